This design comes from an exercise in tuning for small area, a short achievable clock period and few clock cycles on the open sky130 flow, not from production work. RTL that was checked went through simulation tests only; none was proved equivalent to the original. The runs stand in the order in which they began. Some may have run side by side, so a run need not build on the results above it, and the first need not be the original design. Not every run is shown, and edits may drop behaviour that the tests do not exercise. The RTL of runs 16 to 19 and 21 was laid out without a check of its function. Power figures rest on the tool's default switching activity, not on a simulated workload.

--- flow/constraint.sdc ---
create_clock -name core_clock -period 8.0 [get_ports {clk}]
set_input_delay 1.6000 -clock core_clock [delete_from_list [all_inputs] [get_ports {clk}]]
set_output_delay 1.6000 -clock core_clock [all_outputs]
set_load 0.01 [all_outputs]
--- flow/design.v ---
module lz77_dec (
    input  wire        clk,
    input  wire        rst,              
    input  wire        start,
    input  wire [15:0] npix,             
    output wire        busy,
    output wire        done,             
    output wire        err,              
    input  wire        in_valid,
    output wire        in_ready,
    input  wire [7:0]  in_byte,
    output wire        out_valid,
    input  wire        out_ready,
    output wire [23:0] out_pixel         
);
    localparam SW_N = 17;
    localparam S_IDLE = 3'd0,            
               S_SEED = 3'd1,            
               S_TOK  = 3'd2,            
               S_COPY = 3'd3,            
               S_PIX  = 3'd4,            
               S_DONE = 3'd5;            
    reg [2:0]        state;
    reg [2:0]        ret_state;          
    reg [4*SW_N-1:0] sw;                 
    reg [17:0]       n_nib;              
    reg [17:0]       t;                  
    reg [7:0]        trip;               
    reg [1:0]        trip_cnt;
    reg [3:0]        cp_off;
    reg [3:0]        cp_rem;
    reg [23:0]       pix;
    reg              err_r;
    wire [3:0] lit_nib = in_byte[6:3];
    wire [3:0] cp_len  = {1'b0, in_byte[6:4]} + 4'd2;
    wire [3:0] cp_nib  = sw[4*cp_off +: 4];
    wire idle      = (state == S_IDLE) || (state == S_DONE);
    assign busy      = !idle;
    assign done      = (state == S_DONE);
    assign err       = err_r;
    assign in_ready  = (state == S_SEED) || ((state == S_TOK) && (t != n_nib));
    assign out_valid = (state == S_PIX);
    assign out_pixel = pix;
    wire take_in = in_valid && in_ready;
    task put(input [3:0] x, input [2:0] next_state);
        begin
            sw <= {x, sw[4*SW_N-1:4]};
            t  <= t + 18'd1;
            if (trip_cnt == 2'd2) begin
                pix      <= {trip[7:4], 4'h0, trip[3:0], 4'h0, x, 4'h0};
                trip_cnt <= 2'd0;
                ret_state <= next_state;
                state    <= S_PIX;
            end else begin
                trip     <= {trip[3:0], x};
                trip_cnt <= trip_cnt + 2'd1;
                state    <= next_state;
            end
        end
    endtask
    always @(posedge clk) begin
        if (rst) begin
            state     <= S_IDLE;
            ret_state <= S_IDLE;
            sw        <= {4*SW_N{1'b0}};
            n_nib     <= 18'd0;
            t         <= 18'd0;
            trip      <= 8'd0;
            trip_cnt  <= 2'd0;
            cp_off    <= 4'd0;
            cp_rem    <= 4'd0;
            pix       <= 24'd0;
            err_r     <= 1'b0;
        end else begin
            case (state)
                S_IDLE, S_DONE: begin
                    if (start) begin
                        n_nib    <= {npix, 1'b0} + {2'b00, npix};
                        t        <= 18'd0;
                        trip_cnt <= 2'd0;
                        err_r    <= 1'b0;
                        state    <= (npix == 16'd0) ? S_DONE : S_SEED;
                    end else begin
                        state    <= S_IDLE;
                    end
                end
                S_SEED: begin
                    if (take_in) begin
                        if (in_byte[7]) begin
                            err_r <= 1'b1;
                            state <= S_DONE;
                        end else begin
                            sw       <= {SW_N{lit_nib}};
                            t        <= 18'd1;
                            trip     <= {4'h0, lit_nib};
                            trip_cnt <= 2'd1;
                            state    <= S_TOK;
                        end
                    end
                end
                S_TOK: begin
                    if (t == n_nib) begin
                        state <= S_DONE;
                    end else if (take_in) begin
                        if (!in_byte[7]) begin
                            put(lit_nib, S_TOK);
                        end else if (t + {14'd0, cp_len} > n_nib) begin
                            err_r <= 1'b1;
                            state <= S_DONE;
                        end else begin
                            cp_off <= in_byte[3:0];
                            cp_rem <= cp_len;
                            state  <= S_COPY;
                        end
                    end
                end
                S_COPY: begin
                    cp_rem <= cp_rem - 4'd1;
                    put(cp_nib, (cp_rem == 4'd1) ? S_TOK : S_COPY);
                end
                S_PIX: begin
                    if (out_ready)
                        state <= ret_state;
                end
                default: state <= S_IDLE;
            endcase
        end
    end
endmodule
--- flow/config.mk ---
export PLATFORM = sky130hd
export DESIGN_NAME = lz77_dec
export DESIGN_NICKNAME = lz77_dec
export VERILOG_FILES = /design/flow/design.v
export SDC_FILE = /design/flow/constraint.sdc
export NUM_CORES = 4
export LEC_CHECK = 0
export CAP_MARGIN = 20
export CORE_MARGIN = 2
export CORE_UTILIZATION = 40
export SLEW_MARGIN = 20
--- flow/run.sh ---
#!/bin/bash
# synth_recipe.tcl (not shown) runs the flow's synth.tcl, then flattens the netlist and writes it again
# the make line also repeats each setting of config.mk as NAME=value (left out here)
make -C /OpenROAD-flow-scripts/flow DESIGN_CONFIG=/design/flow/config.mk WORK_HOME=/design/flow/orfs CLKGATE_MAP_FILE= SYNTH_SCRIPT=/design/flow/synth_recipe.tcl finish
==> results.cfg, run 1 <==
[placed_design]
pre_cts_slack_ns = 2.012
detailed_place_hpwl_um = 13890
portBuffers = 45
dp.cells = 1274
gp_congestion = 0.8727
dpl_cell_area_um2 = 8956

[worst_setup_path]
worst_setup_path_end_kind = flip-flop
setup.worst_path.class = input pin to flip-flop
r2r_cells = 16
cp.required_ns = 8.32
max_stage_delay_ns = 0.61
path_cells = clkdlybuf4s50_1 -> ha_1 -> ha_1 -> a21o_1 -> a21oi_1 -> nand2b_1 -> nor2_1 -> xor2_1 -> ha_1 -> nand4_1 -> nor3_1 -> a41oi_1 -> o41ai_2 -> nand2_1 -> o211a_1
crit_fanout = 6
crit_path_start_kind = input pin
cp_slowest_cell = o41ai_2
cp_data_arrival_time_ns = 5.86
cp_common_cell = ha_1

[finish]
layout.cells.non_filler = 1306
nets = 1101
mostFrequentLayoutCell = dfxtp_1
final_area_um2 = 9542
antenna_cells = 0
utilization_pct = 45.68
layout_common_cells = dfxtp_1, nor2_1, nor3_1
area_growth_pct = 12.68
layout-drive-gt1-share_pct = 7.468

[detailed_routing]
postRouteAntennaNets = 0
drc = 0
routedWlPerCell_um = 15.83
wl_um = 20680
via_per_inst = 5.469
drt-initial-drc-count = 438
drtPass1Iterations = 5
vias = 7143

[floorplan]
boundaryPins = 58
core_um2 = 20890
die_h_um = 149.5
dieArea_um2 = 22350
core.rowCount = 53
die_x_um = 149.5
initial_core_util_pct = 40.54

[timing]
hold_violations = 0
final.setup.worst_slack_ns = 2.455
fin_setup_tns_ns = 0
relSlewSlack_pct = 37.49
rsz0062_at_grt = false
finalClockSkew_ns = 0.01584
tightest_slew_ns = 0.9363
max_freq_ghz = 0.1804
finalCritPeriodShare_pct = 69.31
maxSlewViolCount = 0
whs_ns = 0.4519
fin_crit_ns = 5.545
setup-violations-final = 0

[worst_hold_path]
hold_path_depth = 2
hp-class = flip-flop to flip-flop

[global_routing]
grt_pass1_vias = 6829
grt_usage_pct = 19.42
grt-ovfl-total = 0
grt_max_degree = 103
antenna_found_initial = 0
grt_first_pass_wirelength_um = 35250

[flow_run]
drv_cap = 0

[clock_tree]
cts.clk_slew.worst_paths_ns = 0.07
clock-root-buffer = clkbuf_16
post-cts-setup-buffers = 0
insertion_delay_ns = 0.43
clock_path_buffers = 2
cts_resized = 0
clock_sinks = 140
cts_buffers = 17
tritoncts = done
htree_num_levels = 4
ctsHoldBuffers = 0

[logic_synthesis]
synth_ff_type = dfxtp_1
synth.avg_cell_area_um2 = 8.286
ys_ff_latch = 140
mappedNetlistArea_um2 = 8468
synth_top_area_cell = dfxtp_1
ys_async_sr_fraction_pct = 0
synth.area.top_cells = dfxtp_1, ha_1, a211oi_1
synth_top_area_share_pct = 33.10
synth_enable_flop_cells = 0
yosysWarnings = 1
ys_seq_area_share_pct = 33.10
synth_cells = 1022
yosysUniqueCellTypes = 65

[power]
ir_drop_uv = 149.0
power.static_leakage_nw = 3.600
p_per_area_nw_per_um2 = 268.1
power_mw = 2.558

[outcome]
status = complete, no violations
flip-flops by register name, indices dropped and copies added (netlist names):
name       flops
trip_cnt       2
state          3
n_nib         18
err_r          1
cp_off         4
cp_rem         4
t             18
ret_state      2
sw            68
pix           12
trip           8
report_power, final:
| part | internal [mW] | leakage, nW | switching [mW] |
|---|---|---|---|
| Combinational | 0.328 | 2.18 | 0.508 |
| Clock | 0.444 | 0.277 | 0.334 |
| Sequential | 0.827 | 1.14 | 0.116 |
| Total | 1.60 | 3.60 | 0.959 |
area by class of cell:
class	count	area [um2]
fill	2084	11350
sequential	140	2803
multi-input combinational	744	5080
timing repair buffer	52	504.2
clock inverter	13	131.4
clock buffer	19	442.9
tap	275	344.1
inverter	63	236.5
critical path, delay by kind of cell:
kind	cells	cell delay (ns)
AOI/OAI and AO/OA	5	1.67
adders and majority gates	3	0.95
and+or+nand+nor	5	0.95
xor gates and xnor gates	1	0.14
buffers and inverters	1	0.55
cell families (layout without fill, tap and decap cells):
group / Yosys count / after routing / share of synthesized area, %
other: 1 / 12 / 0.04428
adders and majority gates: 54 / 54 / 8.156
xor gates and xnor gates: 44 / 44 / 4.551
muxes: 48 / 48 / 8.658
and+or+nand+nor: 368 / 368 / 20.48
DFF: 140 / 140 / 33.10
buffers and inverters: 149 / 147 / 7.757
AOI/OAI and AO/OA: 218 / 218 / 17.26
cells in the mapped netlist (all sizes together), types with 8 or more instances:
master and instances:
o31ai 11, nor4 13, nor2b 8, buf 39
dfxtp 140, nand2b 11, or3 10, ha 52
a211oi 67, mux2i 26, mux4 20, xor2 26
nand2 57, xnor2 18, o21ai 26, inv 62
nand3 13, nor3 90, a21o 9, clkbuf 47
a21oi 61, nand4 14, nor2 131
layer usage:
metal | routed length (um) | track usage (%)
met5 | 0 | 0
met4 | 249 | 4.810
met3 | 625 | 3.506
met2 | 10200 | 32.09
met1 | 9597 | 26.26
worst paths after layout:
kind / start / end / slack (ns)
worst min register to register: ret_state[1]$_SDFFE_PP0P_ / ret_state[1]$_SDFFE_PP0P_ / 0.45
worst max-delay path: in_byte[6] / cp_rem[0]$_SDFFE_PP0P_ / 2.46
worst min-delay path: ret_state[1]$_SDFFE_PP0P_ / ret_state[1]$_SDFFE_PP0P_ / 0.45
worst max register to register: t[0]$_SDFFE_PP0P_ / cp_rem[0]$_SDFFE_PP0P_ / 3.79
Testbench counts, summed over its fixed seeds: cycles 126,106.
==> run 2: changes to the inputs <==
==> flow/design.v (replaced) <==
module lz77_dec (
    input  wire        clk,
    input  wire        rst,              
    input  wire        start,
    input  wire [15:0] npix,             
    output wire        busy,
    output wire        done,             
    output wire        err,              
    input  wire        in_valid,
    output wire        in_ready,
    input  wire [7:0]  in_byte,
    output wire        out_valid,
    input  wire        out_ready,
    output wire [23:0] out_pixel         
);
    localparam SW_N = 17;
    reg              busy_r;             
    reg              fin;                
    reg              err_r;
    reg              first;              
    reg [17:0]       rem;                
    reg [7:0]        tok;                
    reg              tok_v;
    reg [1:0]        chunk;              
    reg [7:0]        q;                  
    reg              q_v;
    reg [4*SW_N-1:0] sw;                 
    reg [1:0]        ph;                 
    reg [7:0]        pend;               
    reg              ov;
    reg [23:0]       pix;
    assign done      = busy_r && fin && !ov;
    assign busy      = busy_r && !done;
    assign err       = err_r;
    assign out_valid = ov;
    assign out_pixel = pix;
    wire       is_copy = tok[7];
    wire [3:0] lit_nib = tok[6:3];
    wire [3:0] off     = tok[3:0];
    wire [3:0] cp_len  = {1'b0, tok[6:4]} + 4'd2;
    reg  [3:0] tok_rem;
    always @* begin
        case (chunk)
            2'd0:    tok_rem = cp_len;
            2'd1:    tok_rem = cp_len - 4'd3;
            default: tok_rem = cp_len - 4'd6;
        endcase
        if (!is_copy) tok_rem = 4'd1;
    end
    wire       tok_last = (tok_rem <= 4'd3);
    wire [1:0] n        = tok_last ? tok_rem[1:0] : 2'd3;
    wire       tok_err  = is_copy && (first || ({14'd0, tok_rem} > rem));
    wire       more     = !tok_err && ({14'd0, tok_rem} != rem);
    wire [3:0] x0 = is_copy ? sw[4*off +: 4] : lit_nib;
    wire [3:0] x1 = sw[4*off + 4 +: 4];
    wire [3:0] x2 = (off == 4'd15) ? sw[4*15 +: 4] : sw[4*off + 8 +: 4];
    wire stall = ov && !out_ready;
    wire go    = busy_r && !fin && tok_v && !stall;
    wire dec   = go && !tok_err;         
    wire tok_free = !tok_v || (go && (tok_last || tok_err));
    assign in_ready = busy_r && !fin && !q_v && (tok_v ? more : 1'b1);
    wire take_in = in_valid && in_ready;
    wire take_cmd = start && !busy;
    wire [2:0] tot = {1'b0, ph} + {1'b0, n};
    wire       pix_done = dec && (tot >= 3'd3);
    reg  [11:0] pix_n;
    reg  [7:0]  pend_n;
    always @* begin
        case (ph)
            2'd0:    pix_n = {x0, x1, x2};
            2'd1:    pix_n = {pend[3:0], x0, x1};
            default: pix_n = {pend[7:4], pend[3:0], x0};
        endcase
        case (tot)
            3'd1:    pend_n = {4'h0, x0};                    
            3'd2:    pend_n = (ph == 2'd0) ? {x0, x1} : {pend[3:0], x0};
            3'd4:    pend_n = {4'h0, (ph == 2'd1) ? x2 : x1};
            3'd5:    pend_n = {x1, x2};                      
            default: pend_n = pend;
        endcase
    end
    always @(posedge clk) begin
        if (dec) begin
            if (first)
                sw <= {SW_N{lit_nib}};
            else case (n)
                2'd1:    sw <= {x0, sw[4*SW_N-1:4]};
                2'd2:    sw <= {x1, x0, sw[4*SW_N-1:8]};
                default: sw <= {x2, x1, x0, sw[4*SW_N-1:12]};
            endcase
            pend <= pend_n;
        end
        if (pix_done)
            pix <= {pix_n[11:8], 4'h0, pix_n[7:4], 4'h0, pix_n[3:0], 4'h0};
        if (take_in && !(tok_free && !q_v))
            q <= in_byte;
        if (tok_free)
            tok <= q_v ? q : in_byte;
    end
    always @(posedge clk) begin
        if (rst) begin
            busy_r <= 1'b0;
            fin    <= 1'b0;
            err_r  <= 1'b0;
            first  <= 1'b0;
            rem    <= 18'd0;
            tok_v  <= 1'b0;
            chunk  <= 2'd0;
            q_v    <= 1'b0;
            ph     <= 2'd0;
            ov     <= 1'b0;
        end else begin
            if (ov && out_ready)
                ov <= 1'b0;
            if (pix_done)
                ov <= 1'b1;
            if (take_cmd) begin
                busy_r <= 1'b1;
                fin    <= (npix == 16'd0);
                err_r  <= 1'b0;
                first  <= 1'b1;
                rem    <= {npix, 1'b0} + {2'b00, npix};
                tok_v  <= 1'b0;
                chunk  <= 2'd0;
                q_v    <= 1'b0;
                ph     <= 2'd0;
            end else begin
                if (done)
                    busy_r <= 1'b0;
                if (go) begin
                    if (tok_err) begin
                        err_r <= 1'b1;
                        fin   <= 1'b1;
                    end else begin
                        first <= 1'b0;
                        rem   <= rem - {16'd0, n};
                        ph    <= (tot >= 3'd3) ? tot[1:0] - 2'd3 : tot[1:0];
                        if (rem == {16'd0, n})
                            fin <= 1'b1;
                    end
                    chunk <= tok_last ? 2'd0 : chunk + 2'd1;
                end
                if (tok_free) begin
                    tok_v <= q_v || take_in;
                    q_v   <= 1'b0;
                    if (q_v && take_in) q_v <= 1'b1;
                end else if (take_in) begin
                    q_v <= 1'b1;
                end
            end
        end
    end
endmodule
==> results.cfg, run 2 <==
[detailed_routing]
vias = 8411
routedWlPerCell_um = 17.76
drt-initial-drc-count = 750
drtPass1Iterations = 5
via_per_inst = 5.961
postRouteAntennaNets = 0
wl_um = 25060
drc = 0

[finish]
area_growth_pct = 11.54
antenna_cells = 0
final_area_um2 = 11320
nets = 1145
layout-drive-gt1-share_pct = 10.82
largest_reg_flops = 68
top_register = sw
mostFrequentLayoutCell = nor2_1
biggestRegsByFlops = sw (68), rem (18), pix (12)
layout_common_cells = nor2_1, edfxtp_1, a21oi_1

[logic_synthesis]
synth_top_area_share_pct = 30.77
yosysMostFrequentCell = nor2_1
synth_adder_area_share_pct = 6.017
synth_comb_area_leader = compound AO/OA/AOI/OAI gates
synthMuxAreaShare_pct = 12.27
yosysUniqueCellTypes = 80
yosysWarnings = 1
ys_async_sr_fraction_pct = 0
ys_seq_area_share_pct = 36.49
ys_ff_latch = 133
synth.avg_cell_area_um2 = 9.467
synth_enable_flop_cells = 104
synthSimpleGateAreaFrac_pct = 12.74
yosys-top-cells-count = nor2_1, edfxtp_1, a21oi_1
synthXorXnorAreaFrac_pct = 1.812
synth_compound_area_share_pct = 24.09
synth_ff_type = edfxtp_1
synth.area.top_cells = edfxtp_1, mux4_2, dfxtp_1
synth_top_area_cell = edfxtp_1
synth_cells = 1072
mappedNetlistArea_um2 = 10150

[placed_design]
portBuffers = 45
detailed_place_hpwl_um = 16400
dpl_cell_area_um2 = 10710
gp_congestion = 0.8511

[clock_tree]
clock_sinks = 133
post-cts-setup-buffers = 0
htree_num_levels = 4
clock-root-buffer = clkbuf_16
insertion_delay_ns = 0.42
clock_path_buffers = 2
tritoncts = done
cts.clk_slew.worst_paths_ns = 0.06
ctsHoldBuffers = 0
cts_resized = 0
cts_buffers = 17

[worst_setup_path]
cp.depth = 14
setup.worst_path.class = flip-flop to output port
r2r_cells = 16
path_cells = inv_1 -> ha_1 -> a21oi_1 -> xor2_1 -> o221ai_1 -> inv_1 -> ha_1 -> a21o_1 -> nand2_1 -> nand3_1 -> a21oi_1 -> o21ai_0 -> nor2_1 -> clkdlybuf4s50_1
rrSetupSlack_ns = 3.33
cp_data_arrival_time_ns = 3.87
crit_fanout = 8
crit_path_start_kind = flip-flop
crit_end = in_ready
cp_slowest_cell = clkdlybuf4s50_1
timing.rr.start = tok[5]$_DFFE_PN_
worst_setup_path_end_kind = output port
max_stage_delay_ns = 0.55
cp.required_ns = 6.40
crit_start = tok[5]$_DFFE_PN_
critical-path-top-delay-family = compound AO/OA/AOI/OAI gates
reg2reg_to = pend[1]$_DFFE_PP_
critPathBufInv = 3

[power]
internal-power_mw = 1.551
pwr-share-comb_pct = 29.1
p_switching_uw = 734.5
p_sw_share_pct = 32.13
clockPowerShare_pct = 34.7
power.static_leakage_nw = 4.008
p_per_area_nw_per_um2 = 201.9
p_seq_share_pct = 36.3
ir_drop_uv = 131.1

[timing]
rsz0062_at_grt = false
whs_ns = 0.4583
tightest_slew_ns = 0.9631
finalCritPeriodShare_pct = 68.39
relSlewSlack_pct = 35.79
hold_violations = 0
max_freq_ghz = 0.1828
setup-violations-final = 0
maxSlewViolCount = 0
fin_crit_ns = 5.471
fin_setup_tns_ns = 0
finalClockSkew_ns = 0.01033

[floorplan]
die_x_um = 163.3
core.rowCount = 58
dieArea_um2 = 26660
boundaryPins = 58
initial_core_util_pct = 40.53
core_um2 = 25040
die_h_um = 163.3

[outcome]
status = complete, no violations

[global_routing]
antenna_found_initial = 0
grt_max_degree = 120
grt-ovfl-total = 0
grt_first_pass_wirelength_um = 40880
grt_usage_pct = 18.84
grt_pass1_vias = 7821

[flow_run]
drv_cap = 0

[worst_hold_path]
hp-class = flip-flop to flip-flop
==> run 2: changes by cell type after synthesis, moves of 11 or more <==
cell      previous run  this run
edfxtp_1             0       104
dfxtp_1            140        29
o21ai_0             22        93
mux4_2              20        34
a221oi_1             1        12
a21oi_1             61       103
a211oi_1            67        20
a22oi_1              1        68
xor2_1              26         2
nor3_1              90        12
nor2_1             131       115
==> run 2: cell type report <==
class | instances | area (um2)
fill | 2384 | 13720
multi-input combinational | 803 | 5837
sequential | 133 | 3705
timing repair buffer | 58 | 568.0
clock buffer | 17 | 425.4
tap | 330 | 412.9
inverter | 56 | 210.2
clock inverter | 14 | 161.4
==> run 2: power by group through the flow <==
stage	combinational (mW)	sequential [mW]	clock, mW
after floorplan	0.517	0.833	0
after global placement	0.641	0.842	0
after detailed placement	0.650	0.843	0
after CTS	0.654	0.829	0.802
after global routing	0.741	0.832	0.834
final	0.664	0.829	0.792
==> run 2: worst min-delay path: stages, from the launching register on <==
cell and delay (ns):
dfxtp_1 0.31, nand2_1 0.05, a21oi_1 0.05
==> run 2: cell families after synthesis <==
logic type	count (synthesis)
adder cells (fa/ha/maj)	47
AND/OR/NAND/NOR	267
AO/OA/AOI/OAI	376
other	1
XOR/XNOR	21
multiplexers	80
buffers and inverters	147
flip-flops	133
==> run 2: worst min path at each step <==
stage | cells past startpoint | endpoint | from
floorplan | 2 | chunk[1]$_SDFFE_PP0P_ | chunk[1]$_SDFFE_PP0P_
global placement | 2 | chunk[1]$_SDFFE_PP0P_ | chunk[1]$_SDFFE_PP0P_
detailed placement | 2 | chunk[1]$_SDFFE_PP0P_ | chunk[1]$_SDFFE_PP0P_
CTS | 2 | chunk[1]$_SDFFE_PP0P_ | chunk[1]$_SDFFE_PP0P_
global route | 2 | chunk[1]$_SDFFE_PP0P_ | chunk[1]$_SDFFE_PP0P_
finish | 2 | chunk[1]$_SDFFE_PP0P_ | chunk[1]$_SDFFE_PP0P_
==> run 2: layer usage <==
layer / up-vias / GRT usage (%) / routed length [um]
li1: 4036 / - / -
met1: 4092 / 26.88 / 11800
met2: 258 / 30.02 / 11630
met3: 25 / 3.504 / 1308
met4: 0 / 3.701 / 321
met5: - / 0 / 0
==> run 2: metrics by stage <==
step / setup slack [ns] / total power [mW] / instances / utilization, %
3_3_place_gp: 3.160 / 1.483 / 1379 / 42.76
6_report: 2.529 / 2.286 / 1411 / 45.21
3_5_place_dp: 3.005 / 1.493 / 1379 / 42.76
5_1_grt: 2.315 / 2.408 / 1411 / 45.21
2_1_floorplan: 3.781 / 1.350 / 1083 / -
4_1_cts: 2.540 / 2.285 / 1410 / 45.10
Testbench counts for the RTL of run 2, summed over its fixed seeds: cycles 47,934.
==> run 3: changes to the inputs <==
==> flow/design.v (replaced) <==
module lz77_dec (
    input  wire        clk,
    input  wire        rst,              
    input  wire        start,
    input  wire [15:0] npix,             
    output wire        busy,
    output wire        done,             
    output wire        err,              
    input  wire        in_valid,
    output wire        in_ready,
    input  wire [7:0]  in_byte,
    output wire        out_valid,
    input  wire        out_ready,
    output wire [23:0] out_pixel         
);
    localparam SW_N = 17;
    reg              busy_r;             
    reg              fin;                
    reg              err_r;
    reg              first;              
    reg [15:0]       prem;               
    reg [3:0]        rs;                 
    reg              t_v;                
    reg              t_copy;             
    reg [3:0]        t_val;              
    reg [3:0]        t_rem;              
    reg [7:0]        q;                  
    reg              q_v;
    reg [4*SW_N-1:0] sw;                 
    reg [1:0]        ph;                 
    reg [7:0]        pend;               
    reg              ov;
    reg [11:0]       pix;
    assign done      = busy_r && fin && !ov;
    assign busy      = busy_r && !done;
    assign err       = err_r;
    assign out_valid = ov;
    assign out_pixel = {pix[11:8], 4'h0, pix[7:4], 4'h0, pix[3:0], 4'h0};
    wire       t_last  = (t_rem <= 4'd3);
    wire [1:0] n       = t_last ? t_rem[1:0] : 2'd3;
    wire       t_err   = t_copy && (first || (t_rem > rs));
    wire       more    = !(t_copy && first) && (rs > t_rem);
    wire [3:0] x0 = t_copy ? sw[4*t_val +: 4] : t_val;
    wire [3:0] x1 = sw[4*t_val + 4 +: 4];
    wire [3:0] x2 = (t_val == 4'd15) ? sw[4*15 +: 4] : sw[4*t_val + 8 +: 4];
    wire stall = ov && !out_ready;
    wire go    = busy_r && !fin && t_v && !stall;
    wire dec   = go && !t_err;           
    wire t_free = !t_v || (go && (t_last || t_err));
    assign in_ready = busy_r && !fin && !q_v && (!t_v || more);
    wire take_in = in_valid && in_ready;
    wire take_cmd = start && !busy;
    wire [2:0] tot = {1'b0, ph} + {1'b0, n};
    wire       pix_done = dec && (tot >= 3'd3);
    reg  [11:0] pix_n;
    reg  [7:0]  pend_n;
    always @* begin
        case (ph)
            2'd0:    pix_n = {x0, x1, x2};
            2'd1:    pix_n = {pend[3:0], x0, x1};
            default: pix_n = {pend[7:4], pend[3:0], x0};
        endcase
        case (tot)
            3'd1:    pend_n = {4'h0, x0};                    
            3'd2:    pend_n = (ph == 2'd0) ? {x0, x1} : {pend[3:0], x0};
            3'd4:    pend_n = {4'h0, (ph == 2'd1) ? x2 : x1};
            3'd5:    pend_n = {x1, x2};                      
            default: pend_n = pend;
        endcase
    end
    wire [1:0] ph_n = (tot >= 3'd3) ? tot[1:0] - 2'd3 : tot[1:0];
    wire [15:0] prem_n = prem - {15'd0, pix_done};
    wire [5:0]  r3     = {prem_n[2:0], 1'b0} + {1'b0, prem_n[2:0]};
    wire [3:0]  rs_n   = (prem_n[15:3] != 13'd0 || r3 > 6'd17)
                         ? 4'd15 : (r3[3:0] - {2'b00, ph_n});
    wire [5:0]  r3s    = {npix[2:0], 1'b0} + {1'b0, npix[2:0]};
    wire [3:0]  rs_s   = (npix[15:3] != 13'd0 || r3s > 6'd15) ? 4'd15 : r3s[3:0];
    wire [7:0] nb = q_v ? q : in_byte;
    always @(posedge clk) begin
        if (dec) begin
            if (first)
                sw <= {SW_N{t_val}};
            else case (n)
                2'd1:    sw <= {x0, sw[4*SW_N-1:4]};
                2'd2:    sw <= {x1, x0, sw[4*SW_N-1:8]};
                default: sw <= {x2, x1, x0, sw[4*SW_N-1:12]};
            endcase
            pend <= pend_n;
        end
        if (pix_done)
            pix <= pix_n;
        if (take_in && !(t_free && !q_v))
            q <= in_byte;
        if (t_free) begin
            t_copy <= nb[7];
            t_val  <= nb[7] ? nb[3:0] : nb[6:3];
            t_rem  <= nb[7] ? {1'b0, nb[6:4]} + 4'd2 : 4'd1;
        end else if (go) begin
            t_rem  <= t_rem - 4'd3;
        end
    end
    always @(posedge clk) begin
        if (rst) begin
            busy_r <= 1'b0;
            fin    <= 1'b0;
            err_r  <= 1'b0;
            first  <= 1'b0;
            prem   <= 16'd0;
            rs     <= 4'd0;
            t_v    <= 1'b0;
            q_v    <= 1'b0;
            ph     <= 2'd0;
            ov     <= 1'b0;
        end else begin
            if (ov && out_ready)
                ov <= 1'b0;
            if (pix_done)
                ov <= 1'b1;
            if (take_cmd) begin
                busy_r <= 1'b1;
                fin    <= (npix == 16'd0);
                err_r  <= 1'b0;
                first  <= 1'b1;
                prem   <= npix;
                rs     <= rs_s;
                t_v    <= 1'b0;
                q_v    <= 1'b0;
                ph     <= 2'd0;
            end else begin
                if (done)
                    busy_r <= 1'b0;
                if (go) begin
                    if (t_err) begin
                        err_r <= 1'b1;
                        fin   <= 1'b1;
                    end else begin
                        first <= 1'b0;
                        prem  <= prem_n;
                        rs    <= rs_n;
                        ph    <= ph_n;
                        if (rs == {2'b00, n})
                            fin <= 1'b1;
                    end
                end
                if (t_free) begin
                    t_v <= q_v || take_in;
                    q_v <= 1'b0;
                end else if (take_in) begin
                    q_v <= 1'b1;
                end
            end
        end
    end
endmodule
==> results.cfg, run 3 <==
[clock_tree]
cts_buffers = 17
ctsHoldBuffers = 0
tritoncts = done
clock-root-buffer = clkbuf_16
insertion_delay_ns = 0.43
cts.clk_slew.worst_paths_ns = 0.06
post-cts-setup-buffers = 0
cts_resized = 0
clock_sinks = 134
clock_path_buffers = 2
htree_num_levels = 4

[finish]
mostFrequentLayoutCell = edfxtp_1
nets = 1038
biggestRegsByFlops = sw (68), prem (16), pix (12)
utilization_pct = 45.21
layout.cells.non_filler = 1312
top_register = sw
layout-drive-gt1-share_pct = 8.359
layout_common_cells = edfxtp_1, nor2_1, a21oi_1
n_fill_cell = 2242
largest_reg_flops = 68
antenna_cells = 0
area_growth_pct = 12.11
final_area_um2 = 10520

[power]
power_mw = 2.355
internal-power_mw = 1.568
ir_drop_uv = 136.8
p_switching_uw = 787.6
p_per_area_nw_per_um2 = 224.0
power.static_leakage_nw = 3.679
pwr-share-comb_pct = 31.6
p_seq_share_pct = 35.8
clockPowerShare_pct = 32.6
p_sw_share_pct = 33.44

[logic_synthesis]
synthMuxAreaShare_pct = 13.10
synth_compound_area_share_pct = 24.00
mappedNetlistArea_um2 = 9380
synth_comb_area_leader = compound AO/OA/AOI/OAI gates
synth.avg_cell_area_um2 = 9.542
yosysMostFrequentCell = edfxtp_1
synth_adder_area_share_pct = 4.108
synthSimpleGateAreaFrac_pct = 11.94
yosysWarnings = 1
synth_ff_type = edfxtp_1
synth_enable_flop_cells = 105
ys_async_sr_fraction_pct = 0
synth_cells = 983
synth.area.top_cells = edfxtp_1, dfxtp_1, mux4_2
yosys-top-cells-count = edfxtp_1, nor2_1, a21oi_1
ys_seq_area_share_pct = 39.80
synth_top_area_share_pct = 33.61
ys_ff_latch = 134
synthXorXnorAreaFrac_pct = 0.8403
synth_top_area_cell = edfxtp_1
yosysUniqueCellTypes = 74

[placed_design]
detailed_place_hpwl_um = 14480
gp_congestion = 0.8289
dpl_cell_area_um2 = 9915
portBuffers = 45
dp.cells = 1278

[worst_hold_path]
hold_path_depth = 2
whs_endpoint = err_r$_SDFFE_PP0P_
hp-start = err_r$_SDFFE_PP0P_
hp-class = flip-flop to flip-flop

[global_routing]
antenna_found_initial = 0
grt-ovfl-total = 0
grt_first_pass_wirelength_um = 37980
grt_pass1_vias = 7175
grt_usage_pct = 19.03
grt_max_degree = 125

[detailed_routing]
postRouteAntennaNets = 0
wl_met2_um = 10770
wl_um = 23250
top_layer = met4
drc = 0
routedWlPerCell_um = 17.72
m1WireLength_um = 10990
via_per_inst = 5.949
vias = 7805
drt-initial-drc-count = 726
routed-wl-met3_um = 1113
drtPass1Iterations = 6

[timing]
hold_violations = 0
tightest_slew_ns = 0.8701
relSlewSlack_pct = 41.23
maxSlewViolCount = 0
fin_crit_ns = 5.688
finalClockSkew_ns = 0.01360
setup-violations-final = 0
fin_setup_tns_ns = 0
finalCritPeriodShare_pct = 71.10
max_freq_ghz = 0.1758
rsz0062_at_grt = false

[worst_setup_path]
reg2reg_to = rs[2]$_SDFFE_PP0P_
r2r_cells = 18
crit_fanout = 20
crit_path_start_kind = input pin
worst_setup_path_end_kind = flip-flop
setup.worst_path.class = input pin to flip-flop
cp.required_ns = 8.33
cp_data_arrival_time_ns = 6.02
rrSetupSlack_ns = 2.67
timing.rr.start = ph[1]$_SDFFE_PP0P_

[floorplan]
core.rowCount = 56
initial_core_util_pct = 40.32
boundaryPins = 58
dieArea_um2 = 24690
die_h_um = 157.1
die_x_um = 157.1
core_um2 = 23260

[flow_run]
drv_cap = 0

[outcome]
status = complete, no violations
## run 3: how the worst max path moves through the flow
stage                          from                  to  slack (ns)  cells past startpoint
after floorplan           out_ready  rs[2]$_SDFFE_PP0P_        0.76                     18
after global placement    out_ready  rs[2]$_SDFFE_PP0P_        2.02                     18
after detailed placement  out_ready  rs[2]$_SDFFE_PP0P_        1.84                     18
after CTS                 out_ready  rs[2]$_SDFFE_PP0P_        2.27                     18
after global routing      out_ready  rs[1]$_SDFFE_PP0P_        1.80                     18
final                     out_ready  rs[2]$_SDFFE_PP0P_        2.31                     18
## run 3: kinds of logic after synthesis
family,after synthesis
xor+xnor,9
flops,134
simple gates,248
fa+ha+maj,29
buf+inv,126
other cells,1
mux,83
compound gates,353
## run 3: power by group through the flow
stage | combinational [mW] | sequential [mW] | clock (mW)
finish | 0.745 | 0.842 | 0.768
global route | 0.834 | 0.846 | 0.805
CTS | 0.735 | 0.842 | 0.777
detailed placement | 0.732 | 0.856 | 0
global placement | 0.722 | 0.856 | 0
floorplan | 0.592 | 0.844 | 0
## run 3: layout make-up
| cell class | count | area [um2] | share of cell area [%] |
|---|---|---|---|
| inverter | 37 | 138.9 | 1.321 |
| clock buffer | 25 | 529.3 | 5.033 |
| sequential | 134 | 3735 | 35.51 |
| timing repair buffer | 56 | 549.3 | 5.223 |
| clock inverter | 7 | 41.29 | 0.3926 |
| multi-input combinational | 734 | 5124 | 48.72 |
| tap | 319 | 399.1 | 3.795 |
## run 3: stage by stage
stage / hold WS [ns] / setup WS, ns
floorplan: 0.4583 / 0.7594
global placement: 0.4869 / 2.024
detailed placement: 0.4851 / 1.835
CTS: 0.5034 / 2.271
global route: 0.5498 / 1.805
finish: 0.5050 / 2.312
## run 3: metal layers
metal	GRT usage, %	vias to the layer above
met3	2.836	23
li1	-	3736
met4	6.061	0
met2	29.51	224
met5	0	-
met1	27.40	3822
## run 3: worst max-delay path, cell delays in order
cell and delay (ns):
clkdlybuf4s50_1 0.45, nand2b_1 0.17, and4_1 0.22, nand2_1 0.42
inv_2 0.19, o21ai_0 0.15, inv_1 0.48, ha_1 0.28
nor2b_1 0.17, xnor2_1 0.21, inv_1 0.08, ha_1 0.30
ha_1 0.33, o21bai_1 0.15, a21oi_1 0.09, o221a_2 0.31
a21boi_0 0.13, a221oi_1 0.27
Testbench counts for the RTL of run 3, summed over its fixed seeds: cycles 47,934.
==> run 4: changes to the inputs <==
--- a/flow/config.mk
+++ b/flow/config.mk
@@ -8,4 +8,5 @@
 export CAP_MARGIN = 20
 export CORE_MARGIN = 2
 export CORE_UTILIZATION = 40
+export SETUP_SLACK_MARGIN = 4
 export SLEW_MARGIN = 20
==> results.cfg, run 4 <==
[outcome]
status = complete, no violations

[logic_synthesis]
mappedNetlistArea_um2 = 9380
synth.area.top_cells = edfxtp_1, dfxtp_1, mux4_2
yosysWarnings = 1
ys_ff_latch = 134
synth_enable_flop_cells = 105
synth_top_area_share_pct = 33.61
synth_ff_type = edfxtp_1
ys_seq_area_share_pct = 39.80
synth_top_area_cell = edfxtp_1
yosysMostFrequentCell = edfxtp_1
yosysUniqueCellTypes = 74
ys_async_sr_fraction_pct = 0
yosys-top-cells-count = edfxtp_1, nor2_1, a21oi_1
synth_cells = 983
synth.avg_cell_area_um2 = 9.542

[clock_tree]
tritoncts = done
clock_sinks = 134
ctsHoldBuffers = 0
cts.clk_slew.worst_paths_ns = 0.06
htree_num_levels = 4
insertion_delay_ns = 0.43
clock-root-buffer = clkbuf_16
cts_buffers = 17
clock_path_buffers = 2

[finish]
antenna_cells = 0
biggestRegsByFlops = sw (68), prem (16), pix (12)
mostFrequentLayoutCell = edfxtp_1
multi_input_area_um2 = 5364
largest_reg_flops = 68
n_fill_cell = 2205
area_growth_pct = 17.27
nets = 1062
regArea_um2 = 3742
top_register = sw
layout-drive-gt1-share_pct = 14.45
layout_common_cells = edfxtp_1, nor2_1, a21oi_1

[worst_setup_path]
worst_setup_path_end_kind = flip-flop
cp_common_cell = ha_4
setup.worst_path.class = flip-flop to flip-flop
crit_path_start_kind = flip-flop
path_cells = or3_4 -> ha_4 -> inv_2 -> fa_2 -> inv_2 -> ha_4 -> nand2b_4 -> o21ai_4 -> clkinv_4 -> ha_4 -> nor2b_4 -> xnor2_2 -> inv_2 -> ha_4 -> ha_4 -> o21bai_4 -> a21oi_2 -> o221a_2 -> a21boi_2 -> a221oi_2
cp_data_arrival_time_ns = 4.28
cp_slowest_cell = or3_4
max_stage_delay_ns = 0.44
crit_fanout = 3
cp.required_ns = 8.32

[timing]
setup-violations-final = 0
fin_setup_tns_ns = 0
fin_crit_ns = 3.957
tightest_slew_ns = 1.045
finalClockSkew_ns = 0.01529
finalCritPeriodShare_pct = 49.46
rsz0062_at_grt = true
relSlewSlack_pct = 30.11
final.setup.worst_slack_ns = 4.043
max_freq_ghz = 0.2527
maxSlewViolCount = 0
hold_violations = 0

[global_routing]
grt_pass1_vias = 7300
grt_max_degree = 125
grt_first_pass_wirelength_um = 39310
grt_usage_pct = 19.81
grt-ovfl-total = 0
antenna_found_initial = 0

[floorplan]
initial_core_util_pct = 40.32
core.rowCount = 56
boundaryPins = 58
dieArea_um2 = 24690
core_um2 = 23260
die_x_um = 157.1
die_h_um = 157.1

[placed_design]
pre_cts_slack_ns = 2.401
detailed_place_hpwl_um = 14770
gp_congestion = 0.7995
portBuffers = 45

[detailed_routing]
vias = 7971
drc = 0
via_per_inst = 5.966
drtPass1Iterations = 7
postRouteAntennaNets = 0
wl_um = 24270
routedWlPerCell_um = 18.16
drt-initial-drc-count = 992

[power]
p_per_area_nw_per_um2 = 225.8
ir_drop_uv = 228.5
power.static_leakage_nw = 3.821

[flow_run]
drv_cap = 0

[worst_hold_path]
hp-class = flip-flop to flip-flop
run 4: logic make-up after synthesis:
kind of cell	share of synthesized area, %
muxes	13.10
buffers and inverters	6.176
xor gates and xnor gates	0.8404
DFF	39.80
adders and majority gates	4.108
and+or+nand+nor	11.94
other	0.03998
AOI/OAI and AO/OA	24.00
run 4: metal layers:
| layer | global-route usage [%] | share of wire, % |
|---|---|---|
| met5 | 0 | 0 |
| met4 | 5.325 | 1.1 |
| met3 | 3.001 | 4.9 |
| met2 | 30.87 | 46 |
| met1 | 28.79 | 48 |
run 4: through the flow:
step                      util [%]  hold slack [ns]  power [mW]  instance area [um2]  instances
final                        47.29           0.5005       2.484                11000       1336
after global placement       42.94           0.4874       1.586                 9990       1277
after global routing         47.29           0.5402       2.623                11000       1336
after detailed placement     42.94           0.4892       1.597                 9990       1277
after CTS                    46.56           0.5050       2.460                10830       1326
after floorplan                  -           0.4583       1.442                 9525        994
run 4: path summary, 6_finish.rpt:
path,from,to,slack (ns),cells past startpoint
setup / recovery,t_rem[0]$_DFFE_PP_,rs[2]$_SDFFE_PP0P_,4.04,20
hold / removal,prem[13]$_SDFFE_PP0P_,prem[13]$_SDFFE_PP0P_,0.50,2
setup reg to reg,t_rem[0]$_DFFE_PP_,rs[2]$_SDFFE_PP0P_,4.04,20
hold reg to reg,prem[13]$_SDFFE_PP0P_,prem[13]$_SDFFE_PP0P_,0.50,2
run 4: critical path, delay by kind of cell, from the launching register on:
family | cells | cell delay (ns)
xor+xnor | 1 | 0.22
buf+inv | 4 | 0.28
flops | 1 | 0.40
simple gates | 3 | 0.71
compound gates | 6 | 1.06
fa+ha+maj | 6 | 1.18
run 4: power breakdown:
part	internal (mW)	switching, mW	total (mW)
sequential	0.812	0.0299	0.842
combinational	0.328	0.478	0.806
clock	0.520	0.314	0.835
total	1.66	0.822	2.48
run 4: area by class of cell:
type	instances	area share, %
Timing Repair Buffer	79	6.574
Clock buffer	19	3.935
Sequential cell	134	34.02
Tap cell	319	3.628
Clock inverter	13	1.649
Inverter	37	1.433
Multi-Input combinational cell	735	48.76
run 4: repair_timing:
action | in CTS | in global routing
setup endpoints to repair | 18 | 9
setup buffers | 16 | 9
gates resized for setup | 33 | 16
pin swaps | 14 | 16
hold endpoints to repair | 0 | 0
cloned | 1 | 0
==> run 5: changes to the inputs <==
--- a/flow/design.v
+++ b/flow/design.v
@@ -24,6 +24,8 @@
     reg              t_copy;             
     reg [3:0]        t_val;              
     reg [3:0]        t_rem;              
+    reg              t_err;              
+    reg              t_more;             
     reg [7:0]        q;                  
     reg              q_v;
     reg [4*SW_N-1:0] sw;                 
@@ -38,8 +40,6 @@
     assign out_pixel = {pix[11:8], 4'h0, pix[7:4], 4'h0, pix[3:0], 4'h0};
     wire       t_last  = (t_rem <= 4'd3);
     wire [1:0] n       = t_last ? t_rem[1:0] : 2'd3;
-    wire       t_err   = t_copy && (first || (t_rem > rs));
-    wire       more    = !(t_copy && first) && (rs > t_rem);
     wire [3:0] x0 = t_copy ? sw[4*t_val +: 4] : t_val;
     wire [3:0] x1 = sw[4*t_val + 4 +: 4];
     wire [3:0] x2 = (t_val == 4'd15) ? sw[4*15 +: 4] : sw[4*t_val + 8 +: 4];
@@ -47,7 +47,7 @@
     wire go    = busy_r && !fin && t_v && !stall;
     wire dec   = go && !t_err;           
     wire t_free = !t_v || (go && (t_last || t_err));
-    assign in_ready = busy_r && !fin && !q_v && (!t_v || more);
+    assign in_ready = busy_r && !fin && !q_v && (!t_v || t_more);
     wire take_in = in_valid && in_ready;
     wire take_cmd = start && !busy;
     wire [2:0] tot = {1'b0, ph} + {1'b0, n};
@@ -69,13 +69,15 @@
         endcase
     end
     wire [1:0] ph_n = (tot >= 3'd3) ? tot[1:0] - 2'd3 : tot[1:0];
-    wire [15:0] prem_n = prem - {15'd0, pix_done};
-    wire [5:0]  r3     = {prem_n[2:0], 1'b0} + {1'b0, prem_n[2:0]};
-    wire [3:0]  rs_n   = (prem_n[15:3] != 13'd0 || r3 > 6'd17)
-                         ? 4'd15 : (r3[3:0] - {2'b00, ph_n});
+    wire [5:0]  r3     = {prem[2:0], 1'b0} + {1'b0, prem[2:0]};
+    wire [5:0]  r3d    = r3 - {3'd0, tot};
+    wire [3:0]  rs_d   = (prem[15:3] != 13'd0 || r3d > 6'd15) ? 4'd15 : r3d[3:0];
     wire [5:0]  r3s    = {npix[2:0], 1'b0} + {1'b0, npix[2:0]};
     wire [3:0]  rs_s   = (npix[15:3] != 13'd0 || r3s > 6'd15) ? 4'd15 : r3s[3:0];
     wire [7:0] nb = q_v ? q : in_byte;
+    wire [3:0] nb_len  = nb[7] ? {1'b0, nb[6:4]} + 4'd2 : 4'd1;
+    wire [3:0] rs_a    = t_v ? rs_d : rs;
+    wire       first_a = first && !t_v;
     always @(posedge clk) begin
         if (dec) begin
             if (first)
@@ -94,7 +96,9 @@
         if (t_free) begin
             t_copy <= nb[7];
             t_val  <= nb[7] ? nb[3:0] : nb[6:3];
-            t_rem  <= nb[7] ? {1'b0, nb[6:4]} + 4'd2 : 4'd1;
+            t_rem  <= nb_len;
+            t_err  <= nb[7] && (first_a || (nb_len > rs_a));
+            t_more <= !(nb[7] && first_a) && (rs_a > nb_len);
         end else if (go) begin
             t_rem  <= t_rem - 4'd3;
         end
@@ -135,8 +139,9 @@
                         fin   <= 1'b1;
                     end else begin
                         first <= 1'b0;
-                        prem  <= prem_n;
-                        rs    <= rs_n;
+                        if (pix_done)
+                            prem <= prem - 16'd1;
+                        rs    <= rs_d;
                         ph    <= ph_n;
                         if (rs == {2'b00, n})
                             fin <= 1'b1;
--- a/flow/config.mk
+++ b/flow/config.mk
@@ -8,5 +8,4 @@
 export CAP_MARGIN = 20
 export CORE_MARGIN = 2
 export CORE_UTILIZATION = 40
-export SETUP_SLACK_MARGIN = 4
 export SLEW_MARGIN = 20
==> results.cfg, run 5 <==
[clock_tree]
cts_buffers = 17
post-cts-setup-buffers = 0
htree_num_levels = 4
ctsHoldBuffers = 0
cts_resized = 0
cts.clk_slew.worst_paths_ns = 0.06
clock-root-buffer = clkbuf_16
tritoncts = done
insertion_delay_ns = 0.43
clock_sinks = 136
clock_path_buffers = 2

[logic_synthesis]
yosys-top-cells-count = o21ai_0, edfxtp_1, a221o_1
ys_ff_latch = 136
synth_top_area_share_pct = 34.41
synth.area.top_cells = edfxtp_1, mux4_2, o21ai_0
synth_enable_flop_cells = 107
ys_seq_area_share_pct = 40.62
synth.avg_cell_area_um2 = 10.45
yosysMostFrequentCell = o21ai_0
ys_async_sr_fraction_pct = 0
synth_top_area_cell = edfxtp_1
yosysUniqueCellTypes = 84
synth_ff_type = edfxtp_1
mappedNetlistArea_um2 = 9339
synth_cells = 894
yosysWarnings = 1

[worst_setup_path]
crit_fanout = 19
critical-path-top-delay-family = adder cells
cp.required_ns = 8.17
critPathBufInv = 3
worst_setup_path_end_kind = flip-flop
cp_slowest_cell = dfxtp_1
max_stage_delay_ns = 0.72
path_cells = inv_1 -> fa_1 -> inv_1 -> fa_1 -> inv_1 -> ha_1 -> fa_1 -> nor2_1 -> a211oi_1 -> o211ai_1 -> nor2_1 -> a21oi_1 -> ha_1 -> a21o_1 -> a21oi_1 -> o21ai_0 -> o221a_2
setup.worst_path.class = flip-flop to flip-flop
crit_path_start_kind = flip-flop
cp_data_arrival_time_ns = 4.79

[floorplan]
core.rowCount = 55
initial_core_util_pct = 41.00
dieArea_um2 = 24590
die_h_um = 156.8
boundaryPins = 58
die_x_um = 156.8
core_um2 = 22780

[power]
p_per_area_nw_per_um2 = 215.3
power.static_leakage_nw = 3.601
ir_drop_uv = 144.6

[detailed_routing]
routed-wl-met3_um = 1196
drt-initial-drc-count = 772
drc = 0
top_layer = met4
m1WireLength_um = 11040
routedWlPerCell_um = 19.43
drtPass1Iterations = 5
postRouteAntennaNets = 0
wl_um = 23740
vias = 7583
wl_met2_um = 11230
via_per_inst = 6.205

[flow_run]
drv_cap = 0

[finish]
antenna_cells = 0
largest_reg_flops = 68
area_growth_pct = 12.06
biggestRegsByFlops = sw (68), prem (16), pix (12)
layout-drive-gt1-share_pct = 11.88
layout_common_cells = o21ai_0, edfxtp_1, a221o_1
top_register = sw
mostFrequentLayoutCell = o21ai_0
nets = 952

[timing]
fin_crit_ns = 4.621
relSlewSlack_pct = 45.88
setup-violations-final = 0
max_freq_ghz = 0.2164
maxSlewViolCount = 0
final.setup.worst_slack_ns = 3.379
rsz0062_at_grt = false
tightest_slew_ns = 0.8118
hold_violations = 0
finalCritPeriodShare_pct = 57.76
fin_setup_tns_ns = 0
finalClockSkew_ns = 0.01423

[global_routing]
grt_first_pass_wirelength_um = 38670
antenna_found_initial = 0
grt_max_degree = 70
grt_usage_pct = 19.57
grt-ovfl-total = 0
grt_pass1_vias = 7140

[placed_design]
portBuffers = 45
gp_congestion = 0.8340
detailed_place_hpwl_um = 15320
pre_cts_slack_ns = 3.408

[outcome]
status = complete, no violations

[worst_hold_path]
hp-class = flip-flop to flip-flop
run 5: area by class of cell:
class	instances	area (um2)
fillers	2149	12310
clock buffers	18	429.2
multi-input cells	650	5027
repair buffers	58	548.0
well taps	313	391.6
clock inverters	14	150.1
flip-flops and latches	136	3795
inverters	33	123.9
run 5: per-layer routing:
metal | up-vias | track usage, %
li1 | 3531 | -
met1 | 3747 | 27.85
met2 | 281 | 31.20
met3 | 24 | 2.852
met4 | 0 | 5.286
met5 | - | 0
run 5: power by group:
part	internal, mW	total [mW]	switching, mW
logic	0.263	0.626	0.363
clock network	0.460	0.788	0.328
registers	0.817	0.839	0.0220
run 5: cell families (layout without fill, tap and decap cells):
family / Yosys count / in the layout / synth area share [%]
AO/OA/AOI/OAI: 331 / 331 / 24.80
AND/OR/NAND/NOR: 197 / 197 / 10.36
flip-flops: 136 / 136 / 40.62
buffers and inverters: 119 / 123 / 6.042
multiplexers: 73 / 73 / 13.26
adder cells (fa/ha/maj): 27 / 27 / 3.939
XOR/XNOR: 10 / 10 / 0.9379
other: 1 / 12 / 0.04015
run 5: worst paths after layout:
kind                           start                 end  slack (ns)  cells after the start
hold reg to reg   err_r$_SDFFE_PP0P_  err_r$_SDFFE_PP0P_        0.49                      2
setup / recovery  ph[1]$_SDFFE_PP0P_    t_more$_DFFE_PN_        3.38                     17
hold / removal    err_r$_SDFFE_PP0P_  err_r$_SDFFE_PP0P_        0.49                      2
setup reg to reg  ph[1]$_SDFFE_PP0P_    t_more$_DFFE_PN_        3.38                     17
run 5: stage by stage:
step	hold slack, ns	util, %	power [mW]	std cells	cell area, um2
finish	0.4897	45.94	2.253	1222	10470
global route	0.5132	45.94	2.367	1222	10470
CTS	0.4881	45.94	2.259	1222	10470
detailed placement	0.4764	43.40	1.473	1190	9886
global placement	0.4716	43.40	1.464	1190	9886
floorplan	0.4555	-	1.340	905	9380
run 5: worst register-to-register path, cell delays in order (launching register included):
cell	delay [ns]
dfxtp_1	0.72
inv_1	0.18
fa_1	0.64
inv_1	0.11
fa_1	0.48
inv_1	0.04
ha_1	0.23
fa_1	0.41
nor2_1	0.12
a211oi_1	0.05
o211ai_1	0.28
nor2_1	0.10
a21oi_1	0.16
ha_1	0.26
a21o_1	0.16
a21oi_1	0.13
o21ai_0	0.14
o221a_2	0.16
Testbench counts for the RTL of run 5, summed over its fixed seeds: cycles 47,934.
==> run 6: changes to the inputs <==
--- a/flow/config.mk
+++ b/flow/config.mk
@@ -8,4 +8,5 @@
 export CAP_MARGIN = 20
 export CORE_MARGIN = 2
 export CORE_UTILIZATION = 40
+export SETUP_SLACK_MARGIN = 5
 export SLEW_MARGIN = 20
==> results.cfg, run 6 <==
[clock_tree]
clock-root-buffer = clkbuf_16
tritoncts = done
clock_sinks = 136
ctsHoldBuffers = 0
clock_path_buffers = 2
insertion_delay_ns = 0.43
htree_num_levels = 4
cts_buffers = 17
cts.clk_slew.worst_paths_ns = 0.06

[finish]
antenna_cells = 0
regArea_um2 = 3807
layout_common_cells = o21ai_0, edfxtp_1, a221o_1
nets = 986
area_growth_pct = 19.40
mostFrequentLayoutCell = o21ai_0
n_fill_cell = 2065
final_area_um2 = 11150
layout-drive-gt1-share_pct = 22.06
largest_reg_flops = 68
top_register = sw
multi_input_area_um2 = 5361
layout.cells.non_filler = 1256
biggestRegsByFlops = sw (68), prem (16), pix (12)

[detailed_routing]
postRouteAntennaNets = 0
drc = 0
drt-initial-drc-count = 772
vias = 7772
wl_um = 24620
routedWlPerCell_um = 19.60
via_per_inst = 6.188
drtPass1Iterations = 7

[worst_setup_path]
worst_setup_path_end_kind = flip-flop
cp_slowest_cell = fa_1
timing.rr.start = t_rem[2]$_DFFE_PP_
cp.required_ns = 8.18
crit_path_start_kind = flip-flop
max_stage_delay_ns = 0.44
cp_data_arrival_time_ns = 4.18
reg2reg_to = t_more$_DFFE_PN_
setup.worst_path.class = flip-flop to flip-flop
path_cells = or3_4 -> inv_4 -> fa_1 -> inv_2 -> fa_1 -> inv_2 -> ha_4 -> fa_2 -> nor2_2 -> a211oi_2 -> o211ai_1 -> nor2_1 -> a21oi_1 -> ha_1 -> a21o_1 -> a21oi_2 -> o21ai_2 -> o221a_2
crit_fanout = 3
r2r_cells = 18
rrSetupSlack_ns = 4.00

[logic_synthesis]
synth.area.top_cells = edfxtp_1, mux4_2, o21ai_0
synth_top_area_cell = edfxtp_1
ys_ff_latch = 136
yosys-top-cells-count = o21ai_0, edfxtp_1, a221o_1
synth.avg_cell_area_um2 = 10.45
yosysUniqueCellTypes = 84
yosysMostFrequentCell = o21ai_0
yosysWarnings = 1
mappedNetlistArea_um2 = 9339
synth_cells = 894
ys_seq_area_share_pct = 40.62
ys_async_sr_fraction_pct = 0
synth_enable_flop_cells = 107
synth_ff_type = edfxtp_1
synth_top_area_share_pct = 34.41

[timing]
maxSlewViolCount = 0
finalClockSkew_ns = 0.01315
hold_violations = 0
max_freq_ghz = 0.2501
setup-violations-final = 0
final.setup.worst_slack_ns = 4.002
rsz0062_at_grt = true
fin_setup_tns_ns = 0
relSlewSlack_pct = 45.47
finalCritPeriodShare_pct = 49.97
tightest_slew_ns = 0.8180
fin_crit_ns = 3.998

[floorplan]
die_h_um = 156.8
die_x_um = 156.8
initial_core_util_pct = 41.00
dieArea_um2 = 24590
boundaryPins = 58
core_um2 = 22780
core.rowCount = 55

[worst_hold_path]
hold_path_depth = 2
hp-class = flip-flop to flip-flop
whs_endpoint = err_r$_SDFFE_PP0P_
hp-start = err_r$_SDFFE_PP0P_

[placed_design]
detailed_place_hpwl_um = 15240
dp.cells = 1189
dpl_cell_area_um2 = 9943
pre_cts_slack_ns = 3.552
portBuffers = 45
gp_congestion = 0.8281

[outcome]
status = complete, no violations

[power]
p_per_area_nw_per_um2 = 205.4
power.static_leakage_nw = 3.862
ir_drop_uv = 160.7

[global_routing]
antenna_found_initial = 0
grt_first_pass_wirelength_um = 40220
grt_pass1_vias = 7553
grt_usage_pct = 20.41
grt-ovfl-total = 0
grt_max_degree = 70

[flow_run]
drv_cap = 0
==> run 6: repair_timing <==
action,in CTS,in global routing
pin swaps,27,11
endpoints found under the setup margin,171,128
setup buffers,25,8
cloned,1,1
gates resized for setup,70,39
==> run 6: kinds of logic (layout without fill, tap and decap cells) <==
logic type / count (synthesis) / after routing / synth area share [%]
AO/OA/AOI/OAI: 331 / 331 / 24.80
AND/OR/NAND/NOR: 197 / 197 / 10.36
flip-flops: 136 / 136 / 40.62
buffers and inverters: 119 / 157 / 6.042
multiplexers: 73 / 73 / 13.26
adder cells (fa/ha/maj): 27 / 27 / 3.939
XOR/XNOR: 10 / 10 / 0.9379
other: 1 / 12 / 0.04015
==> run 6: worst max path at each step <==
stage | start | to | slack, ns | cells after the start
finish | t_rem[2]$_DFFE_PP_ | t_more$_DFFE_PN_ | 4.00 | 18
global route | t_rem[2]$_DFFE_PP_ | t_more$_DFFE_PN_ | 3.79 | 18
CTS | t_rem[2]$_DFFE_PP_ | t_more$_DFFE_PN_ | 4.06 | 18
detailed placement | ph[1]$_SDFFE_PP0P_ | t_more$_DFFE_PN_ | 3.55 | 17
global placement | ph[1]$_SDFFE_PP0P_ | t_more$_DFFE_PN_ | 3.66 | 17
floorplan | t_rem[2]$_DFFE_PP_ | t_more$_DFFE_PN_ | 4.02 | 20
==> run 6: through the flow <==
step                      power [mW]  hold WS, ns  util, %
after CTS                      2.278       0.4821    47.90
final                          2.291       0.4774    48.95
after detailed placement       1.475       0.4604    43.65
after floorplan                1.345       0.4555        -
after global routing           2.411       0.5111    48.95
after global placement         1.471       0.4713    43.65
==> run 6: per-layer routing <==
layer	wire, um	vias to the layer above	GRT usage [%]
met4	403	0	6.684
met3	1312	31	3.711
met2	11550	272	31.68
met5	0	-	0
met1	11360	3885	28.81
li1	-	3584	-
==> run 6: cell type report <==
cell class	count	share of cell area [%]
Sequential cell	136	34.14
Inverter	33	1.246
Multi-Input combinational cell	650	48.08
Clock inverter	14	1.133
Timing Repair Buffer	91	7.967
Timing Repair inverter	1	0.06732
Tap cell	313	3.512
Clock buffer	18	3.849
==> run 6: power by group <==
part / total (mW) / internal, mW / switching [mW]
Clock: 0.761 / 0.429 / 0.332
Sequential: 0.841 / 0.817 / 0.0238
Combinational: 0.689 / 0.301 / 0.388
==> run 6: critical path, delay by kind of cell (launching register included) <==
| family | cells | cell delay, ns |
|---|---|---|
| AND/OR/NAND/NOR | 3 | 0.65 |
| buffers and inverters | 3 | 0.24 |
| flip-flops | 1 | 0.43 |
| adder cells (fa/ha/maj) | 5 | 1.51 |
| AO/OA/AOI/OAI | 7 | 0.93 |
==> run 7: changes to the inputs <==
--- a/flow/design.v
+++ b/flow/design.v
@@ -19,11 +19,11 @@
     reg              err_r;
     reg              first;              
     reg [15:0]       prem;               
-    reg [3:0]        rs;                 
     reg              t_v;                
     reg              t_copy;             
     reg [3:0]        t_val;              
     reg [3:0]        t_rem;              
+    reg [2:0]        t_n;                
     reg              t_err;              
     reg              t_more;             
     reg [7:0]        q;                  
@@ -38,14 +38,14 @@
     assign err       = err_r;
     assign out_valid = ov;
     assign out_pixel = {pix[11:8], 4'h0, pix[7:4], 4'h0, pix[3:0], 4'h0};
-    wire       t_last  = (t_rem <= 4'd3);
-    wire [1:0] n       = t_last ? t_rem[1:0] : 2'd3;
+    wire       t_last = (t_rem <= 4'd3);
+    wire [1:0] n      = {t_n[2] | t_n[1], t_n[2] | t_n[0]};
     wire [3:0] x0 = t_copy ? sw[4*t_val +: 4] : t_val;
     wire [3:0] x1 = sw[4*t_val + 4 +: 4];
     wire [3:0] x2 = (t_val == 4'd15) ? sw[4*15 +: 4] : sw[4*t_val + 8 +: 4];
-    wire stall = ov && !out_ready;
-    wire go    = busy_r && !fin && t_v && !stall;
-    wire dec   = go && !t_err;           
+    wire stall  = ov && !out_ready;
+    wire go     = busy_r && !fin && t_v && !stall;
+    wire dec    = go && !t_err;          
     wire t_free = !t_v || (go && (t_last || t_err));
     assign in_ready = busy_r && !fin && !q_v && (!t_v || t_more);
     wire take_in = in_valid && in_ready;
@@ -69,24 +69,33 @@
         endcase
     end
     wire [1:0] ph_n = (tot >= 3'd3) ? tot[1:0] - 2'd3 : tot[1:0];
-    wire [5:0]  r3     = {prem[2:0], 1'b0} + {1'b0, prem[2:0]};
-    wire [5:0]  r3d    = r3 - {3'd0, tot};
-    wire [3:0]  rs_d   = (prem[15:3] != 13'd0 || r3d > 6'd15) ? 4'd15 : r3d[3:0];
-    wire [5:0]  r3s    = {npix[2:0], 1'b0} + {1'b0, npix[2:0]};
-    wire [3:0]  rs_s   = (npix[15:3] != 13'd0 || r3s > 6'd15) ? 4'd15 : r3s[3:0];
+    wire       big = (prem[15:3] != 13'd0) || (prem[2:0] >= 3'd5);
+    reg  [3:0] rx;
+    always @* begin
+        case (prem[2:0])
+            3'd1:    rx = 4'd3;
+            3'd2:    rx = 4'd6;
+            3'd3:    rx = 4'd9;
+            3'd4:    rx = 4'd12;
+            default: rx = 4'd0;
+        endcase
+        rx = rx - {2'b00, ph};
+    end
     wire [7:0] nb = q_v ? q : in_byte;
-    wire [3:0] nb_len  = nb[7] ? {1'b0, nb[6:4]} + 4'd2 : 4'd1;
-    wire [3:0] rs_a    = t_v ? rs_d : rs;
+    wire [3:0] rb      = rx - {2'b00, t_v ? n : 2'd0};   
+    wire [3:0] rb2     = rb - 4'd2;                       
     wire       first_a = first && !t_v;
+    wire       nb_gt   = !big && (rb < 4'd2 || (rb < 4'd10 && nb[6:4] > rb2[2:0]));
+    wire       nb_lt   =  big || (rb > 4'd2 && ({1'b0, nb[6:4]} < rb2));
+    wire       lit_lt  =  big || (rb > 4'd1);
     always @(posedge clk) begin
         if (dec) begin
             if (first)
                 sw <= {SW_N{t_val}};
-            else case (n)
-                2'd1:    sw <= {x0, sw[4*SW_N-1:4]};
-                2'd2:    sw <= {x1, x0, sw[4*SW_N-1:8]};
-                default: sw <= {x2, x1, x0, sw[4*SW_N-1:12]};
-            endcase
+            else
+                sw <= ({4*SW_N{t_n[0]}} & {x0, sw[4*SW_N-1:4]})
+                    | ({4*SW_N{t_n[1]}} & {x1, x0, sw[4*SW_N-1:8]})
+                    | ({4*SW_N{t_n[2]}} & {x2, x1, x0, sw[4*SW_N-1:12]});
             pend <= pend_n;
         end
         if (pix_done)
@@ -96,11 +105,13 @@
         if (t_free) begin
             t_copy <= nb[7];
             t_val  <= nb[7] ? nb[3:0] : nb[6:3];
-            t_rem  <= nb_len;
-            t_err  <= nb[7] && (first_a || (nb_len > rs_a));
-            t_more <= !(nb[7] && first_a) && (rs_a > nb_len);
+            t_rem  <= nb[7] ? {1'b0, nb[6:4]} + 4'd2 : 4'd1;
+            t_n    <= !nb[7] ? 3'b001 : (nb[6:4] == 3'd0) ? 3'b010 : 3'b100;
+            t_err  <= nb[7] && (first_a || nb_gt);
+            t_more <= nb[7] ? (!first_a && nb_lt) : lit_lt;
         end else if (go) begin
             t_rem  <= t_rem - 4'd3;
+            t_n    <= (t_rem == 4'd4) ? 3'b001 : (t_rem == 4'd5) ? 3'b010 : 3'b100;
         end
     end
     always @(posedge clk) begin
@@ -110,7 +121,6 @@
             err_r  <= 1'b0;
             first  <= 1'b0;
             prem   <= 16'd0;
-            rs     <= 4'd0;
             t_v    <= 1'b0;
             q_v    <= 1'b0;
             ph     <= 2'd0;
@@ -126,7 +136,6 @@
                 err_r  <= 1'b0;
                 first  <= 1'b1;
                 prem   <= npix;
-                rs     <= rs_s;
                 t_v    <= 1'b0;
                 q_v    <= 1'b0;
                 ph     <= 2'd0;
@@ -139,11 +148,10 @@
                         fin   <= 1'b1;
                     end else begin
                         first <= 1'b0;
+                        ph    <= ph_n;
                         if (pix_done)
                             prem <= prem - 16'd1;
-                        rs    <= rs_d;
-                        ph    <= ph_n;
-                        if (rs == {2'b00, n})
+                        if (!big && rx == {2'b00, n})
                             fin <= 1'b1;
                     end
                 end
==> results.cfg, run 7 <==
[power]
internal-power_mw = 1.538
p_sw_share_pct = 29.42
pwr-share-comb_pct = 25.4
p_switching_uw = 641.0
ir_drop_uv = 137.7
p_seq_share_pct = 38.0
clockPowerShare_pct = 36.7
p_per_area_nw_per_um2 = 196.5
power.static_leakage_nw = 3.925

[floorplan]
initial_core_util_pct = 40.99
boundaryPins = 58
die_h_um = 154
dieArea_um2 = 23720
core.rowCount = 54
core_um2 = 21960
die_x_um = 154

[clock_tree]
clock_path_buffers = 2
htree_num_levels = 4
ctsHoldBuffers = 0
clock-root-buffer = clkbuf_16
cts.clk_slew.worst_paths_ns = 0.06
clock_sinks = 135
insertion_delay_ns = 0.43
tritoncts = done
cts_buffers = 17

[timing]
maxSlewViolCount = 0
fin_setup_tns_ns = 0
setup-violations-final = 0
relSlewSlack_pct = 33.84
finalCritPeriodShare_pct = 45.83
max_freq_ghz = 0.2728
fin_crit_ns = 3.666
finalClockSkew_ns = 0.01022
rsz0062_at_grt = true
tightest_slew_ns = 0.9878
hold_violations = 0

[placed_design]
portBuffers = 45
dp.cells = 1156
gp_congestion = 0.7643
detailed_place_hpwl_um = 13860

[worst_setup_path]
path_cells = inv_4 -> ha_4 -> o21bai_1 -> ha_2 -> inv_2 -> fa_2 -> inv_2 -> fa_2 -> inv_2 -> ha_4 -> inv_2 -> ha_4 -> nor2b_4 -> a221oi_2 -> a31oi_1 -> o211ai_1 -> a21oi_1
worst_setup_path_end_kind = flip-flop
crit_fanout = 4
rrSetupSlack_ns = 4.33
max_stage_delay_ns = 0.56
cp_data_arrival_time_ns = 3.84
cp_common_cell = inv_2
cp.required_ns = 8.17
critical-path-top-delay-family = adder cells
setup.worst_path.class = flip-flop to flip-flop
crit_path_start_kind = flip-flop
reg2reg_to = t_err$_DFFE_PN_
cp_slowest_cell = fa_2
r2r_cells = 17
timing.rr.start = prem[1]$_SDFFE_PP0P_
critPathBufInv = 5

[finish]
top_register = sw
largest_reg_flops = 68
area_growth_pct = 23.19
nets = 997
n_fill_cell = 1946
layout.cells.non_filler = 1235
antenna_cells = 0
mostFrequentLayoutCell = a21oi_1
layout-drive-gt1-share_pct = 23.04
biggestRegsByFlops = sw (68), prem (16), pix (12)
layout_common_cells = a21oi_1, edfxtp_1, a22oi_1

[logic_synthesis]
mappedNetlistArea_um2 = 9000
ys_ff_latch = 135
synth_adder_area_share_pct = 3.865
synth.avg_cell_area_um2 = 10.07
synth_compound_area_share_pct = 22.49
synth_cells = 894
synthMuxAreaShare_pct = 14.75
yosysUniqueCellTypes = 65
yosysMostFrequentCell = a21oi_1
synthXorXnorAreaFrac_pct = 1.126
ys_seq_area_share_pct = 42.26
synth_comb_area_leader = compound AO/OA/AOI/OAI gates
yosysWarnings = 1
synth_top_area_cell = edfxtp_1
synth_enable_flop_cells = 110
synth_top_area_share_pct = 36.70
synth_ff_type = edfxtp_1
yosys-top-cells-count = a21oi_1, edfxtp_1, a22oi_1
synthSimpleGateAreaFrac_pct = 9.843
synth.area.top_cells = edfxtp_1, a21oi_1, mux4_2
ys_async_sr_fraction_pct = 0

[global_routing]
grt_pass1_vias = 7180
grt_usage_pct = 20.01
antenna_found_initial = 0
grt_first_pass_wirelength_um = 38380
grt_max_degree = 75
grt-ovfl-total = 0

[detailed_routing]
drtPass1Iterations = 5
wl_um = 23810
vias = 7495
routedWlPerCell_um = 19.28
via_per_inst = 6.069
drt-initial-drc-count = 697
drc = 0
postRouteAntennaNets = 0

[worst_hold_path]
hp-class = flip-flop to flip-flop
whs_endpoint = prem[7]$_SDFFE_PP0P_
hp-start = prem[7]$_SDFFE_PP0P_
hold_path_depth = 2

[flow_run]
drv_cap = 0

[outcome]
status = complete, no violations
run 7: cells by family (layout without fill, tap and decap cells):
family,Yosys count,count (layout)
simple gates,179,179
other cells,1,12
buf+inv,118,168
xor+xnor,10,10
compound gates,329,329
fa+ha+maj,26,26
mux,96,96
flops,135,135
run 7: worst min-delay path: cells and delay by family, from the launching register on:
| kind | cells | cell delay, ns |
|---|---|---|
| flops | 1 | 0.32 |
| compound gates | 1 | 0.04 |
| simple gates | 1 | 0.07 |
run 7: what timing repair did:
item / 4_1_cts / 5_1_grt
cloned: 4 / 1
pin swaps: 22 / 22
gates resized for setup: 50 / 39
hold endpoints to repair: 0 / 0
setup endpoints to repair: 139 / 128
setup buffers: 28 / 14
run 7: metrics by stage:
stage / setup slack (ns) / util, % / cell area [um2] / power, mW / hold slack, ns
3_5_place_dp: 4.005 / 44.25 / 9716 / 1.316 / 0.4772
3_3_place_gp: 4.104 / 44.23 / 9713 / 1.307 / 0.4612
2_1_floorplan: 4.423 / - / 9235 / 1.209 / 0.4515
6_report: 4.334 / 50.49 / 11090 / 2.179 / 0.4774
4_1_cts: 4.305 / 49.20 / 10800 / 2.164 / 0.4811
5_1_grt: 4.213 / 50.49 / 11090 / 2.268 / 0.4953
run 7: worst max-delay path by stage:
| stage | startpoint | to | slack [ns] | cells after the start |
|---|---|---|---|---|
| 6_report | prem[1]$_SDFFE_PP0P_ | t_err$_DFFE_PN_ | 4.33 | 17 |
| 3_5_place_dp | t_n[2]$_DFFE_PP_ | prem[6]$_SDFFE_PP0P_ | 4.01 | 12 |
| 4_1_cts | prem[1]$_SDFFE_PP0P_ | t_err$_DFFE_PN_ | 4.31 | 17 |
| 3_3_place_gp | t_n[2]$_DFFE_PP_ | prem[8]$_SDFFE_PP0P_ | 4.10 | 12 |
| 5_1_grt | prem[1]$_SDFFE_PP0P_ | t_err$_DFFE_PN_ | 4.21 | 17 |
| 2_1_floorplan | prem[1]$_SDFFE_PP0P_ | t_err$_DFFE_PN_ | 4.42 | 17 |
run 7: cell type report:
class	count	area, um2	area share (%)
inverter	32	132.6	1.196
timing repair buffer	104	1087	9.807
tap	280	350.3	3.160
multi-input combinational	652	5096	45.97
sequential	135	3827	34.52
clock inverter	11	122.6	1.106
clock buffer	21	470.5	4.243
run 7: power groups by stage:
stage	logic [mW]	registers, mW	clock network, mW
floorplan	0.378	0.831	0
global placement	0.465	0.841	0
detailed placement	0.474	0.841	0
CTS	0.532	0.826	0.806
global route	0.603	0.831	0.834
finish	0.553	0.827	0.799
run 7: per-layer routing:
metal  up-vias  GRT usage, %  part of all wire, %
li1       3535             -                    -
met1      3700         27.93                   46
met2       236         31.73                   47
met3        24         3.579                  5.6
met4         0         6.231                  1.3
met5         -             0                    0
Testbench counts for the RTL of run 7, summed over its fixed seeds: cycles 47,934.
==> run 8: changes to the inputs <==
--- a/flow/design.v
+++ b/flow/design.v
@@ -30,13 +30,19 @@
     reg              q_v;
     reg [4*SW_N-1:0] sw;                 
     reg [1:0]        ph;                 
-    reg [7:0]        pend;               
     reg              ov;
-    reg [11:0]       pix;
     assign done      = busy_r && fin && !ov;
     assign busy      = busy_r && !done;
     assign err       = err_r;
     assign out_valid = ov;
+    reg [11:0] pix;
+    always @* begin
+        case (ph)
+            2'd0:    pix = {sw[4*14 +: 4], sw[4*15 +: 4], sw[4*16 +: 4]};
+            2'd1:    pix = {sw[4*13 +: 4], sw[4*14 +: 4], sw[4*15 +: 4]};
+            default: pix = {sw[4*12 +: 4], sw[4*13 +: 4], sw[4*14 +: 4]};
+        endcase
+    end
     assign out_pixel = {pix[11:8], 4'h0, pix[7:4], 4'h0, pix[3:0], 4'h0};
     wire       t_last = (t_rem <= 4'd3);
     wire [1:0] n      = {t_n[2] | t_n[1], t_n[2] | t_n[0]};
@@ -52,22 +58,6 @@
     wire take_cmd = start && !busy;
     wire [2:0] tot = {1'b0, ph} + {1'b0, n};
     wire       pix_done = dec && (tot >= 3'd3);
-    reg  [11:0] pix_n;
-    reg  [7:0]  pend_n;
-    always @* begin
-        case (ph)
-            2'd0:    pix_n = {x0, x1, x2};
-            2'd1:    pix_n = {pend[3:0], x0, x1};
-            default: pix_n = {pend[7:4], pend[3:0], x0};
-        endcase
-        case (tot)
-            3'd1:    pend_n = {4'h0, x0};                    
-            3'd2:    pend_n = (ph == 2'd0) ? {x0, x1} : {pend[3:0], x0};
-            3'd4:    pend_n = {4'h0, (ph == 2'd1) ? x2 : x1};
-            3'd5:    pend_n = {x1, x2};                      
-            default: pend_n = pend;
-        endcase
-    end
     wire [1:0] ph_n = (tot >= 3'd3) ? tot[1:0] - 2'd3 : tot[1:0];
     wire       big = (prem[15:3] != 13'd0) || (prem[2:0] >= 3'd5);
     reg  [3:0] rx;
@@ -96,10 +86,7 @@
                 sw <= ({4*SW_N{t_n[0]}} & {x0, sw[4*SW_N-1:4]})
                     | ({4*SW_N{t_n[1]}} & {x1, x0, sw[4*SW_N-1:8]})
                     | ({4*SW_N{t_n[2]}} & {x2, x1, x0, sw[4*SW_N-1:12]});
-            pend <= pend_n;
         end
-        if (pix_done)
-            pix <= pix_n;
         if (take_in && !(t_free && !q_v))
             q <= in_byte;
         if (t_free) begin
==> results.cfg, run 8 <==
[detailed_routing]
vias = 7406
drc = 0
via_per_inst = 6.026
postRouteAntennaNets = 0
wl_um = 24240
routedWlPerCell_um = 19.72
drtPass1Iterations = 6
drt-initial-drc-count = 728

[finish]
layout-drive-gt1-share_pct = 26.69
mostFrequentLayoutCell = a21oi_1
antenna_cells = 0
top_register = sw
largest_reg_flops = 68
layout_common_cells = a21oi_1, edfxtp_1, buf_4
area_growth_pct = 28.95
n_fill_cell = 1827
nets = 998
final_area_um2 = 10550
biggestRegsByFlops = sw (68), prem (16), q (8)

[logic_synthesis]
yosysMostFrequentCell = a21oi_1
yosysUniqueCellTypes = 72
synth.avg_cell_area_um2 = 9.614
synth_cells = 851
mappedNetlistArea_um2 = 8182
ys_async_sr_fraction_pct = 0
yosys-top-cells-count = a21oi_1, edfxtp_1, nand2_1
synth_enable_flop_cells = 90
yosysWarnings = 1
synth.area.top_cells = edfxtp_1, a21oi_1, mux4_2
synth_top_area_share_pct = 33.03
ys_ff_latch = 115
synth_top_area_cell = edfxtp_1
ys_seq_area_share_pct = 39.15
synth_ff_type = edfxtp_1

[worst_setup_path]
cp_slowest_cell = fa_2
path_cells = inv_4 -> ha_4 -> o21bai_1 -> ha_2 -> inv_2 -> fa_1 -> inv_2 -> fa_2 -> inv_2 -> ha_4 -> inv_2 -> ha_4 -> o21ai_2 -> nand2b_1 -> nand2_1 -> maj3_2 -> o21bai_1
worst_setup_path_end_kind = flip-flop
critical-path-top-delay-family = adder cells
max_stage_delay_ns = 0.55
crit_path_start_kind = flip-flop
setup.worst_path.class = flip-flop to flip-flop
cp.required_ns = 8.27
cp_common_cell = inv_2
cp_data_arrival_time_ns = 3.75
timing.rr.start = prem[1]$_SDFFE_PP0P_
crit_start = prem[1]$_SDFFE_PP0P_
crit_fanout = 4
critPathBufInv = 5

[global_routing]
grt_pass1_vias = 7083
grt_max_degree = 71
grt_usage_pct = 21.76
grt-ovfl-total = 0
grt_first_pass_wirelength_um = 37760
antenna_found_initial = 0

[placed_design]
pre_cts_slack_ns = 4.119
detailed_place_hpwl_um = 13130
gp_congestion = 0.8212
portBuffers = 45
dpl_cell_area_um2 = 8795

[clock_tree]
clock_sinks = 115
clock-root-buffer = clkbuf_16
ctsHoldBuffers = 0
insertion_delay_ns = 0.42
cts.clk_slew.worst_paths_ns = 0.06
tritoncts = done
htree_num_levels = 4
clock_path_buffers = 2
cts_buffers = 17

[floorplan]
die_h_um = 147.0
die_x_um = 147.0
boundaryPins = 58
dieArea_um2 = 21610
core_um2 = 20170
initial_core_util_pct = 40.56
core.rowCount = 52

[timing]
rsz0062_at_grt = true
whs_ns = 0.4697
max_freq_ghz = 0.2875
tightest_slew_ns = 0.9036
relSlewSlack_pct = 39.57
hold_violations = 0
fin_crit_ns = 3.478
finalClockSkew_ns = 0.007174
final.setup.worst_slack_ns = 4.522
maxSlewViolCount = 0
finalCritPeriodShare_pct = 43.47
fin_setup_tns_ns = 0
setup-violations-final = 0

[power]
power.static_leakage_nw = 3.851
ir_drop_uv = 145.9
power_mw = 1.988
p_per_area_nw_per_um2 = 188.5

[flow_run]
drv_cap = 0

[outcome]
status = complete, no violations

[worst_hold_path]
hp-start = err_r$_SDFFE_PP0P_
hp-class = flip-flop to flip-flop
run 8: cell count changes after synthesis, sizes merged, moves of 6 or more:
cell,before,now
edfxtp,110,90
clkbuf,58,49
nor2,38,48
a221oi,16,10
buf,28,36
mux2i,55,49
nor2b,18,10
a21oi,156,142
run 8: layout make-up:
cell class / instances / area [um2] / share of cell area, %
sequential: 115 / 3231 / 30.62
multi-input combinational: 635 / 4860 / 46.06
clock buffer: 17 / 425.4 / 4.032
clock inverter: 15 / 170.2 / 1.613
timing repair buffer: 149 / 1410 / 13.37
inverter: 28 / 116.4 / 1.103
tap: 270 / 337.8 / 3.202
run 8: per-layer routing:
metal  GRT usage, %  part of all wire (%)  up-vias
met5              0                     0        -
met4          7.740                   2.2        0
met3          3.416                   7.1       41
met2          34.84                    48      304
met1          30.14                    43     3610
li1               -                     -     3451
run 8: worst paths after layout:
| path | endpoint | slack (ns) | cells past startpoint |
|---|---|---|---|
| setup / recovery | t_err$_DFFE_PN_ | 4.52 | 17 |
| hold / removal | err_r$_SDFFE_PP0P_ | 0.47 | 2 |
| setup reg to reg | t_err$_DFFE_PN_ | 4.52 | 17 |
| hold reg to reg | err_r$_SDFFE_PP0P_ | 0.47 | 2 |
run 8: what timing repair did:
action | in CTS | in global routing
setup endpoints to repair | 115 | 113
setup buffers | 54 | 33
pin swaps | 20 | 28
gates cloned | 5 | 1
resized for setup | 113 | 45
endpoints found under the hold margin | 0 | 0
run 8: stage by stage:
step | std cells | util (%)
after floorplan | 862 | -
after global placement | 1103 | 43.55
after detailed placement | 1104 | 43.60
after CTS | 1195 | 50.07
after global routing | 1229 | 52.31
final | 1229 | 52.31
run 8: where the power goes:
part | internal, mW | leakage (nW) | switching, mW | total [mW]
combinational | 0.233 | 2.52 | 0.270 | 0.503
clock | 0.467 | 0.288 | 0.316 | 0.784
sequential | 0.678 | 1.05 | 0.0238 | 0.702
total | 1.38 | 3.85 | 0.610 | 1.99
run 8: cells by family (layout without fill, tap and decap cells):
family	after synthesis	in the layout	synth area share [%]
mux	87	87	14.94
buf+inv	113	209	6.163
xor+xnor	7	7	0.7494
simple gates	192	193	11.36
compound gates	312	312	23.67
flops	115	115	39.15
fa+ha+maj	24	24	3.915
other cells	1	12	0.04583
run 8: tightest hold or removal path: cells and delay by family (launching register included):
kind	cells	cell delay (ns)
flip-flops	1	0.33
AND/OR/NAND/NOR	1	0.07
AO/OA/AOI/OAI	1	0.04
Testbench counts for the RTL of run 8, summed over its fixed seeds: cycles 47,934.
==> run 9: changes to the inputs <==
--- a/flow/design.v
+++ b/flow/design.v
@@ -19,6 +19,7 @@
     reg              err_r;
     reg              first;              
     reg [15:0]       prem;               
+    reg [3:0]        rs;                 
     reg              t_v;                
     reg              t_copy;             
     reg [3:0]        t_val;              
@@ -46,12 +47,17 @@
     assign out_pixel = {pix[11:8], 4'h0, pix[7:4], 4'h0, pix[3:0], 4'h0};
     wire       t_last = (t_rem <= 4'd3);
     wire [1:0] n      = {t_n[2] | t_n[1], t_n[2] | t_n[0]};
-    wire [3:0] x0 = t_copy ? sw[4*t_val +: 4] : t_val;
-    wire [3:0] x1 = sw[4*t_val + 4 +: 4];
-    wire [3:0] x2 = (t_val == 4'd15) ? sw[4*15 +: 4] : sw[4*t_val + 8 +: 4];
-    wire stall  = ov && !out_ready;
-    wire go     = busy_r && !fin && t_v && !stall;
-    wire dec    = go && !t_err;          
+    wire [4*18-1:0] ws = {sw[4*15 +: 4], sw};
+    wire [4*10-1:0] s8 = t_val[3] ? ws[4*8 +: 40] : ws[0 +: 40];
+    wire [4*6-1:0]  s4 = t_val[2] ? s8[4*4 +: 24] : s8[0 +: 24];
+    wire [4*4-1:0]  s2 = t_val[1] ? s4[4*2 +: 16] : s4[0 +: 16];
+    wire [4*3-1:0]  s1 = t_val[0] ? s2[4*1 +: 12] : s2[0 +: 12];
+    wire [3:0] x0 = t_copy ? s1[0 +: 4] : t_val;
+    wire [3:0] x1 = s1[4 +: 4];
+    wire [3:0] x2 = s1[8 +: 4];
+    wire out_ok = !ov || out_ready;      
+    wire go     = busy_r && !fin && t_v && out_ok;
+    wire dec    = busy_r && !fin && t_v && !t_err && out_ok;   
     wire t_free = !t_v || (go && (t_last || t_err));
     assign in_ready = busy_r && !fin && !q_v && (!t_v || t_more);
     wire take_in = in_valid && in_ready;
@@ -59,25 +65,36 @@
     wire [2:0] tot = {1'b0, ph} + {1'b0, n};
     wire       pix_done = dec && (tot >= 3'd3);
     wire [1:0] ph_n = (tot >= 3'd3) ? tot[1:0] - 2'd3 : tot[1:0];
-    wire       big = (prem[15:3] != 13'd0) || (prem[2:0] >= 3'd5);
-    reg  [3:0] rx;
+    wire [15:0] prem_c = {prem[15:3], 3'd0};
+    reg  [3:0]  rs_sat;
     always @* begin
-        case (prem[2:0])
-            3'd1:    rx = 4'd3;
-            3'd2:    rx = 4'd6;
-            3'd3:    rx = 4'd9;
-            3'd4:    rx = 4'd12;
-            default: rx = 4'd0;
+        rs_sat = 4'd15;
+        if (prem_c == 16'd0 && prem[2:0] == 3'd5)
+            rs_sat = 4'd15 - {1'b0, tot};
+        else if (prem_c == 16'd0 && prem[2:0] == 3'd6 && tot[2])
+            rs_sat = tot[0] ? 4'd13 : 4'd14;
+    end
+    wire [3:0]  rs_d = (rs == 4'd15) ? rs_sat : rs - {2'b00, n};
+    reg  [3:0]  rs_s;                    
+    always @* begin
+        case (npix[2:0])
+            3'd0:    rs_s = 4'd0;
+            3'd1:    rs_s = 4'd3;
+            3'd2:    rs_s = 4'd6;
+            3'd3:    rs_s = 4'd9;
+            3'd4:    rs_s = 4'd12;
+            default: rs_s = 4'd15;
         endcase
-        rx = rx - {2'b00, ph};
+        if (npix[15:3] != 13'd0)
+            rs_s = 4'd15;
     end
     wire [7:0] nb = q_v ? q : in_byte;
-    wire [3:0] rb      = rx - {2'b00, t_v ? n : 2'd0};   
+    wire [3:0] rb      = rs - {2'b00, t_v ? n : 2'd0};   
     wire [3:0] rb2     = rb - 4'd2;                       
     wire       first_a = first && !t_v;
-    wire       nb_gt   = !big && (rb < 4'd2 || (rb < 4'd10 && nb[6:4] > rb2[2:0]));
-    wire       nb_lt   =  big || (rb > 4'd2 && ({1'b0, nb[6:4]} < rb2));
-    wire       lit_lt  =  big || (rb > 4'd1);
+    wire       nb_gt   = (rb < 4'd2 || (rb < 4'd10 && nb[6:4] > rb2[2:0]));
+    wire       nb_lt   = (rb > 4'd2 && ({1'b0, nb[6:4]} < rb2));
+    wire       lit_lt  = (rb > 4'd1);
     always @(posedge clk) begin
         if (dec) begin
             if (first)
@@ -108,6 +125,7 @@
             err_r  <= 1'b0;
             first  <= 1'b0;
             prem   <= 16'd0;
+            rs     <= 4'd0;
             t_v    <= 1'b0;
             q_v    <= 1'b0;
             ph     <= 2'd0;
@@ -123,6 +141,7 @@
                 err_r  <= 1'b0;
                 first  <= 1'b1;
                 prem   <= npix;
+                rs     <= rs_s;
                 t_v    <= 1'b0;
                 q_v    <= 1'b0;
                 ph     <= 2'd0;
@@ -138,7 +157,8 @@
                         ph    <= ph_n;
                         if (pix_done)
                             prem <= prem - 16'd1;
-                        if (!big && rx == {2'b00, n})
+                        rs    <= rs_d;
+                        if (rs == {2'b00, n})
                             fin <= 1'b1;
                     end
                 end
==> results.cfg, run 9 <==
[finish]
layout-drive-gt1-share_pct = 21.55
top_register = sw
layout_common_cells = a21oi_1, edfxtp_1, a22oi_1
antenna_cells = 0
layout.cells.non_filler = 1170
multi_input_area_um2 = 4618
n_fill_cell = 1791
mostFrequentLayoutCell = a21oi_1
biggestRegsByFlops = sw (68), prem (16), q (8)
largest_reg_flops = 68
area_growth_pct = 24.25
nets = 942
regArea_um2 = 3298

[logic_synthesis]
synth_ff_type = edfxtp_1
yosysUniqueCellTypes = 73
synth_top_area_cell = edfxtp_1
synthSimpleGateAreaFrac_pct = 11.44
ys_seq_area_share_pct = 40.75
synth_compound_area_share_pct = 24.86
yosysWarnings = 1
synthMuxAreaShare_pct = 12.52
synth_top_area_share_pct = 33.54
ys_ff_latch = 119
synth_adder_area_share_pct = 3.665
synthXorXnorAreaFrac_pct = 0.7609
synth_comb_area_leader = compound AO/OA/AOI/OAI gates
synth_cells = 837
mappedNetlistArea_um2 = 8058
synth_enable_flop_cells = 90
ys_async_sr_fraction_pct = 0
yosysMostFrequentCell = a21oi_1
yosys-top-cells-count = a21oi_1, edfxtp_1, a22oi_1
synth.area.top_cells = edfxtp_1, a21oi_1, dfxtp_1
synth.avg_cell_area_um2 = 9.627

[worst_setup_path]
cp.required_ns = 6.40
crit_fanout = 4
cp_data_arrival_time_ns = 1.50
worst_setup_path_end_kind = output port
setup.worst_path.class = flip-flop to output port
crit_path_start_kind = flip-flop

[floorplan]
die_x_um = 145.9
dieArea_um2 = 21300
initial_core_util_pct = 41.13
core_um2 = 19590
die_h_um = 145.9
core.rowCount = 51
boundaryPins = 58

[global_routing]
grt-ovfl-total = 0
grt_max_degree = 76
grt_pass1_vias = 6688
use_met2_pct = 33.44
grt_use_met1_pct = 29.56
antenna_found_initial = 0
grt_usage_pct = 21.04
met3_usage_pct = 4.138
busiest_layer = met2
grt_first_pass_wirelength_um = 36290

[worst_hold_path]
hp-class = flip-flop to flip-flop

[power]
p_sw_share_pct = 30.04
power.static_leakage_nw = 3.583
clockPowerShare_pct = 41.0
p_seq_share_pct = 36.4
ir_drop_uv = 141.1
internal-power_mw = 1.405
p_per_area_nw_per_um2 = 200.5
pwr-share-comb_pct = 22.7
p_switching_uw = 603.2

[clock_tree]
clock-root-buffer = clkbuf_16
htree_num_levels = 4
tritoncts = done
clock_path_buffers = 2
insertion_delay_ns = 0.43
cts.clk_slew.worst_paths_ns = 0.06
cts_buffers = 17
clock_sinks = 119

[timing]
hold_violations = 0
tightest_slew_ns = 1.049
fin_crit_ns = 3.099
rsz0062_at_grt = true
relSlewSlack_pct = 29.79
finalCritPeriodShare_pct = 38.74
whs_ns = 0.4798
finalClockSkew_ns = 0.01059
setup-violations-final = 0
max_freq_ghz = 0.3227
final.setup.worst_slack_ns = 4.901
fin_setup_tns_ns = 0
maxSlewViolCount = 0

[detailed_routing]
postRouteAntennaNets = 0
drtPass1Iterations = 5
vias = 7140
via_per_inst = 6.103
drt-initial-drc-count = 702
drc = 0
wl_um = 23080
routedWlPerCell_um = 19.73

[placed_design]
dp.cells = 1088
pre_cts_slack_ns = 3.288
gp_congestion = 0.7844
detailed_place_hpwl_um = 12740
portBuffers = 45

[flow_run]
drv_cap = 0

[outcome]
status = complete, no violations
[run 9: final timing paths]
check / end / depth (start not counted) / slack (ns) / start
worst max-delay path: out_pixel[20] / 5 / 4.90 / ph[0]$_SDFFE_PP0P_
worst min-delay path: err_r$_SDFFE_PP0P_ / 2 / 0.48 / err_r$_SDFFE_PP0P_
worst max register to register: t_err$_DFFE_PN_ / 13 / 4.94 / t_n[2]$_DFFE_PP_
worst min register to register: err_r$_SDFFE_PP0P_ / 2 / 0.48 / err_r$_SDFFE_PP0P_
[run 9: area by class of cell]
cell class,instances,area share [%]
timing repair buffer,101,9.535
multi-input combinational,617,46.13
clock inverter,15,1.900
inverter,33,1.550
clock buffer,17,4.249
timing repair inverter,3,0.3874
tap,265,3.312
sequential,119,32.94
[run 9: kinds of logic after synthesis]
| kind of cell | Yosys count |
|---|---|
| DFF | 119 |
| other | 1 |
| muxes | 76 |
| adders and majority gates | 22 |
| and+or+nand+nor | 179 |
| xor gates and xnor gates | 7 |
| buffers and inverters | 112 |
| AOI/OAI and AO/OA | 321 |
[run 9: metal layers]
layer / share of wire, % / vias up
li1: - / 3326
met1: 44 / 3496
met2: 47 / 290
met3: 7.1 / 28
met4: 1.3 / 0
met5: 0 / -
[run 9: power groups by stage]
stage          registers (mW)  logic (mW)  clock network, mW
4_1_cts                 0.728       0.423              0.830
2_1_floorplan           0.731       0.305                  0
5_1_grt                 0.733       0.499              0.856
6_report                0.730       0.455              0.823
3_5_place_dp            0.742       0.383                  0
3_3_place_gp            0.742       0.379                  0
[run 9: critical path, stage by stage (launching register included)]
cell and delay (ns):
dfxtp_4 0.41, buf_6 0.15, buf_6 0.09, mux2i_1 0.20, o21ai_2 0.08, buf_2 0.15
[run 9: timing repair]
action,4_1_cts,5_1_grt
setup buffers,32,13
hold buffers,0,0
endpoints found under the setup margin,121,38
resized for setup,114,40
gates cloned,3,2
pin swaps,13,24
[run 9: metrics by stage]
stage / utilization [%] / power, mW / cell area, um2
4_1_cts: 49.61 / 1.981 / 9718
3_3_place_gp: 44.09 / 1.121 / 8637
2_1_floorplan: - / 1.036 / 8155
6_report: 51.11 / 2.008 / 10010
5_1_grt: 51.11 / 2.088 / 10010
3_5_place_dp: 44.09 / 1.124 / 8637
Testbench counts for the RTL of run 9, summed over its fixed seeds: cycles 47,934.
==> run 10: changes to the inputs <==
--- a/flow/config.mk
+++ b/flow/config.mk
@@ -8,5 +8,5 @@
 export CAP_MARGIN = 20
 export CORE_MARGIN = 2
 export CORE_UTILIZATION = 40
-export SETUP_SLACK_MARGIN = 5
+export SETUP_SLACK_MARGIN = 4.5
 export SLEW_MARGIN = 20
==> results.cfg, run 10 <==
[placed_design]
portBuffers = 45
detailed_place_hpwl_um = 12780
dp.cells = 1088
gp_congestion = 0.8065

[worst_setup_path]
crit_end = out_pixel[14]
cp_slowest_cell = clkdlybuf4s50_1
setup.worst_path.class = flip-flop to output port
crit_start = ph[0]$_SDFFE_PP0P_
crit_path_start_kind = flip-flop
crit_fanout = 10
timing.rr.start = t_n[2]$_DFFE_PP_
max_stage_delay_ns = 0.58
cp_data_arrival_time_ns = 1.88
worst_setup_path_end_kind = output port
r2r_cells = 12
rrSetupSlack_ns = 4.71
reg2reg_to = t_err$_DFFE_PN_
cp.required_ns = 6.40
path_cells = buf_4 -> mux2i_1 -> o21ai_0 -> clkdlybuf4s50_1

[logic_synthesis]
ys_ff_latch = 119
yosysMostFrequentCell = a21oi_1
yosys-top-cells-count = a21oi_1, edfxtp_1, a22oi_1
synth_enable_flop_cells = 90
synth_cells = 837
synth_ff_type = edfxtp_1
synth.area.top_cells = edfxtp_1, a21oi_1, dfxtp_1
synth_top_area_cell = edfxtp_1
yosysWarnings = 1
ys_seq_area_share_pct = 40.75
synth.avg_cell_area_um2 = 9.627
mappedNetlistArea_um2 = 8058
ys_async_sr_fraction_pct = 0
synth_top_area_share_pct = 33.54
yosysUniqueCellTypes = 73

[timing]
fin_crit_ns = 3.480
rsz0062_at_grt = true
setup-violations-final = 0
maxSlewViolCount = 0
finalCritPeriodShare_pct = 43.50
tightest_slew_ns = 1.092
hold_violations = 0
max_freq_ghz = 0.2874
relSlewSlack_pct = 26.95
finalClockSkew_ns = 0.01382
fin_setup_tns_ns = 0

[finish]
layout-drive-gt1-share_pct = 12.20
top_register = sw
biggestRegsByFlops = sw (68), prem (16), q (8)
regArea_um2 = 3292
nets = 914
layout_common_cells = a21oi_1, edfxtp_1, a22oi_1
area_growth_pct = 16.83
largest_reg_flops = 68
multi_input_area_um2 = 4345
antenna_cells = 0
mostFrequentLayoutCell = a21oi_1
layout.cells.non_filler = 1142
n_fill_cell = 1867

[detailed_routing]
vias = 6863
drc = 0
wl_um = 20860
routedWlPerCell_um = 18.27
drt-initial-drc-count = 568
drtPass1Iterations = 5
postRouteAntennaNets = 0
via_per_inst = 6.010

[worst_hold_path]
hp-class = flip-flop to flip-flop

[global_routing]
antenna_found_initial = 0
grt_first_pass_wirelength_um = 34910
grt-ovfl-total = 0
grt_pass1_vias = 6574
grt_usage_pct = 19.78
grt_max_degree = 75

[floorplan]
initial_core_util_pct = 41.13
die_h_um = 145.9
core.rowCount = 51
core_um2 = 19590
die_x_um = 145.9
dieArea_um2 = 21300
boundaryPins = 58

[clock_tree]
clock_sinks = 119
tritoncts = done
insertion_delay_ns = 0.42
ctsHoldBuffers = 0
cts.clk_slew.worst_paths_ns = 0.06
clock_path_buffers = 2
cts_buffers = 17
htree_num_levels = 4
clock-root-buffer = clkbuf_16

[power]
power.static_leakage_nw = 3.286
p_seq_share_pct = 38.2
ir_drop_uv = 148.8
internal-power_mw = 1.339
pwr-share-comb_pct = 20.2
clockPowerShare_pct = 41.7
p_sw_share_pct = 29.90
p_switching_uw = 571.1
p_per_area_nw_per_um2 = 202.9

[flow_run]
drv_cap = 0

[outcome]
status = complete, no violations
[run 10: cell counts after synthesis]
Identical to the previous run, type by type.
[run 10: critical path, delay by kind of cell, from the launching register on]
family | cells | cell delay (ns)
mux | 1 | 0.06
compound gates | 1 | 0.19
flops | 1 | 0.46
buf+inv | 2 | 0.74
[run 10: kinds of logic (layout without fill, tap and decap cells)]
logic type / Yosys count / in the layout / share of synthesized area [%]
other: 1 / 12 / 0.04654
flip-flops: 119 / 119 / 40.75
AND/OR/NAND/NOR: 179 / 179 / 11.44
AO/OA/AOI/OAI: 321 / 321 / 24.86
multiplexers: 76 / 76 / 12.52
adder cells (fa/ha/maj): 22 / 22 / 3.665
buffers and inverters: 112 / 141 / 5.963
XOR/XNOR: 7 / 7 / 0.7609
[run 10: worst min path at each step]
stage,startpoint,endpoint,slack [ns],cells after the start
CTS,err_r$_SDFFE_PP0P_,err_r$_SDFFE_PP0P_,0.49,2
finish,prem[9]$_SDFFE_PP0P_,prem[9]$_SDFFE_PP0P_,0.49,2
global route,err_r$_SDFFE_PP0P_,err_r$_SDFFE_PP0P_,0.52,2
floorplan,prem[9]$_SDFFE_PP0P_,prem[9]$_SDFFE_PP0P_,0.45,2
detailed placement,err_r$_SDFFE_PP0P_,err_r$_SDFFE_PP0P_,0.46,2
global placement,err_r$_SDFFE_PP0P_,err_r$_SDFFE_PP0P_,0.47,2
[run 10: per-stage QoR]
step                cell area [um2]  utilization (%)  worst slack (ns)  hold WS (ns)  power, mW
floorplan                      8104                -             4.581        0.4499      1.032
global placement               8598            43.89             3.084        0.4720      1.117
detailed placement             8598            43.89             3.044        0.4587      1.120
CTS                            9323            47.59             4.504        0.4900      1.918
global route                   9414            48.06             4.447        0.5225      1.999
finish                         9414            48.06             4.520        0.4926      1.910
[run 10: cell type report]
class | instances | area share (%)
Multi-Input combinational cell | 617 | 46.16
Sequential cell | 119 | 34.97
Timing Repair Buffer | 75 | 7.350
Clock buffer | 17 | 4.519
Tap cell | 265 | 3.522
Clock inverter | 15 | 1.901
Inverter | 33 | 1.489
Timing Repair inverter | 1 | 0.09304
[run 10: power by group through the flow]
stage / logic (mW) / clock network [mW] / registers, mW
finish: 0.385 / 0.796 / 0.729
global route: 0.431 / 0.835 / 0.733
CTS: 0.381 / 0.809 / 0.728
detailed placement: 0.378 / 0 / 0.742
global placement: 0.375 / 0 / 0.742
floorplan: 0.300 / 0 / 0.731
[run 10: per-layer routing]
layer / routed length, um / global-route usage, %
met1: 9592 / 27.10
met2: 10060 / 31.93
met3: 994 / 4.201
met4: 211 / 5.098
met5: 0 / 0
[run 10: repair_timing]
item | 4_1_cts | 5_1_grt
pin swaps | 0 | 1
endpoints found under the setup margin | 101 | 24
resized for setup | 10 | 7
gates cloned | 1 | 0
setup buffers | 12 | 8
==> run 11: changes to the inputs <==
--- a/flow/design.v
+++ b/flow/design.v
@@ -30,7 +30,7 @@
     reg [7:0]        q;                  
     reg              q_v;
     reg [4*SW_N-1:0] sw;                 
-    reg [1:0]        ph;                 
+    reg [2:0]        ph3;                
     reg              ov;
     assign done      = busy_r && fin && !ov;
     assign busy      = busy_r && !done;
@@ -38,11 +38,9 @@
     assign out_valid = ov;
     reg [11:0] pix;
     always @* begin
-        case (ph)
-            2'd0:    pix = {sw[4*14 +: 4], sw[4*15 +: 4], sw[4*16 +: 4]};
-            2'd1:    pix = {sw[4*13 +: 4], sw[4*14 +: 4], sw[4*15 +: 4]};
-            default: pix = {sw[4*12 +: 4], sw[4*13 +: 4], sw[4*14 +: 4]};
-        endcase
+        pix = ({12{ph3[0]}} & {sw[4*14 +: 4], sw[4*15 +: 4], sw[4*16 +: 4]})
+            | ({12{ph3[1]}} & {sw[4*13 +: 4], sw[4*14 +: 4], sw[4*15 +: 4]})
+            | ({12{ph3[2]}} & {sw[4*12 +: 4], sw[4*13 +: 4], sw[4*14 +: 4]});
     end
     assign out_pixel = {pix[11:8], 4'h0, pix[7:4], 4'h0, pix[3:0], 4'h0};
     wire       t_last = (t_rem <= 4'd3);
@@ -62,9 +60,11 @@
     assign in_ready = busy_r && !fin && !q_v && (!t_v || t_more);
     wire take_in = in_valid && in_ready;
     wire take_cmd = start && !busy;
+    wire [1:0] ph  = {ph3[2], ph3[1]};
     wire [2:0] tot = {1'b0, ph} + {1'b0, n};
     wire       pix_done = dec && (tot >= 3'd3);
-    wire [1:0] ph_n = (tot >= 3'd3) ? tot[1:0] - 2'd3 : tot[1:0];
+    wire [2:0] ph3_n = t_n[0] ? {ph3[1:0], ph3[2]}
+                     : t_n[1] ? {ph3[0], ph3[2:1]} : ph3;
     wire [15:0] prem_c = {prem[15:3], 3'd0};
     reg  [3:0]  rs_sat;
     always @* begin
@@ -128,7 +128,7 @@
             rs     <= 4'd0;
             t_v    <= 1'b0;
             q_v    <= 1'b0;
-            ph     <= 2'd0;
+            ph3    <= 3'b001;
             ov     <= 1'b0;
         end else begin
             if (ov && out_ready)
@@ -144,7 +144,7 @@
                 rs     <= rs_s;
                 t_v    <= 1'b0;
                 q_v    <= 1'b0;
-                ph     <= 2'd0;
+                ph3    <= 3'b001;
             end else begin
                 if (done)
                     busy_r <= 1'b0;
@@ -154,7 +154,7 @@
                         fin   <= 1'b1;
                     end else begin
                         first <= 1'b0;
-                        ph    <= ph_n;
+                        ph3   <= ph3_n;
                         if (pix_done)
                             prem <= prem - 16'd1;
                         rs    <= rs_d;
--- a/flow/config.mk
+++ b/flow/config.mk
@@ -8,5 +8,5 @@
 export CAP_MARGIN = 20
 export CORE_MARGIN = 2
 export CORE_UTILIZATION = 40
-export SETUP_SLACK_MARGIN = 4.5
+export SETUP_SLACK_MARGIN = 5
 export SLEW_MARGIN = 20
==> results.cfg, run 11 <==
[worst_setup_path]
crit_fanout = 2
rrSetupSlack_ns = 4.92
r2r_cells = 13
reg2reg_to = t_err$_DFFE_PN_
crit_start = sw[58]$_DFFE_PP_
crit_end = out_pixel[6]
cp_data_arrival_time_ns = 1.58
setup.worst_path.class = flip-flop to output port
cp.required_ns = 6.40
crit_path_start_kind = flip-flop
timing.rr.start = t_n[0]$_DFFE_PP_
worst_setup_path_end_kind = output port

[finish]
utilization_pct = 51.41
biggestRegsByFlops = sw (68), prem (16), q (8)
area_growth_pct = 25.10
layout-drive-gt1-share_pct = 23.59
layout_common_cells = a21oi_1, edfxtp_1, a22oi_1
final_area_um2 = 10070
nets = 939
mostFrequentLayoutCell = a21oi_1
largest_reg_flops = 68
antenna_cells = 0
layout.cells.non_filler = 1168
top_register = sw

[clock_tree]
htree_num_levels = 4
clock_path_buffers = 2
tritoncts = done
insertion_delay_ns = 0.43
clock_sinks = 120
cts.clk_slew.worst_paths_ns = 0.05
cts_buffers = 17
ctsHoldBuffers = 0
clock-root-buffer = clkbuf_16

[outcome]
status = complete, no violations

[detailed_routing]
vias = 7230
drc = 0
drtPass1Iterations = 6
wl_um = 23380
postRouteAntennaNets = 0
routedWlPerCell_um = 20.02
drt-initial-drc-count = 561
via_per_inst = 6.190

[power]
power.static_leakage_nw = 3.605
power_mw = 1.933
ir_drop_uv = 142.0
p_per_area_nw_per_um2 = 191.9

[floorplan]
core_um2 = 19590
initial_core_util_pct = 41.10
die_h_um = 145.9
core.rowCount = 51
dieArea_um2 = 21280
boundaryPins = 58
die_x_um = 145.9

[timing]
final.setup.worst_slack_ns = 4.822
finalCritPeriodShare_pct = 39.72
hold_violations = 0
max_freq_ghz = 0.3147
finalClockSkew_ns = 0.009727
rsz0062_at_grt = true
maxSlewViolCount = 0
whs_ns = 0.4862
fin_crit_ns = 3.178
fin_setup_tns_ns = 0
setup-violations-final = 0
relSlewSlack_pct = 47.73
tightest_slew_ns = 0.7840

[global_routing]
grt_first_pass_wirelength_um = 37810
antenna_found_initial = 0
grt-ovfl-total = 0
grt_max_degree = 69
grt_usage_pct = 22.16
grt_pass1_vias = 6813

[logic_synthesis]
ys_ff_latch = 120
synth_comb_area_leader = compound AO/OA/AOI/OAI gates
yosysUniqueCellTypes = 74
yosysWarnings = 1
yosys-top-cells-count = a21oi_1, edfxtp_1, a22oi_1
synth_top_area_share_pct = 33.57
synthXorXnorAreaFrac_pct = 0.5439
synthMuxAreaShare_pct = 10.86
synth_cells = 821
synth.area.top_cells = edfxtp_1, a21oi_1, dfxtp_1
synth_compound_area_share_pct = 26.08
ys_async_sr_fraction_pct = 0
synth.avg_cell_area_um2 = 9.807
synthSimpleGateAreaFrac_pct = 11.39
ys_seq_area_share_pct = 41.03
synth_adder_area_share_pct = 3.512
mappedNetlistArea_um2 = 8051
synth_ff_type = edfxtp_1
yosysMostFrequentCell = a21oi_1
synth_top_area_cell = edfxtp_1
synth_enable_flop_cells = 90

[placed_design]
detailed_place_hpwl_um = 12660
dpl_cell_area_um2 = 8672
portBuffers = 45
dp.cells = 1079
pre_cts_slack_ns = 3.841
gp_congestion = 0.8138

[worst_hold_path]
hp-class = flip-flop to flip-flop

[flow_run]
drv_cap = 0
run 11: changes by cell type in the layout (fill, tap and decap cells not counted), sizes merged, moves of 7 or more:
cell | before | now
buf | 30 | 80
mux2i | 49 | 21
clkdlybuf4s50 | 42 | 21
nand2 | 56 | 42
o21ai | 31 | 18
a222oi | 1 | 12
dlygate4sd2 | 1 | 10
a21oi | 151 | 144
a221oi | 4 | 11
run 11: cells by family after synthesis:
family	count (synthesis)
fa+ha+maj	21
other cells	1
buf+inv	122
simple gates	178
compound gates	319
mux	55
flops	120
xor+xnor	5
run 11: worst max-delay path, stage by stage (launching register included):
cell and delay, ns:
edfxtp_1 0.38, buf_4 0.16, a222oi_1 0.41, inv_1 0.07
buf_2 0.14
run 11: area by class of cell:
cell class                      count  area, um2
Sequential cell                   120       3327
Timing Repair Buffer              116       1124
Clock inverter                      9      56.30
Inverter                           45      180.2
Multi-Input combinational cell    590       4521
Clock buffer                       23      533.0
Tap cell                          265      331.6
Fill cell                        1801       9518
run 11: metal layers:
| layer | vias to the layer above | share of wire, % | track usage [%] |
|---|---|---|---|
| met5 | - | 0 | 0 |
| met2 | 304 | 49 | 35.97 |
| li1 | 3324 | - | - |
| met3 | 30 | 7.0 | 5.266 |
| met1 | 3572 | 43 | 29.86 |
| met4 | 0 | 1.4 | 5.735 |
run 11: worst min-delay path by stage:
stage | end | start | depth (start not counted) | slack (ns)
2_1_floorplan | prem[13]$_SDFFE_PP0P_ | prem[13]$_SDFFE_PP0P_ | 2 | 0.46
3_3_place_gp | err_r$_SDFFE_PP0P_ | err_r$_SDFFE_PP0P_ | 2 | 0.46
3_5_place_dp | err_r$_SDFFE_PP0P_ | err_r$_SDFFE_PP0P_ | 2 | 0.47
4_1_cts | err_r$_SDFFE_PP0P_ | err_r$_SDFFE_PP0P_ | 2 | 0.49
5_1_grt | prem[13]$_SDFFE_PP0P_ | prem[13]$_SDFFE_PP0P_ | 2 | 0.51
6_report | err_r$_SDFFE_PP0P_ | err_r$_SDFFE_PP0P_ | 2 | 0.49
run 11: where the power goes:
group | switching, mW | internal (mW) | total, mW
clock network | 0.297 | 0.468 | 0.766
logic | 0.239 | 0.192 | 0.431
registers | 0.0286 | 0.707 | 0.736
total | 0.565 | 1.37 | 1.93
run 11: timing repair:
item / 4_1_cts / 5_1_grt
setup buffers: 47 / 6
pin swaps: 25 / 23
cloned: 4 / 0
resized for setup: 117 / 33
setup endpoints to repair: 119 / 29
Testbench counts for the RTL of run 11, summed over its fixed seeds: cycles 47,934.
==> run 12: changes to the inputs <==
--- a/flow/config.mk
+++ b/flow/config.mk
@@ -8,5 +8,7 @@
 export CAP_MARGIN = 20
 export CORE_MARGIN = 2
 export CORE_UTILIZATION = 40
+export CTS_BUF_LIST = sky130_fd_sc_hd__clkbuf_8
+export CTS_CLUSTER_SIZE = 30
 export SETUP_SLACK_MARGIN = 5
 export SLEW_MARGIN = 20
==> results.cfg, run 12 <==
[worst_setup_path]
cp.required_ns = 6.40
max_stage_delay_ns = 0.40
crit_fanout = 2
setup.worst_path.class = flip-flop to output port
critical-path-top-delay-family = compound AO/OA/AOI/OAI gates
crit_path_start_kind = flip-flop
critPathBufInv = 3
worst_setup_path_end_kind = output port
path_cells = buf_4 -> a222oi_1 -> inv_1 -> buf_2
cp_slowest_cell = a222oi_1
cp_data_arrival_time_ns = 1.59

[logic_synthesis]
yosysMostFrequentCell = a21oi_1
synth_enable_flop_cells = 90
synth.avg_cell_area_um2 = 9.807
yosysWarnings = 1
synth_top_area_cell = edfxtp_1
ys_async_sr_fraction_pct = 0
synth_ff_type = edfxtp_1
yosysUniqueCellTypes = 74
ys_ff_latch = 120
mappedNetlistArea_um2 = 8051
ys_seq_area_share_pct = 41.03
synth_top_area_share_pct = 33.57
synth_cells = 821
yosys-top-cells-count = a21oi_1, edfxtp_1, a22oi_1
synth.area.top_cells = edfxtp_1, a21oi_1, dfxtp_1

[clock_tree]
tritoncts = done
cts_buffers = 17
ctsHoldBuffers = 0
clock_path_buffers = 2
insertion_delay_ns = 0.45
clock_sinks = 120
cts.clk_slew.worst_paths_ns = 0.08
htree_num_levels = 4
clock-root-buffer = clkbuf_8

[finish]
biggestRegsByFlops = sw (68), prem (16), q (8)
layout-drive-gt1-share_pct = 22.99
nets = 932
top_register = sw
final_area_um2 = 9818
largest_reg_flops = 68
mostFrequentLayoutCell = a21oi_1
layout_common_cells = a21oi_1, edfxtp_1, a22oi_1
antenna_cells = 0
area_growth_pct = 21.94
layout.cells.non_filler = 1161

[floorplan]
boundaryPins = 58
dieArea_um2 = 21280
die_x_um = 145.9
core.rowCount = 51
initial_core_util_pct = 41.10
die_h_um = 145.9
core_um2 = 19590

[timing]
rsz0062_at_grt = true
finalCritPeriodShare_pct = 39.89
max_freq_ghz = 0.3134
hold_violations = 0
maxSlewViolCount = 0
fin_crit_ns = 3.191
fin_setup_tns_ns = 0
finalClockSkew_ns = 0.01155
relSlewSlack_pct = 47.26
final.setup.worst_slack_ns = 4.809
tightest_slew_ns = 0.7911
setup-violations-final = 0

[outcome]
status = complete, no violations

[placed_design]
gp_congestion = 0.8138
dpl_cell_area_um2 = 8672
portBuffers = 45
dp.cells = 1079
detailed_place_hpwl_um = 12660
pre_cts_slack_ns = 3.841

[detailed_routing]
routedWlPerCell_um = 19.77
postRouteAntennaNets = 0
vias = 7111
drc = 0
drtPass1Iterations = 8
via_per_inst = 6.125
wl_um = 22950
drt-initial-drc-count = 510

[global_routing]
grt-ovfl-total = 0
grt_usage_pct = 21.36
grt_first_pass_wirelength_um = 36950
antenna_found_initial = 0
grt_pass1_vias = 6838
grt_max_degree = 69

[flow_run]
drv_cap = 0

[power]
p_per_area_nw_per_um2 = 179.6
power_mw = 1.764
ir_drop_uv = 115.8
power.static_leakage_nw = 3.484

[worst_hold_path]
hp-class = flip-flop to flip-flop
## run 12: area by class of cell
cell class	count	area, um2
well taps	265	331.6
repair buffers	109	1050
clock buffers	17	234.0
fillers	1830	9772
flip-flops and latches	120	3329
multi-input cells	590	4509
inverters	45	180.2
clock inverters	15	183.9
## run 12: through the flow
stage	hold slack [ns]	utilization, %
floorplan	0.4607	-
finish	0.4876	50.12
global placement	0.4644	44.26
CTS	0.4922	49.51
global route	0.4951	50.12
detailed placement	0.4680	44.27
## run 12: path summary, 6_finish.rpt
kind | startpoint | to | slack [ns] | depth (start not counted)
worst max-delay path | sw[58]$_DFFE_PP_ | out_pixel[6] | 4.81 | 4
worst min-delay path | prem[13]$_SDFFE_PP0P_ | prem[13]$_SDFFE_PP0P_ | 0.49 | 2
worst max register to register | t_n[0]$_DFFE_PP_ | t_err$_DFFE_PN_ | 4.91 | 13
worst min register to register | prem[13]$_SDFFE_PP0P_ | prem[13]$_SDFFE_PP0P_ | 0.49 | 2
## run 12: report_power, final
group	leakage [nW]	switching, mW	internal (mW)
clock	0.220	0.263	0.335
sequential	1.09	0.0288	0.706
combinational	2.18	0.239	0.192
total	3.48	0.531	1.23
## run 12: kinds of logic after synthesis
logic type,synth area share (%)
DFF,41.03
adders and majority gates,3.512
muxes,10.86
xor gates and xnor gates,0.5439
AOI/OAI and AO/OA,26.08
and+or+nand+nor,11.39
other,0.04658
buffers and inverters,6.542
## run 12: repair_timing
action | CTS | global route
resized for setup | 108 | 31
setup buffers | 40 | 6
pin swaps | 24 | 20
gates cloned | 4 | 0
endpoints found under the setup margin | 118 | 28
## run 12: per-layer routing
metal / share of wire (%) / vias up / track usage, %
li1: - / 3304 / -
met1: 44 / 3539 / 29.04
met2: 49 / 251 / 34.46
met3: 6.6 / 17 / 4.796
met4: 0.89 / 0 / 5.735
met5: 0 / - / 0
## run 12: tightest hold or removal path, stage by stage (launching register included)
cell and delay (ns):
dfxtp_1 0.31, o311ai_1 0.07, a21oi_1 0.06
==> run 13: changes to the inputs <==
--- a/flow/design.v
+++ b/flow/design.v
@@ -62,7 +62,7 @@
     wire take_cmd = start && !busy;
     wire [1:0] ph  = {ph3[2], ph3[1]};
     wire [2:0] tot = {1'b0, ph} + {1'b0, n};
-    wire       pix_done = dec && (tot >= 3'd3);
+    wire       pix_done = dec && (ph3[2] || (ph3[1] && !t_n[0]) || (ph3[0] && t_n[2]));
     wire [2:0] ph3_n = t_n[0] ? {ph3[1:0], ph3[2]}
                      : t_n[1] ? {ph3[0], ph3[2:1]} : ph3;
     wire [15:0] prem_c = {prem[15:3], 3'd0};
--- a/flow/config.mk
+++ b/flow/config.mk
@@ -7,7 +7,7 @@
 export LEC_CHECK = 0
 export CAP_MARGIN = 20
 export CORE_MARGIN = 2
-export CORE_UTILIZATION = 40
+export CORE_UTILIZATION = 70
 export CTS_BUF_LIST = sky130_fd_sc_hd__clkbuf_8
 export CTS_CLUSTER_SIZE = 30
 export SETUP_SLACK_MARGIN = 5
==> results.cfg, run 13 <==
[logic_synthesis]
ys_ff_latch = 120
synth_top_area_cell = edfxtp_1
synth_enable_flop_cells = 90
ys_async_sr_fraction_pct = 0
mappedNetlistArea_um2 = 7893
yosys-top-cells-count = a21oi_1, edfxtp_1, a22oi_1, clkbuf_1, nand2_1
synth.area.top_cells = edfxtp_1, a21oi_1, dfxtp_1
synth.avg_cell_area_um2 = 9.817
synth_ff_type = edfxtp_1
yosysUniqueCellTypes = 70
synth_cells = 804
synth_top_area_share_pct = 34.24
yosysWarnings = 1
ys_seq_area_share_pct = 41.85
yosysMostFrequentCell = a21oi_1

[finish]
n_fill_cell = 483
layout_common_cells = a21oi_1, edfxtp_1, buf_4
layout-drive-gt1-share_pct = 24.39
top_register = sw
mostFrequentLayoutCell = a21oi_1
area_growth_pct = 22.70
final_area_um2 = 9684
largest_reg_flops = 68
nets = 942
biggestRegsByFlops = sw (68), prem (16), q (8)
antenna_cells = 0

[floorplan]
dieArea_um2 = 12140
die_h_um = 110.2
core.rowCount = 38
core_um2 = 10940
die_x_um = 110.2
boundaryPins = 58
initial_core_util_pct = 72.17

[worst_setup_path]
worst_setup_path_end_kind = output port
crit_path_start_kind = flip-flop
setup.worst_path.class = flip-flop to output port
crit_fanout = 3
cp_data_arrival_time_ns = 1.87
cp.required_ns = 6.40

[placed_design]
portBuffers = 45
dpl_cell_area_um2 = 8324
detailed_place_hpwl_um = 12340
gp_congestion = 0.8500

[clock_tree]
htree_num_levels = 4
clock_path_buffers = 2
ctsHoldBuffers = 0
clock_sinks = 120
cts_buffers = 17
tritoncts = done
clock-root-buffer = clkbuf_8
insertion_delay_ns = 0.46
cts.clk_slew.worst_paths_ns = 0.08

[power]
p_per_area_nw_per_um2 = 180.8
clockPowerShare_pct = 32.6
internal-power_mw = 1.184
p_seq_share_pct = 42.2
pwr-share-comb_pct = 25.2
p_switching_uw = 566.2
ir_drop_uv = 143.0
p_sw_share_pct = 32.35
power.static_leakage_nw = 3.554

[timing]
tightest_slew_ns = 1.099
maxSlewViolCount = 0
finalClockSkew_ns = 0.01119
setup-violations-final = 0
fin_setup_tns_ns = 0
max_freq_ghz = 0.2879
rsz0062_at_grt = true
whs_ns = 0.5184
finalCritPeriodShare_pct = 43.42
relSlewSlack_pct = 26.56
fin_crit_ns = 3.474
hold_violations = 0

[detailed_routing]
drtPass1Iterations = 17
via_per_inst = 7.590
vias = 7939
routedWlPerCell_um = 24.15
drt-initial-drc-count = 1767
postRouteAntennaNets = 0
drc = 0
wl_um = 25260

[global_routing]
grt_max_degree = 80
antenna_found_initial = 0
grt_first_pass_wirelength_um = 37860
grt-ovfl-total = 0
grt_usage_pct = 40.91
grt_pass1_vias = 7475

[worst_hold_path]
hp-class = flip-flop to flip-flop

[flow_run]
drv_cap = 0

[outcome]
status = complete, no violations
## run 13: routing by layer
| metal | vias to the layer above | part of all wire, % | global-route usage, % |
|---|---|---|---|
| met4 | 0 | 7.1 | 25.71 |
| met5 | - | 0 | 0 |
| met2 | 732 | 48 | 66.96 |
| li1 | 3291 | - | - |
| met1 | 3708 | 33 | 48.87 |
| met3 | 208 | 11 | 9.289 |
## run 13: path summary, 6_finish.rpt
kind,startpoint,to,slack [ns],cells past startpoint
worst max register to register,t_n[0]$_DFFE_PP_,t_err$_DFFE_PN_,4.90,13
worst min-delay path,err_r$_SDFFE_PP0P_,err_r$_SDFFE_PP0P_,0.52,2
worst min register to register,err_r$_SDFFE_PP0P_,err_r$_SDFFE_PP0P_,0.52,2
worst max-delay path,sw[57]$_DFFE_PP_,out_pixel[5],4.53,5
## run 13: what timing repair did
action | CTS | global route
pin swaps | 22 | 12
setup buffers | 64 | 15
setup endpoints to repair | 111 | 74
gates resized for setup | 109 | 19
gates cloned | 5 | 0
## run 13: cell type report
cell class,count,area (um2),area share [%]
multi-input cells,575,4302,44.42
flip-flops and latches,120,3329,34.38
repair buffers,138,1320,13.63
clock buffers,18,247.7,2.558
well taps,140,175.2,1.809
inverters,41,158.9,1.641
clock inverters,14,151.4,1.563
## run 13: kinds of logic (layout without fill, tap and decap cells)
family,Yosys count,after routing,synth area share [%]
and+or+nand+nor,168,168,11.02
adders and majority gates,21,21,3.583
muxes,57,57,11.29
other,1,12,0.04751
xor gates and xnor gates,5,5,0.5548
DFF,120,120,41.85
AOI/OAI and AO/OA,312,312,25.22
buffers and inverters,120,211,6.436
## run 13: stage by stage
stage	total power, mW	utilization (%)	setup slack (ns)	cells
6_report	1.750	88.56	4.526	1046
5_1_grt	1.802	88.56	4.496	1046
4_1_cts	1.699	86.88	4.662	1031
3_5_place_dp	1.104	76.12	3.221	930
3_3_place_gp	1.085	76.12	3.355	930
2_1_floorplan	1.024	-	4.821	815
## run 13: power groups by stage
stage	combinational, mW	clock (mW)	sequential [mW]
after floorplan	0.288	0	0.737
after global placement	0.338	0	0.747
after detailed placement	0.355	0	0.749
after CTS	0.403	0.562	0.733
after global routing	0.470	0.592	0.740
final	0.441	0.571	0.738
## run 13: worst max-delay path, cell delays in order (launching register included)
cell      delay [ns]
edfxtp_1        0.43
buf_4           0.16
buf_6           0.11
a222oi_1        0.47
inv_1           0.09
buf_2           0.16
Testbench counts for the RTL of run 13, summed over its fixed seeds: cycles 47,934.
==> run 14: changes to the inputs <==
--- a/flow/config.mk
+++ b/flow/config.mk
@@ -5,6 +5,7 @@
 export SDC_FILE = /design/flow/constraint.sdc
 export NUM_CORES = 4
 export LEC_CHECK = 0
+export ABC_AREA = 1
 export CAP_MARGIN = 20
 export CORE_MARGIN = 2
 export CORE_UTILIZATION = 70
==> results.cfg, run 14 <==
[outcome]
status = complete, no violations

[detailed_routing]
postRouteAntennaNets = 0
vias = 8791
drc = 0
routedWlPerCell_um = 17.20
via_per_inst = 6.130
drt-initial-drc-count = 1233
drtPass1Iterations = 6
wl_um = 24660

[placed_design]
dpl_cell_area_um2 = 8812
detailed_place_hpwl_um = 13400
dp.cells = 1353
portBuffers = 45
gp_congestion = 0.8909
pre_cts_slack_ns = 3.593

[logic_synthesis]
yosys-top-cells-count = nand2_1, nand3_1, inv_1
yosysUniqueCellTypes = 44
synth.area.top_cells = edfxtp_1, nand2_1, nand3_1
ys_seq_area_share_pct = 39.18
mappedNetlistArea_um2 = 8431
yosysWarnings = 1
synth_cells = 1218
synth_top_area_cell = edfxtp_1
synth.avg_cell_area_um2 = 6.922
synth_top_area_share_pct = 32.06
ys_async_sr_fraction_pct = 0
yosysMostFrequentCell = nand2_1
synth_ff_type = edfxtp_1
synth_enable_flop_cells = 90
ys_ff_latch = 120

[timing]
tightest_slew_ns = 0.7119
max_freq_ghz = 0.3136
maxSlewViolCount = 0
setup-violations-final = 0
relSlewSlack_pct = 52.54
rsz0062_at_grt = true
finalClockSkew_ns = 0.01240
fin_setup_tns_ns = 0
hold_violations = 0
fin_crit_ns = 3.188
final.setup.worst_slack_ns = 4.812
finalCritPeriodShare_pct = 39.85

[power]
power.static_leakage_nw = 4.464
p_per_area_nw_per_um2 = 176.6
ir_drop_uv = 151.0

[floorplan]
core_um2 = 11860
dieArea_um2 = 12940
die_x_um = 113.7
initial_core_util_pct = 71.08
die_h_um = 113.7
boundaryPins = 58
core.rowCount = 40

[global_routing]
grt_max_degree = 60
grt-ovfl-total = 0
grt_first_pass_wirelength_um = 38760
antenna_found_initial = 0
grt_pass1_vias = 8188
grt_usage_pct = 37.64

[finish]
layout-drive-gt1-share_pct = 12.35
utilization_pct = 82.69
area_growth_pct = 16.34
n_fill_cell = 825
largest_reg_flops = 68
final_area_um2 = 9808
mostFrequentLayoutCell = nand2_1
antenna_cells = 0
layout.cells.non_filler = 1434
layout_common_cells = nand2_1, nand3_1, edfxtp_1
top_register = sw
biggestRegsByFlops = sw (68), prem (16), q (8)
nets = 1323

[worst_setup_path]
cp_slowest_cell = dfxtp_4
cp.required_ns = 6.40
crit_end = out_pixel[7]
crit_path_start_kind = flip-flop
timing.rr.start = t_n[0]$_DFFE_PP_
rrSetupSlack_ns = 5.04
max_stage_delay_ns = 0.38
crit_fanout = 3
worst_setup_path_end_kind = output port
reg2reg_to = t_err$_DFFE_PN_
cp_data_arrival_time_ns = 1.59
crit_start = ph3[0]$_SDFFE_PP1P_
path_cells = clkinvlp_4 -> buf_6 -> o211ai_1 -> buf_2
setup.worst_path.class = flip-flop to output port
r2r_cells = 13

[clock_tree]
cts_buffers = 17
insertion_delay_ns = 0.46
ctsHoldBuffers = 0
clock_sinks = 120
tritoncts = done
htree_num_levels = 4
clock_path_buffers = 2
cts.clk_slew.worst_paths_ns = 0.08
clock-root-buffer = clkbuf_8

[flow_run]
drv_cap = 0

[worst_hold_path]
hp-class = flip-flop to flip-flop
run 14: timing repair:
action                     4_1_cts  5_1_grt
gates resized for setup         74       38
hold endpoints to repair         0        0
setup buffers                   24       19
setup endpoints to repair      119       36
cloned                           4        2
pin swaps                        9        8
run 14: area by class of cell:
cell class / count / area, um2 / share of cell area (%)
flip-flops and latches: 120 / 3324 / 33.89
inverters: 97 / 386.6 / 3.942
multi-input cells: 935 / 4512 / 46.00
well taps: 147 / 183.9 / 1.875
clock buffers: 18 / 247.7 / 2.526
clock inverters: 14 / 135.1 / 1.378
repair buffers: 103 / 1018 / 10.38
run 14: worst min-delay path by stage:
stage / start / to / slack, ns / cells past startpoint
floorplan: prem[4]$_SDFFE_PP0P_ / prem[4]$_SDFFE_PP0P_ / 0.45 / 2
global placement: prem[4]$_SDFFE_PP0P_ / prem[4]$_SDFFE_PP0P_ / 0.46 / 2
detailed placement: err_r$_SDFFE_PP0P_ / err_r$_SDFFE_PP0P_ / 0.48 / 2
CTS: prem[14]$_SDFFE_PP0P_ / prem[14]$_SDFFE_PP0P_ / 0.50 / 2
global route: prem[14]$_SDFFE_PP0P_ / prem[14]$_SDFFE_PP0P_ / 0.51 / 2
finish: busy_r$_SDFFE_PP0P_ / busy_r$_SDFFE_PP0P_ / 0.50 / 2
run 14: per-layer routing:
layer	track usage, %	vias up	wire length, um
met2	62.44	567	11750
met3	8.448	104	2626
met4	18.46	0	969
met5	0	-	0
li1	-	4108	-
met1	46.69	4012	9312
run 14: cell families after synthesis:
kind of cell | synth area share, %
AO/OA/AOI/OAI | 11.03
XOR/XNOR | 1.454
adder cells (fa/ha/maj) | 3.235
buffers and inverters | 9.142
flip-flops | 39.18
multiplexers | 0.1187
other | 0.04448
AND/OR/NAND/NOR | 35.80
run 14: per-stage QoR:
step	hold slack, ns	power (mW)
global route	0.5145	1.808
detailed placement	0.4830	1.134
floorplan	0.4534	1.049
CTS	0.4988	1.683
global placement	0.4637	1.125
finish	0.4968	1.732
run 14: worst max-delay path: cells and delay by family (launching register included):
kind            cells  cell delay (ns)
compound gates      1             0.31
flops               1             0.38
buf+inv             3             0.43
run 14: power breakdown:
part / switching, mW / internal [mW] / total [mW]
registers: 0.0270 / 0.704 / 0.731
logic: 0.292 / 0.170 / 0.463
clock network: 0.259 / 0.280 / 0.538
==> run 15: changes to the inputs <==
==> flow/flow/run.sh (new file) <==
#!/bin/bash
# The standard layout, with plain buffers (buf_2) on the ports instead of
# the delay-cell buffers that buffer_ports picks by default. The whole
# make output goes to standard.log; ORFS keeps each step's log under orfs/logs.
set -euo pipefail
export BUFFER_PORTS_ARGS="-buffer_cell sky130_fd_sc_hd__buf_2"
bash standard.sh > standard.log 2>&1
==> flow/standard.sh (new file) <==
#!/bin/bash
# synth_recipe.tcl (not shown) runs the flow's synth.tcl, then flattens the netlist and writes it again
# the make line also repeats each setting of config.mk as NAME=value (left out here)
make -C /OpenROAD-flow-scripts/flow DESIGN_CONFIG=/design/flow/config.mk WORK_HOME=/design/flow/orfs CLKGATE_MAP_FILE= SYNTH_SCRIPT=/design/flow/synth_recipe.tcl "${@:-finish}"
--- a/flow/config.mk
+++ b/flow/config.mk
@@ -5,10 +5,9 @@
 export SDC_FILE = /design/flow/constraint.sdc
 export NUM_CORES = 4
 export LEC_CHECK = 0
-export ABC_AREA = 1
 export CAP_MARGIN = 20
 export CORE_MARGIN = 2
-export CORE_UTILIZATION = 70
+export CORE_UTILIZATION = 40
 export CTS_BUF_LIST = sky130_fd_sc_hd__clkbuf_8
 export CTS_CLUSTER_SIZE = 30
 export SETUP_SLACK_MARGIN = 5
removed: flow/run.sh
==> results.cfg, run 15 <==
[global_routing]
grt_usage_pct = 21.67
grt-ovfl-total = 0
antenna_found_initial = 0
grt_pass1_vias = 6550
grt_max_degree = 79
grt_first_pass_wirelength_um = 35270

[timing]
tightest_slew_ns = 1.049
rsz0062_at_grt = true
relSlewSlack_pct = 29.90
fin_setup_tns_ns = 0
finalCritPeriodShare_pct = 40.57
finalClockSkew_ns = 0.009422
max_freq_ghz = 0.3081
maxSlewViolCount = 0
fin_crit_ns = 3.246
final.setup.worst_slack_ns = 4.754
whs_ns = 0.4813
hold_violations = 0
setup-violations-final = 0

[detailed_routing]
vias = 6937
wl_um = 22130
drt-initial-drc-count = 647
postRouteAntennaNets = 0
via_per_inst = 6.053
drtPass1Iterations = 6
drc = 0
routedWlPerCell_um = 19.31

[worst_hold_path]
hp-class = flip-flop to flip-flop
hp-start = err_r$_SDFFE_PP0P_

[logic_synthesis]
yosys-top-cells-count = a21oi_1, edfxtp_1, a22oi_1, clkbuf_1, nand2_1
synth.avg_cell_area_um2 = 9.817
yosysMostFrequentCell = a21oi_1
mappedNetlistArea_um2 = 7893
yosysUniqueCellTypes = 70
ys_async_sr_fraction_pct = 0
synth_ff_type = edfxtp_1
synth_top_area_cell = edfxtp_1
synth.area.top_cells = edfxtp_1, a21oi_1, dfxtp_1
yosysWarnings = 1
ys_seq_area_share_pct = 41.85
synth_top_area_share_pct = 34.24
synth_cells = 804
ys_ff_latch = 120
synth_enable_flop_cells = 90

[clock_tree]
clock_path_buffers = 2
clock-root-buffer = clkbuf_8
cts_buffers = 17
insertion_delay_ns = 0.46
htree_num_levels = 4
tritoncts = done
cts.clk_slew.worst_paths_ns = 0.07
clock_sinks = 120

[floorplan]
core_um2 = 19400
die_h_um = 144.5
dieArea_um2 = 20870
boundaryPins = 58
die_x_um = 144.5
initial_core_util_pct = 40.69
core.rowCount = 51

[power]
ir_drop_uv = 125.6
p_seq_share_pct = 43.0
p_sw_share_pct = 29.27
p_switching_uw = 500.7
power.static_leakage_nw = 3.423
internal-power_mw = 1.210
clockPowerShare_pct = 34.1
pwr-share-comb_pct = 22.8
p_per_area_nw_per_um2 = 182.0

[worst_setup_path]
timing.rr.start = t_n[0]$_DFFE_PP_
path_cells = a222oi_1 -> inv_1 -> buf_2
crit_fanout = 7
cp_slowest_cell = edfxtp_1
max_stage_delay_ns = 0.50
rrSetupSlack_ns = 4.96
crit_path_start_kind = flip-flop
worst_setup_path_end_kind = output port
critical-path-top-delay-family = flip-flops
critPathBufInv = 2
crit_start = sw[52]$_DFFE_PP_
setup.worst_path.class = flip-flop to output port
cp_data_arrival_time_ns = 1.65
cp.required_ns = 6.40

[finish]
layout-drive-gt1-share_pct = 24.52
layout.cells.non_filler = 1146
nets = 917
layout_common_cells = a21oi_1, edfxtp_1, a22oi_1
top_register = sw
final_area_um2 = 9402
largest_reg_flops = 68
area_growth_pct = 19.12
antenna_cells = 0
biggestRegsByFlops = sw (68), prem (16), q (8)
mostFrequentLayoutCell = a21oi_1

[placed_design]
portBuffers = 45
gp_congestion = 0.8112
detailed_place_hpwl_um = 12560
dp.cells = 1056
dpl_cell_area_um2 = 8263
pre_cts_slack_ns = 3.438

[flow_run]
drv_cap = 0

[outcome]
status = complete, no violations
-- run 15: changes by cell type in the layout (fill, tap and decap cells not counted), moves of 13 or more --
cell,previous run,this run
mux2i_1,1,25
o211ai_1,25,7
o21ai_0,52,21
mux4_2,0,25
inv_1,86,40
a222oi_1,0,13
nand3_1,148,8
a21oi_1,48,142
a22oi_1,1,56
clkdlybuf4s50_1,28,0
buf_2,10,43
nand2_1,491,44
-- run 15: final timing paths --
path / end / cells after the start
setup / recovery: out_pixel[12] / 3
hold / removal: err_r$_SDFFE_PP0P_ / 2
setup reg to reg: t_err$_DFFE_PN_ / 13
hold reg to reg: err_r$_SDFFE_PP0P_ / 2
-- run 15: per-layer routing --
layer	vias up	wire [um]	global-route usage, %
li1	3230	-	-
met1	3402	9921	30.17
met2	263	10340	33.55
met3	42	1407	4.404
met4	0	463	7.869
met5	-	0	0
-- run 15: final cells by class --
class	count	area, um2
clock buffers	17	234.0
clock inverters	15	167.7
fillers	1852	9997
inverters	41	181.4
multi-input cells	575	4267
flip-flops and latches	120	3321
well taps	265	331.6
repair buffers	111	882.1
repair inverters	2	17.52
-- run 15: kinds of logic (layout without fill, tap and decap cells) --
kind of cell,Yosys count,after routing,synth area share (%)
buffers and inverters,120,186,6.436
AOI/OAI and AO/OA,312,312,25.22
adders and majority gates,21,21,3.583
other,1,12,0.04751
muxes,57,57,11.29
and+or+nand+nor,168,168,11.02
xor gates and xnor gates,5,5,0.5548
DFF,120,120,41.85
-- run 15: stage by stage --
stage	util [%]	power, mW
2_1_floorplan	-	1.024
3_3_place_gp	42.60	1.091
3_5_place_dp	42.60	1.095
4_1_cts	47.16	1.707
5_1_grt	48.46	1.795
6_report	48.46	1.711
-- run 15: timing repair --
item / 4_1_cts / 5_1_grt
gates cloned: 3 / 2
pin swaps: 17 / 14
setup buffers: 35 / 18
resized for setup: 38 / 19
endpoints found under the setup margin: 75 / 24
hold buffers: 0 / 0
-- run 15: tightest hold or removal path, cell delays in order, from the launching register on --
cell	delay, ns
dfxtp_1	0.33
a21oi_1	0.04
nor2_1	0.07
-- run 15: power by group through the flow --
stage                     clock, mW  combinational, mW  sequential, mW
final                         0.584              0.391           0.736
after global routing          0.621              0.434           0.740
after CTS                     0.595              0.377           0.735
after detailed placement          0              0.345           0.750
after global placement            0              0.342           0.749
after floorplan                   0              0.288           0.737
==> run 16: changes to the inputs <==
--- a/flow/design.v
+++ b/flow/design.v
@@ -89,12 +89,18 @@
             rs_s = 4'd15;
     end
     wire [7:0] nb = q_v ? q : in_byte;
-    wire [3:0] rb      = rs - {2'b00, t_v ? n : 2'd0};   
-    wire [3:0] rb2     = rb - 4'd2;                       
+    wire [3:0] k_oh    = t_v ? {t_n, 1'b0} : 4'b0001;   
+    wire [4:0] len0    = {2'b00, nb[6:4]} + 5'd2;
+    wire [4:0] rs5     = {1'b0, rs};
+    wire [3:0] gt_k    = {len0 + 5'd3 > rs5, len0 + 5'd2 > rs5,
+                          len0 + 5'd1 > rs5, len0 > rs5};
+    wire [3:0] lt_k    = {len0 + 5'd3 < rs5, len0 + 5'd2 < rs5,
+                          len0 + 5'd1 < rs5, len0 < rs5};
+    wire [3:0] llt_k   = {rs5 > 5'd4, rs5 > 5'd3, rs5 > 5'd2, rs5 > 5'd1};
     wire       first_a = first && !t_v;
-    wire       nb_gt   = (rb < 4'd2 || (rb < 4'd10 && nb[6:4] > rb2[2:0]));
-    wire       nb_lt   = (rb > 4'd2 && ({1'b0, nb[6:4]} < rb2));
-    wire       lit_lt  = (rb > 4'd1);
+    wire       nb_gt   = |(gt_k & k_oh);        
+    wire       nb_lt   = |(lt_k & k_oh);        
+    wire       lit_lt  = |(llt_k & k_oh);       
     always @(posedge clk) begin
         if (dec) begin
             if (first)
--- a/flow/config.mk
+++ b/flow/config.mk
@@ -9,6 +9,7 @@
 export CORE_MARGIN = 2
 export CORE_UTILIZATION = 40
 export CTS_BUF_LIST = sky130_fd_sc_hd__clkbuf_8
-export CTS_CLUSTER_SIZE = 30
+export CTS_CLUSTER_DIAMETER = 150
+export CTS_CLUSTER_SIZE = 50
 export SETUP_SLACK_MARGIN = 5
 export SLEW_MARGIN = 20
==> results.cfg, run 16 <==
[clock_tree]
clock_path_buffers = 2
tritoncts = done
insertion_delay_ns = 0.46
cts.clk_slew.worst_paths_ns = 0.08
clock-root-buffer = clkbuf_8
htree_num_levels = 4
clock_sinks = 120
ctsHoldBuffers = 0
cts_buffers = 17

[detailed_routing]
routedWlPerCell_um = 18.44
via_per_inst = 6.022
drtPass1Iterations = 7
wl_um = 21540
vias = 7034
postRouteAntennaNets = 0
drt-initial-drc-count = 642
drc = 0

[worst_hold_path]
hp-class = flip-flop to flip-flop
hp-start = prem[14]$_SDFFE_PP0P_

[logic_synthesis]
yosysUniqueCellTypes = 62
synth_adder_area_share_pct = 4.946
yosysMostFrequentCell = a21oi_1
synth_top_area_cell = edfxtp_1
yosys-top-cells-count = a21oi_1, edfxtp_1, a22oi_1
synth.area.top_cells = edfxtp_1, a21oi_1, mux4_2
synth_comb_area_leader = compound AO/OA/AOI/OAI gates
ys_ff_latch = 120
synthMuxAreaShare_pct = 11.29
mappedNetlistArea_um2 = 8145
synth_cells = 844
synthSimpleGateAreaFrac_pct = 10.11
ys_async_sr_fraction_pct = 0
synth.avg_cell_area_um2 = 9.651
synth_ff_type = edfxtp_1
synth_enable_flop_cells = 90
ys_seq_area_share_pct = 40.55
yosysWarnings = 1
synthXorXnorAreaFrac_pct = 0.6452
synth_compound_area_share_pct = 26.02
synth_top_area_share_pct = 33.18

[floorplan]
die_x_um = 146.7
core_um2 = 20100
boundaryPins = 58
core.rowCount = 52
initial_core_util_pct = 40.52
dieArea_um2 = 21520
die_h_um = 146.7

[timing]
maxSlewViolCount = 0
setup-violations-final = 0
hold_violations = 0
finalCritPeriodShare_pct = 41.16
rsz0062_at_grt = true
max_freq_ghz = 0.3037
finalClockSkew_ns = 0.01804
fin_setup_tns_ns = 0
final.setup.worst_slack_ns = 4.707
tightest_slew_ns = 0.7925
relSlewSlack_pct = 47.17
fin_crit_ns = 3.293

[global_routing]
antenna_found_initial = 0
grt_usage_pct = 20.00
grt-ovfl-total = 0
grt_max_degree = 78
grt_first_pass_wirelength_um = 35130
grt_pass1_vias = 6654

[power]
p_per_area_nw_per_um2 = 178.1
power.static_leakage_nw = 3.345
ir_drop_uv = 104.8

[finish]
mostFrequentLayoutCell = a21oi_1
utilization_pct = 46.52
layout_common_cells = a21oi_1, edfxtp_1, a22oi_1
final_area_um2 = 9353
antenna_cells = 0
layout-drive-gt1-share_pct = 22.16
nets = 945
largest_reg_flops = 68
area_growth_pct = 14.82
top_register = sw
biggestRegsByFlops = sw (68), prem (16), q (8)
layout.cells.non_filler = 1168

[placed_design]
dp.cells = 1100
detailed_place_hpwl_um = 13470
portBuffers = 45
pre_cts_slack_ns = 4.162
dpl_cell_area_um2 = 8553
gp_congestion = 0.8721

[worst_setup_path]
worst_setup_path_end_kind = output port
crit_path_start_kind = flip-flop
crit_fanout = 6
cp.required_ns = 6.40
timing.rr.start = t_n[2]$_DFFE_PP_
cp_data_arrival_time_ns = 1.69
crit_start = sw[58]$_DFFE_PP_
setup.worst_path.class = flip-flop to output port

[outcome]
status = complete, no violations

[flow_run]
drv_cap = 0
==> run 16: cell count changes in the layout (fill, tap and decap cells not counted), sizes merged, moves of 8 or more <==
cell	before	now
o21ai	24	39
o22ai	2	10
ha	17	29
buf	107	88
a21oi	143	157
nor2	34	49
==> run 16: path summary, 6_finish.rpt <==
check                           to  slack, ns  depth (start not counted)
max                   out_pixel[6]       4.71                          3
min          prem[14]$_SDFFE_PP0P_       0.48                          2
max reg2reg     rs[1]$_SDFFE_PP0P_       5.15                          8
min reg2reg  prem[14]$_SDFFE_PP0P_       0.48                          2
==> run 16: cell families (layout without fill, tap and decap cells) <==
logic type                 Yosys count  after routing
buffers and inverters              121            164
and+or+nand+nor                    170            170
other                                1             12
AOI/OAI and AO/OA                  341            341
muxes                               54             54
DFF                                120            120
xor gates and xnor gates             6              6
adders and majority gates           31             31
==> run 16: cell type report <==
type                            count  area, um2
Sequential cell                   120       3326
Timing Repair Buffer               90      614.3
Fill cell                        1915      10750
Tap cell                          270      337.8
Clock inverter                     15      127.6
Clock buffer                       17      234.0
Multi-Input combinational cell    614       4547
Inverter                           42      166.4
==> run 16: per-stage QoR <==
stage | power, mW | hold WS [ns]
finish | 1.666 | 0.4802
global route | 1.749 | 0.5170
CTS | 1.663 | 0.4801
detailed placement | 1.134 | 0.4675
global placement | 1.126 | 0.4676
floorplan | 1.049 | 0.4450
==> run 16: worst max-delay path: stages (launching register included) <==
cell and delay (ns):
edfxtp_1 0.49, a222oi_1 0.51, inv_1 0.09, buf_2 0.15
==> run 16: timing repair <==
item | in CTS | in global routing
endpoints found under the hold margin | 0 | 0
gates resized for setup | 25 | 20
endpoints found under the setup margin | 95 | 25
setup buffers | 27 | 8
gates cloned | 0 | 0
pin swaps | 17 | 12
==> run 16: per-layer routing <==
| layer | up-vias | share of wire, % | track usage, % |
|---|---|---|---|
| li1 | 3340 | - | - |
| met1 | 3463 | 46 | 27.64 |
| met2 | 197 | 47 | 31.95 |
| met3 | 34 | 4.7 | 3.975 |
| met4 | 0 | 1.8 | 6.068 |
| met5 | - | 0 | 0 |
==> run 16: power by group <==
part	leakage (nW)	switching [mW]	internal [mW]
Combinational	2.07	0.225	0.176
Sequential	1.09	0.0345	0.705
Clock	0.192	0.279	0.246
Total	3.34	0.539	1.13
==> run 17: changes to the inputs <==
--- a/flow/config.mk
+++ b/flow/config.mk
@@ -9,7 +9,6 @@
 export CORE_MARGIN = 2
 export CORE_UTILIZATION = 40
 export CTS_BUF_LIST = sky130_fd_sc_hd__clkbuf_8
-export CTS_CLUSTER_DIAMETER = 150
-export CTS_CLUSTER_SIZE = 50
+export CTS_CLUSTER_SIZE = 30
 export SETUP_SLACK_MARGIN = 5
 export SLEW_MARGIN = 20
==> results.cfg, run 17 <==
[power]
pwr-share-comb_pct = 24.1
clockPowerShare_pct = 31.5
p_sw_share_pct = 32.36
power.static_leakage_nw = 3.345
p_switching_uw = 539.0
p_seq_share_pct = 44.4
p_per_area_nw_per_um2 = 178.1
ir_drop_uv = 104.8
internal-power_mw = 1.127

[logic_synthesis]
yosysWarnings = 1
ys_seq_area_share_pct = 40.55
synth.area.top_cells = edfxtp_1, a21oi_1, mux4_2
yosys-top-cells-count = a21oi_1, edfxtp_1, a22oi_1
synth_top_area_cell = edfxtp_1
synth_enable_flop_cells = 90
synth_top_area_share_pct = 33.18
synth_ff_type = edfxtp_1
mappedNetlistArea_um2 = 8145
ys_ff_latch = 120
yosysMostFrequentCell = a21oi_1
ys_async_sr_fraction_pct = 0
synth.avg_cell_area_um2 = 9.651
yosysUniqueCellTypes = 62
synth_cells = 844

[global_routing]
grt-ovfl-total = 0
grt_pass1_vias = 6654
grt_usage_pct = 20.00
grt_max_degree = 78
grt_first_pass_wirelength_um = 35130
antenna_found_initial = 0

[worst_setup_path]
r2r_cells = 8
setup.worst_path.class = flip-flop to output port
worst_setup_path_end_kind = output port
max_stage_delay_ns = 0.51
crit_path_start_kind = flip-flop
timing.rr.start = t_n[2]$_DFFE_PP_
cp.required_ns = 6.40
crit_fanout = 6
cp_slowest_cell = a222oi_1
rrSetupSlack_ns = 5.15
reg2reg_to = rs[1]$_SDFFE_PP0P_
path_cells = a222oi_1 -> inv_1 -> buf_2
cp_data_arrival_time_ns = 1.69
crit_start = sw[58]$_DFFE_PP_

[finish]
largest_reg_flops = 68
biggestRegsByFlops = sw (68), prem (16), q (8)
antenna_cells = 0
top_register = sw
nets = 945
utilization_pct = 46.52
area_growth_pct = 14.82
mostFrequentLayoutCell = a21oi_1
layout-drive-gt1-share_pct = 22.16
layout_common_cells = a21oi_1, edfxtp_1, a22oi_1

[placed_design]
gp_congestion = 0.8721
detailed_place_hpwl_um = 13470
portBuffers = 45

[worst_hold_path]
hold_path_depth = 2
hp-start = prem[14]$_SDFFE_PP0P_
whs_endpoint = prem[14]$_SDFFE_PP0P_
hp-class = flip-flop to flip-flop

[timing]
hold_violations = 0
max_freq_ghz = 0.3037
finalCritPeriodShare_pct = 41.16
fin_crit_ns = 3.293
tightest_slew_ns = 0.7925
rsz0062_at_grt = true
whs_ns = 0.4802
setup-violations-final = 0
relSlewSlack_pct = 47.17
finalClockSkew_ns = 0.01804
maxSlewViolCount = 0
fin_setup_tns_ns = 0

[floorplan]
initial_core_util_pct = 40.52
core_um2 = 20100
core.rowCount = 52
die_x_um = 146.7
dieArea_um2 = 21520
die_h_um = 146.7
boundaryPins = 58

[clock_tree]
clock_path_buffers = 2
cts_buffers = 17
insertion_delay_ns = 0.46
clock_sinks = 120
clock-root-buffer = clkbuf_8
tritoncts = done
cts.clk_slew.worst_paths_ns = 0.08
ctsHoldBuffers = 0
htree_num_levels = 4

[detailed_routing]
wl_um = 21540
vias = 7034
via_per_inst = 6.022
drc = 0
postRouteAntennaNets = 0
drt-initial-drc-count = 642
drtPass1Iterations = 7
routedWlPerCell_um = 18.44

[flow_run]
drv_cap = 0

[outcome]
status = complete, no violations
==> run 17: cell counts after synthesis <==
Identical to the previous run, type by type.
==> run 17: through the flow <==
stage	area (um2)	power, mW	setup WS [ns]	instances
floorplan	8282	1.049	4.440	855
detailed placement	8553	1.134	4.162	1100
CTS	9190	1.663	4.634	1159
finish	9353	1.666	4.707	1168
global placement	8536	1.126	4.220	1099
global route	9353	1.749	4.614	1168
==> run 17: power by group through the flow <==
stage          clock network, mW  registers (mW)  logic, mW
3_5_place_dp                   0           0.753      0.380
2_1_floorplan                  0           0.735      0.314
4_1_cts                    0.533           0.738      0.393
5_1_grt                    0.557           0.743      0.449
6_report                   0.525           0.739      0.401
3_3_place_gp                   0           0.756      0.371
==> run 17: final cells by class <==
type	instances	area [um2]
multi-input cells	614	4547
inverters	42	166.4
repair buffers	90	614.3
fillers	1915	10750
clock buffers	17	234.0
flip-flops and latches	120	3326
well taps	270	337.8
clock inverters	15	127.6
==> run 17: cells by family after synthesis <==
group / share of synthesized area [%]
AOI/OAI and AO/OA: 26.02
DFF: 40.55
buffers and inverters: 6.390
muxes: 11.29
and+or+nand+nor: 10.11
other: 0.04604
adders and majority gates: 4.946
xor gates and xnor gates: 0.6452
==> run 17: worst max-delay path, delay by kind of cell, from the launching register on <==
family,cells,cell delay (ns)
DFF,1,0.49
AOI/OAI and AO/OA,1,0.51
buffers and inverters,2,0.24
==> run 17: metal layers <==
layer | vias to the layer above | GRT usage [%] | part of all wire (%)
met5 | - | 0 | 0
met4 | 0 | 6.068 | 1.8
met3 | 34 | 3.975 | 4.7
met2 | 197 | 31.95 | 47
met1 | 3463 | 27.64 | 46
li1 | 3340 | - | -
==> run 17: worst max-delay path by stage <==
stage / end / slack [ns] / cells past startpoint
finish: out_pixel[6] / 4.71 / 3
global route: out_pixel[6] / 4.61 / 3
CTS: out_pixel[6] / 4.63 / 3
detailed placement: prem[12]$_SDFFE_PP0P_ / 4.16 / 7
global placement: t_err$_DFFE_PN_ / 4.22 / 10
floorplan: t_err$_DFFE_PN_ / 4.44 / 10
==> run 17: timing repair <==
action / in CTS / in global routing
pin swaps: 17 / 12
gates cloned: 0 / 0
setup buffers: 27 / 8
gates resized for setup: 25 / 20
hold endpoints to repair: 0 / 0
setup endpoints to repair: 95 / 25
==> run 18: changes to the inputs <==
--- a/flow/design.v
+++ b/flow/design.v
@@ -36,12 +36,7 @@
     assign busy      = busy_r && !done;
     assign err       = err_r;
     assign out_valid = ov;
-    reg [11:0] pix;
-    always @* begin
-        pix = ({12{ph3[0]}} & {sw[4*14 +: 4], sw[4*15 +: 4], sw[4*16 +: 4]})
-            | ({12{ph3[1]}} & {sw[4*13 +: 4], sw[4*14 +: 4], sw[4*15 +: 4]})
-            | ({12{ph3[2]}} & {sw[4*12 +: 4], sw[4*13 +: 4], sw[4*14 +: 4]});
-    end
+    reg [11:0] pix;                      
     assign out_pixel = {pix[11:8], 4'h0, pix[7:4], 4'h0, pix[3:0], 4'h0};
     wire       t_last = (t_rem <= 4'd3);
     wire [1:0] n      = {t_n[2] | t_n[1], t_n[2] | t_n[0]};
@@ -63,6 +58,9 @@
     wire [1:0] ph  = {ph3[2], ph3[1]};
     wire [2:0] tot = {1'b0, ph} + {1'b0, n};
     wire       pix_done = dec && (ph3[2] || (ph3[1] && !t_n[0]) || (ph3[0] && t_n[2]));
+    wire [11:0] pix_n = ({12{ph3[0]}} & {x0, x1, x2})
+                      | ({12{ph3[1]}} & {sw[4*16 +: 4], x0, x1})
+                      | ({12{ph3[2]}} & {sw[4*15 +: 4], sw[4*16 +: 4], x0});
     wire [2:0] ph3_n = t_n[0] ? {ph3[1:0], ph3[2]}
                      : t_n[1] ? {ph3[0], ph3[2:1]} : ph3;
     wire [15:0] prem_c = {prem[15:3], 3'd0};
@@ -102,6 +100,8 @@
     wire       nb_lt   = |(lt_k & k_oh);        
     wire       lit_lt  = |(llt_k & k_oh);       
     always @(posedge clk) begin
+        if (pix_done)
+            pix <= pix_n;
         if (dec) begin
             if (first)
                 sw <= {SW_N{t_val}};
==> results.cfg, run 18 <==
[logic_synthesis]
yosys-top-cells-count = a21oi_1, edfxtp_1, a22oi_1
ys_async_sr_fraction_pct = 0
synth_top_area_share_pct = 35.71
yosysUniqueCellTypes = 67
yosysWarnings = 1
synth_ff_type = edfxtp_1
synth_top_area_cell = edfxtp_1
yosysMostFrequentCell = a21oi_1
synth.area.top_cells = edfxtp_1, a21oi_1, dfxtp_1
synth.avg_cell_area_um2 = 9.985
synth_cells = 859
synth_enable_flop_cells = 102
mappedNetlistArea_um2 = 8577
ys_seq_area_share_pct = 42.71
ys_ff_latch = 132

[detailed_routing]
drc = 0
drtPass1Iterations = 6
routedWlPerCell_um = 18.10
via_per_inst = 5.976
postRouteAntennaNets = 0
drt-initial-drc-count = 601
vias = 6974
wl_um = 21120

[timing]
maxSlewViolCount = 0
relSlewSlack_pct = 36.83
max_freq_ghz = 0.3010
final.setup.worst_slack_ns = 4.678
fin_crit_ns = 3.322
hold_violations = 0
rsz0062_at_grt = true
fin_setup_tns_ns = 0
finalClockSkew_ns = 0.01787
setup-violations-final = 0
tightest_slew_ns = 0.9476
finalCritPeriodShare_pct = 41.53

[worst_setup_path]
cp.depth = 10
timing.rr.start = t_val[2]$_DFFE_PN_
cp_slowest_cell = mux2_4
crit_start = in_byte[5]
cp.required_ns = 8.20
critPathBufInv = 1
reg2reg_to = pix[5]$_DFFE_PP_
cp_data_arrival_time_ns = 3.52
crit_fanout = 6
rrSetupSlack_ns = 5.18
crit_path_start_kind = input pin
critical-path-top-delay-family = compound AO/OA/AOI/OAI gates
r2r_cells = 7
setup.worst_path.class = input pin to flip-flop
crit_end = t_err$_DFFE_PN_
max_stage_delay_ns = 0.32
worst_setup_path_end_kind = flip-flop
path_cells = buf_6 -> mux2_4 -> ha_4 -> xor2_1 -> ha_1 -> o21ai_1 -> nand2b_1 -> a211oi_2 -> o21ai_1 -> o31a_1
cp_common_cell = o21ai_1

[floorplan]
core.rowCount = 53
core_um2 = 21020
die_x_um = 150.4
boundaryPins = 58
dieArea_um2 = 22630
die_h_um = 150.4
initial_core_util_pct = 40.80

[clock_tree]
clock-root-buffer = clkbuf_8
clock_sinks = 132
clock_path_buffers = 2
htree_num_levels = 4
insertion_delay_ns = 0.44
ctsHoldBuffers = 0
cts.clk_slew.worst_paths_ns = 0.08
tritoncts = done
cts_buffers = 17

[finish]
nets = 939
layout-drive-gt1-share_pct = 18.83
n_fill_cell = 1967
mostFrequentLayoutCell = a21oi_1
biggestRegsByFlops = sw (68), prem (16), pix (12)
layout_common_cells = a21oi_1, edfxtp_1, a22oi_1
antenna_cells = 0
largest_reg_flops = 68
final_area_um2 = 9573
area_growth_pct = 11.61
top_register = sw

[placed_design]
pre_cts_slack_ns = 4.182
dpl_cell_area_um2 = 9039
portBuffers = 45
detailed_place_hpwl_um = 13300
gp_congestion = 0.8386

[global_routing]
antenna_found_initial = 0
grt_max_degree = 75
grt-ovfl-total = 0
grt_pass1_vias = 6567
grt_usage_pct = 19.02
grt_first_pass_wirelength_um = 34470

[power]
power.static_leakage_nw = 3.429
p_per_area_nw_per_um2 = 186.2
ir_drop_uv = 113.1
power_mw = 1.783

[flow_run]
drv_cap = 0

[worst_hold_path]
hp-class = flip-flop to flip-flop

[outcome]
status = complete, no violations
==> run 18: changes by cell type in the layout (fill, tap and decap cells not counted), moves of 6 or more <==
cell,delta
buf_4,-14
nand2_1,-6
o22ai_1,-9
mux4_2,-6
mux2_2,+8
edfxtp_1,+12
o21ai_0,-6
mux2i_1,+10
==> run 18: worst min path at each step <==
stage               slack [ns]                   from                    end  depth (start not counted)
finish                    0.46     err_r$_SDFFE_PP0P_     err_r$_SDFFE_PP0P_                          2
CTS                       0.48     err_r$_SDFFE_PP0P_     err_r$_SDFFE_PP0P_                          2
global placement          0.45     err_r$_SDFFE_PP0P_     err_r$_SDFFE_PP0P_                          2
detailed placement        0.46     err_r$_SDFFE_PP0P_     err_r$_SDFFE_PP0P_                          2
global route              0.50  prem[14]$_SDFFE_PP0P_  prem[14]$_SDFFE_PP0P_                          2
floorplan                 0.44   prem[8]$_SDFFE_PP0P_   prem[8]$_SDFFE_PP0P_                          2
==> run 18: routing by layer <==
| metal | global-route usage [%] | part of all wire (%) |
|---|---|---|
| met2 | 29.86 | 47 |
| met3 | 3.364 | 5.3 |
| met5 | 0 | 0 |
| met1 | 27.07 | 46 |
| met4 | 5.189 | 1.6 |
==> run 18: tightest hold or removal path, stage by stage, from the launching register on <==
cell and delay (ns):
dfxtp_1 0.32, a21oi_1 0.04, nor2_1 0.07
==> run 18: timing repair <==
action                     in CTS  in global routing
setup buffers                   8                  2
pin swaps                       9                 12
gates cloned                    0                  0
setup endpoints to repair      86                  8
gates resized for setup         9                  9
==> run 18: power breakdown <==
group | switching (mW) | leakage, nW | internal [mW]
Combinational | 0.234 | 2.01 | 0.179
Sequential | 0.0300 | 1.19 | 0.778
Clock | 0.260 | 0.223 | 0.303
==> run 18: layout make-up <==
type	instances	area, um2	share of cell area [%]
Clock buffer	21	289.0	3.019
Clock inverter	11	98.84	1.033
Inverter	37	152.6	1.595
Multi-Input combinational cell	621	4593	47.98
Sequential cell	132	3669	38.32
Tap cell	275	344.1	3.594
Timing Repair Buffer	70	426.7	4.457
==> run 18: logic make-up (layout without fill, tap and decap cells) <==
group	after synthesis	after routing	synth area share (%)
and+or+nand+nor	168	168	9.657
xor gates and xnor gates	10	10	1.021
buffers and inverters	117	139	5.864
muxes	69	69	11.80
adders and majority gates	31	31	4.697
DFF	132	132	42.71
other	1	12	0.04372
AOI/OAI and AO/OA	331	331	24.20
==> run 18: metrics by stage <==
step           cells  utilization, %  hold WS, ns
6_report        1167           45.54       0.4647
5_1_grt         1167           45.54       0.4964
4_1_cts         1165           45.31       0.4755
3_5_place_dp    1125           43.00       0.4585
3_3_place_gp    1125           42.99       0.4513
2_1_floorplan    870               -       0.4434
==> run 19: changes to the inputs <==
--- a/flow/design.v
+++ b/flow/design.v
@@ -36,7 +36,12 @@
     assign busy      = busy_r && !done;
     assign err       = err_r;
     assign out_valid = ov;
-    reg [11:0] pix;                      
+    reg [11:0] pix;
+    always @* begin
+        pix = ({12{ph3[0]}} & {sw[4*14 +: 4], sw[4*15 +: 4], sw[4*16 +: 4]})
+            | ({12{ph3[1]}} & {sw[4*13 +: 4], sw[4*14 +: 4], sw[4*15 +: 4]})
+            | ({12{ph3[2]}} & {sw[4*12 +: 4], sw[4*13 +: 4], sw[4*14 +: 4]});
+    end
     assign out_pixel = {pix[11:8], 4'h0, pix[7:4], 4'h0, pix[3:0], 4'h0};
     wire       t_last = (t_rem <= 4'd3);
     wire [1:0] n      = {t_n[2] | t_n[1], t_n[2] | t_n[0]};
@@ -58,9 +63,6 @@
     wire [1:0] ph  = {ph3[2], ph3[1]};
     wire [2:0] tot = {1'b0, ph} + {1'b0, n};
     wire       pix_done = dec && (ph3[2] || (ph3[1] && !t_n[0]) || (ph3[0] && t_n[2]));
-    wire [11:0] pix_n = ({12{ph3[0]}} & {x0, x1, x2})
-                      | ({12{ph3[1]}} & {sw[4*16 +: 4], x0, x1})
-                      | ({12{ph3[2]}} & {sw[4*15 +: 4], sw[4*16 +: 4], x0});
     wire [2:0] ph3_n = t_n[0] ? {ph3[1:0], ph3[2]}
                      : t_n[1] ? {ph3[0], ph3[2:1]} : ph3;
     wire [15:0] prem_c = {prem[15:3], 3'd0};
@@ -88,20 +90,15 @@
     end
     wire [7:0] nb = q_v ? q : in_byte;
     wire [3:0] k_oh    = t_v ? {t_n, 1'b0} : 4'b0001;   
-    wire [4:0] len0    = {2'b00, nb[6:4]} + 5'd2;
     wire [4:0] rs5     = {1'b0, rs};
-    wire [3:0] gt_k    = {len0 + 5'd3 > rs5, len0 + 5'd2 > rs5,
-                          len0 + 5'd1 > rs5, len0 > rs5};
-    wire [3:0] lt_k    = {len0 + 5'd3 < rs5, len0 + 5'd2 < rs5,
-                          len0 + 5'd1 < rs5, len0 < rs5};
-    wire [3:0] llt_k   = {rs5 > 5'd4, rs5 > 5'd3, rs5 > 5'd2, rs5 > 5'd1};
+    wire [4:0] thr     = ({5{k_oh[0]}} & (rs5 - 5'd2)) | ({5{k_oh[1]}} & (rs5 - 5'd3))
+                       | ({5{k_oh[2]}} & (rs5 - 5'd4)) | ({5{k_oh[3]}} & (rs5 - 5'd5));
+    wire       thr_neg = thr[4];
     wire       first_a = first && !t_v;
-    wire       nb_gt   = |(gt_k & k_oh);        
-    wire       nb_lt   = |(lt_k & k_oh);        
-    wire       lit_lt  = |(llt_k & k_oh);       
+    wire       nb_gt   = thr_neg || (!thr[3] && nb[6:4] > thr[2:0]);    
+    wire       nb_lt   = !thr_neg && (thr[3] || nb[6:4] < thr[2:0]);    
+    wire       lit_lt  = !thr_neg;                                      
     always @(posedge clk) begin
-        if (pix_done)
-            pix <= pix_n;
         if (dec) begin
             if (first)
                 sw <= {SW_N{t_val}};
==> results.cfg, run 19 <==
[outcome]
status = complete, no violations

[finish]
utilization_pct = 45.41
nets = 923
mostFrequentLayoutCell = a21oi_1
final_area_um2 = 9188
area_growth_pct = 11.38
antenna_cells = 0
largest_reg_flops = 68
biggestRegsByFlops = sw (68), prem (16), q (8)
layout.cells.non_filler = 1152
layout-drive-gt1-share_pct = 19.27
layout_common_cells = a21oi_1, edfxtp_1, a22oi_1
top_register = sw

[power]
p_per_area_nw_per_um2 = 185.5
power.static_leakage_nw = 3.282
ir_drop_uv = 106.7

[clock_tree]
cts_buffers = 17
cts.clk_slew.worst_paths_ns = 0.08
clock-root-buffer = clkbuf_8
htree_num_levels = 4
insertion_delay_ns = 0.45
tritoncts = done
clock_sinks = 120
clock_path_buffers = 2

[detailed_routing]
drt-initial-drc-count = 650
drc = 0
vias = 7011
routedWlPerCell_um = 18.20
via_per_inst = 6.086
drtPass1Iterations = 5
postRouteAntennaNets = 0
wl_um = 20960

[timing]
relSlewSlack_pct = 25.78
max_freq_ghz = 0.3155
finalCritPeriodShare_pct = 39.62
fin_setup_tns_ns = 0
rsz0062_at_grt = true
final.setup.worst_slack_ns = 4.830
fin_crit_ns = 3.170
hold_violations = 0
finalClockSkew_ns = 0.01356
tightest_slew_ns = 1.109
setup-violations-final = 0
maxSlewViolCount = 0

[placed_design]
dp.cells = 1099
pre_cts_slack_ns = 4.406
detailed_place_hpwl_um = 12810
gp_congestion = 0.8203
dpl_cell_area_um2 = 8554
portBuffers = 45

[worst_setup_path]
setup.worst_path.class = flip-flop to output port
cp.required_ns = 6.40
cp_data_arrival_time_ns = 1.57
crit_path_start_kind = flip-flop
crit_fanout = 5
r2r_cells = 4
worst_setup_path_end_kind = output port
timing.rr.start = first$_SDFFE_PP0P_
rrSetupSlack_ns = 5.25
reg2reg_to = sw[4]$_DFFE_PP_

[logic_synthesis]
yosysMostFrequentCell = a21oi_1
synth_cells = 838
synth.avg_cell_area_um2 = 9.844
synth_ff_type = edfxtp_1
synth.area.top_cells = edfxtp_1, a21oi_1, dfxtp_1
yosysUniqueCellTypes = 77
mappedNetlistArea_um2 = 8249
ys_async_sr_fraction_pct = 0
synth_enable_flop_cells = 90
ys_ff_latch = 120
synth_top_area_share_pct = 32.76
yosys-top-cells-count = a21oi_1, edfxtp_1, a22oi_1
yosysWarnings = 1
synth_top_area_cell = edfxtp_1
ys_seq_area_share_pct = 40.04

[flow_run]
drv_cap = 0

[worst_hold_path]
hp-start = err_r$_SDFFE_PP0P_
hp-class = flip-flop to flip-flop
whs_endpoint = err_r$_SDFFE_PP0P_
hold_path_depth = 2

[floorplan]
core_um2 = 20230
boundaryPins = 58
initial_core_util_pct = 40.77
core.rowCount = 52
dieArea_um2 = 21790
die_x_um = 147.6
die_h_um = 147.6

[global_routing]
grt_pass1_vias = 6525
grt_first_pass_wirelength_um = 34470
grt_max_degree = 79
grt-ovfl-total = 0
grt_usage_pct = 19.44
antenna_found_initial = 0
[run 19: how the worst max path moves through the flow]
stage / from / end
after floorplan: in_byte[5] / t_more$_DFFE_PN_
after global placement: out_ready / ph3[1]$_SDFFE_PP0P_
after detailed placement: out_ready / ph3[2]$_SDFFE_PP0P_
after CTS: sw[59]$_DFFE_PP_ / out_pixel[15]
after global routing: sw[59]$_DFFE_PP_ / out_pixel[15]
final: sw[59]$_DFFE_PP_ / out_pixel[15]
[run 19: cell families after synthesis]
group / after synthesis / share of synthesized area (%)
buffers and inverters: 120 / 6.780
other: 1 / 0.04546
multiplexers: 57 / 11.13
XOR/XNOR: 6 / 0.6370
flip-flops: 120 / 40.04
AND/OR/NAND/NOR: 182 / 11.47
AO/OA/AOI/OAI: 327 / 25.92
adder cells (fa/ha/maj): 25 / 3.974
[run 19: where the power goes]
group	switching [mW]	internal, mW
registers	0.0268	0.704
logic	0.221	0.153
clock network	0.285	0.315
[run 19: through the flow]
| stage | hold WS [ns] | power [mW] |
|---|---|---|
| after floorplan | 0.4581 | 1.036 |
| after global placement | 0.4797 | 1.107 |
| after detailed placement | 0.4770 | 1.110 |
| after CTS | 0.4995 | 1.710 |
| after global routing | 0.5148 | 1.785 |
| final | 0.4923 | 1.704 |
[run 19: critical path, cell delays in order (launching register included)]
cell and delay [ns]:
edfxtp_1 0.47, a222oi_1 0.37, inv_1 0.13, buf_2 0.16
[run 19: layout make-up]
cell class              count  area, um2
clock buffers              17      234.0
flip-flops and latches    120       3323
clock inverters            15      187.7
inverters                  42      157.7
multi-input cells         609       4451
repair buffers             79      496.7
fillers                  1932      11050
well taps                 270      337.8
[run 19: what timing repair did]
action	in CTS	in global routing
cloned	0	0
pin swaps	10	4
endpoints found under the setup margin	17	19
hold buffers	0	0
resized for setup	12	7
setup buffers	18	3
[run 19: per-layer routing]
| metal | up-vias | track usage, % | wire length [um] |
|---|---|---|---|
| li1 | 3325 | - | - |
| met1 | 3450 | 28.54 | 10050 |
| met2 | 213 | 29.35 | 9676 |
| met3 | 23 | 3.704 | 993 |
| met4 | 0 | 5.481 | 245 |
| met5 | - | 0 | 0 |
==> run 20: changes to the inputs <==
--- a/flow/design.v
+++ b/flow/design.v
@@ -36,12 +36,7 @@
     assign busy      = busy_r && !done;
     assign err       = err_r;
     assign out_valid = ov;
-    reg [11:0] pix;
-    always @* begin
-        pix = ({12{ph3[0]}} & {sw[4*14 +: 4], sw[4*15 +: 4], sw[4*16 +: 4]})
-            | ({12{ph3[1]}} & {sw[4*13 +: 4], sw[4*14 +: 4], sw[4*15 +: 4]})
-            | ({12{ph3[2]}} & {sw[4*12 +: 4], sw[4*13 +: 4], sw[4*14 +: 4]});
-    end
+    reg [11:0] pix;                      
     assign out_pixel = {pix[11:8], 4'h0, pix[7:4], 4'h0, pix[3:0], 4'h0};
     wire       t_last = (t_rem <= 4'd3);
     wire [1:0] n      = {t_n[2] | t_n[1], t_n[2] | t_n[0]};
@@ -63,6 +58,9 @@
     wire [1:0] ph  = {ph3[2], ph3[1]};
     wire [2:0] tot = {1'b0, ph} + {1'b0, n};
     wire       pix_done = dec && (ph3[2] || (ph3[1] && !t_n[0]) || (ph3[0] && t_n[2]));
+    wire [11:0] pix_n = ({12{ph3[0]}} & {x0, x1, x2})
+                      | ({12{ph3[1]}} & {sw[4*16 +: 4], x0, x1})
+                      | ({12{ph3[2]}} & {sw[4*15 +: 4], sw[4*16 +: 4], x0});
     wire [2:0] ph3_n = t_n[0] ? {ph3[1:0], ph3[2]}
                      : t_n[1] ? {ph3[0], ph3[2:1]} : ph3;
     wire [15:0] prem_c = {prem[15:3], 3'd0};
@@ -99,6 +97,8 @@
     wire       nb_lt   = !thr_neg && (thr[3] || nb[6:4] < thr[2:0]);    
     wire       lit_lt  = !thr_neg;                                      
     always @(posedge clk) begin
+        if (pix_done)
+            pix <= pix_n;
         if (dec) begin
             if (first)
                 sw <= {SW_N{t_val}};
==> results.cfg, run 20 <==
[logic_synthesis]
ys_seq_area_share_pct = 43.10
synth.avg_cell_area_um2 = 10.12
synth_cells = 840
ys_ff_latch = 132
synth_top_area_cell = edfxtp_1
ys_async_sr_fraction_pct = 0
synth_enable_flop_cells = 102
yosys-top-cells-count = a21oi_1, edfxtp_1, a22oi_1
synth_top_area_share_pct = 36.03
mappedNetlistArea_um2 = 8501
synth_ff_type = edfxtp_1
yosysMostFrequentCell = a21oi_1
synth.area.top_cells = edfxtp_1, a21oi_1, dfxtp_1
yosysWarnings = 1
yosysUniqueCellTypes = 67

[worst_setup_path]
rrSetupSlack_ns = 5.24
critical-path-top-delay-family = compound AO/OA/AOI/OAI gates
cp.depth = 3
timing.rr.start = t_val[2]$_DFFE_PN_
critPathBufInv = 2
crit_start = t_more$_DFFE_PN_
path_cells = inv_2 -> a2111oi_4 -> buf_2
max_stage_delay_ns = 0.38
worst_setup_path_end_kind = output port
crit_path_start_kind = flip-flop
crit_fanout = 3
cp.required_ns = 6.40
cp_slowest_cell = a2111oi_4
cp_data_arrival_time_ns = 1.43
setup.worst_path.class = flip-flop to output port
reg2reg_to = pix[0]$_DFFE_PP_
r2r_cells = 6

[worst_hold_path]
hold_path_depth = 2
hp-start = prem[15]$_SDFFE_PP0P_
hp-class = flip-flop to flip-flop
whs_endpoint = prem[15]$_SDFFE_PP0P_

[flow_run]
drv_cap = 0

[timing]
max_freq_ghz = 0.3298
hold_violations = 0
maxSlewViolCount = 0
tightest_slew_ns = 0.7574
whs_ns = 0.4905
finalClockSkew_ns = 0.01524
fin_crit_ns = 3.032
relSlewSlack_pct = 49.51
fin_setup_tns_ns = 0
setup-violations-final = 0
finalCritPeriodShare_pct = 37.90
rsz0062_at_grt = true

[global_routing]
busiest_layer = met2
grt_use_met1_pct = 26.68
grt-ovfl-total = 0
grt_first_pass_wirelength_um = 34840
use_met2_pct = 31.81
grt_usage_pct = 19.47
antenna_found_initial = 0
grt_max_degree = 80
met3_usage_pct = 3.963
grt_pass1_vias = 6431

[finish]
final_area_um2 = 9336
biggestRegsByFlops = sw (68), prem (16), pix (12)
nets = 903
layout_common_cells = a21oi_1, edfxtp_1, a22oi_1
largest_reg_flops = 68
layout-drive-gt1-share_pct = 16.59
top_register = sw
area_growth_pct = 9.832
mostFrequentLayoutCell = a21oi_1
antenna_cells = 0

[placed_design]
detailed_place_hpwl_um = 13550
dpl_cell_area_um2 = 8856
portBuffers = 45
gp_congestion = 0.8030

[clock_tree]
cts_buffers = 17
clock_sinks = 132
tritoncts = done
insertion_delay_ns = 0.47
cts.clk_slew.worst_paths_ns = 0.08
clock-root-buffer = clkbuf_8
ctsHoldBuffers = 0
htree_num_levels = 4
clock_path_buffers = 2

[floorplan]
core.rowCount = 53
core_um2 = 20960
initial_core_util_pct = 40.57
boundaryPins = 58
die_x_um = 149.8
die_h_um = 149.8
dieArea_um2 = 22430

[detailed_routing]
wl_um = 21270
postRouteAntennaNets = 0
via_per_inst = 6.075
drt-initial-drc-count = 574
vias = 6907
routedWlPerCell_um = 18.71
drc = 0
drtPass1Iterations = 5

[outcome]
status = complete, no violations

[power]
power_mw = 1.776
ir_drop_uv = 141.2
power.static_leakage_nw = 3.219
p_per_area_nw_per_um2 = 190.2
## run 20: cell types whose count changed in the layout (fill, tap and decap cells not counted), moves of 6 or more
cell / before / now
edfxtp_1: 90 / 102
o221ai_1: 0 / 6
a22oi_1: 57 / 64
buf_4: 32 / 11
inv_1: 39 / 27
nor2_1: 42 / 25
a222oi_1: 12 / 2
nand2_1: 44 / 58
o21ai_0: 21 / 27
## run 20: stage by stage
step,cells,utilization [%],setup WS [ns]
finish,1137,44.55,4.968
global route,1137,44.55,4.882
CTS,1135,44.31,4.829
detailed placement,1103,42.26,4.314
global placement,1103,42.24,4.344
floorplan,851,-,5.005
## run 20: kinds of logic (layout without fill, tap and decap cells)
family | Yosys count | in the layout | synth area share, %
flip-flops | 132 | 132 | 43.10
XOR/XNOR | 8 | 8 | 0.8243
multiplexers | 65 | 65 | 12.56
other | 1 | 12 | 0.04411
AO/OA/AOI/OAI | 329 | 329 | 24.14
adder cells (fa/ha/maj) | 25 | 25 | 3.856
AND/OR/NAND/NOR | 167 | 167 | 9.671
buffers and inverters | 113 | 124 | 5.814
## run 20: worst min-delay path: cells and delay by family (launching register included)
family / cells / cell delay, ns
AO/OA/AOI/OAI: 2 / 0.13
flip-flops: 1 / 0.32
## run 20: timing repair
item                                    4_1_cts  5_1_grt
hold endpoints to repair                      0        0
setup buffers                                 0        1
cloned                                        0        1
endpoints found under the setup margin       17       18
pin swaps                                     0        1
resized for setup                             7       14
## run 20: final cells by class
cell class	count	area (um2)
inverter	32	125.1
tap	275	344.1
sequential	132	3672
timing repair inverter	1	5.005
multi-input combinational	606	4437
clock inverter	15	166.4
timing repair buffer	59	352.8
fill	2024	11620
clock buffer	17	234.0
## run 20: worst max path at each step
stage / to
finish: in_ready
global route: in_ready
CTS: prem[6]$_SDFFE_PP0P_
detailed placement: prem[6]$_SDFFE_PP0P_
global placement: prem[6]$_SDFFE_PP0P_
floorplan: t_more$_DFFE_PN_
## run 20: routing by layer
| layer | share of wire, % | up-vias | wire (um) |
|---|---|---|---|
| li1 | - | 3269 | - |
| met1 | 46 | 3417 | 9843 |
| met2 | 48 | 201 | 10180 |
| met3 | 4.8 | 20 | 1024 |
| met4 | 1.1 | 0 | 225 |
| met5 | 0 | - | 0 |
## run 20: power by group
group,internal (mW),switching [mW],leakage [nW]
clock network,0.283,0.306,0.195
registers,0.778,0.0309,1.19
logic,0.158,0.220,1.83
Testbench counts for the RTL of run 20, summed over its fixed seeds: cycles 47,934.
==> run 21: changes to the inputs <==
--- a/flow/design.v
+++ b/flow/design.v
@@ -52,7 +52,8 @@
     wire go     = busy_r && !fin && t_v && out_ok;
     wire dec    = busy_r && !fin && t_v && !t_err && out_ok;   
     wire t_free = !t_v || (go && (t_last || t_err));
-    assign in_ready = busy_r && !fin && !q_v && (!t_v || t_more);
+    reg  in_ready_r;                     
+    assign in_ready = in_ready_r;
     wire take_in = in_valid && in_ready;
     wire take_cmd = start && !busy;
     wire [1:0] ph  = {ph3[2], ph3[1]};
@@ -96,6 +97,12 @@
     wire       nb_gt   = thr_neg || (!thr[3] && nb[6:4] > thr[2:0]);    
     wire       nb_lt   = !thr_neg && (thr[3] || nb[6:4] < thr[2:0]);    
     wire       lit_lt  = !thr_neg;                                      
+    wire       t_more_ld = nb[7] ? (!first_a && nb_lt) : lit_lt;
+    wire act_n    = take_cmd ? (npix != 16'd0)
+                  : busy_r && !fin && !(go && (t_err || rs == {2'b00, n}));
+    wire q_v_n    = !take_cmd && !t_free && (q_v || take_in);
+    wire t_v_n    = !take_cmd && (t_free ? (q_v || take_in) : t_v);
+    wire t_more_n = t_free ? t_more_ld : t_more;
     always @(posedge clk) begin
         if (pix_done)
             pix <= pix_n;
@@ -115,7 +122,7 @@
             t_rem  <= nb[7] ? {1'b0, nb[6:4]} + 4'd2 : 4'd1;
             t_n    <= !nb[7] ? 3'b001 : (nb[6:4] == 3'd0) ? 3'b010 : 3'b100;
             t_err  <= nb[7] && (first_a || nb_gt);
-            t_more <= nb[7] ? (!first_a && nb_lt) : lit_lt;
+            t_more <= t_more_ld;
         end else if (go) begin
             t_rem  <= t_rem - 4'd3;
             t_n    <= (t_rem == 4'd4) ? 3'b001 : (t_rem == 4'd5) ? 3'b010 : 3'b100;
@@ -133,7 +140,9 @@
             q_v    <= 1'b0;
             ph3    <= 3'b001;
             ov     <= 1'b0;
+            in_ready_r <= 1'b0;
         end else begin
+            in_ready_r <= act_n && !q_v_n && (!t_v_n || t_more_n);
             if (ov && out_ready)
                 ov <= 1'b0;
             if (pix_done)
==> results.cfg, run 21 <==
[detailed_routing]
wl_um = 21600
vias = 6893
via_per_inst = 5.968
drtPass1Iterations = 10
drt-initial-drc-count = 575
routedWlPerCell_um = 18.70
drc = 0
postRouteAntennaNets = 0

[clock_tree]
cts.clk_slew.worst_paths_ns = 0.08
insertion_delay_ns = 0.46
ctsHoldBuffers = 0
cts_buffers = 17
htree_num_levels = 4
clock_sinks = 133
clock_path_buffers = 2
tritoncts = done
clock-root-buffer = clkbuf_8

[logic_synthesis]
synth_top_area_share_pct = 35.72
synth_top_area_cell = edfxtp_1
yosysUniqueCellTypes = 66
ys_seq_area_share_pct = 43.26
synth.area.top_cells = edfxtp_1, a21oi_1, dfxtp_1
yosysMostFrequentCell = a21oi_1
yosys-top-cells-count = a21oi_1, edfxtp_1, clkbuf_1
synth.avg_cell_area_um2 = 9.932
ys_ff_latch = 133
ys_async_sr_fraction_pct = 0
synth_cells = 855
yosysWarnings = 1
mappedNetlistArea_um2 = 8492
synth_enable_flop_cells = 101
synth_ff_type = edfxtp_1

[worst_setup_path]
worst_setup_path_end_kind = flip-flop
cp.required_ns = 8.38
cp_data_arrival_time_ns = 3.35
crit_fanout = 4
setup.worst_path.class = input pin to flip-flop
crit_path_start_kind = input pin

[floorplan]
die_h_um = 149.7
die_x_um = 149.7
initial_core_util_pct = 40.52
boundaryPins = 58
dieArea_um2 = 22410
core.rowCount = 53
core_um2 = 20960

[placed_design]
gp_congestion = 0.7853
portBuffers = 45
dp.cells = 1112
pre_cts_slack_ns = 3.680
detailed_place_hpwl_um = 13040

[timing]
finalClockSkew_ns = 0.01734
tightest_slew_ns = 0.7970
maxSlewViolCount = 0
max_freq_ghz = 0.3376
final.setup.worst_slack_ns = 5.038
setup-violations-final = 0
relSlewSlack_pct = 46.87
fin_setup_tns_ns = 0
fin_crit_ns = 2.962
hold_violations = 0
rsz0062_at_grt = false
finalCritPeriodShare_pct = 37.02

[finish]
nets = 922
biggestRegsByFlops = sw (68), prem (16), pix (12)
largest_reg_flops = 68
multi_input_area_um2 = 4425
area_growth_pct = 12.13
layout-drive-gt1-share_pct = 18.52
n_fill_cell = 1992
layout.cells.non_filler = 1155
antenna_cells = 0
regArea_um2 = 3675
mostFrequentLayoutCell = a21oi_1
top_register = sw
utilization_pct = 45.44
layout_common_cells = a21oi_1, edfxtp_1, a22oi_1

[outcome]
status = complete, no violations

[global_routing]
grt_use_met1_pct = 28.25
met3_usage_pct = 3.537
grt_max_degree = 80
busiest_layer = met2
grt_pass1_vias = 6532
grt-ovfl-total = 0
grt_first_pass_wirelength_um = 35520
antenna_found_initial = 0
grt_usage_pct = 19.80
use_met2_pct = 31.70

[flow_run]
drv_cap = 0

[worst_hold_path]
hp-class = flip-flop to flip-flop

[power]
power.static_leakage_nw = 3.317
ir_drop_uv = 162.6
p_per_area_nw_per_um2 = 190.0
## run 21: changes by cell type in the layout (fill, tap and decap cells not counted), moves of 6 or more
cell and delta:
o21a_1 -6, a22oi_1 -6, buf_4 +8, inv_6 -7, inv_1 +6, a31oi_1 -6, nor2_1 +12, a21oi_1 +10
dfxtp_1 +6, a222oi_1 +9, mux4_1 -8
## run 21: layout make-up
cell class | count | share of cell area (%)
multi-input combinational | 610 | 46.48
sequential | 133 | 38.59
timing repair buffer | 71 | 5.414
tap | 275 | 3.614
clock buffer | 17 | 2.457
clock inverter | 14 | 1.971
inverter | 35 | 1.472
## run 21: kinds of logic after synthesis
group | synth area share (%)
xor gates and xnor gates | 0.7220
AOI/OAI and AO/OA | 24.13
buffers and inverters | 6.159
DFF | 43.26
other | 0.04416
and+or+nand+nor | 10.62
muxes | 11.20
adders and majority gates | 3.860
## run 21: what timing repair did
action | CTS | global route
cloned | 1 | 1
resized for setup | 9 | 6
setup endpoints to repair | 98 | 21
setup buffers | 6 | 4
pin swaps | 3 | 2
## run 21: critical path: stages
cell and delay [ns]:
buf_2 0.10, nor2b_4 0.04, or4_4 0.52, or3_4 0.44, nor4_2 0.15, mux2_2 0.35
a21oi_1 0.13
## run 21: layer usage
metal | share of wire (%) | vias to the layer above
li1 | - | 3301
met1 | 46 | 3393
met2 | 48 | 192
met3 | 4.6 | 7
met4 | 0.55 | 0
met5 | 0 | -
## run 21: report_power, final
group | internal, mW | switching (mW)
Clock | 0.336 | 0.282
Sequential | 0.780 | 0.0282
Combinational | 0.157 | 0.226
Total | 1.27 | 0.536
## run 21: through the flow
step	hold WS [ns]	cell area [um2]	power, mW
floorplan	0.4478	8637	1.116
global placement	0.4595	8891	1.192
detailed placement	0.4591	8896	1.197
CTS	0.4797	9449	1.821
global route	0.5119	9522	1.900
finish	0.4775	9522	1.809
## run 21: path summary, 6_finish.rpt
| kind | cells after the start | startpoint | end | slack, ns |
|---|---|---|---|---|
| worst max-delay path | 7 | out_ready | prem[8]$_SDFFE_PP0P_ | 5.04 |
| worst min-delay path | 2 | prem[5]$_SDFFE_PP0P_ | prem[5]$_SDFFE_PP0P_ | 0.48 |
| worst max register to register | 11 | t_n[0]$_DFFE_PP_ | rs[0]$_SDFFE_PP0P_ | 5.18 |
| worst min register to register | 2 | prem[5]$_SDFFE_PP0P_ | prem[5]$_SDFFE_PP0P_ | 0.48 |
==> run 22: changes to the inputs <==
--- a/flow/design.v
+++ b/flow/design.v
@@ -52,8 +52,7 @@
     wire go     = busy_r && !fin && t_v && out_ok;
     wire dec    = busy_r && !fin && t_v && !t_err && out_ok;   
     wire t_free = !t_v || (go && (t_last || t_err));
-    reg  in_ready_r;                     
-    assign in_ready = in_ready_r;
+    assign in_ready = busy_r && !fin && !q_v && (!t_v || t_more);
     wire take_in = in_valid && in_ready;
     wire take_cmd = start && !busy;
     wire [1:0] ph  = {ph3[2], ph3[1]};
@@ -97,12 +96,6 @@
     wire       nb_gt   = thr_neg || (!thr[3] && nb[6:4] > thr[2:0]);    
     wire       nb_lt   = !thr_neg && (thr[3] || nb[6:4] < thr[2:0]);    
     wire       lit_lt  = !thr_neg;                                      
-    wire       t_more_ld = nb[7] ? (!first_a && nb_lt) : lit_lt;
-    wire act_n    = take_cmd ? (npix != 16'd0)
-                  : busy_r && !fin && !(go && (t_err || rs == {2'b00, n}));
-    wire q_v_n    = !take_cmd && !t_free && (q_v || take_in);
-    wire t_v_n    = !take_cmd && (t_free ? (q_v || take_in) : t_v);
-    wire t_more_n = t_free ? t_more_ld : t_more;
     always @(posedge clk) begin
         if (pix_done)
             pix <= pix_n;
@@ -122,7 +115,7 @@
             t_rem  <= nb[7] ? {1'b0, nb[6:4]} + 4'd2 : 4'd1;
             t_n    <= !nb[7] ? 3'b001 : (nb[6:4] == 3'd0) ? 3'b010 : 3'b100;
             t_err  <= nb[7] && (first_a || nb_gt);
-            t_more <= t_more_ld;
+            t_more <= nb[7] ? (!first_a && nb_lt) : lit_lt;
         end else if (go) begin
             t_rem  <= t_rem - 4'd3;
             t_n    <= (t_rem == 4'd4) ? 3'b001 : (t_rem == 4'd5) ? 3'b010 : 3'b100;
@@ -140,9 +133,7 @@
             q_v    <= 1'b0;
             ph3    <= 3'b001;
             ov     <= 1'b0;
-            in_ready_r <= 1'b0;
         end else begin
-            in_ready_r <= act_n && !q_v_n && (!t_v_n || t_more_n);
             if (ov && out_ready)
                 ov <= 1'b0;
             if (pix_done)
--- a/flow/config.mk
+++ b/flow/config.mk
@@ -7,7 +7,7 @@
 export LEC_CHECK = 0
 export CAP_MARGIN = 20
 export CORE_MARGIN = 2
-export CORE_UTILIZATION = 40
+export CORE_UTILIZATION = 60
 export CTS_BUF_LIST = sky130_fd_sc_hd__clkbuf_8
 export CTS_CLUSTER_SIZE = 30
 export SETUP_SLACK_MARGIN = 5
==> results.cfg, run 22 <==
[worst_setup_path]
cp_slowest_cell = dfxtp_4
critical-path-top-delay-family = flip-flops
crit_fanout = 5
timing.rr.start = t_val[2]$_DFFE_PN_
crit_end = in_ready
path_cells = a2111oi_4 -> buf_2
cp_data_arrival_time_ns = 1.38
critPathBufInv = 1
setup.worst_path.class = flip-flop to output port
cp.required_ns = 6.40
crit_start = t_v$_SDFFE_PP0N_
r2r_cells = 6
worst_setup_path_end_kind = output port
rrSetupSlack_ns = 5.18
crit_path_start_kind = flip-flop
max_stage_delay_ns = 0.37
cp.depth = 2
reg2reg_to = pix[0]$_DFFE_PP_

[power]
p_sw_share_pct = 29.38
power.static_leakage_nw = 3.257
power_mw = 1.835
p_switching_uw = 538.9
p_per_area_nw_per_um2 = 197.3
clockPowerShare_pct = 35.1
pwr-share-comb_pct = 20.8
p_seq_share_pct = 44.1
internal-power_mw = 1.296
ir_drop_uv = 129.4

[timing]
hold_violations = 0
relSlewSlack_pct = 47.45
finalCritPeriodShare_pct = 37.20
setup-violations-final = 0
maxSlewViolCount = 0
tightest_slew_ns = 0.7883
fin_crit_ns = 2.976
rsz0062_at_grt = true
max_freq_ghz = 0.3360
fin_setup_tns_ns = 0
finalClockSkew_ns = 0.01344

[clock_tree]
tritoncts = done
clock_sinks = 132
ctsHoldBuffers = 0
cts.clk_slew.worst_paths_ns = 0.08
clock_path_buffers = 2
clock-root-buffer = clkbuf_8
insertion_delay_ns = 0.46
htree_num_levels = 4
cts_buffers = 17

[detailed_routing]
postRouteAntennaNets = 0
routedWlPerCell_um = 19.66
wl_um = 20530
via_per_inst = 6.773
drc = 0
drt-initial-drc-count = 690
drtPass1Iterations = 8
vias = 7071

[global_routing]
grt_pass1_vias = 6591
grt-ovfl-total = 0
grt_first_pass_wirelength_um = 33330
grt_max_degree = 80
grt_usage_pct = 27.92
antenna_found_initial = 0

[finish]
layout-drive-gt1-share_pct = 17.01
biggestRegsByFlops = sw (68), prem (16), pix (12)
n_fill_cell = 1115
mostFrequentLayoutCell = a21oi_1
top_register = sw
largest_reg_flops = 68
area_growth_pct = 9.376
antenna_cells = 0
utilization_pct = 66.98
nets = 905
layout_common_cells = a21oi_1, edfxtp_1, a22oi_1

[logic_synthesis]
mappedNetlistArea_um2 = 8501
yosysUniqueCellTypes = 67
ys_ff_latch = 132
yosys-top-cells-count = a21oi_1, edfxtp_1, a22oi_1
synth_cells = 840
yosysWarnings = 1
yosysMostFrequentCell = a21oi_1
synth.avg_cell_area_um2 = 10.12
ys_async_sr_fraction_pct = 0
synth.area.top_cells = edfxtp_1, a21oi_1, dfxtp_1
ys_seq_area_share_pct = 43.10
synth_top_area_cell = edfxtp_1
synth_enable_flop_cells = 102
synth_ff_type = edfxtp_1
synth_top_area_share_pct = 36.03

[floorplan]
dieArea_um2 = 15140
initial_core_util_pct = 61.24
die_x_um = 123.0
core.rowCount = 43
core_um2 = 13880
boundaryPins = 58
die_h_um = 123.0

[outcome]
status = complete, no violations

[placed_design]
gp_congestion = 0.8640
detailed_place_hpwl_um = 13190
portBuffers = 45

[flow_run]
drv_cap = 0

[worst_hold_path]
hold_path_depth = 2
hp-class = flip-flop to flip-flop
[run 22: cell types whose count changed in the layout (fill, tap and decap cells not counted), moves of 8 or more]
| cell | change |
|---|---|
| nor2_1 | -12 |
| a21oi_1 | -10 |
| mux4_1 | +8 |
| a222oi_1 | -9 |
[run 22: how the worst min path moves through the flow]
stage,to,startpoint,slack (ns)
6_report,prem[15]$_SDFFE_PP0P_,prem[15]$_SDFFE_PP0P_,0.48
5_1_grt,prem[15]$_SDFFE_PP0P_,prem[15]$_SDFFE_PP0P_,0.51
4_1_cts,prem[15]$_SDFFE_PP0P_,prem[15]$_SDFFE_PP0P_,0.48
3_5_place_dp,prem[15]$_SDFFE_PP0P_,prem[15]$_SDFFE_PP0P_,0.47
3_3_place_gp,prem[15]$_SDFFE_PP0P_,prem[15]$_SDFFE_PP0P_,0.46
2_1_floorplan,prem[15]$_SDFFE_PP0P_,prem[15]$_SDFFE_PP0P_,0.45
[run 22: stage by stage]
stage | area, um2 | std cells | worst slack [ns] | hold slack [ns]
2_1_floorplan | 8567 | 851 | 5.005 | 0.4507
6_report | 9298 | 1044 | 5.024 | 0.4821
3_3_place_gp | 8710 | 1005 | 4.087 | 0.4600
5_1_grt | 9298 | 1044 | 4.976 | 0.5086
3_5_place_dp | 8710 | 1005 | 3.879 | 0.4693
4_1_cts | 9261 | 1043 | 4.970 | 0.4808
[run 22: power by group through the flow]
stage               sequential [mW]  clock (mW)  combinational (mW)
floorplan                     0.809           0               0.303
detailed placement            0.824           0               0.371
CTS                           0.808       0.652               0.377
global route                  0.812       0.680               0.423
global placement              0.822           0               0.358
finish                        0.809       0.645               0.381
[run 22: logic make-up after synthesis]
logic type	after synthesis	share of synthesized area, %
adder cells (fa/ha/maj)	25	3.856
AND/OR/NAND/NOR	167	9.671
buffers and inverters	113	5.814
flip-flops	132	43.10
AO/OA/AOI/OAI	329	24.14
multiplexers	65	12.56
other	1	0.04411
XOR/XNOR	8	0.8243
[run 22: cell type report]
| class | count | area, um2 | area share (%) |
|---|---|---|---|
| Clock inverter | 13 | 196.4 | 2.113 |
| Inverter | 32 | 125.1 | 1.346 |
| Multi-Input combinational cell | 606 | 4447 | 47.83 |
| Sequential cell | 132 | 3675 | 39.52 |
| Clock buffer | 19 | 261.5 | 2.813 |
| Timing Repair Buffer | 61 | 362.8 | 3.903 |
| Timing Repair inverter | 1 | 5.005 | 0.05383 |
| Tap cell | 180 | 225.2 | 2.422 |
[run 22: routing by layer]
metal  part of all wire [%]  up-vias  GRT usage (%)
met3                    5.1       39          5.304
li1                       -     3283              -
met4                    1.9        0          9.162
met1                     43     3478          37.90
met5                      0        -              0
met2                     50      271          45.44
[run 22: worst min-delay path: cells and delay by family, from the launching register on]
| kind | cells | cell delay (ns) |
|---|---|---|
| compound gates | 2 | 0.13 |
| flops | 1 | 0.31 |
[run 22: timing repair]
action | in CTS | in global routing
gates resized for setup | 15 | 6
cloned | 1 | 0
pin swaps | 1 | 1
setup endpoints to repair | 32 | 16
setup buffers | 5 | 1
Testbench counts for the RTL of run 22, summed over its fixed seeds: cycles 47,934.
==> run 23: changes to the inputs <==
--- a/flow/config.mk
+++ b/flow/config.mk
@@ -7,7 +7,7 @@
 export LEC_CHECK = 0
 export CAP_MARGIN = 20
 export CORE_MARGIN = 2
-export CORE_UTILIZATION = 60
+export CORE_UTILIZATION = 50
 export CTS_BUF_LIST = sky130_fd_sc_hd__clkbuf_8
 export CTS_CLUSTER_SIZE = 30
 export SETUP_SLACK_MARGIN = 5
==> results.cfg, run 23 <==
[clock_tree]
clock_path_buffers = 2
clock-root-buffer = clkbuf_8
clock_sinks = 132
tritoncts = done
cts_buffers = 17
insertion_delay_ns = 0.45
htree_num_levels = 4
cts.clk_slew.worst_paths_ns = 0.07

[timing]
max_freq_ghz = 0.3418
fin_crit_ns = 2.926
finalClockSkew_ns = 0.01464
fin_setup_tns_ns = 0
relSlewSlack_pct = 46.05
finalCritPeriodShare_pct = 36.57
rsz0062_at_grt = true
maxSlewViolCount = 0
setup-violations-final = 0
hold_violations = 0
tightest_slew_ns = 0.8093

[logic_synthesis]
synth_top_area_share_pct = 36.03
synthSimpleGateAreaFrac_pct = 9.670
synth_compound_area_share_pct = 24.14
yosys-top-cells-count = a21oi_1, edfxtp_1, a22oi_1
synthMuxAreaShare_pct = 12.56
ys_seq_area_share_pct = 43.10
ys_async_sr_fraction_pct = 0
synthXorXnorAreaFrac_pct = 0.8243
yosysUniqueCellTypes = 67
synth_top_area_cell = edfxtp_1
synth_cells = 840
synth_ff_type = edfxtp_1
synth_comb_area_leader = compound AO/OA/AOI/OAI gates
synth_enable_flop_cells = 102
synth.area.top_cells = edfxtp_1, a21oi_1, dfxtp_1
synth.avg_cell_area_um2 = 10.12
ys_ff_latch = 132
mappedNetlistArea_um2 = 8501
synth_adder_area_share_pct = 3.856
yosysWarnings = 1
yosysMostFrequentCell = a21oi_1

[worst_setup_path]
worst_setup_path_end_kind = output port
critPathBufInv = 1
cp.required_ns = 6.40
cp_data_arrival_time_ns = 1.33
path_cells = a2111oi_4 -> buf_2
max_stage_delay_ns = 0.35
crit_path_start_kind = flip-flop
crit_fanout = 2
setup.worst_path.class = flip-flop to output port
cp_slowest_cell = dfxtp_4
critical-path-top-delay-family = flip-flops

[global_routing]
grt-ovfl-total = 0
grt_max_degree = 80
grt_first_pass_wirelength_um = 33800
grt_usage_pct = 23.34
grt_pass1_vias = 6565
antenna_found_initial = 0

[finish]
antenna_cells = 0
layout-drive-gt1-share_pct = 15.99
biggestRegsByFlops = sw (68), prem (16), pix (12)
nets = 904
area_growth_pct = 8.934
layout_common_cells = a21oi_1, edfxtp_1, a22oi_1
top_register = sw
mostFrequentLayoutCell = a21oi_1
utilization_pct = 55.84
largest_reg_flops = 68

[floorplan]
core_um2 = 16580
dieArea_um2 = 18060
boundaryPins = 58
initial_core_util_pct = 51.26
core.rowCount = 47
die_x_um = 134.4
die_h_um = 134.4

[detailed_routing]
postRouteAntennaNets = 0
drt-initial-drc-count = 487
vias = 6942
routedWlPerCell_um = 19.21
drc = 0
drtPass1Iterations = 5
via_per_inst = 6.410
wl_um = 20810

[power]
power.static_leakage_nw = 3.244
p_per_area_nw_per_um2 = 186.1
ir_drop_uv = 112.4

[worst_hold_path]
hp-class = flip-flop to flip-flop

[placed_design]
detailed_place_hpwl_um = 13340
portBuffers = 45
gp_congestion = 0.8507

[outcome]
status = complete, no violations

[flow_run]
drv_cap = 0
-- run 23: cell counts after synthesis --
Identical to the previous run, type by type.
-- run 23: repair_timing --
action                                  CTS  global route
hold buffers                              0             0
pin swaps                                 1             0
resized for setup                        13             7
setup buffers                             5             0
cloned                                    1             0
endpoints found under the setup margin   34            27
hold endpoints to repair                  0             0
-- run 23: logic make-up after synthesis --
family	Yosys count
AND/OR/NAND/NOR	167
adder cells (fa/ha/maj)	25
AO/OA/AOI/OAI	329
buffers and inverters	113
flip-flops	132
XOR/XNOR	8
multiplexers	65
other	1
-- run 23: metal layers --
metal	GRT usage, %	up-vias	part of all wire (%)
met5	0	-	0
met3	4.951	21	5.7
met4	5.556	0	1.1
met1	32.22	3432	44
li1	-	3264	-
met2	37.93	225	49
-- run 23: area by class of cell --
type / count / area, um2
Sequential cell: 132 / 3675
Timing Repair Buffer: 60 / 360.3
Multi-Input combinational cell: 606 / 4447
Inverter: 32 / 125.1
Clock inverter: 10 / 70.07
Clock buffer: 22 / 302.8
Tap cell: 220 / 275.3
Fill cell: 1490 / 7323
Timing Repair inverter: 1 / 5.005
-- run 23: where the power goes --
part           switching, mW  internal (mW)  leakage [nW]
clock network          0.254          0.279         0.212
registers             0.0270          0.778          1.19
logic                  0.228          0.157          1.84
-- run 23: path summary, 6_finish.rpt --
check	from	endpoint	slack [ns]	cells after the start
hold reg to reg	err_r$_SDFFE_PP0P_	err_r$_SDFFE_PP0P_	0.49	2
hold / removal	err_r$_SDFFE_PP0P_	err_r$_SDFFE_PP0P_	0.49	2
setup / recovery	t_v$_SDFFE_PP0N_	in_ready	5.07	2
setup reg to reg	t_n[2]$_DFFE_PP_	rs[0]$_SDFFE_PP0P_	5.19	11
-- run 23: through the flow --
step	total power [mW]	worst slack [ns]	cells	instance area, um2	hold slack [ns]
6_report	1.724	5.074	1083	9260	0.4946
4_1_cts	1.731	4.996	1083	9225	0.4905
2_1_floorplan	1.112	5.005	851	8567	0.4507
3_3_place_gp	1.182	3.998	1045	8760	0.4665
3_5_place_dp	1.197	3.761	1045	8760	0.4691
5_1_grt	1.809	4.978	1083	9260	0.5225
-- run 23: worst reg2reg max path: stages (launching register included) --
cell	delay, ns
edfxtp_1	0.34
clkbuf_8	0.43
inv_1	0.32
nand2_1	0.21
ha_1	0.17
inv_1	0.04
fa_1	0.38
nor4b_1	0.31
a21o_1	0.11
a32oi_1	0.10
a21oi_1	0.20
a211oi_1	0.07
==> run 24: changes to the inputs <==
==> flow/flow/run.sh (replaced) <==
#!/bin/bash
# The standard layout, with plain buffers (buf_1) on the ports instead of
# the delay-cell buffers that buffer_ports picks by default. The whole
# make output goes to standard.log; ORFS keeps each step's log under orfs/logs.
set -euo pipefail
export BUFFER_PORTS_ARGS="-buffer_cell sky130_fd_sc_hd__buf_1"
bash standard.sh > standard.log 2>&1
==> results.cfg, run 24 <==
[timing]
relSlewSlack_pct = 45.29
rsz0062_at_grt = true
finalCritPeriodShare_pct = 37.07
maxSlewViolCount = 0
finalClockSkew_ns = 0.01223
whs_ns = 0.4840
setup-violations-final = 0
fin_crit_ns = 2.966
max_freq_ghz = 0.3372
fin_setup_tns_ns = 0
hold_violations = 0
tightest_slew_ns = 0.8207

[logic_synthesis]
yosysMostFrequentCell = a21oi_1
ys_ff_latch = 132
synth_enable_flop_cells = 102
ys_seq_area_share_pct = 43.10
yosysWarnings = 1
synth.area.top_cells = edfxtp_1, a21oi_1, dfxtp_1
yosys-top-cells-count = a21oi_1, edfxtp_1, a22oi_1
mappedNetlistArea_um2 = 8501
synth_ff_type = edfxtp_1
ys_async_sr_fraction_pct = 0
synth.avg_cell_area_um2 = 10.12
synth_cells = 840
yosysUniqueCellTypes = 67
synth_top_area_share_pct = 36.03
synth_top_area_cell = edfxtp_1

[clock_tree]
clock_path_buffers = 2
ctsHoldBuffers = 0
htree_num_levels = 4
tritoncts = done
clock-root-buffer = clkbuf_8
cts.clk_slew.worst_paths_ns = 0.07
insertion_delay_ns = 0.45
cts_buffers = 17
clock_sinks = 132

[power]
clockPowerShare_pct = 35.5
p_sw_share_pct = 27.91
p_seq_share_pct = 43.7
internal-power_mw = 1.328
p_per_area_nw_per_um2 = 198.0
ir_drop_uv = 175.1
pwr-share-comb_pct = 20.8
p_switching_uw = 513.9
power.static_leakage_nw = 3.147
power_mw = 1.842

[worst_setup_path]
cp_data_arrival_time_ns = 1.37
timing.rr.start = t_val[2]$_DFFE_PN_
crit_end = in_ready
cp.required_ns = 6.40
reg2reg_to = pix[0]$_DFFE_PP_
cp.depth = 2
crit_path_start_kind = flip-flop
cp_slowest_cell = a2111oi_4
max_stage_delay_ns = 0.38
crit_fanout = 3
critPathBufInv = 1
r2r_cells = 6
crit_start = t_v$_SDFFE_PP0N_
path_cells = a2111oi_4 -> buf_2
setup.worst_path.class = flip-flop to output port
critical-path-top-delay-family = compound AO/OA/AOI/OAI gates
rrSetupSlack_ns = 5.17
worst_setup_path_end_kind = output port

[detailed_routing]
postRouteAntennaNets = 0
drtPass1Iterations = 5
drc = 0
routedWlPerCell_um = 19.18
wl_um = 20790
via_per_inst = 6.459
drt-initial-drc-count = 609
vias = 7002

[finish]
nets = 905
antenna_cells = 0
top_register = sw
mostFrequentLayoutCell = a21oi_1
n_fill_cell = 1503
area_growth_pct = 9.420
biggestRegsByFlops = sw (68), prem (16), pix (12)
layout-drive-gt1-share_pct = 10.76
largest_reg_flops = 68
layout_common_cells = a21oi_1, edfxtp_1, a22oi_1

[global_routing]
grt_usage_pct = 23.72
grt_max_degree = 80
grt-ovfl-total = 0
antenna_found_initial = 0
grt_pass1_vias = 6799
grt_first_pass_wirelength_um = 34710

[floorplan]
initial_core_util_pct = 51.26
die_h_um = 134.4
dieArea_um2 = 18060
core.rowCount = 47
boundaryPins = 58
die_x_um = 134.4
core_um2 = 16580

[placed_design]
portBuffers = 45
gp_congestion = 0.8348
detailed_place_hpwl_um = 13320

[worst_hold_path]
hp-start = err_r$_SDFFE_PP0P_
hold_path_depth = 2
hp-class = flip-flop to flip-flop

[outcome]
status = complete, no violations

[flow_run]
drv_cap = 0
==> run 24: cell counts after synthesis <==
No cell type changed its count.
==> run 24: tightest hold or removal path, stage by stage (launching register included) <==
cell and delay (ns):
dfxtp_1 0.34, a31oi_1 0.05, nor2_1 0.07
==> run 24: area by class of cell <==
cell class                 instances  area [um2]  area share, %
clock inverter                    15       220.2          2.367
multi-input combinational        606        4452          47.86
timing repair inverter             1       5.005        0.05381
timing repair buffer              61       317.8          3.417
inverter                          32       125.1          1.345
tap                              220       275.3          2.959
clock buffer                      17       234.0          2.515
sequential                       132        3672          39.48
==> run 24: logic make-up (layout without fill, tap and decap cells) <==
logic type	count (synthesis)	in the layout	share of synthesized area, %
AO/OA/AOI/OAI	329	329	24.14
multiplexers	65	65	12.56
adder cells (fa/ha/maj)	25	25	3.856
flip-flops	132	132	43.10
other	1	12	0.04411
buffers and inverters	113	126	5.814
XOR/XNOR	8	8	0.8243
AND/OR/NAND/NOR	167	167	9.671
==> run 24: power groups by stage <==
stage	Clock [mW]	Combinational, mW	Sequential, mW
3_5_place_dp	0	0.374	0.820
2_1_floorplan	0	0.303	0.809
5_1_grt	0.696	0.427	0.808
3_3_place_gp	0	0.362	0.819
4_1_cts	0.669	0.380	0.804
6_report	0.654	0.383	0.804
==> run 24: layer usage <==
metal	GRT usage, %	vias to the layer above	part of all wire, %
met2	38.72	228	50
met3	4.913	26	5.0
met1	32.49	3482	44
met5	0	-	0
li1	-	3266	-
met4	6.023	0	1.3
==> run 24: how the worst min path moves through the flow <==
stage	end	slack, ns
3_3_place_gp	err_r$_SDFFE_PP0P_	0.47
3_5_place_dp	err_r$_SDFFE_PP0P_	0.47
6_report	err_r$_SDFFE_PP0P_	0.48
5_1_grt	prem[12]$_SDFFE_PP0P_	0.53
2_1_floorplan	prem[15]$_SDFFE_PP0P_	0.45
4_1_cts	err_r$_SDFFE_PP0P_	0.49
==> run 24: through the flow <==
step | cell area (um2) | setup slack, ns | utilization, % | instances
2_1_floorplan | 8567 | 5.005 | - | 851
3_3_place_gp | 8711 | 4.028 | 52.53 | 1046
3_5_place_dp | 8722 | 3.830 | 52.60 | 1047
4_1_cts | 9263 | 5.013 | 55.85 | 1084
5_1_grt | 9301 | 4.894 | 56.09 | 1084
6_report | 9301 | 5.034 | 56.09 | 1084
==> run 24: repair_timing <==
action	4_1_cts	5_1_grt
setup buffers	4	0
setup endpoints to repair	34	29
gates cloned	1	0
resized for setup	14	7
pin swaps	1	0
==> run 25: changes to the inputs <==
==> flow/flow/run.sh (replaced) <==
#!/bin/bash
# The standard layout, with plain buffers (buf_2) on the ports instead of
# the delay-cell buffers that buffer_ports picks by default, and timing
# repair aiming at 5.4 ns of setup slack. The whole make output goes to
# standard.log; ORFS keeps each step's log under orfs/logs.
set -euo pipefail
export BUFFER_PORTS_ARGS="-buffer_cell sky130_fd_sc_hd__buf_2"
export SETUP_SLACK_MARGIN=5.4
bash standard.sh > standard.log 2>&1
--- a/flow/config.mk
+++ b/flow/config.mk
@@ -10,5 +10,4 @@
 export CORE_UTILIZATION = 50
 export CTS_BUF_LIST = sky130_fd_sc_hd__clkbuf_8
 export CTS_CLUSTER_SIZE = 30
-export SETUP_SLACK_MARGIN = 5
 export SLEW_MARGIN = 20
==> results.cfg, run 25 <==
[clock_tree]
tritoncts = done
insertion_delay_ns = 0.47
cts_buffers = 17
cts.clk_slew.worst_paths_ns = 0.08
clock_path_buffers = 2
clock-root-buffer = clkbuf_8
ctsHoldBuffers = 0
clock_sinks = 132
htree_num_levels = 4

[detailed_routing]
postRouteAntennaNets = 0
drt-initial-drc-count = 684
drc = 0
vias = 7162
via_per_inst = 6.511
routedWlPerCell_um = 20.32
drtPass1Iterations = 8
wl_um = 22350

[timing]
final.setup.worst_slack_ns = 5.020
finalCritPeriodShare_pct = 37.25
fin_crit_ns = 2.980
maxSlewViolCount = 0
finalClockSkew_ns = 0.01059
relSlewSlack_pct = 45.70
fin_setup_tns_ns = 0
hold_violations = 0
setup-violations-final = 0
max_freq_ghz = 0.3356
rsz0062_at_grt = true
tightest_slew_ns = 0.8145

[power]
p_seq_share_pct = 43.7
internal-power_mw = 1.268
power_mw = 1.840
p_sw_share_pct = 31.06
p_switching_uw = 571.6
power.static_leakage_nw = 3.400
pwr-share-comb_pct = 23.2
clockPowerShare_pct = 33.1
p_per_area_nw_per_um2 = 190.2
ir_drop_uv = 110.0

[finish]
final_area_um2 = 9673
layout_common_cells = a21oi_1, edfxtp_1, a22oi_1
area_growth_pct = 13.79
layout-drive-gt1-share_pct = 20.80
nets = 921
utilization_pct = 58.33
top_register = sw
antenna_cells = 0
biggestRegsByFlops = sw (68), prem (16), pix (12)
largest_reg_flops = 68
mostFrequentLayoutCell = a21oi_1

[global_routing]
grt_first_pass_wirelength_um = 35590
grt_usage_pct = 24.74
grt_max_degree = 77
grt_pass1_vias = 6852
antenna_found_initial = 2
grt-ovfl-total = 0

[placed_design]
portBuffers = 45
pre_cts_slack_ns = 4.465
gp_congestion = 0.8244
detailed_place_hpwl_um = 13540
dpl_cell_area_um2 = 8835

[worst_hold_path]
hp-start = prem[15]$_SDFFE_PP0P_
whs_endpoint = prem[15]$_SDFFE_PP0P_
hp-class = flip-flop to flip-flop
hold_path_depth = 2

[logic_synthesis]
synth_enable_flop_cells = 102
synth.area.top_cells = edfxtp_1, a21oi_1, dfxtp_1
synth_cells = 840
synth_top_area_cell = edfxtp_1
synth_top_area_share_pct = 36.03
ys_ff_latch = 132
ys_seq_area_share_pct = 43.10
synth.avg_cell_area_um2 = 10.12
ys_async_sr_fraction_pct = 0
yosysWarnings = 1
synth_ff_type = edfxtp_1
mappedNetlistArea_um2 = 8501
yosys-top-cells-count = a21oi_1, edfxtp_1, a22oi_1
yosysMostFrequentCell = a21oi_1
yosysUniqueCellTypes = 67

[floorplan]
core_um2 = 16580
boundaryPins = 58
die_x_um = 134.4
dieArea_um2 = 18060
initial_core_util_pct = 51.26
core.rowCount = 47
die_h_um = 134.4

[worst_setup_path]
path_cells = inv_2 -> a2111oi_4 -> buf_2
max_stage_delay_ns = 0.34
r2r_cells = 6
rrSetupSlack_ns = 5.45
crit_path_start_kind = flip-flop
cp.required_ns = 6.40
worst_setup_path_end_kind = output port
timing.rr.start = t_val[3]$_DFFE_PN_
cp_slowest_cell = dfxtp_2
setup.worst_path.class = flip-flop to output port
critPathBufInv = 2
crit_fanout = 2
cp_data_arrival_time_ns = 1.38
critical-path-top-delay-family = flip-flops
crit_start = busy_r$_SDFFE_PP0P_
reg2reg_to = pix[0]$_DFFE_PP_

[outcome]
status = complete, no violations

[flow_run]
drv_cap = 0
## run 25: cell counts after synthesis
Identical to the previous run, type by type.
## run 25: worst max path at each step
| stage | depth (start not counted) | slack (ns) | endpoint |
|---|---|---|---|
| after global placement | 6 | 4.61 | ph3[0]$_SDFFE_PP1P_ |
| final | 3 | 5.02 | in_ready |
| after detailed placement | 6 | 4.46 | ph3[2]$_SDFFE_PP0P_ |
| after CTS | 3 | 4.98 | in_ready |
| after global routing | 3 | 4.94 | in_ready |
| after floorplan | 7 | 5.03 | t_more$_DFFE_PN_ |
## run 25: timing repair
action,4_1_cts,5_1_grt
gates cloned,3,2
setup endpoints to repair,115,43
resized for setup,29,20
pin swaps,2,7
setup buffers,8,13
## run 25: cells by family after synthesis
group,synth area share (%)
muxes,12.56
xor gates and xnor gates,0.8243
other,0.04411
DFF,43.10
buffers and inverters,5.814
and+or+nand+nor,9.671
adders and majority gates,3.856
AOI/OAI and AO/OA,24.14
## run 25: final cells by class
| type | instances | area, um2 |
|---|---|---|
| Fill cell | 1424 | 6910 |
| Multi-Input combinational cell | 608 | 4596 |
| Sequential cell | 132 | 3680 |
| Timing Repair Buffer | 75 | 556.8 |
| Tap cell | 220 | 275.3 |
| Clock buffer | 17 | 234.0 |
| Clock inverter | 15 | 181.4 |
| Inverter | 32 | 143.9 |
| Timing Repair inverter | 1 | 6.256 |
## run 25: power by group through the flow
| stage | clock, mW | sequential (mW) | combinational, mW |
|---|---|---|---|
| 3_5_place_dp | 0 | 0.824 | 0.377 |
| 4_1_cts | 0.618 | 0.808 | 0.391 |
| 2_1_floorplan | 0 | 0.809 | 0.310 |
| 5_1_grt | 0.642 | 0.808 | 0.470 |
| 3_3_place_gp | 0 | 0.823 | 0.367 |
| 6_report | 0.608 | 0.804 | 0.427 |
## run 25: per-layer routing
metal | wire length, um | share of wire (%) | GRT usage [%] | vias to the layer above
met4 | 515 | 2.3 | 10.35 | 0
li1 | - | - | - | 3312
met5 | 0 | 0 | 0 | -
met3 | 1186 | 5.3 | 4.082 | 38
met2 | 10940 | 49 | 40.28 | 272
met1 | 9711 | 43 | 32.96 | 3540
## run 25: worst reg2reg max path, stage by stage (launching register included)
cell and delay (ns):
edfxtp_1 0.41, buf_12 0.19, mux4_1 0.56, mux2_2 0.28, and3_4 0.20, or2_0 0.23
a221o_1 0.41
## run 25: stage by stage
| step | hold slack [ns] | std cells |
|---|---|---|
| 6_report | 0.4786 | 1100 |
| 5_1_grt | 0.5234 | 1100 |
| 4_1_cts | 0.4799 | 1085 |
| 3_5_place_dp | 0.4699 | 1042 |
| 3_3_place_gp | 0.4643 | 1042 |
| 2_1_floorplan | 0.4507 | 851 |
==> run 26: changes to the inputs <==
==> flow/flow/run.sh (replaced) <==
#!/bin/bash
# The standard layout, with plain buffers (buf_2) on the ports instead of
# the delay-cell buffers that buffer_ports picks by default. The whole
# make output goes to standard.log; ORFS keeps each step's log under orfs/logs.
set -euo pipefail
export BUFFER_PORTS_ARGS="-buffer_cell sky130_fd_sc_hd__buf_2"
bash standard.sh > standard.log 2>&1
--- a/flow/config.mk
+++ b/flow/config.mk
@@ -8,6 +8,7 @@
 export CAP_MARGIN = 20
 export CORE_MARGIN = 2
 export CORE_UTILIZATION = 50
-export CTS_BUF_LIST = sky130_fd_sc_hd__clkbuf_8
+export CTS_BUF_LIST = sky130_fd_sc_hd__clkbuf_4
 export CTS_CLUSTER_SIZE = 30
+export SETUP_SLACK_MARGIN = 5
 export SLEW_MARGIN = 20
==> results.cfg, run 26 <==
[worst_hold_path]
hp-class = flip-flop to flip-flop
whs_endpoint = prem[15]$_SDFFE_PP0P_
hold_path_depth = 2
hp-start = prem[15]$_SDFFE_PP0P_

[timing]
tightest_slew_ns = 0.8130
setup-violations-final = 0
finalClockSkew_ns = 0.01989
maxSlewViolCount = 0
fin_setup_tns_ns = 0
final.setup.worst_slack_ns = 4.980
max_freq_ghz = 0.3312
finalCritPeriodShare_pct = 37.74
fin_crit_ns = 3.020
rsz0062_at_grt = true
hold_violations = 0
relSlewSlack_pct = 45.80

[power]
power.static_leakage_nw = 3.176
internal-power_mw = 1.104
p_per_area_nw_per_um2 = 174.6
clockPowerShare_pct = 25.5
pwr-share-comb_pct = 24.1
ir_drop_uv = 102.6
p_sw_share_pct = 30.86
p_seq_share_pct = 50.4
p_switching_uw = 492.6

[floorplan]
boundaryPins = 58
core.rowCount = 47
die_x_um = 134.4
core_um2 = 16580
dieArea_um2 = 18060
initial_core_util_pct = 51.26
die_h_um = 134.4

[logic_synthesis]
yosysWarnings = 1
ys_ff_latch = 132
yosysMostFrequentCell = a21oi_1
ys_seq_area_share_pct = 43.10
synth_enable_flop_cells = 102
synth.area.top_cells = edfxtp_1, a21oi_1, dfxtp_1
ys_async_sr_fraction_pct = 0
synth_ff_type = edfxtp_1
synth_top_area_share_pct = 36.03
synth.avg_cell_area_um2 = 10.12
yosysUniqueCellTypes = 67
yosys-top-cells-count = a21oi_1, edfxtp_1, a22oi_1
synth_cells = 840
mappedNetlistArea_um2 = 8501
synth_top_area_cell = edfxtp_1

[placed_design]
detailed_place_hpwl_um = 13340
portBuffers = 45
pre_cts_slack_ns = 3.761
gp_congestion = 0.8507
dp.cells = 1045

[global_routing]
antenna_found_initial = 1
grt_max_degree = 80
grt-ovfl-total = 0
grt_usage_pct = 23.28
grt_first_pass_wirelength_um = 33740
grt_pass1_vias = 6565

[detailed_routing]
vias = 6970
postRouteAntennaNets = 0
via_per_inst = 6.424
routedWlPerCell_um = 19.16
drc = 0
drtPass1Iterations = 5
drt-initial-drc-count = 509
wl_um = 20790

[finish]
biggestRegsByFlops = sw (68), prem (16), pix (12)
largest_reg_flops = 68
n_fill_cell = 1511
area_growth_pct = 7.566
mostFrequentLayoutCell = a21oi_1
layout_common_cells = a21oi_1, edfxtp_1, a22oi_1
layout-drive-gt1-share_pct = 16.55
nets = 905
layout.cells.non_filler = 1085
utilization_pct = 55.14
top_register = sw

[clock_tree]
clock_sinks = 132
cts_buffers = 17
ctsHoldBuffers = 0
htree_num_levels = 4
tritoncts = done
clock-root-buffer = clkbuf_4
cts.clk_slew.worst_paths_ns = 0.12
insertion_delay_ns = 0.54
clock_path_buffers = 2

[flow_run]
drv_cap = 0

[worst_setup_path]
worst_setup_path_end_kind = output port
cp.required_ns = 6.40
setup.worst_path.class = flip-flop to output port
crit_path_start_kind = flip-flop
timing.rr.start = t_n[2]$_DFFE_PP_
cp_data_arrival_time_ns = 1.42
crit_fanout = 2
r2r_cells = 11
reg2reg_to = rs[0]$_SDFFE_PP0P_
rrSetupSlack_ns = 5.21

[outcome]
status = complete, no violations
## run 26: changes by cell type in the layout (fill, tap and decap cells not counted), moves of 4 or more
cell      change
clkbuf_4     +23
clkbuf_8     -15
buf_4         -9
clkinv_1      +6
buf_6         -4
inv_6         -4
## run 26: final cells by class
cell class	count	area, um2	area share, %
clock inverters	9	66.31	0.7252
diodes	1	2.502	0.02737
repair buffers	61	361.6	3.955
inverters	32	125.1	1.368
flip-flops and latches	132	3679	40.23
clock buffers	23	172.7	1.888
repair inverters	1	5.005	0.05473
well taps	220	275.3	3.010
multi-input cells	606	4457	48.74
## run 26: stage by stage
step	power (mW)	hold WS [ns]	cell area, um2
after floorplan	1.112	0.4507	8567
after global placement	1.182	0.4665	8760
after detailed placement	1.197	0.4691	8760
after CTS	1.603	0.4963	9097
after global routing	1.683	0.5281	9144
final	1.596	0.4995	9144
## run 26: worst max-delay path by stage
stage | startpoint | endpoint | slack (ns) | depth (start not counted)
after detailed placement | out_ready | prem[14]$_SDFFE_PP0P_ | 3.76 | 7
final | t_v$_SDFFE_PP0N_ | in_ready | 4.98 | 2
after global routing | t_v$_SDFFE_PP0N_ | in_ready | 4.89 | 2
after CTS | t_v$_SDFFE_PP0N_ | in_ready | 4.93 | 2
after global placement | out_ready | prem[12]$_SDFFE_PP0P_ | 4.00 | 7
after floorplan | in_byte[5] | t_more$_DFFE_PN_ | 5.01 | 7
## run 26: logic make-up after synthesis
| group | count (synthesis) | share of synthesized area [%] |
|---|---|---|
| buffers and inverters | 113 | 5.814 |
| other | 1 | 0.04411 |
| XOR/XNOR | 8 | 0.8243 |
| adder cells (fa/ha/maj) | 25 | 3.856 |
| AND/OR/NAND/NOR | 167 | 9.671 |
| flip-flops | 132 | 43.10 |
| AO/OA/AOI/OAI | 329 | 24.14 |
| multiplexers | 65 | 12.56 |
## run 26: what timing repair did
action | in CTS | in global routing
setup buffers | 3 | 3
setup endpoints to repair | 32 | 6
pin swaps | 1 | 0
cloned | 1 | 0
resized for setup | 17 | 5
## run 26: critical path, stage by stage (launching register included)
cell	delay [ns]
dfxtp_4	0.37
a2111oi_4	0.35
buf_2	0.19
## run 26: power groups by stage
stage,combinational (mW),sequential [mW],clock (mW)
floorplan,0.303,0.809,0
global placement,0.363,0.819,0
detailed placement,0.376,0.820,0
CTS,0.382,0.804,0.417
global route,0.427,0.808,0.449
finish,0.385,0.804,0.407
## run 26: metal layers
layer	up-vias	global-route usage, %	wire length [um]
met4	0	6.257	242
met5	-	0	0
met1	3422	32.07	9208
met2	256	37.70	10170
met3	21	4.724	1170
li1	3271	-	-
==> run 27: changes to the inputs <==
--- a/flow/config.mk
+++ b/flow/config.mk
@@ -8,7 +8,7 @@
 export CAP_MARGIN = 20
 export CORE_MARGIN = 2
 export CORE_UTILIZATION = 50
-export CTS_BUF_LIST = sky130_fd_sc_hd__clkbuf_4
+export CTS_BUF_LIST = sky130_fd_sc_hd__clkbuf_4 sky130_fd_sc_hd__clkbuf_8
 export CTS_CLUSTER_SIZE = 30
 export SETUP_SLACK_MARGIN = 5
 export SLEW_MARGIN = 20
==> results.cfg, run 27 <==
[logic_synthesis]
synth_enable_flop_cells = 102
synth_top_area_cell = edfxtp_1
ys_async_sr_fraction_pct = 0
synth_top_area_share_pct = 36.03
ys_seq_area_share_pct = 43.10
yosysWarnings = 1
ys_ff_latch = 132
synth_ff_type = edfxtp_1
synth.avg_cell_area_um2 = 10.12
synth.area.top_cells = edfxtp_1, a21oi_1, dfxtp_1
yosysMostFrequentCell = a21oi_1
yosys-top-cells-count = a21oi_1, edfxtp_1, a22oi_1
synth_cells = 840
yosysUniqueCellTypes = 67
mappedNetlistArea_um2 = 8501

[finish]
utilization_pct = 55.98
mostFrequentLayoutCell = a21oi_1
nets = 904
biggestRegsByFlops = sw (68), prem (16), pix (12)
area_growth_pct = 9.199
layout_common_cells = a21oi_1, edfxtp_1, a22oi_1
antenna_cells = 0
n_fill_cell = 1486
largest_reg_flops = 68
layout-drive-gt1-share_pct = 16.69
top_register = sw

[global_routing]
grt_max_degree = 80
grt-ovfl-total = 0
antenna_found_initial = 0
grt_usage_pct = 23.37
grt_pass1_vias = 6557
grt_first_pass_wirelength_um = 33850

[timing]
max_freq_ghz = 0.3415
tightest_slew_ns = 0.8109
maxSlewViolCount = 0
hold_violations = 0
setup-violations-final = 0
rsz0062_at_grt = true
relSlewSlack_pct = 45.94
fin_crit_ns = 2.928
finalCritPeriodShare_pct = 36.60
whs_ns = 0.4948
fin_setup_tns_ns = 0
finalClockSkew_ns = 0.01573

[floorplan]
core_um2 = 16580
dieArea_um2 = 18060
core.rowCount = 47
initial_core_util_pct = 51.26
die_x_um = 134.4
die_h_um = 134.4
boundaryPins = 58

[worst_setup_path]
crit_start = t_v$_SDFFE_PP0N_
cp.required_ns = 6.40
crit_path_start_kind = flip-flop
r2r_cells = 11
cp_data_arrival_time_ns = 1.33
timing.rr.start = t_n[2]$_DFFE_PP_
rrSetupSlack_ns = 5.20
setup.worst_path.class = flip-flop to output port
reg2reg_to = rs[0]$_SDFFE_PP0P_
crit_fanout = 2
worst_setup_path_end_kind = output port
crit_end = in_ready

[clock_tree]
tritoncts = done
clock_path_buffers = 2
clock_sinks = 132
insertion_delay_ns = 0.45
clock-root-buffer = clkbuf_8
cts.clk_slew.worst_paths_ns = 0.07
htree_num_levels = 4
ctsHoldBuffers = 0
cts_buffers = 17

[outcome]
status = complete, no violations

[placed_design]
gp_congestion = 0.8507
portBuffers = 45
detailed_place_hpwl_um = 13340

[power]
p_sw_share_pct = 29.15
pwr-share-comb_pct = 22.0
power.static_leakage_nw = 3.240
p_switching_uw = 511.3
ir_drop_uv = 117.5
p_per_area_nw_per_um2 = 188.9
internal-power_mw = 1.243
clockPowerShare_pct = 32.1
p_seq_share_pct = 45.9

[detailed_routing]
routedWlPerCell_um = 19.30
vias = 6982
postRouteAntennaNets = 0
via_per_inst = 6.447
drt-initial-drc-count = 511
drtPass1Iterations = 5
wl_um = 20900
drc = 0

[worst_hold_path]
hp-class = flip-flop to flip-flop

[flow_run]
drv_cap = 0
[run 27: cell counts after synthesis]
No cell type changed its count.
[run 27: worst min path at each step]
stage                               start               endpoint  slack (ns)  depth (start not counted)
global placement       err_r$_SDFFE_PP0P_     err_r$_SDFFE_PP0P_        0.47                          2
global route        prem[15]$_SDFFE_PP0P_  prem[15]$_SDFFE_PP0P_        0.52                          2
CTS                 prem[15]$_SDFFE_PP0P_  prem[15]$_SDFFE_PP0P_        0.49                          2
floorplan           prem[15]$_SDFFE_PP0P_  prem[15]$_SDFFE_PP0P_        0.45                          2
finish                 err_r$_SDFFE_PP0P_     err_r$_SDFFE_PP0P_        0.49                          2
detailed placement     err_r$_SDFFE_PP0P_     err_r$_SDFFE_PP0P_        0.47                          2
[run 27: power by group through the flow]
| stage | combinational (mW) | sequential (mW) | clock (mW) |
|---|---|---|---|
| global route | 0.427 | 0.808 | 0.604 |
| finish | 0.386 | 0.805 | 0.563 |
| floorplan | 0.303 | 0.809 | 0 |
| global placement | 0.363 | 0.819 | 0 |
| detailed placement | 0.376 | 0.820 | 0 |
| CTS | 0.382 | 0.804 | 0.574 |
[run 27: critical path: stages, from the launching register on]
cell and delay, ns:
dfxtp_4 0.35, a2111oi_4 0.35, buf_2 0.19
[run 27: through the flow]
stage / power (mW) / instances / area, um2 / setup slack [ns]
2_1_floorplan: 1.112 / 851 / 8567 / 5.005
3_3_place_gp: 1.182 / 1045 / 8760 / 3.998
3_5_place_dp: 1.197 / 1045 / 8760 / 3.761
4_1_cts: 1.760 / 1083 / 9248 / 4.992
5_1_grt: 1.838 / 1083 / 9283 / 4.983
6_report: 1.754 / 1083 / 9283 / 5.072
[run 27: cells by family (layout without fill, tap and decap cells)]
family,count (synthesis),count (layout),share of synthesized area [%]
AOI/OAI and AO/OA,329,329,24.14
xor gates and xnor gates,8,8,0.8243
adders and majority gates,25,25,3.856
buffers and inverters,113,125,5.814
DFF,132,132,43.10
muxes,65,65,12.56
other,1,12,0.04411
and+or+nand+nor,167,167,9.671
[run 27: metal layers]
layer,vias up,wire [um],track usage [%]
met5,-,0,0
met4,0,231,5.439
met3,23,1311,5.102
met1,3420,9151,32.17
met2,275,10210,38.04
li1,3264,-,-
[run 27: repair_timing]
| item | CTS | global route |
|---|---|---|
| endpoints found under the hold margin | 0 | 0 |
| resized for setup | 13 | 7 |
| pin swaps | 1 | 0 |
| cloned | 1 | 0 |
| setup buffers | 5 | 0 |
| endpoints found under the setup margin | 34 | 27 |
[run 27: area by class of cell]
type / instances / area, um2 / share of cell area, %
Multi-Input combinational cell: 606 / 4447 / 47.90
Clock buffer: 28 / 347.8 / 3.747
Timing Repair inverter: 1 / 5.005 / 0.05392
Inverter: 32 / 125.1 / 1.348
Timing Repair Buffer: 60 / 360.3 / 3.882
Clock inverter: 4 / 47.55 / 0.5122
Tap cell: 220 / 275.3 / 2.965
Sequential cell: 132 / 3675 / 39.59
==> run 28: changes to the inputs <==
==> flow/run.sh (new file) <==
#!/bin/bash
# synth_recipe.tcl (not shown) runs the flow's synth.tcl, then flattens the netlist and writes it again
# the make line also repeats each setting of config.mk as NAME=value (left out here)
make -C /OpenROAD-flow-scripts/flow DESIGN_CONFIG=/design/flow/config.mk WORK_HOME=/design/flow/orfs CLKGATE_MAP_FILE= SYNTH_SCRIPT=/design/flow/synth_recipe.tcl finish
--- a/flow/config.mk
+++ b/flow/config.mk
@@ -8,7 +8,7 @@
 export CAP_MARGIN = 20
 export CORE_MARGIN = 2
 export CORE_UTILIZATION = 50
-export CTS_BUF_LIST = sky130_fd_sc_hd__clkbuf_4 sky130_fd_sc_hd__clkbuf_8
+export CTS_BUF_LIST = sky130_fd_sc_hd__clkbuf_8
 export CTS_CLUSTER_SIZE = 30
 export SETUP_SLACK_MARGIN = 5
 export SLEW_MARGIN = 20
removed: flow/flow/run.sh
removed: flow/standard.sh
==> results.cfg, run 28 <==
[clock_tree]
clock_sinks = 132
htree_num_levels = 4
tritoncts = done
clock_path_buffers = 2
cts_buffers = 17
clock-root-buffer = clkbuf_8
cts.clk_slew.worst_paths_ns = 0.08
insertion_delay_ns = 0.47
ctsHoldBuffers = 0

[finish]
biggestRegsByFlops = sw (68), prem (16), pix (12)
antenna_cells = 0
utilization_pct = 58.66
area_growth_pct = 14.44
final_area_um2 = 9728
mostFrequentLayoutCell = a21oi_1
layout-drive-gt1-share_pct = 13.36
nets = 917
layout.cells.non_filler = 1096
layout_common_cells = a21oi_1, edfxtp_1, a22oi_1
largest_reg_flops = 68
n_fill_cell = 1429
top_register = sw

[timing]
final.setup.worst_slack_ns = 5.034
finalClockSkew_ns = 0.01529
whs_ns = 0.4890
max_freq_ghz = 0.3372
finalCritPeriodShare_pct = 37.07
setup-violations-final = 0
maxSlewViolCount = 0
fin_setup_tns_ns = 0
hold_violations = 0
fin_crit_ns = 2.966
rsz0062_at_grt = true
relSlewSlack_pct = 44.41
tightest_slew_ns = 0.8339

[floorplan]
dieArea_um2 = 18060
core_um2 = 16580
die_h_um = 134.4
die_x_um = 134.4
core.rowCount = 47
boundaryPins = 58
initial_core_util_pct = 51.26

[worst_setup_path]
path_cells = a2111oi_4 -> buf_2
crit_fanout = 2
cp_slowest_cell = dfxtp_4
critPathBufInv = 1
critical-path-top-delay-family = flip-flops
setup.worst_path.class = flip-flop to output port
max_stage_delay_ns = 0.36
worst_setup_path_end_kind = output port
cp_data_arrival_time_ns = 1.37
cp.depth = 2
crit_path_start_kind = flip-flop
cp.required_ns = 6.40
r2r_cells = 6

[detailed_routing]
drt-initial-drc-count = 569
drtPass1Iterations = 5
wl_um = 21390
vias = 7095
routedWlPerCell_um = 19.52
postRouteAntennaNets = 0
via_per_inst = 6.474
drc = 0

[placed_design]
portBuffers = 45
dpl_cell_area_um2 = 8995
dp.cells = 1046
detailed_place_hpwl_um = 13450
pre_cts_slack_ns = 3.464
gp_congestion = 0.8221

[global_routing]
grt_usage_pct = 24.31
antenna_found_initial = 0
grt_max_degree = 80
grt-ovfl-total = 0
grt_first_pass_wirelength_um = 35110
grt_pass1_vias = 6679

[power]
p_switching_uw = 522.2
p_sw_share_pct = 28.50
clockPowerShare_pct = 34.3
power.static_leakage_nw = 3.380
pwr-share-comb_pct = 21.7
p_per_area_nw_per_um2 = 188.3
power_mw = 1.832
internal-power_mw = 1.310
p_seq_share_pct = 43.9
ir_drop_uv = 147.7

[logic_synthesis]
synth_enable_flop_cells = 102
synth_ff_type = edfxtp_1
synth.avg_cell_area_um2 = 10.12
ys_async_sr_fraction_pct = 0
synth_top_area_cell = edfxtp_1
yosysUniqueCellTypes = 67
yosysMostFrequentCell = a21oi_1
mappedNetlistArea_um2 = 8501
ys_seq_area_share_pct = 43.10
synth.area.top_cells = edfxtp_1, a21oi_1, dfxtp_1
yosysWarnings = 1
synth_top_area_share_pct = 36.03
ys_ff_latch = 132
yosys-top-cells-count = a21oi_1, edfxtp_1, a22oi_1
synth_cells = 840

[worst_hold_path]
hold_path_depth = 2
hp-class = flip-flop to flip-flop

[outcome]
status = complete, no violations

[flow_run]
drv_cap = 0
==> run 28: cell count changes in the layout (fill, tap and decap cells not counted), moves of 3 or more <==
cell and delta:
buf_4 +11, bufinv_16 +4, clkbuf_4 -6, dlygate4sd2_1 +6, inv_1 +4, mux2_4 +3, clkbuf_8 -5, mux2_2 -3
clkdlybuf4s50_1 +36, buf_2 -44
==> run 28: area by class of cell <==
type / instances / area, um2 / share of cell area (%)
timing repair buffer: 73 / 713.2 / 7.331
multi-input combinational: 606 / 4498 / 46.24
inverter: 32 / 128.9 / 1.325
timing repair inverter: 1 / 5.005 / 0.05145
clock buffer: 17 / 234.0 / 2.405
tap: 220 / 275.3 / 2.830
clock inverter: 15 / 197.7 / 2.032
sequential: 132 / 3676 / 37.79
==> run 28: kinds of logic after synthesis <==
| logic type | share of synthesized area, % |
|---|---|
| AO/OA/AOI/OAI | 24.14 |
| flip-flops | 43.10 |
| multiplexers | 12.56 |
| AND/OR/NAND/NOR | 9.671 |
| adder cells (fa/ha/maj) | 3.856 |
| buffers and inverters | 5.814 |
| other | 0.04411 |
| XOR/XNOR | 0.8243 |
==> run 28: metal layers <==
metal  routed length (um)  vias to the layer above  global-route usage, %  part of all wire, %
met1                 9307                     3461                  32.62                   44
li1                     -                     3298                      -                    -
met2                10480                      303                  39.82                   49
met5                    0                        -                      0                    0
met3                 1289                       33                  5.253                  6.0
met4                  316                        0                  7.135                  1.5
==> run 28: tightest hold or removal path: stages (launching register included) <==
cell	delay (ns)
dfxtp_1	0.32
o21ai_0	0.07
a21oi_1	0.06
==> run 28: path summary, 6_finish.rpt <==
path	from	slack, ns	endpoint
hold / removal	prem[11]$_SDFFE_PP0P_	0.49	prem[11]$_SDFFE_PP0P_
hold reg to reg	prem[11]$_SDFFE_PP0P_	0.49	prem[11]$_SDFFE_PP0P_
setup reg to reg	t_val[2]$_DFFE_PN_	5.16	pix[0]$_DFFE_PP_
setup / recovery	t_v$_SDFFE_PP0N_	5.03	in_ready
==> run 28: power groups by stage <==
stage | clock network [mW] | registers, mW | logic (mW)
6_report | 0.629 | 0.805 | 0.398
5_1_grt | 0.669 | 0.808 | 0.441
4_1_cts | 0.641 | 0.804 | 0.392
3_5_place_dp | 0 | 0.821 | 0.384
3_3_place_gp | 0 | 0.819 | 0.372
2_1_floorplan | 0 | 0.809 | 0.303
==> run 28: timing repair <==
item | CTS | global route
endpoints found under the setup margin | 119 | 25
gates cloned | 2 | 0
resized for setup | 35 | 13
pin swaps | 5 | 4
setup buffers | 11 | 5

## what the ideal ports hide
No port has a modelled driver above. Below, the same layouts with a new extraction and two added sets of constraints.
Step 1, drivers: a clkbuf_16 drives clk and a buf_2 each remaining input, both assumed.
Step 2 times the ports against the registers' clock, not the clock port: input delays grow and output delays shrink by t, the midpoint of the rising clock arrivals with the driver on.
a / b / c = ideal ports / drivers / drivers and shift; a / b = the first two.
| run | t, ns | setup WS [ns] | worst slew at a driven data input, ns | pins driven straight from the clock port |
|---|---|---|---|---|
| run 1 | 0.465 | 2.455 / 2.465 / 2.000 | 0.05 | 1 |
| run 2 | 0.460 | 2.529 / 2.485 / 2.945 | 0.03 | 1 |
| run 3 | 0.469 | 2.312 / 2.336 / 1.867 | 0.03 | 1 |
| run 4 | 0.469 | 4.043 / 4.043 / 3.664 | 0.04 | 1 |
| run 5 | 0.466 | 3.379 / 3.379 / 3.379 | 0.03 | 1 |
| run 6 | 0.472 | 4.002 / 4.002 / 4.002 | 0.03 | 1 |
| run 7 | 0.471 | 4.334 / 4.334 / 4.142 | 0.04 | 1 |
| run 8 | 0.467 | 4.522 / 4.522 / 4.414 | 0.04 | 1 |
| run 9 | 0.468 | 4.901 / 4.854 / 4.518 | 0.03 | 1 |
| run 10 | 0.458 | 4.520 / 4.480 / 4.232 | 0.04 | 1 |
| run 11 | 0.474 | 4.822 / 4.774 / 4.495 | 0.03 | 1 |
| run 12 | 0.477 | 4.809 / 4.771 / 4.479 | 0.03 | 1 |
| run 13 | 0.495 | 4.526 / 4.490 / 4.490 | 0.05 | 1 |
| run 14 | 0.493 | 4.812 / 4.773 / 4.516 | 0.04 | 1 |
| run 15 | 0.491 | 4.754 / 4.717 / 4.586 | 0.03 | 1 |
| run 16 | 0.490 | 4.707 / 4.667 / 4.244 | 0.04 | 1 |
| run 17 | 0.490 | 4.707 / 4.667 / 4.244 | 0.04 | 1 |
| run 18 | 0.475 | 4.678 / 4.686 / 4.211 | 0.04 | 1 |
| run 19 | 0.484 | 4.830 / 4.788 / 4.710 | 0.03 | 1 |
| run 20 | 0.505 | 4.968 / 4.929 / 4.680 | 0.03 | 1 |
| run 21 | 0.486 | 5.038 / 5.056 / 4.570 | 0.03 | 1 |
| run 22 | 0.489 | 5.024 / 4.986 / 4.659 | 0.03 | 1 |
| run 23 | 0.477 | 5.074 / 5.037 / 4.659 | 0.03 | 1 |
| run 24 | 0.478 | 5.034 / 4.997 / 4.712 | 0.04 | 1 |
| run 25 | 0.508 | 5.020 / 4.976 / 4.834 | 0.04 | 1 |
| run 26 | 0.565 | 4.980 / 4.942 / 4.618 | 0.03 | 1 |
| run 27 | 0.480 | 5.072 / 5.035 / 4.659 | 0.03 | 1 |
| run 28 | 0.492 | 5.034 / 4.999 / 4.575 | 0.04 | 1 |
After both steps setup and hold are still met in every run listed. The setup slack of run 21, which loses most, moves by +0.018 ns with the drivers and by -0.468 ns with both steps.
